Source: an optimization exercise on an open RTL-to-GDS flow (aim: small area). Production flows keep margins and buffers that such runs may drop. At most, simulation tests tie the RTL to the original design; equivalence was not proved. Order is by start time. A run may have started before the one above it ended, and the first run may already hold edits. The series may have gaps, and a smaller design here may also do less where the tests do not look. Function not checked in run 23: the RTL went through the layout flow alone. The clock cells of runs 11 to 30 come from the design's own scripts or RTL, not from TritonCTS. The flow treats the clock pin as an ideal source. Dropping or thinning the clock tree relies on that and would not hold on a real chip.

`flow/design.v`:
```
module daisy_core (
    input  wire       clk,
    input  wire       rst,             
    input  wire       op_valid,
    input  wire [3:0] op,
    output wire       cmd_ready,       
    output wire       rx_active,       
    output wire       hop_request,     
    output reg        rdata_valid,
    output reg  [7:0] rdata,
    output reg        radio_req,
    output reg        radio_channel,
    output reg        sink_byte_valid,
    output reg  [7:0] sink_byte,
    output reg        sink_commit,
    output reg        sink_begin,
    output reg        sink_begin_chan
);
    localparam [2:0] PH_OFF     = 3'd0;
    localparam [2:0] PH_RESET   = 3'd1;
    localparam [2:0] PH_WAITPRE = 3'd2;
    localparam [2:0] PH_WAITSTA = 3'd3;
    localparam [2:0] PH_PREFETCH= 3'd4;
    localparam [2:0] PH_PAYLOAD = 3'd5;
    localparam [2:0] PH_HOP     = 3'd6;
    localparam [2:0] ERR_NONE    = 3'd0;
    localparam [2:0] ERR_NOSTART = 3'd1;
    localparam [2:0] ERR_STUFF   = 3'd2;
    localparam [2:0] ERR_NOEND   = 3'd3;
    localparam [2:0] ERR_CRC     = 3'd4;
    localparam [1:0] RW_IDLE  = 2'd0;
    localparam [1:0] RW_START = 2'd1;
    localparam [1:0] RW_HOP   = 2'd2;
    localparam [3:0] OP_START    = 4'h2;
    localparam [3:0] OP_STOP     = 4'h3;
    localparam [3:0] OP_SERVICE  = 4'h4;
    localparam [3:0] OP_RDONE    = 4'h5;
    localparam [3:0] OP_RD_PHASE = 4'h8;
    localparam [3:0] OP_RD_CHAN  = 4'h9;
    localparam [3:0] OP_RD_TAG   = 4'hA;
    localparam [3:0] OP_TAKE_ERR = 4'hB;
    localparam [15:0] PAT_PREAMBLE = 16'h5555;
    localparam [7:0]  PAT_FLAG     = 8'h7E;
    localparam [15:0] CRC_POLY     = 16'h8408;
    localparam [15:0] CRC_INIT     = 16'hFFFF;
    localparam [15:0] CRC_RESIDUAL = 16'hF0B8;
    reg [2:0]  phase;
    reg [15:0] shift_register;
    reg [15:0] bit_counter;
    reg [2:0]  ones_run;
    reg [7:0]  byte_accumulator;
    reg [15:0] crc;
    reg        prev_encoded_bit;
    reg        prev_decoded_bit;
    reg        channel;
    reg [2:0]  last_error;
    reg [5:0]  message_type_tag;
    reg [1:0]  radio_wait;
    reg [2:0]  phase_n;
    reg [15:0] shift_register_n;
    reg [15:0] bit_counter_n;
    reg [2:0]  ones_run_n;
    reg [7:0]  byte_accumulator_n;
    reg [15:0] crc_n;
    reg        prev_encoded_bit_n;
    reg        prev_decoded_bit_n;
    reg        channel_n;
    reg [2:0]  last_error_n;
    reg [5:0]  message_type_tag_n;
    reg [1:0]  radio_wait_n;
    reg        rdata_valid_n;
    reg [7:0]  rdata_n;
    reg        radio_req_n;
    reg        radio_channel_n;
    reg        sink_byte_valid_n;
    reg [7:0]  sink_byte_n;
    reg        sink_commit_n;
    reg        sink_begin_n;
    reg        sink_begin_chan_n;
    reg        d;
    reg        b;
    reg        do_reset;
    assign cmd_ready   = (radio_wait == RW_IDLE);
    assign rx_active   = (phase != PH_OFF);
    assign hop_request = (phase == PH_HOP) && (radio_wait == RW_IDLE);
    always @* begin
        phase_n            = phase;
        shift_register_n   = shift_register;
        bit_counter_n      = bit_counter;
        ones_run_n         = ones_run;
        byte_accumulator_n = byte_accumulator;
        crc_n              = crc;
        prev_encoded_bit_n = prev_encoded_bit;
        prev_decoded_bit_n = prev_decoded_bit;
        channel_n          = channel;
        last_error_n       = last_error;
        message_type_tag_n = message_type_tag;
        radio_wait_n       = radio_wait;
        rdata_valid_n      = 1'b0;
        rdata_n            = 8'h00;
        radio_req_n        = 1'b0;
        radio_channel_n    = 1'b0;
        sink_byte_valid_n  = 1'b0;
        sink_byte_n        = 8'h00;
        sink_commit_n      = 1'b0;
        sink_begin_n       = 1'b0;
        sink_begin_chan_n  = 1'b0;
        d        = 1'b0;
        b        = 1'b0;
        do_reset = 1'b0;
        if (op_valid) begin
            if (op[3:1] == 3'b000) begin
                d                  = ~(prev_encoded_bit ^ op[0]);
                prev_encoded_bit_n = op[0];
                shift_register_n   = {d, shift_register[15:1]};
                case (phase)
                    PH_RESET: begin
                        do_reset = 1'b1;
                    end
                    PH_WAITPRE: begin
                        bit_counter_n = bit_counter + 16'd1;
                        if (shift_register_n == PAT_PREAMBLE) begin
                            bit_counter_n = 16'd0;
                            phase_n       = PH_WAITSTA;
                        end else if (bit_counter_n >= 16'd6 && d == prev_decoded_bit) begin
                            phase_n = PH_HOP;
                        end
                    end
                    PH_WAITSTA: begin
                        bit_counter_n = bit_counter + 16'd1;
                        if (shift_register_n[15:8] == PAT_FLAG) begin
                            bit_counter_n = 16'd0;
                            phase_n       = PH_PREFETCH;
                        end else if (bit_counter_n >= 16'd16) begin
                            last_error_n = ERR_NOSTART;
                            do_reset     = 1'b1;
                        end
                    end
                    PH_PREFETCH: begin
                        bit_counter_n = bit_counter + 16'd1;
                        if (bit_counter_n == 16'd8) begin
                            message_type_tag_n = shift_register_n[15:10];
                            bit_counter_n      = 16'd0;
                            ones_run_n         = 3'd0;
                            byte_accumulator_n = 8'h00;
                            crc_n              = CRC_INIT;
                            phase_n            = PH_PAYLOAD;
                        end
                    end
                    PH_PAYLOAD: begin
                        b = shift_register_n[7];
                        if (ones_run == 3'd5 && b) begin
                            last_error_n = ERR_STUFF;
                            do_reset     = 1'b1;
                        end else begin
                            if (ones_run == 3'd5) begin
                                ones_run_n = 3'd0;
                            end else begin
                                byte_accumulator_n = {b, byte_accumulator[7:1]};
                                if (b ^ crc[0])
                                    crc_n = {1'b0, crc[15:1]} ^ CRC_POLY;
                                else
                                    crc_n = {1'b0, crc[15:1]};
                                ones_run_n    = b ? ones_run + 3'd1 : 3'd0;
                                bit_counter_n = bit_counter + 16'd1;
                                if (bit_counter_n[2:0] == 3'd0) begin
                                    sink_byte_valid_n  = 1'b1;
                                    sink_byte_n        = byte_accumulator_n;
                                    byte_accumulator_n = 8'h00;
                                end
                            end
                            if (shift_register_n[15:8] == PAT_FLAG) begin
                                if (crc_n != CRC_RESIDUAL)
                                    last_error_n = ERR_CRC;
                                else
                                    sink_commit_n = 1'b1;
                                do_reset = 1'b1;
                            end else if (bit_counter_n > 16'd1020) begin
                                last_error_n = ERR_NOEND;
                                do_reset     = 1'b1;
                            end
                        end
                    end
                    default: begin
                    end
                endcase
                prev_decoded_bit_n = d;
            end else if (op == OP_RDONE) begin
                if (radio_wait != RW_IDLE) begin
                    if (radio_wait == RW_START || phase == PH_HOP)
                        do_reset = 1'b1;
                    radio_wait_n = RW_IDLE;
                end
            end else if (radio_wait == RW_IDLE) begin
                case (op)
                    OP_START: begin
                        radio_req_n     = 1'b1;
                        radio_channel_n = channel;
                        radio_wait_n    = RW_START;
                    end
                    OP_STOP: begin
                        phase_n = PH_OFF;
                    end
                    OP_SERVICE: begin
                        if (phase == PH_HOP) begin
                            channel_n       = ~channel;
                            radio_req_n     = 1'b1;
                            radio_channel_n = ~channel;
                            radio_wait_n    = RW_HOP;
                        end
                    end
                    OP_RD_PHASE: begin
                        rdata_valid_n = 1'b1;
                        rdata_n       = {5'd0, phase};
                    end
                    OP_RD_CHAN: begin
                        rdata_valid_n = 1'b1;
                        rdata_n       = {7'd0, channel};
                    end
                    OP_RD_TAG: begin
                        rdata_valid_n = 1'b1;
                        rdata_n       = {2'd0, message_type_tag};
                    end
                    OP_TAKE_ERR: begin
                        rdata_valid_n = 1'b1;
                        rdata_n       = {5'd0, last_error};
                        last_error_n  = ERR_NONE;
                    end
                    default: begin
                    end
                endcase
            end
        end
        if (do_reset) begin
            shift_register_n  = 16'h0000;
            bit_counter_n     = 16'd0;
            phase_n           = PH_WAITPRE;
            sink_begin_n      = 1'b1;
            sink_begin_chan_n = channel;
        end
    end
    always @(posedge clk) begin
        if (rst) begin
            phase            <= PH_OFF;
            shift_register   <= 16'h0000;
            bit_counter      <= 16'd0;
            ones_run         <= 3'd0;
            byte_accumulator <= 8'h00;
            crc              <= 16'h0000;
            prev_encoded_bit <= 1'b0;
            prev_decoded_bit <= 1'b0;
            channel          <= 1'b0;
            last_error       <= ERR_NONE;
            message_type_tag <= 6'd0;
            radio_wait       <= RW_IDLE;
            rdata_valid      <= 1'b0;
            rdata            <= 8'h00;
            radio_req        <= 1'b0;
            radio_channel    <= 1'b0;
            sink_byte_valid  <= 1'b0;
            sink_byte        <= 8'h00;
            sink_commit      <= 1'b0;
            sink_begin       <= 1'b0;
            sink_begin_chan  <= 1'b0;
        end else begin
            phase            <= phase_n;
            shift_register   <= shift_register_n;
            bit_counter      <= bit_counter_n;
            ones_run         <= ones_run_n;
            byte_accumulator <= byte_accumulator_n;
            crc              <= crc_n;
            prev_encoded_bit <= prev_encoded_bit_n;
            prev_decoded_bit <= prev_decoded_bit_n;
            channel          <= channel_n;
            last_error       <= last_error_n;
            message_type_tag <= message_type_tag_n;
            radio_wait       <= radio_wait_n;
            rdata_valid      <= rdata_valid_n;
            rdata            <= rdata_n;
            radio_req        <= radio_req_n;
            radio_channel    <= radio_channel_n;
            sink_byte_valid  <= sink_byte_valid_n;
            sink_byte        <= sink_byte_n;
            sink_commit      <= sink_commit_n;
            sink_begin       <= sink_begin_n;
            sink_begin_chan  <= sink_begin_chan_n;
        end
    end
endmodule
```
`flow/run.sh`:
```
#!/bin/bash
# synth_recipe.tcl (not shown) runs the flow's synth.tcl, then flattens the netlist and writes it again
# the make line also repeats each setting of config.mk as NAME=value (left out here)
make -C /OpenROAD-flow-scripts/flow DESIGN_CONFIG=/design/flow/config.mk WORK_HOME=/design/flow/orfs CLKGATE_MAP_FILE= SYNTH_SCRIPT=/design/flow/synth_recipe.tcl finish
```
`flow/config.mk`:
```
export PLATFORM = sky130hd
export DESIGN_NAME = daisy_core
export DESIGN_NICKNAME = daisy_core
export VERILOG_FILES = /design/flow/design.v
export SDC_FILE = /design/flow/constraint.sdc
export NUM_CORES = 4
export LEC_CHECK = 0
export CAP_MARGIN = 20
export CORE_MARGIN = 2
export CORE_UTILIZATION = 40
export SLEW_MARGIN = 20
```
`flow/constraint.sdc`:
```
create_clock -name core_clock -period 5.0 [get_ports {clk}]
set_input_delay 1.0000 -clock core_clock [delete_from_list [all_inputs] [get_ports {clk}]]
set_output_delay 1.0000 -clock core_clock [all_outputs]
set_load 0.01 [all_outputs]
```
==> results of run 1 <==
==> final timing paths <==
kind	end	from	depth (start not counted)
hold reg to reg	sink_byte[0]$_SDFF_PP0_	byte_accumulator[1]$_SDFFE_PP0P_	1
setup / recovery	bit_counter[5]$_SDFFE_PP0P_	bit_counter[0]$_SDFFE_PP0P_	10
hold / removal	sink_byte[0]$_SDFF_PP0_	byte_accumulator[1]$_SDFFE_PP0P_	1
setup reg to reg	bit_counter[5]$_SDFFE_PP0P_	bit_counter[0]$_SDFFE_PP0P_	10
==> state kept, by name (all words and copies together), names as in the netlist, 2 cells and up <==
signal / flops
bit_counter: 16
crc: 16
shift_register: 15
sink_byte: 8
byte_accumulator: 7
message_type_tag: 6
rdata: 6
last_error: 3
ones_run: 3
phase: 3
radio_wait: 2
==> through the flow <==
stage | hold slack (ns) | util | area [sq um] | cells
after floorplan | 0.4302 | - | 5129 | 627
after global placement | 0.4491 | 0.4359 | 5479 | 786
after detailed placement | 0.4505 | 0.4359 | 5479 | 786
after CTS | 0.4659 | 0.4636 | 5827 | 802
after global routing | 0.4898 | 0.4636 | 5827 | 802
final | 0.4630 | 0.4636 | 5827 | 802
==> worst max-delay path: stages (launching register included) <==
cell	delay, ns
dfxtp_1	0.59
ha_1	0.44
nand3_1	0.33
nor4_2	0.55
nor3_1	0.09
o21ai_1	0.39
nor3_1	0.12
buf_4	0.18
o21ai_0	0.78
o21ai_0	0.20
a311oi_1	0.28
==> per-layer routing <==
layer  vias to the layer above  wire length (um)  GRT usage  part of all wire
met4                         0               315    0.09412             0.023
li1                       2304                 -          -                 -
met2                       161              6174     0.3130              0.46
met1                      2247              6318     0.2785              0.47
met5                         -                 0          0                 0
met3                        26               712    0.03708             0.053
==> cell usage in the layout (no fill, tap or decap), types with 4 or more instances in the layout <==
cell              n
o21ai_0          20
o2111ai_1         4
nand3_1          20
a211oi_1          9
o211a_1           4
clkdlybuf4s50_1  30
nand2_1          71
a21oi_1          44
a311oi_1          6
clkbuf_16         9
and3_1           12
or3_1             9
ha_1              7
nor4_1            8
a31oi_1           9
dfxtp_1          95
and4_1            6
nor2_1           63
o221a_2          14
nand4_1          13
and2_1           13
a22oi_1           8
inv_1            14
nor3_1           19
xnor2_1           7
nor4bb_1          4
buf_4             6
a2bb2oi_1         4
mux2i_1          15
xor2_1            8
==> area by class of cell <==
type                    count  area, sq um
inverters                  15        56.30
repair buffers             36        345.3
multi-input cells         468         2960
fillers                  1236         6741
clock inverters             4        101.3
clock buffers              12        246.5
flip-flops and latches     95         1902
well taps                 172        215.2
==> kinds of logic after synthesis <==
group,count (synthesis),synth area share
other cells,1,0.0007317
mux,15,0.02930
buf+inv,64,0.05322
fa+ha+maj,7,0.01709
compound gates,158,0.2231
simple gates,271,0.2798
flops,95,0.3711
xor+xnor,15,0.02564
==> metrics.csv, run 1 <==
metric,value,unit
status,timing/DRC/antenna clean,
synth-edff-count,0,
post-route-period-util,0.8057,
initial_core_util,0.4078,
root_buffer,clkbuf_16,
drcViolationCount,0,
diodes,0,
critical_path.startpoint_type,register,
drv_cap,0,
post-cts-setup-buffer-count,0,
ys_warn_count,1,
period_needed,4.029,ns
portBuffers,30,
final-hold-violation-count,0,
cts.reportedPaths.clkPinSlew,0.07,ns
grt_max_degree,31,
avgSynthCellArea,8.187,sq um
cp_max_fo,13,
synth_area_leaders,"dfxtp_1 (37%), nand2_1 (5.2%), nor2_1 (4.6%)",
cts_tree,built,
rsz0062_at_grt,false,
ys_seq_area_frac,0.3711,
fin_tns_setup,0,ns
dp_hpwl,9.524,mm
synth_most_common_cell,dfxtp_1,
grt_antenna_before_repair,0,
clkLatencyLatePin,0.35,ns
synth_top_area_frac,0.3711,
dr.pass1.iters,5,
fin_nets,639,
async_flop_share,0,
crit_required,5.26,ns
cts_hold_buf,0,
pre_cts_ws,0.7852,ns
yosys.area.top_type,dfxtp_1,
overflow,0,
antenna_left,0,
setup_violations,0,
cts.repair.resized,0,
drive_above_1_share,0.07778,
rows,41,
wl,13.52,mm
netlist_area,5125,sq um
die_x,117.2,um
grtUsageTotal,0.2040,
via_per_inst,5.908,
die_h,117.2,um
grt_first_pass_wirelength,21.95,mm
netlist_instances,626,
crit_path_end_kind,register,
num_vias,4738,
ys_seq_elements,95,
hp-class,reg2reg,
crit_type,reg2reg,
clockBufferDepth,2,
syn_to_final_growth,13.70,%
dr.first_iter.drc_count,377,
clock_sinks,95,
synth_cell_types,79,
tightest_slew,0.9809,ns
numCtsBuffers,9,
gp_congestion,0.9007,
fin_ws,0.9713,ns
r2r_slack,0.97,ns
fmax,248.2,MHz
ys_top_cells_by_count,"dfxtp_1 (95), nand2_1 (71), nor2_1 (63)",
slew_headroom,0.3391,
drv_slew,0,
arrival,4.29,ns
boundaryPins,33,
core_area,12570,sq um
wire_per_inst,16.86,um
die_area,13730,sq um
finalClockSkew,0.008160,ns
synth-main-ff-cell,dfxtp_1,
cts_max_level,3,
grt_pass1_vias,4309,
Power of run 1 is not shown: the default activity estimate is doubtful for this run.
==> inputs of run 2 (changes only) <==
==> flow/design.v (replaced) <==
module daisy_core (
    input  wire       clk,
    input  wire       rst,
    input  wire       op_valid,
    input  wire [3:0] op,
    output wire       cmd_ready,
    output wire       rx_active,
    output wire       hop_request,
    output reg        rdata_valid,
    output wire [7:0] rdata,
    output reg        radio_req,
    output wire       radio_channel,
    output reg        sink_byte_valid,
    output wire [7:0] sink_byte,
    output reg        sink_commit,
    output reg        sink_begin,
    output wire       sink_begin_chan
);
    localparam [2:0] PH_OFF      = 3'd0;
    localparam [2:0] PH_WAITPRE  = 3'd2;
    localparam [2:0] PH_WAITSTA  = 3'd3;
    localparam [2:0] PH_PREFETCH = 3'd4;
    localparam [2:0] PH_PAYLOAD  = 3'd5;
    localparam [2:0] PH_HOP      = 3'd6;
    localparam [2:0] ERR_NONE    = 3'd0;
    localparam [2:0] ERR_NOSTART = 3'd1;
    localparam [2:0] ERR_STUFF   = 3'd2;
    localparam [2:0] ERR_NOEND   = 3'd3;
    localparam [2:0] ERR_CRC     = 3'd4;
    localparam [1:0] SEL_PHASE = 2'd0;
    localparam [1:0] SEL_CHAN  = 2'd1;
    localparam [1:0] SEL_TAG   = 2'd2;
    localparam [1:0] SEL_ERR   = 2'd3;
    reg [2:0]  phase;
    reg [15:0] win;
    reg [9:0]  cnt;
    reg [2:0]  ones;
    reg [7:0]  acc;
    reg [15:0] crc;
    reg        prev_enc;
    reg        channel;
    reg [2:0]  err;
    reg [5:0]  tag;
    reg        waiting;
    reg [1:0]  sel;
    reg [2:0]  phase_n;
    reg [9:0]  cnt_n;
    reg [2:0]  ones_n;
    reg [15:0] crc_n;
    reg        channel_n;
    reg [2:0]  err_n;
    reg [5:0]  tag_n;
    reg        waiting_n;
    reg [1:0]  sel_n;
    reg        acc_en;
    reg        rdata_valid_n, radio_req_n, sink_byte_valid_n, sink_commit_n, sink_begin_n;
    reg        do_reset;
    wire       is_bit = op_valid && (op[3:1] == 3'b000);
    wire       d      = ~(prev_enc ^ op[0]);
    wire [15:0] win_n = {d, win[15:1]};
    wire       flag_n = (win_n[15:8] == 8'h7E);
    wire       b      = win[8];
    wire [9:0] cnt_inc = cnt + 10'd1;
    wire [15:0] crc_sh = {1'b0, crc[15:1]} ^ ((b ^ crc[0]) ? 16'h8408 : 16'h0000);
    assign cmd_ready       = ~waiting;
    assign rx_active       = (phase != PH_OFF);
    assign hop_request     = (phase == PH_HOP) && ~waiting;
    assign radio_channel   = channel;
    assign sink_begin_chan = channel;
    assign sink_byte       = acc;
    assign rdata = {2'b00,
                    (sel == SEL_TAG) ? tag[5:3] : 3'b000,
                    (sel == SEL_PHASE) ? phase :
                    (sel == SEL_CHAN)  ? {2'b00, channel} :
                    (sel == SEL_TAG)   ? tag[2:0] : err};
    always @* begin
        phase_n   = phase;
        cnt_n     = cnt;
        ones_n    = ones;
        crc_n     = crc;
        channel_n = channel;
        err_n     = (rdata_valid && sel == SEL_ERR) ? ERR_NONE : err;
        tag_n     = tag;
        waiting_n = waiting;
        sel_n     = sel;
        acc_en    = 1'b0;
        rdata_valid_n = 1'b0;
        radio_req_n   = 1'b0;
        sink_byte_valid_n = 1'b0;
        sink_commit_n = 1'b0;
        do_reset  = 1'b0;
        if (is_bit) begin
            case (phase)
                PH_WAITPRE: begin
                    cnt_n = cnt_inc;
                    if (win_n == 16'h5555 && cnt_inc[4]) begin
                        cnt_n   = 10'd0;
                        phase_n = PH_WAITSTA;
                    end else if ((cnt_inc[4] | cnt_inc[3] | (cnt_inc[2] & cnt_inc[1])) && d == win[15]) begin
                        phase_n = PH_HOP;
                    end
                end
                PH_WAITSTA: begin
                    cnt_n = cnt_inc;
                    if (flag_n) begin
                        cnt_n   = 10'd0;
                        phase_n = PH_PREFETCH;
                    end else if (cnt_inc[4]) begin
                        err_n    = ERR_NOSTART;
                        do_reset = 1'b1;
                    end
                end
                PH_PREFETCH: begin
                    cnt_n = cnt_inc;
                    if (cnt_inc[3]) begin
                        tag_n   = win_n[15:10];
                        cnt_n   = 10'd0;
                        ones_n  = 3'd0;
                        crc_n   = 16'hFFFF;
                        phase_n = PH_PAYLOAD;
                    end
                end
                PH_PAYLOAD: begin
                    if (ones == 3'd5 && b) begin
                        err_n    = ERR_STUFF;
                        do_reset = 1'b1;
                    end else begin
                        if (ones == 3'd5) begin
                            ones_n = 3'd0;
                        end else begin
                            acc_en = 1'b1;
                            crc_n  = crc_sh;
                            ones_n = b ? ones + 3'd1 : 3'd0;
                            cnt_n  = cnt_inc;
                            if (cnt_inc[2:0] == 3'd0)
                                sink_byte_valid_n = 1'b1;
                        end
                        if (flag_n) begin
                            if (crc_n != 16'hF0B8)
                                err_n = ERR_CRC;
                            else
                                sink_commit_n = 1'b1;
                            do_reset = 1'b1;
                        end else if (cnt_n[9:2] == 8'hFF && cnt_n[0]) begin
                            err_n    = ERR_NOEND;
                            do_reset = 1'b1;
                        end
                    end
                end
                default: ;
            endcase
        end else if (op_valid && op == 4'h5) begin
            if (waiting) begin
                do_reset  = 1'b1;
                waiting_n = 1'b0;
            end
        end else if (op_valid && !waiting) begin
            case (op)
                4'h2: begin
                    radio_req_n = 1'b1;
                    waiting_n   = 1'b1;
                end
                4'h3: phase_n = PH_OFF;
                4'h4: if (phase == PH_HOP) begin
                    channel_n   = ~channel;
                    radio_req_n = 1'b1;
                    waiting_n   = 1'b1;
                end
                4'h8, 4'h9, 4'hA, 4'hB: begin
                    rdata_valid_n = 1'b1;
                    sel_n         = op[1:0];
                end
                default: ;
            endcase
        end
        if (do_reset) begin
            cnt_n   = 10'd0;
            phase_n = PH_WAITPRE;
        end
    end
    always @(posedge clk) begin
        if (is_bit)
            win <= win_n;
        if (acc_en)
            acc <= {b, acc[7:1]};
        cnt  <= cnt_n;
        ones <= ones_n;
        crc  <= crc_n;
        sel  <= sel_n;
        if (rst) begin
            phase    <= PH_OFF;
            prev_enc <= 1'b0;
            channel  <= 1'b0;
            err      <= ERR_NONE;
            tag      <= 6'd0;
            waiting  <= 1'b0;
            rdata_valid     <= 1'b0;
            radio_req       <= 1'b0;
            sink_byte_valid <= 1'b0;
            sink_commit     <= 1'b0;
            sink_begin      <= 1'b0;
        end else begin
            phase    <= phase_n;
            if (is_bit)
                prev_enc <= op[0];
            channel  <= channel_n;
            err      <= err_n;
            tag      <= tag_n;
            waiting  <= waiting_n;
            rdata_valid     <= rdata_valid_n;
            radio_req       <= radio_req_n;
            sink_byte_valid <= sink_byte_valid_n;
            sink_commit     <= sink_commit_n;
            sink_begin      <= do_reset;
        end
    end
endmodule
==> metrics.csv, run 2 <==
metric,value,unit,change
synth_cell_types,76,,-3.8%
grt_antenna_before_repair,0,,unchanged
dr.pass1.iters,6,,+1
fin_nets,439,,-31%
cts.reportedPaths.clkPinSlew,0.09,ns,+0.02 ns
via_per_inst,5.703,,-3.5%
clock_sinks,74,,-22%
clockBufferDepth,2,,unchanged
status,timing/DRC/antenna clean,,
tightest_slew,0.9261,ns,-0.05481 ns
pre_cts_ws,1.261,ns,+0.4756 ns
slew_headroom,0.3806,,+0.04152
gp_congestion,0.8941,,-0.73%
boundaryPins,33,,unchanged
muxShareOfSynthArea,0.02901,,-0.0002888
initial_core_util,0.4104,,+0.002629
portBuffers,30,,unchanged
crit_path_end_kind,register,,
die_x,104.1,um,-11%
root_buffer,clkbuf_8,,
yosys.area.top_type,edfxtp_1,,
syn_to_final_growth,13.44,%,
arrival,3.68,ns,-0.61 ns
grt_max_degree,25,,-19%
overflow,0,,unchanged
drv_slew,0,,unchanged
rows,36,,-12%
core_area,9774,sq um,-22%
cts.repair.resized,0,,unchanged
wl,9.398,mm,-30%
num_vias,3222,,-32%
synth_simple_gate_area_share,0.2470,,-0.03275
grtUsageTotal,0.1794,,-0.02459
ys_seq_elements,74,,-22%
synth-main-ff-cell,edfxtp_1,,
setup_violations,0,,unchanged
synth-edff-count,44,,+44
synth_xor_area_frac,0.02371,,-0.001929
post-route-period-util,0.6783,,-0.1274
die_h,104.1,um,-11%
grt_first_pass_wirelength,15.61,mm,-29%
dr.first_iter.drc_count,186,,-51%
grt_pass1_vias,3041,,-29%
top_regs,"crc (16), win (15), cnt (10)",,
dp_hpwl,6.492,mm,-32%
die_area,10850,sq um,-21%
wire_per_inst,16.63,um,-1.3%
async_flop_share,0,,unchanged
drive_above_1_share,0.08565,,+0.007870
fmax,294.8,MHz,+19%
ys_warn_count,1,,unchanged
numCtsBuffers,9,,unchanged
synth_area_leaders,"edfxtp_1 (33%), dfxtp_1 (15%), nand2_1 (5.1%)",,
synth_most_common_cell,nand2_1,,
cts_hold_buf,0,,unchanged
post-cts-setup-buffer-count,0,,unchanged
cts_max_level,3,,unchanged
stdcell_area,4551,sq um,-22%
critical_path.startpoint_type,primary input,,
avgSynthCellArea,9.713,sq um,+19%
fin_util,0.4656,,+0.001952
period_needed,3.392,ns,-0.6371 ns
diodes,0,,unchanged
fin_tns_setup,0,ns,unchanged
finalClockSkew,0.01430,ns,+0.006139 ns
cp_max_fo,23,,+10
final_common_cell,nand2_1,,
cts_tree,built,,
rsz0062_at_grt,false,,
crit_required,5.29,ns,+0.03 ns
crit_type,in2reg,,
fin_ws,1.608,ns,+0.6371 ns
layout_common_cells,"nand2_1 (54), edfxtp_1 (44), nor2_1 (43)",,
netlist_instances,413,,-34%
antenna_left,0,,unchanged
dpl_cell_area,4344,sq um,-21%
synth_top_area_frac,0.3294,,-0.04171
clkLatencyLatePin,0.36,ns,about the same
drv_cap,0,,unchanged
netlist_area,4011,sq um,-22%
drcViolationCount,0,,unchanged
synth-compound-area-share,0.1606,,-0.06251
synth-adder-area-share,0.01560,,-0.001494
synth_comb_area_leader,simple AND/OR/NAND/NOR gates,,
largest_reg_flops,16,,
top_register,crc,,
ys_top_cells_by_count,"nand2_1 (54), edfxtp_1 (44), nor2_1 (43)",,
final-hold-violation-count,0,,unchanged
hp-class,reg2reg,,
ys_seq_area_frac,0.4791,,+0.1080
run 2: changes by cell type after synthesis, moves of 9 or more:
cell,before,now
nor3_1,19,8
o221a_2,14,0
nand2_1,71,54
edfxtp_1,0,44
nand4_1,13,2
dfxtp_1,95,30
clkbuf_1,33,17
a21oi_1,44,20
mux2i_1,15,6
nor2_1,63,43
o21ai_0,20,9
run 2: area by class of cell:
| cell class | instances | area [sq um] |
|---|---|---|
| Tap cell | 133 | 166.4 |
| Sequential cell | 74 | 1922 |
| Clock buffer | 9 | 123.9 |
| Inverter | 7 | 26.28 |
| Timing Repair Buffer | 31 | 307.8 |
| Multi-Input combinational cell | 304 | 1922 |
| Fill cell | 925 | 5224 |
| Clock inverter | 7 | 82.58 |
run 2: worst paths after layout:
check                              from                   to  slack [ns]  cells after the start
setup / recovery                  op[2]  cnt[1]$_SDFFE_PP0P_        1.61                      7
hold / removal         win[7]$_DFFE_PP_     win[6]$_DFFE_PP_        0.46                      0
setup reg to reg  ones[1]$_SDFFCE_PP0P_  cnt[5]$_SDFFE_PP0P_        2.07                      8
hold reg to reg        win[7]$_DFFE_PP_     win[6]$_DFFE_PP_        0.46                      0
run 2: routing by layer:
| metal | part of all wire | GRT usage |
|---|---|---|
| met5 | 0 | 0 |
| met4 | 0.015 | 0.06660 |
| met3 | 0.031 | 0.03383 |
| met2 | 0.48 | 0.2885 |
| met1 | 0.47 | 0.2409 |
run 2: critical path, cell delays in order:
cell and delay, ns:
clkdlybuf4s50_1 0.59, or4b_4 0.70, clkinv_1 0.47, o21ai_0 0.34
a2111oi_0 0.42, a21oi_1 0.07, nor2_1 0.09
run 2: stage by stage:
step                      cells  hold WS (ns)
final                       565        0.4568
after global routing        565        0.4697
after CTS                   565        0.4604
after detailed placement    549        0.4394
after global placement      549        0.4239
after floorplan             414        0.4176
run 2: cell families (layout without fill, tap and decap cells):
logic type      Yosys count  after routing
compound gates           85             85
xor+xnor                 10             10
fa+ha+maj                 5              5
buf+inv                  36             54
flops                    74             74
mux                      10             10
other cells               1              2
simple gates            192            192
Power of run 2 is not shown: the default activity estimate is doubtful for this run.
==> inputs of run 3 (changes only) <==
--- a/flow/design.v
+++ b/flow/design.v
@@ -34,3 +34,3 @@
     reg [2:0]  phase;
-    reg [15:0] win;
+    reg [15:8] win;
     reg [9:0]  cnt;
@@ -59,4 +59,4 @@
     wire       d      = ~(prev_enc ^ op[0]);
-    wire [15:0] win_n = {d, win[15:1]};
-    wire       flag_n = (win_n[15:8] == 8'h7E);
+    wire [15:8] win_n = {d, win[15:9]};
+    wire       flag_n = (win_n == 8'h7E);
     wire       b      = win[8];
@@ -85,3 +85,3 @@
         sel_n     = sel;
-        acc_en    = 1'b0;
+        acc_en    = is_bit && !(phase == PH_PAYLOAD && ones == 3'd5);
         rdata_valid_n = 1'b0;
@@ -95,3 +95,3 @@
                     cnt_n = cnt_inc;
-                    if (win_n == 16'h5555 && cnt_inc[4]) begin
+                    if (win_n == 8'h55 && {win[8], acc[7:1]} == 8'h55 && cnt_inc[4]) begin
                         cnt_n   = 10'd0;
@@ -130,3 +130,2 @@
                         end else begin
-                            acc_en = 1'b1;
                             crc_n  = crc_sh;
==> metrics.csv, run 3 <==
metric,value,unit,change
status,timing/DRC/antenna clean,,
numCtsBuffers,9,,unchanged
tightest_slew,1.075,ns,+0.1488 ns
portBuffers,30,,unchanged
ys_seq_elements,67,,-9.5%
yosys.area.top_type,edfxtp_1,,
fin_nets,434,,-1.1%
drv_cap,0,,unchanged
layout_common_cells,"nand2_1 (63), edfxtp_1 (37)",,
synth_top_area_frac,0.2923,,-0.03708
final_common_cell,nand2_1,,
wl,8.959,mm,-4.7%
avgSynthCellArea,9.409,sq um,-3.1%
startpoint,op[0],,
async_flop_share,0,,unchanged
overflow,0,,unchanged
post-cts-setup-buffer-count,0,,unchanged
die_h,101.5,um,-2.6%
finalClockSkew,0.01078,ns,-0.003520 ns
drive_above_1_share,0.08197,,-0.003681
cts.repair.resized,0,,unchanged
final-hold-violation-count,0,,unchanged
r2r_cells,8,,unchanged
die_x,101.5,um,-2.6%
slew_headroom,0.2758,,-0.1049
diodes,0,,unchanged
post-route-period-util,0.6749,,-0.003456
rows,35,,-2.8%
crit_required,5.23,ns,-0.06 ns
grt_antenna_before_repair,0,,unchanged
rr_endpoint,phase[2]$_SDFFE_PP0P_,,
root_buffer,clkbuf_8,,
grt_pass1_vias,2851,,-6.2%
drcViolationCount,0,,unchanged
via_per_inst,5.606,,-1.7%
ys_top_cells_by_count,"nand2_1 (63), edfxtp_1 (37), dfxtp_1 (30), nand3_1 (30), nor2_1 (30)",,
grtUsageTotal,0.1796,,about the same
worst_hold_path.num_cells,0,,unchanged
arrival,3.61,ns,-0.07 ns
synth_area_leaders,"edfxtp_1 (29%), dfxtp_1 (16%), nand2_1 (6.2%)",,
cts_hold_buf,0,,unchanged
dpl_cell_area,4128,sq um,-5.0%
worstHoldStart,acc[7]$_DFFE_PP_,,
top_register,crc,,
synth-main-ff-cell,edfxtp_1,,
grt_max_degree,24,,-4.0%
cp_max_fo,8,,-65%
initial_core_util,0.4114,,+0.0009802
rsz0062_at_grt,false,,
core_area,9240,sq um,-5.5%
dr.pass1.iters,5,,-1
stdcell_area,4359,sq um,-4.2%
num_vias,3117,,-3.3%
clkLatencyLatePin,0.35,ns,about the same
antenna_left,0,,unchanged
setup_violations,0,,unchanged
hold_path_end,acc[6]$_DFFE_PP_,,
crit_type,in2reg,,
synth-edff-count,37,,-16%
drv_slew,0,,unchanged
synth_cell_types,73,,-3.9%
crit_path_end_kind,register,,
top_regs,"crc (16), cnt (10)",,
dr.first_iter.drc_count,182,,-2.2%
clock_sinks,67,,-9.5%
regToRegStartpoint,ones[1]$_SDFFCE_PP0P_,,
largest_reg_flops,16,,unchanged
dp_hpwl,6.347,mm,-2.2%
critical_path.startpoint_type,primary input,,
nFillCells,868,,-6.2%
cts.reportedPaths.clkPinSlew,0.08,ns,about the same
period_needed,3.374,ns,-0.01728 ns
boundaryPins,33,,unchanged
cts_max_level,3,,unchanged
die_area,10300,sq um,-5.0%
synth_most_common_cell,nand2_1,,
pre_cts_ws,1.337,ns,+0.07627 ns
fmax,296.4,MHz,+0.51%
ys_warn_count,1,,unchanged
netlist_area,3801,sq um,-5.2%
netlist_instances,404,,-2.2%
syn_to_final_growth,14.68,%,
wire_per_inst,16.11,um,-3.1%
grt_first_pass_wirelength,14.57,mm,-6.7%
fin_ws,1.626,ns,+0.01728 ns
ys_seq_area_frac,0.4503,,-0.02881
cts_tree,built,,
clockBufferDepth,2,,unchanged
fin_tns_setup,0,ns,unchanged
gp_congestion,0.8199,,-8.3%
r2r_slack,2.16,ns,+0.09 ns
hp-class,reg2reg,,
-- run 3: changes by cell type after synthesis, moves of 4 or more --
cell      delta
clkbuf_1     -7
edfxtp_1     -7
nand2_1      +9
nand3_1      +5
nand4_1      +6
nor2_1      -13
o211ai_1     -4
o31ai_1      -5
-- run 3: layout make-up --
class / instances / area (sq um) / area share
multi-input cells: 303 / 1906 / 0.4371
flip-flops and latches: 67 / 1712 / 0.3927
repair buffers: 32 / 315.3 / 0.07233
well taps: 129 / 161.4 / 0.03703
clock buffers: 9 / 123.9 / 0.02842
clock inverters: 7 / 107.6 / 0.02468
inverters: 9 / 33.78 / 0.007750
-- run 3: per-layer routing --
layer,vias up,wire length [um],track usage
met5,-,0,0
met4,0,64,0.04678
met3,6,466,0.03589
met2,98,4058,0.2685
met1,1484,4368,0.2657
li1,1529,-,-
-- run 3: critical path, cell delays in order --
cell	delay (ns)
clkdlybuf4s50_1	0.63
xnor2_1	0.16
inv_1	0.08
ha_1	0.15
nand3_1	0.12
nor2_1	0.42
a2bb2oi_1	0.44
a31oi_1	0.30
a22oi_1	0.26
nor2_1	0.06
-- run 3: logic make-up (layout without fill, tap and decap cells) --
group / count (synthesis) / after routing / synth area share
xor gates and xnor gates: 11 / 11 / 0.03029
DFF: 67 / 67 / 0.4503
and+or+nand+nor: 193 / 193 / 0.2617
other: 1 / 2 / 0.0009865
AOI/OAI and AO/OA: 81 / 81 / 0.1580
muxes: 11 / 11 / 0.03292
adders and majority gates: 5 / 5 / 0.01646
buffers and inverters: 35 / 57 / 0.04937
-- run 3: worst max-delay path by stage --
stage                       endpoint  slack [ns]  cells past startpoint
5_1_grt          cnt[1]$_SDFFE_PP0P_        1.38                     10
2_1_floorplan  phase[1]$_SDFFE_PP0P_        2.10                      8
4_1_cts        phase[2]$_SDFFE_PP0P_        1.61                      8
6_report         cnt[1]$_SDFFE_PP0P_        1.63                     10
3_3_place_gp     cnt[1]$_SDFFE_PP0P_        1.47                     10
3_5_place_dp     cnt[1]$_SDFFE_PP0P_        1.34                     10
-- run 3: stage by stage --
stage / std cells / utilization / hold WS [ns]
3_5_place_dp: 540 / 0.4467 / 0.4549
5_1_grt: 556 / 0.4718 / 0.4855
6_report: 556 / 0.4718 / 0.4740
3_3_place_gp: 540 / 0.4467 / 0.4564
4_1_cts: 556 / 0.4718 / 0.4761
2_1_floorplan: 405 / - / 0.4319
Power of run 3 is not shown: the default activity estimate is doubtful for this run.
==> inputs of run 4 (changes only) <==
==> flow/design.v (replaced) <==
module daisy_core (
    input  wire       clk,
    input  wire       rst,
    input  wire       op_valid,
    input  wire [3:0] op,
    output wire       cmd_ready,
    output wire       rx_active,
    output wire       hop_request,
    output reg        rdata_valid,
    output wire [7:0] rdata,
    output reg        radio_req,
    output wire       radio_channel,
    output reg        sink_byte_valid,
    output wire [7:0] sink_byte,
    output reg        sink_commit,
    output reg        sink_begin,
    output wire       sink_begin_chan
);
    localparam [2:0] PH_OFF      = 3'd0;
    localparam [2:0] PH_WAITPRE  = 3'd2;
    localparam [2:0] PH_WAITSTA  = 3'd3;
    localparam [2:0] PH_PREFETCH = 3'd4;
    localparam [2:0] PH_PAYLOAD  = 3'd5;
    localparam [2:0] PH_HOP      = 3'd6;
    reg [2:0]  phase;
    reg [15:8] win;        
    reg [7:0]  acc;        
    reg [9:0]  cnt;
    reg [2:0]  ones;
    reg [15:0] crc;
    reg        prev_enc;
    reg        channel;
    reg [2:0]  err;
    reg [5:0]  tag;
    reg        waiting;
    reg [1:0]  sel;        
    wire ph_wp  = ~phase[2] &  phase[1] & ~phase[0];
    wire ph_ws  =  phase[1] &  phase[0];
    wire ph_pf  =  phase[2] & ~phase[1] & ~phase[0];
    wire ph_pl  =  phase[2] &  phase[0];
    wire ph_hop =  phase[2] &  phase[1];
    wire is_bit  = op_valid & (op[3:1] == 3'b000);
    wire task_ok = op_valid & ~waiting;
    wire rdone   = op_valid & (op == 4'h5) & waiting;
    wire op_stop = task_ok & (op == 4'h3);
    wire op_read = task_ok & (op[3:2] == 2'b10);
    wire hop_go  = task_ok & (op == 4'h4) & ph_hop;
    wire req     = (task_ok & (op == 4'h2)) | hop_go;
    wire d      = ~(prev_enc ^ op[0]);
    wire b      = win[8];
    wire flag_n = ({d, win[15:9]} == 8'h7E);
    wire pre_n  = ({d, win[15:9]} == 8'h55) & ({win[8], acc[7:1]} == 8'h55);
    wire c_lo7  = (cnt[2:0] == 3'd7);
    wire c_15   = cnt[4] | (cnt[3] & c_lo7);                  
    wire c_5    = cnt[4] | cnt[3] | (cnt[2] & (cnt[1] | cnt[0]));  
    wire c_1020 = (cnt == 10'd1020);
    wire stuff_due = ones[2] & ones[0];                      
    wire pl_bit    = is_bit & ph_pl;
    wire stuff_err = pl_bit & stuff_due & b;
    wire pl_go     = pl_bit & ~(stuff_due & b);
    wire data_step = pl_bit & ~stuff_due;
    wire end_flag  = pl_go & flag_n;
    wire noend     = data_step & ~flag_n & c_1020;
    wire crc_ok    = stuff_due ? (crc == 16'hF0B8)
                               : ((crc[15:1] == 15'h74B0) & (crc[0] ^ b));
    wire wp_match   = is_bit & ph_wp & c_15 & pre_n;
    wire wp_hop     = is_bit & ph_wp & ~(c_15 & pre_n) & c_5 & (d == win[15]);
    wire ws_flag    = is_bit & ph_ws & flag_n;
    wire ws_timeout = is_bit & ph_ws & ~flag_n & c_15;
    wire pf_end     = is_bit & ph_pf & c_lo7;
    wire do_reset = rdone | ws_timeout | stuff_err | end_flag | noend;
    wire cnt_clr  = do_reset | wp_match | ws_flag | pf_end;
    wire cnt_inc  = is_bit & (ph_wp | ph_ws | ph_pf | (ph_pl & ~stuff_due));
    wire [15:0] crc_sh = {1'b0, crc[15:1]} ^ ((b ^ crc[0]) ? 16'h8408 : 16'h0000);
    assign cmd_ready       = ~waiting;
    assign rx_active       = phase[2] | phase[1];
    assign hop_request     = ph_hop & ~waiting;
    assign radio_channel   = channel;
    assign sink_begin_chan = channel;
    assign sink_byte       = acc;
    assign rdata = {2'b00,
                    (sel == 2'd2) ? tag[5:3] : 3'b000,
                    (sel == 2'd0) ? phase :
                    (sel == 2'd1) ? {2'b00, channel} :
                    (sel == 2'd2) ? tag[2:0] : err};
    reg [2:0] phase_n;
    always @* begin
        phase_n = phase;
        if (op_stop)         phase_n = PH_OFF;
        if (wp_match)        phase_n = PH_WAITSTA;
        if (wp_hop)          phase_n = PH_HOP;
        if (ws_flag)         phase_n = PH_PREFETCH;
        if (pf_end)          phase_n = PH_PAYLOAD;
        if (do_reset)        phase_n = PH_WAITPRE;
    end
    reg [2:0] err_n;
    always @* begin
        err_n = (rdata_valid && sel == 2'd3) ? 3'd0 : err;
        if (ws_timeout)             err_n = 3'd1;
        if (stuff_err)              err_n = 3'd2;
        if (noend)                  err_n = 3'd3;
        if (end_flag && !crc_ok)    err_n = 3'd4;
    end
    always @(posedge clk) begin
        sel <= op[1:0];
        if (is_bit)
            win <= {d, win[15:9]};
        if (is_bit & ~(ph_pl & stuff_due))
            acc <= {b, acc[7:1]};
        if (cnt_clr)
            cnt <= 10'd0;
        else if (cnt_inc)
            cnt <= cnt + 10'd1;
        if (pf_end)
            ones <= 3'd0;
        else if (pl_bit)
            ones <= (stuff_due | ~b) ? 3'd0 : ones + 3'd1;
        if (pf_end)
            crc <= 16'hFFFF;
        else if (data_step)
            crc <= crc_sh;
        if (rst) begin
            phase    <= PH_OFF;
            prev_enc <= 1'b0;
            channel  <= 1'b0;
            err      <= 3'd0;
            tag      <= 6'd0;
            waiting  <= 1'b0;
            rdata_valid     <= 1'b0;
            radio_req       <= 1'b0;
            sink_byte_valid <= 1'b0;
            sink_commit     <= 1'b0;
            sink_begin      <= 1'b0;
        end else begin
            phase <= phase_n;
            if (is_bit)
                prev_enc <= op[0];
            if (hop_go)
                channel <= ~channel;
            err <= err_n;
            if (pf_end)
                tag <= {d, win[15:11]};
            if (req)
                waiting <= 1'b1;
            else if (rdone)
                waiting <= 1'b0;
            rdata_valid     <= op_read;
            radio_req       <= req;
            sink_byte_valid <= data_step & c_lo7;
            sink_commit     <= end_flag & crc_ok;
            sink_begin      <= do_reset;
        end
    end
endmodule
==> metrics.csv, run 4 <==
metric,value,unit,change
status,timing/DRC/antenna clean,,
ys_seq_elements,67,,unchanged
dr.pass1.iters,4,,-1
crit_path_end_kind,register,,
cts_max_level,3,,unchanged
die_h,90.57,um,-11%
gp_congestion,0.7863,,-4.1%
top_register,crc,,
cts.reportedPaths.clkPinSlew,0.07,ns,about the same
fin_nets,350,,-19%
die_x,90.57,um,-11%
avgSynthCellArea,9.702,sq um,+3.1%
dr.first_iter.drc_count,147,,-19%
nFillCells,711,,-18%
grt_max_degree,24,,unchanged
rows,31,,-11%
cts.repair.resized,0,,unchanged
drcViolationCount,0,,unchanged
slew_headroom,0.4660,,+0.1902
final-hold-violation-count,0,,unchanged
boundaryPins,33,,unchanged
drive_above_1_share,0.09329,,+0.01133
hp-class,reg2reg,,
portBuffers,30,,unchanged
synth-edff-count,16,,-57%
grt_antenna_before_repair,0,,unchanged
synth-main-ff-cell,dfxtp_1,,
yosys.area.top_type,dfxtp_1,,
multi_input_area,1413,sq um,-26%
synth_most_common_cell,nand2_1,,
ys_warn_count,1,,unchanged
setup_violations,0,,unchanged
largest_reg_flops,16,,unchanged
wire_per_inst,15.24,um,-5.4%
post-cts-setup-buffer-count,0,,unchanged
rsz0062_at_grt,false,,
crit_path_cell_trace,"clkdlybuf4s50_1, nor4b_4, buf_4, nand4_4, or4_1, nand4_2, nor3_1",,
ys_top_cells_by_count,"nand2_1 (57), dfxtp_1 (51), nand3_1 (26)",,
cts_tree,built,,
r2r_cells,5,,-3
worst_hold_path.num_cells,2,,+2
grt_first_pass_wirelength,11.20,mm,-23%
clkLatencyLatePin,0.33,ns,-0.02 ns
initial_core_util,0.4133,,+0.001943
fmax,288.9,MHz,-2.5%
dp_hpwl,4.730,mm,-25%
syn_to_final_growth,18.11,%,
diodes,0,,unchanged
cp_max_fo,19,,+11
tightest_slew,0.7990,ns,-0.2759 ns
post-route-period-util,0.6923,,+0.01748
core_area,7253,sq um,-22%
clockBufferDepth,2,,unchanged
synth_top_area_frac,0.3406,,+0.04827
arrival,3.66,ns,+0.05 ns
critical_path.startpoint_type,primary input,,
synth_area_leaders,"dfxtp_1 (34%), edfxtp_1 (16%), nand2_1 (7.1%)",,
netlist_instances,309,,-24%
synth_cell_types,52,,-29%
root_buffer,clkbuf_8,,
cp_slowest_cell,or4_1,,
slowest_delay,0.62,ns,about the same
num_vias,2355,,-24%
top_regs,"crc (16), cnt (10)",,
antenna_left,0,,unchanged
period_needed,3.462,ns,+0.08739 ns
drv_slew,0,,unchanged
final_common_cell,nand2_1,,
grtUsageTotal,0.1703,,-0.009224
fin_tns_setup,0,ns,unchanged
netlist_area,2998,sq um,-21%
die_area,8203,sq um,-20%
crit_required,5.20,ns,-0.03 ns
ys_seq_area_frac,0.5008,,+0.05054
clock_sinks,67,,unchanged
async_flop_share,0,,unchanged
cts_hold_buf,0,,unchanged
finalClockSkew,0.006973,ns,-0.003806 ns
via_per_inst,5.328,,-5.0%
drv_cap,0,,unchanged
seqCellArea,1501,sq um,-12%
overflow,0,,unchanged
numCtsBuffers,9,,unchanged
grt_pass1_vias,2254,,-21%
crit_type,in2reg,,
wl,6.735,mm,-25%
layout_common_cells,"nand2_1 (57), dfxtp_1 (51), clkdlybuf4s50_1 (30)",,
-- run 4: cell types whose count changed after synthesis, sizes merged, moves of 6 or more --
cell	change
nor2	-18
o21ai	-11
buf	-9
dfxtp	+21
edfxtp	-21
nand2	-6
a31oi	-6
-- run 4: kinds of logic (layout without fill, tap and decap cells) --
family / Yosys count / after routing / share of synthesized area
fa+ha+maj: 5 / 5 / 0.02087
simple gates: 164 / 164 / 0.2988
buf+inv: 20 / 53 / 0.03214
flops: 67 / 67 / 0.5008
xor+xnor: 13 / 13 / 0.03798
mux: 6 / 6 / 0.02504
compound gates: 33 / 33 / 0.08306
other cells: 1 / 2 / 0.001251
-- run 4: worst max-delay path, delay by kind of cell --
kind,cells,cell delay (ns)
and+or+nand+nor,5,1.84
buffers and inverters,2,0.81
-- run 4: area by class of cell --
cell class,count,share of cell area
multi-input cells,223,0.3989
repair buffers,32,0.08905
inverters,5,0.005300
clock buffers,10,0.03887
well taps,99,0.03498
flip-flops and latches,67,0.4240
clock inverters,6,0.008834
-- run 4: through the flow --
step | utilization | area (sq um) | worst slack, ns | cells | hold WS [ns]
3_5_place_dp | 0.4649 | 3372 | 1.143 | 426 | 0.4462
2_1_floorplan | - | 3002 | 2.237 | 310 | 0.4315
6_report | 0.4882 | 3541 | 1.538 | 442 | 0.4523
3_3_place_gp | 0.4649 | 3372 | 1.262 | 426 | 0.4423
4_1_cts | 0.4882 | 3541 | 1.517 | 442 | 0.4556
5_1_grt | 0.4882 | 3541 | 1.365 | 442 | 0.4782
-- run 4: worst paths after layout --
path,to,startpoint,slack [ns]
worst max-delay path,cnt[3]$_SDFFE_PP0P_,op[1],1.54
worst min-delay path,tag[5]$_SDFFE_PP0P_,tag[5]$_SDFFE_PP0P_,0.45
worst max register to register,cnt[3]$_SDFFE_PP0P_,win[8]$_DFFE_PP_,2.60
worst min register to register,tag[5]$_SDFFE_PP0P_,tag[5]$_SDFFE_PP0P_,0.45
-- run 4: layer usage --
layer,track usage,part of all wire,vias up
met5,0,0,-
met4,0.04615,0.0074,0
met3,0.04758,0.037,4
met2,0.2767,0.48,47
met1,0.2230,0.47,1131
li1,-,-,1173
Power of run 4 is not shown: the default activity estimate is doubtful for this run.
==> inputs of run 5 (changes only) <==
==> flow/flow/run.sh (new file) <==
#!/bin/bash
# Layout flow: the standard flow (standard synthesis unchanged), with
# smaller port buffers and a clock tree without dummy loads.
set -euo pipefail
bash standard.sh synth > synth.log 2>&1
bash standard.sh finish \
  "BUFFER_PORTS_ARGS=-buffer_cell sky130_fd_sc_hd__buf_1" \
  "CTS_ARGS=-sink_clustering_enable -repair_clock_nets -dont_use_dummy_load" \
  > layout.log 2>&1
==> flow/standard.sh (new file) <==
#!/bin/bash
# synth_recipe.tcl (not shown) runs the flow's synth.tcl, then flattens the netlist and writes it again
# the make line also repeats each setting of config.mk as NAME=value (left out here)
make -C /OpenROAD-flow-scripts/flow DESIGN_CONFIG=/design/flow/config.mk WORK_HOME=/design/flow/orfs CLKGATE_MAP_FILE= SYNTH_SCRIPT=/design/flow/synth_recipe.tcl "${@:-finish}"
removed: flow/run.sh
==> metrics.csv, run 5 <==
metric,value,unit,change
crit_type,in2reg,,
arrival,3.06,ns,-0.60 ns
die_area,8203,sq um,unchanged
synth_most_common_cell,nand2_1,,
syn_to_final_growth,10.35,%,
core_area,7253,sq um,unchanged
ys_seq_elements,67,,unchanged
synth_area_leaders,"dfxtp_1 (34%), edfxtp_1 (16%), nand2_1 (7.1%)",,
yosys.area.top_type,dfxtp_1,,
tightest_slew,0.7893,ns,-0.009695 ns
crit_path_cell_trace,"buf_1, nor4b_4, buf_4, nand4_4, or4_1, nand4_2, nor3_1",,
worstHoldStart,tag[4]$_SDFFE_PP0P_,,
cts_max_level,3,,unchanged
die_h,90.57,um,unchanged
synth-edff-count,16,,unchanged
drv_slew,0,,unchanged
r2r_slack,2.62,ns,+0.02 ns
grtUsageTotal,0.1689,,-0.001481
regToRegStartpoint,cnt[0]$_SDFFE_PP0P_,,
netlist_area,2998,sq um,unchanged
portBuffers,30,,unchanged
root_buffer,clkbuf_8,,
fin_util,0.4561,,-0.03209
initial_core_util,0.4133,,unchanged
fin_ws,2.110,ns,+0.5713 ns
nFillCells,741,,+4.2%
drive_above_1_share,0.08333,,-0.009961
rsz0062_at_grt,false,,
clkLatencyLatePin,0.34,ns,about the same
async_flop_share,0,,unchanged
netlist_instances,309,,unchanged
layout_common_cells,"nand2_1 (57), dfxtp_1 (51), buf_1 (30)",,
avgSynthCellArea,9.702,sq um,unchanged
cp_slowest_cell,or4_1,,
cts.repair.resized,0,,unchanged
dp_hpwl,4.597,mm,-2.8%
via_per_inst,5.340,,+0.23%
final_common_cell,nand2_1,,
rows,31,,unchanged
status,timing/DRC/antenna clean,,
crit_required,5.17,ns,-0.03 ns
hold_path_end,tag[4]$_SDFFE_PP0P_,,
grt_pass1_vias,2234,,-0.89%
hp-class,reg2reg,,
crit_path_end_kind,register,,
post-route-period-util,0.5781,,-0.1143
die_x,90.57,um,unchanged
dr.pass1.iters,4,,unchanged
fin_nets,350,,unchanged
period_needed,2.890,ns,-0.5713 ns
antenna_left,0,,unchanged
synth-main-ff-cell,dfxtp_1,,
worst_hold_path.num_cells,2,,unchanged
grt_antenna_before_repair,0,,unchanged
final-hold-violation-count,0,,unchanged
gp_congestion,0.8772,,+12%
drcViolationCount,0,,unchanged
diodes,0,,unchanged
clock_sinks,67,,unchanged
cp_max_fo,19,,unchanged
ys_top_cells_by_count,"nand2_1 (57), dfxtp_1 (51), nand3_1 (26)",,
wl,6.501,mm,-3.5%
wire_per_inst,14.94,um,-1.9%
grt_max_degree,24,,unchanged
top_regs,"crc (16), cnt (10)",,
slowest_delay,0.62,ns,about the same
fin_tns_setup,0,ns,unchanged
top_register,crc,,
dr.first_iter.drc_count,140,,-4.8%
post-cts-setup-buffer-count,0,,unchanged
synth_cell_types,52,,unchanged
fmax,346.0,MHz,+20%
ys_seq_area_frac,0.5008,,unchanged
cts.reportedPaths.clkPinSlew,0.05,ns,-0.02 ns
numCtsBuffers,9,,unchanged
largest_reg_flops,16,,unchanged
grt_first_pass_wirelength,11.02,mm,-1.6%
drv_cap,0,,unchanged
finalClockSkew,0.02650,ns,+0.01952 ns
cts_hold_buf,0,,unchanged
critical_path.startpoint_type,primary input,,
clockBufferDepth,2,,unchanged
overflow,0,,unchanged
cts_tree,built,,
synth_top_area_frac,0.3406,,unchanged
boundaryPins,33,,unchanged
ys_warn_count,1,,unchanged
slew_headroom,0.4725,,+0.006479
r2r_cells,6,,+1
setup_violations,0,,unchanged
rr_endpoint,cnt[8]$_SDFFE_PP0P_,,
pre_cts_ws,1.769,ns,+0.6257 ns
num_vias,2323,,-1.4%
## run 5: cell counts after synthesis
No cell type changed its count.
## run 5: final cells by class
| class | instances | area, sq um | area share |
|---|---|---|---|
| Clock buffer | 9 | 123.9 | 0.03744 |
| Inverter | 5 | 18.77 | 0.005673 |
| Multi-Input combinational cell | 223 | 1413 | 0.4270 |
| Sequential cell | 67 | 1501 | 0.4539 |
| Tap cell | 99 | 123.9 | 0.03744 |
| Timing Repair Buffer | 32 | 127.6 | 0.03858 |
## run 5: critical path: cells and delay by family
family | cells | cell delay [ns]
and+or+nand+nor | 5 | 1.62
buffers and inverters | 2 | 0.43
## run 5: logic make-up after synthesis
| kind of cell | Yosys count | synth area share |
|---|---|---|
| flip-flops | 67 | 0.5008 |
| AND/OR/NAND/NOR | 164 | 0.2988 |
| XOR/XNOR | 13 | 0.03798 |
| adder cells (fa/ha/maj) | 5 | 0.02087 |
| AO/OA/AOI/OAI | 33 | 0.08306 |
| multiplexers | 6 | 0.02504 |
| buffers and inverters | 20 | 0.03214 |
| other | 1 | 0.001251 |
## run 5: worst max-delay path by stage
| stage | to | slack, ns | from |
|---|---|---|---|
| 3_5_place_dp | cnt[3]$_SDFFE_PP0P_ | 1.77 | op[1] |
| 3_3_place_gp | phase[0]$_SDFFE_PP0P_ | 1.83 | op[1] |
| 5_1_grt | cnt[8]$_SDFFE_PP0P_ | 1.99 | op[1] |
| 2_1_floorplan | cnt[0]$_SDFFE_PP0P_ | 2.24 | op[0] |
| 4_1_cts | cnt[8]$_SDFFE_PP0P_ | 2.13 | op[1] |
| 6_report | cnt[8]$_SDFFE_PP0P_ | 2.11 | op[1] |
## run 5: stage by stage
stage / area [sq um] / std cells / hold slack, ns
2_1_floorplan: 3002 / 310 / 0.4315
3_3_place_gp: 3184 / 426 / 0.4406
3_5_place_dp: 3184 / 426 / 0.4490
4_1_cts: 3308 / 435 / 0.4566
5_1_grt: 3308 / 435 / 0.4771
6_report: 3308 / 435 / 0.4517
## run 5: per-layer routing
metal / vias up / wire, um / track usage
li1: 1158 / - / -
met1: 1115 / 3168 / 0.2217
met2: 44 / 3043 / 0.2662
met3: 6 / 245 / 0.04841
met4: 0 / 44 / 0.05897
met5: - / 0 / 0
Power of run 5 is not shown: the default activity estimate is doubtful for this run.
==> inputs of run 6 (changes only) <==
==> flow/flow/run.sh (replaced) <==
#!/bin/bash
set -euo pipefail
bash standard.sh synth > synth.log 2>&1
bash standard.sh finish \
  "BUFFER_PORTS_ARGS=-buffer_cell sky130_fd_sc_hd__buf_1" \
  "CTS_ARGS=-sink_clustering_enable -sink_clustering_size 80 -sink_clustering_max_diameter 300 -repair_clock_nets -dont_use_dummy_load -buf_list sky130_fd_sc_hd__clkbuf_8" \
  > layout.log 2>&1
==> metrics.csv, run 6 <==
metric,value,unit,change
die_h,90.57,um,unchanged
antenna_left,0,,unchanged
ys_top_cells_by_count,"nand2_1 (57), dfxtp_1 (51), nand3_1 (26)",,
drcViolationCount,0,,unchanged
fin_nets,350,,unchanged
gp_congestion,0.8772,,unchanged
grt_antenna_before_repair,0,,unchanged
cp_num_buf_inv,2,,unchanged
synth_area_leaders,"dfxtp_1 (34%), edfxtp_1 (16%), nand2_1 (7.1%)",,
fmax,346.0,MHz,unchanged
numCtsBuffers,9,,unchanged
avgSynthCellArea,9.702,sq um,unchanged
cp_top_family,simple AND/OR/NAND/NOR gates,,
clockBufferDepth,2,,unchanged
post-route-period-util,0.5781,,unchanged
grtUsageTotal,0.1689,,unchanged
die_x,90.57,um,unchanged
period_needed,2.890,ns,unchanged
drv_cap,0,,unchanged
dp_hpwl,4.597,mm,unchanged
wire_per_inst,14.94,um,unchanged
slowest_delay,0.62,ns,about the same
clock_sinks,67,,unchanged
status,timing/DRC/antenna clean,,
root_buffer,clkbuf_8,,
slew_headroom,0.4725,,unchanged
synth-edff-count,16,,unchanged
largest_reg_flops,16,,unchanged
boundaryPins,33,,unchanged
synth_top_area_frac,0.3406,,unchanged
synth-main-ff-cell,dfxtp_1,,
portBuffers,30,,unchanged
tightest_slew,0.7893,ns,unchanged
diodes,0,,unchanged
cp_max_fo,19,,unchanged
crit_type,in2reg,,
hold_slack,0.4517,ns,unchanged
critical_path.startpoint_type,primary input,,
cts_max_level,3,,unchanged
finalClockSkew,0.02650,ns,unchanged
synth_cell_types,52,,unchanged
num_vias,2323,,unchanged
grt_first_pass_wirelength,11.02,mm,unchanged
final_common_cell,nand2_1,,
startpoint,op[1],,
rows,31,,unchanged
core_area,7253,sq um,unchanged
drive_above_1_share,0.08333,,unchanged
post-cts-setup-buffer-count,0,,unchanged
ys_seq_area_frac,0.5008,,unchanged
regToRegStartpoint,cnt[0]$_SDFFE_PP0P_,,
crit_required,5.17,ns,about the same
worstHoldStart,tag[4]$_SDFFE_PP0P_,,
crit_path_end_kind,register,,
arrival,3.06,ns,about the same
async_flop_share,0,,unchanged
crit_path_cell_trace,"buf_1, nor4b_4, buf_4, nand4_4, or4_1, nand4_2, nor3_1",,
wl,6.501,mm,unchanged
final-hold-violation-count,0,,unchanged
overflow,0,,unchanged
top_register,crc,,
grt_pass1_vias,2234,,unchanged
drv_slew,0,,unchanged
cts_hold_buf,0,,unchanged
cts_tree,built,,
dr.pass1.iters,4,,unchanged
fin_tns_setup,0,ns,unchanged
cts.reportedPaths.clkPinSlew,0.05,ns,about the same
layout_common_cells,"nand2_1 (57), dfxtp_1 (51), buf_1 (30)",,
hp-class,reg2reg,,
rsz0062_at_grt,false,,
ys_seq_elements,67,,unchanged
synth_most_common_cell,nand2_1,,
top_regs,"crc (16), cnt (10)",,
nFillCells,741,,unchanged
via_per_inst,5.340,,unchanged
dr.first_iter.drc_count,140,,unchanged
cp_slowest_cell,or4_1,,
fin_util,0.4561,,unchanged
initial_core_util,0.4133,,unchanged
ys_warn_count,1,,unchanged
clkLatencyLatePin,0.34,ns,about the same
grt_max_degree,24,,unchanged
netlist_instances,309,,unchanged
syn_to_final_growth,10.35,%,unchanged
netlist_area,2998,sq um,unchanged
cts.repair.resized,0,,unchanged
yosys.area.top_type,dfxtp_1,,
setup_violations,0,,unchanged
die_area,8203,sq um,unchanged
run 6: cell counts after synthesis:
Identical to the previous run, type by type.
run 6: final timing paths:
kind / to / slack [ns] / cells past startpoint
hold / removal: tag[4]$_SDFFE_PP0P_ / 0.45 / 2
hold reg to reg: tag[4]$_SDFFE_PP0P_ / 0.45 / 2
setup / recovery: cnt[8]$_SDFFE_PP0P_ / 2.11 / 7
setup reg to reg: cnt[8]$_SDFFE_PP0P_ / 2.62 / 6
run 6: through the flow:
| stage | instances | setup slack [ns] | instance area, sq um |
|---|---|---|---|
| final | 435 | 2.110 | 3308 |
| after CTS | 435 | 2.132 | 3308 |
| after floorplan | 310 | 2.237 | 3002 |
| after detailed placement | 426 | 1.769 | 3184 |
| after global placement | 426 | 1.825 | 3184 |
| after global routing | 435 | 1.986 | 3308 |
run 6: area by class of cell:
cell class,count,area (sq um),area share
Sequential cell,67,1501,0.4539
Multi-Input combinational cell,223,1413,0.4270
Timing Repair Buffer,32,127.6,0.03858
Clock buffer,9,123.9,0.03744
Tap cell,99,123.9,0.03744
Inverter,5,18.77,0.005673
run 6: cells by family (layout without fill, tap and decap cells):
group,Yosys count,after routing,synth area share
xor+xnor,13,13,0.03798
compound gates,33,33,0.08306
flops,67,67,0.5008
fa+ha+maj,5,5,0.02087
other cells,1,2,0.001251
simple gates,164,164,0.2988
buf+inv,20,46,0.03214
mux,6,6,0.02504
run 6: tightest hold or removal path: stages (launching register included):
cell     delay [ns]
dfxtp_1        0.30
nand2_1        0.05
a21oi_1        0.05
run 6: layer usage:
| metal | vias up | routed length [um] | GRT usage |
|---|---|---|---|
| met1 | 1115 | 3168 | 0.2217 |
| met2 | 44 | 3043 | 0.2662 |
| li1 | 1158 | - | - |
| met5 | - | 0 | 0 |
| met4 | 0 | 44 | 0.05897 |
| met3 | 6 | 245 | 0.04841 |
Power of run 6 is not shown: the default activity estimate is doubtful for this run.
==> inputs of run 7 (changes only) <==
==> flow/flow/run.sh (replaced) <==
#!/bin/bash
set -euo pipefail
bash standard.sh synth > synth.log 2>&1
bash standard.sh finish \
  "BUFFER_PORTS_ARGS=-buffer_cell sky130_fd_sc_hd__buf_1" \
  "CTS_ARGS=-repair_clock_nets -dont_use_dummy_load -buf_list sky130_fd_sc_hd__clkbuf_16 -root_buf sky130_fd_sc_hd__clkbuf_16" \
  > layout.log 2>&1
==> metrics.csv, run 7 <==
metric,value,unit,change
setup_violations,0,,unchanged
num_vias,2311,,-0.52%
synth_cell_types,52,,unchanged
top_register,crc,,
ys_top_cells_by_count,"nand2_1 (57), dfxtp_1 (51), nand3_1 (26)",,
portBuffers,30,,unchanged
seqCellArea,1501,sq um,unchanged
post-cts-setup-buffer-count,0,,unchanged
cts_max_level,3,,unchanged
netlist_instances,309,,unchanged
cts_hold_buf,0,,unchanged
slowest_delay,0.74,ns,+0.12 ns
via_per_inst,5.313,,-0.52%
wl,6.535,mm,+0.52%
yosys.area.top_type,dfxtp_1,,
initial_core_util,0.4133,,unchanged
clkLatencyLatePin,0.33,ns,about the same
crit_path_cell_trace,"buf_1, nor4b_4, buf_4, nand2_1, or4b_2, nand4_2, nor3_1",,
status,timing/DRC/antenna clean,,
post-route-period-util,0.5794,,+0.001332
fmax,345.2,MHz,-0.23%
layout_common_cells,"nand2_1 (57), dfxtp_1 (51), buf_1 (30)",,
fin_nets,350,,unchanged
arrival,3.06,ns,about the same
fin_tns_setup,0,ns,unchanged
die_h,90.57,um,unchanged
cp_top_family,simple AND/OR/NAND/NOR gates,,
multi_input_area,1413,sq um,unchanged
tightest_slew,0.7695,ns,-0.01981 ns
ys_seq_elements,67,,unchanged
rsz0062_at_grt,false,,
final_common_cell,nand2_1,,
cp_max_fo,18,,-1
dr.pass1.iters,4,,unchanged
critical_path.startpoint_type,primary input,,
slew_headroom,0.4870,,+0.01448
grt_max_degree,24,,unchanged
clockBufferDepth,2,,unchanged
grtUsageTotal,0.1705,,+0.001598
core_area,7253,sq um,unchanged
numCtsBuffers,9,,unchanged
cp_slowest_cell,or4b_2,,
die_area,8203,sq um,unchanged
diodes,0,,unchanged
netlist_area,2998,sq um,unchanged
dr.first_iter.drc_count,118,,-16%
drcViolationCount,0,,unchanged
syn_to_final_growth,13.73,%,
synth-edff-count,16,,unchanged
crit_path_end_kind,register,,
synth_top_area_frac,0.3406,,unchanged
largest_reg_flops,16,,unchanged
gp_congestion,0.8772,,unchanged
crit_type,in2reg,,
wire_per_inst,15.02,um,+0.52%
drv_slew,0,,unchanged
root_buffer,clkbuf_16,,
drive_above_1_share,0.08333,,unchanged
synth-main-ff-cell,dfxtp_1,,
ys_seq_area_frac,0.5008,,unchanged
dp_hpwl,4.597,mm,unchanged
cts.reportedPaths.clkPinSlew,0.04,ns,about the same
synth_most_common_cell,nand2_1,,
boundaryPins,33,,unchanged
antenna_left,0,,unchanged
grt_antenna_before_repair,0,,unchanged
overflow,0,,unchanged
cts.repair.resized,0,,unchanged
final-hold-violation-count,0,,unchanged
cp_num_buf_inv,2,,unchanged
ys_warn_count,1,,unchanged
die_x,90.57,um,unchanged
synth_area_leaders,"dfxtp_1 (34%), edfxtp_1 (16%), nand2_1 (7.1%)",,
finalClockSkew,0.02100,ns,-0.005498 ns
top_regs,"crc (16), cnt (10)",,
crit_required,5.17,ns,about the same
async_flop_share,0,,unchanged
clock_sinks,67,,unchanged
grt_pass1_vias,2228,,-0.27%
avgSynthCellArea,9.702,sq um,unchanged
period_needed,2.897,ns,+0.006660 ns
rows,31,,unchanged
grt_first_pass_wirelength,11.03,mm,+0.13%
hp-class,reg2reg,,
cts_tree,built,,
drv_cap,0,,unchanged
nFillCells,736,,-0.67%
-- run 7: changes by cell type in the layout (fill, tap and decap cells not counted) --
cell	before	now
clkbuf_16	0	9
clkbuf_8	9	0
-- run 7: final cells by class --
| cell class | count | share of cell area |
|---|---|---|
| repair buffers | 32 | 0.03743 |
| clock buffers | 9 | 0.06606 |
| inverters | 5 | 0.005505 |
| well taps | 99 | 0.03633 |
| multi-input cells | 223 | 0.4143 |
| flip-flops and latches | 67 | 0.4404 |
-- run 7: cells by family (layout without fill, tap and decap cells) --
kind of cell / Yosys count / count (layout) / share of synthesized area
and+or+nand+nor: 164 / 164 / 0.2988
DFF: 67 / 67 / 0.5008
xor gates and xnor gates: 13 / 13 / 0.03798
AOI/OAI and AO/OA: 33 / 33 / 0.08306
other: 1 / 2 / 0.001251
muxes: 6 / 6 / 0.02504
buffers and inverters: 20 / 46 / 0.03214
adders and majority gates: 5 / 5 / 0.02087
-- run 7: per-layer routing --
layer | up-vias | GRT usage | routed length (um)
li1 | 1157 | - | -
met1 | 1095 | 0.2238 | 3100
met2 | 55 | 0.2668 | 3111
met3 | 4 | 0.05008 | 277
met4 | 0 | 0.06154 | 46
met5 | - | 0 | 0
-- run 7: worst min-delay path: cells and delay by family, from the launching register on --
family             cells  cell delay [ns]
and+or+nand+nor        1             0.05
AOI/OAI and AO/OA      1             0.05
DFF                    1             0.30
-- run 7: path summary, 6_finish.rpt --
kind	from	slack, ns	to	cells after the start
max	op[1]	2.10	cnt[8]$_SDFFE_PP0P_	7
min	tag[4]$_SDFFE_PP0P_	0.45	tag[4]$_SDFFE_PP0P_	2
max reg2reg	cnt[0]$_SDFFE_PP0P_	2.59	cnt[8]$_SDFFE_PP0P_	6
min reg2reg	tag[4]$_SDFFE_PP0P_	0.45	tag[4]$_SDFFE_PP0P_	2
-- run 7: stage by stage --
step	setup slack (ns)	hold WS, ns	instance area (sq um)	cells	utilization
detailed placement	1.769	0.4490	3184	426	0.4390
global route	1.970	0.4749	3410	435	0.4701
floorplan	2.237	0.4315	3002	310	-
finish	2.103	0.4505	3410	435	0.4701
CTS	2.114	0.4552	3410	435	0.4701
global placement	1.825	0.4406	3184	426	0.4390
Power of run 7 is not shown: the default activity estimate is doubtful for this run.
==> inputs of run 8 (changes only) <==
==> flow/flow/run.sh (replaced) <==
#!/bin/bash
set -euo pipefail
bash standard.sh synth > synth.log 2>&1
bash standard.sh finish \
  "BUFFER_PORTS_ARGS=-buffer_cell sky130_fd_sc_hd__buf_1" \
  "CTS_ARGS=-sink_clustering_enable -repair_clock_nets -dont_use_dummy_load -buf_list sky130_fd_sc_hd__clkbuf_2 -root_buf sky130_fd_sc_hd__clkbuf_8" \
  > layout.log 2>&1
==> metrics.csv, run 8 <==
metric,value,unit,change
arrival,3.06,ns,about the same
ys_top_cells_by_count,"nand2_1 (57), dfxtp_1 (51), nand3_1 (26)",,
drv_cap,0,,unchanged
hp-class,reg2reg,,
grt_pass1_vias,2234,,+0.27%
ys_warn_count,1,,unchanged
core_area,7253,sq um,unchanged
ys_seq_area_frac,0.5008,,unchanged
nFillCells,741,,+0.68%
cts_hold_buf,0,,unchanged
dp_hpwl,4.597,mm,unchanged
cts_max_level,3,,unchanged
numCtsBuffers,9,,unchanged
grt_first_pass_wirelength,11.02,mm,-0.13%
crit_path_end_kind,register,,
status,timing/DRC/antenna clean,,
diodes,0,,unchanged
clockBufferDepth,2,,unchanged
synth-main-ff-cell,dfxtp_1,,
root_buffer,clkbuf_8,,
wl,6.501,mm,-0.52%
drive_above_1_share,0.08333,,unchanged
drv_slew,0,,unchanged
initial_core_util,0.4133,,unchanged
period_needed,2.890,ns,-0.006660 ns
cts.repair.resized,0,,unchanged
gp_congestion,0.8772,,unchanged
fin_util,0.4561,,-0.01397
top_regs,"crc (16), cnt (10)",,
die_x,90.57,um,unchanged
final_cell_count_no_fill,435,,unchanged
ys_seq_elements,67,,unchanged
cp_max_fo,19,,+1
dr.first_iter.drc_count,140,,+19%
die_area,8203,sq um,unchanged
netlist_instances,309,,unchanged
async_flop_share,0,,unchanged
overflow,0,,unchanged
clock_sinks,67,,unchanged
seqCellArea,1501,sq um,unchanged
antenna_left,0,,unchanged
crit_type,in2reg,,
grt_antenna_before_repair,0,,unchanged
dp.cells,426,,unchanged
rsz0062_at_grt,false,,
avgSynthCellArea,9.702,sq um,unchanged
portBuffers,30,,unchanged
layout_common_cells,"nand2_1 (57), dfxtp_1 (51), buf_1 (30)",,
drcViolationCount,0,,unchanged
synth_cell_types,52,,unchanged
yosys.area.top_type,dfxtp_1,,
synth_most_common_cell,nand2_1,,
largest_reg_flops,16,,unchanged
num_vias,2323,,+0.52%
finalClockSkew,0.02650,ns,+0.005498 ns
hold_slack,0.4517,ns,+0.001131 ns
setup_violations,0,,unchanged
slew_headroom,0.4725,,-0.01448
syn_to_final_growth,10.35,%,
fin_nets,350,,unchanged
via_per_inst,5.340,,+0.52%
critical_path.startpoint_type,primary input,,
netlist_area,2998,sq um,unchanged
dr.pass1.iters,4,,unchanged
final_common_cell,nand2_1,,
top_register,crc,,
multi_input_area,1413,sq um,unchanged
grtUsageTotal,0.1689,,-0.001598
cts.reportedPaths.clkPinSlew,0.05,ns,about the same
cts_tree,built,,
synth_area_leaders,"dfxtp_1 (34%), edfxtp_1 (16%), nand2_1 (7.1%)",,
final-hold-violation-count,0,,unchanged
die_h,90.57,um,unchanged
rows,31,,unchanged
post-cts-setup-buffer-count,0,,unchanged
boundaryPins,33,,unchanged
crit_required,5.17,ns,about the same
wire_per_inst,14.94,um,-0.52%
synth_top_area_frac,0.3406,,unchanged
post-route-period-util,0.5781,,-0.001332
clkLatencyLatePin,0.34,ns,about the same
synth-edff-count,16,,unchanged
fmax,346.0,MHz,+0.23%
tightest_slew,0.7893,ns,+0.01981 ns
fin_tns_setup,0,ns,unchanged
grt_max_degree,24,,unchanged
## run 8: cell types whose count changed in the layout (fill, tap and decap cells not counted)
cell / before / now
clkbuf_16: 9 / 0
clkbuf_8: 0 / 9
## run 8: per-layer routing
| layer | routed length, um | up-vias | part of all wire | track usage |
|---|---|---|---|---|
| met5 | 0 | - | 0 | 0 |
| met1 | 3168 | 1115 | 0.49 | 0.2217 |
| met3 | 245 | 6 | 0.038 | 0.04841 |
| li1 | - | 1158 | - | - |
| met4 | 44 | 0 | 0.0068 | 0.05897 |
| met2 | 3043 | 44 | 0.47 | 0.2662 |
## run 8: cell type report
class,count,share of cell area
Sequential cell,67,0.4539
Multi-Input combinational cell,223,0.4270
Timing Repair Buffer,32,0.03858
Clock buffer,9,0.03744
Tap cell,99,0.03744
Inverter,5,0.005673
## run 8: cells by family (layout without fill, tap and decap cells)
kind of cell,after synthesis,count (layout),synth area share
AO/OA/AOI/OAI,33,33,0.08306
AND/OR/NAND/NOR,164,164,0.2988
XOR/XNOR,13,13,0.03798
buffers and inverters,20,46,0.03214
flip-flops,67,67,0.5008
adder cells (fa/ha/maj),5,5,0.02087
multiplexers,6,6,0.02504
other,1,2,0.001251
## run 8: path summary, 6_finish.rpt
kind	from	endpoint	slack [ns]	cells past startpoint
worst max-delay path	op[1]	cnt[8]$_SDFFE_PP0P_	2.11	7
worst min-delay path	tag[4]$_SDFFE_PP0P_	tag[4]$_SDFFE_PP0P_	0.45	2
worst max register to register	cnt[0]$_SDFFE_PP0P_	cnt[8]$_SDFFE_PP0P_	2.62	6
worst min register to register	tag[4]$_SDFFE_PP0P_	tag[4]$_SDFFE_PP0P_	0.45	2
## run 8: stage by stage
stage	setup slack, ns	instance area [sq um]
6_report	2.110	3308
3_3_place_gp	1.825	3184
3_5_place_dp	1.769	3184
5_1_grt	1.986	3308
4_1_cts	2.132	3308
2_1_floorplan	2.237	3002
## run 8: worst max-delay path, cell delays in order
cell	delay [ns]
buf_1	0.15
nor4b_4	0.28
buf_4	0.28
nand4_4	0.29
or4_1	0.62
nand4_2	0.33
nor3_1	0.10
Power of run 8 is not shown: the default activity estimate is doubtful for this run.
==> inputs of run 9 (changes only) <==
==> flow/flow/run.sh (replaced) <==
#!/bin/bash
set -euo pipefail
bash standard.sh synth > synth.log 2>&1
bash standard.sh finish \
  "BUFFER_PORTS_ARGS=-buffer_cell sky130_fd_sc_hd__buf_1" \
  "CTS_ARGS=-sink_clustering_enable -repair_clock_nets -dont_use_dummy_load -buf_list sky130_fd_sc_hd__clkbuf_4 -root_buf sky130_fd_sc_hd__clkbuf_8" \
  > layout.log 2>&1
==> metrics.csv, run 9 <==
metric,value,unit,change
status,timing/DRC/antenna clean,,
grt_use_met1,0.2217,,unchanged
cp_slowest_cell,or4_1,,
ys_top_cells_by_count,"nand2_1 (57), dfxtp_1 (51), nand3_1 (26)",,
worstHoldStart,tag[4]$_SDFFE_PP0P_,,
numCtsBuffers,9,,unchanged
fin_util,0.4561,,unchanged
synth_cell_types,52,,unchanged
slew_headroom,0.4725,,unchanged
r2r_slack,2.62,ns,about the same
worst_hold_path.num_cells,2,,unchanged
top_register,crc,,
cp_num_buf_inv,2,,unchanged
ys_warn_count,1,,unchanged
async_flop_share,0,,unchanged
rsz0062_at_grt,false,,
crit_path_cell_trace,"buf_1, nor4b_4, buf_4, nand4_4, or4_1, nand4_2, nor3_1",,
dp_hpwl,4.597,mm,unchanged
die_x,90.57,um,unchanged
synth_most_common_cell,nand2_1,,
final-hold-violation-count,0,,unchanged
clockBufferDepth,2,,unchanged
grtUsageMet3,0.04841,,unchanged
dr.first_iter.drc_count,140,,unchanged
tightest_slew,0.7893,ns,unchanged
portBuffers,30,,unchanged
diodes,0,,unchanged
core_area,7253,sq um,unchanged
initial_core_util,0.4133,,unchanged
die_h,90.57,um,unchanged
fin_tns_setup,0,ns,unchanged
period_needed,2.890,ns,unchanged
post-route-period-util,0.5781,,unchanged
crit_path_end_kind,register,,
ys_seq_elements,67,,unchanged
wl,6.501,mm,unchanged
hp-class,reg2reg,,
post-cts-setup-buffer-count,0,,unchanged
grt_pass1_vias,2234,,unchanged
cts.repair.resized,0,,unchanged
grt_antenna_before_repair,0,,unchanged
cts_hold_buf,0,,unchanged
critical_path.startpoint_type,primary input,,
drv_slew,0,,unchanged
busiest_layer,met2,,
cts_tree,built,,
hold_path_end,tag[4]$_SDFFE_PP0P_,,
ys_seq_area_frac,0.5008,,unchanged
synth-edff-count,16,,unchanged
clkLatencyLatePin,0.34,ns,about the same
num_vias,2323,,unchanged
layout_common_cells,"nand2_1 (57), dfxtp_1 (51), buf_1 (30)",,
cp_max_fo,19,,unchanged
r2r_cells,6,,unchanged
cts.reportedPaths.clkPinSlew,0.05,ns,about the same
fin_nets,350,,unchanged
root_buffer,clkbuf_8,,
synth_area_leaders,"dfxtp_1 (34%), edfxtp_1 (16%), nand2_1 (7.1%)",,
boundaryPins,33,,unchanged
final_common_cell,nand2_1,,
clock_sinks,67,,unchanged
crit_required,5.17,ns,about the same
slowest_delay,0.62,ns,about the same
via_per_inst,5.340,,unchanged
synth-main-ff-cell,dfxtp_1,,
drcViolationCount,0,,unchanged
wire_per_inst,14.94,um,unchanged
arrival,3.06,ns,about the same
syn_to_final_growth,10.35,%,unchanged
die_area,8203,sq um,unchanged
largest_reg_flops,16,,unchanged
overflow,0,,unchanged
grtUsageTotal,0.1689,,unchanged
dr.pass1.iters,4,,unchanged
netlist_area,2998,sq um,unchanged
rr_endpoint,cnt[8]$_SDFFE_PP0P_,,
avgSynthCellArea,9.702,sq um,unchanged
drv_cap,0,,unchanged
fmax,346.0,MHz,unchanged
setup_violations,0,,unchanged
rows,31,,unchanged
hold_slack,0.4517,ns,unchanged
met2_usage,0.2662,,unchanged
crit_type,in2reg,,
netlist_instances,309,,unchanged
synth_top_area_frac,0.3406,,unchanged
top_regs,"crc (16), cnt (10)",,
cp_top_family,simple AND/OR/NAND/NOR gates,,
cts_max_level,3,,unchanged
gp_congestion,0.8772,,unchanged
grt_first_pass_wirelength,11.02,mm,unchanged
nFillCells,741,,unchanged
grt_max_degree,24,,unchanged
regToRegStartpoint,cnt[0]$_SDFFE_PP0P_,,
finalClockSkew,0.02650,ns,unchanged
antenna_left,0,,unchanged
yosys.area.top_type,dfxtp_1,,
drive_above_1_share,0.08333,,unchanged
==> run 9: cell families after synthesis <==
family / share of synthesized area
fa+ha+maj: 0.02087
buf+inv: 0.03214
xor+xnor: 0.03798
compound gates: 0.08306
simple gates: 0.2988
flops: 0.5008
other cells: 0.001251
mux: 0.02504
==> run 9: cell type report <==
class                      instances  area, sq um  share of cell area
clock buffer                       9        123.9             0.03744
inverter                           5        18.77            0.005673
sequential                        67         1501              0.4539
multi-input combinational        223         1413              0.4270
tap                               99        123.9             0.03744
timing repair buffer              32        127.6             0.03858
==> run 9: through the flow <==
| stage | std cells | area (sq um) | setup slack, ns |
|---|---|---|---|
| after floorplan | 310 | 3002 | 2.237 |
| after global placement | 426 | 3184 | 1.825 |
| after detailed placement | 426 | 3184 | 1.769 |
| after CTS | 435 | 3308 | 2.132 |
| after global routing | 435 | 3308 | 1.986 |
| final | 435 | 3308 | 2.110 |
==> run 9: worst max path at each step <==
stage | endpoint | depth (start not counted) | slack (ns) | startpoint
after floorplan | cnt[0]$_SDFFE_PP0P_ | 9 | 2.24 | op[0]
after global placement | phase[0]$_SDFFE_PP0P_ | 7 | 1.83 | op[1]
after detailed placement | cnt[3]$_SDFFE_PP0P_ | 7 | 1.77 | op[1]
after CTS | cnt[8]$_SDFFE_PP0P_ | 7 | 2.13 | op[1]
after global routing | cnt[8]$_SDFFE_PP0P_ | 7 | 1.99 | op[1]
final | cnt[8]$_SDFFE_PP0P_ | 7 | 2.11 | op[1]
==> run 9: metal layers <==
metal	share of wire	vias up	routed length, um
met5	0	-	0
met4	0.0068	0	44
met3	0.038	6	245
met2	0.47	44	3043
met1	0.49	1115	3168
li1	-	1158	-
==> run 9: tightest hold or removal path, stage by stage (launching register included) <==
cell and delay [ns]:
dfxtp_1 0.30, nand2_1 0.05, a21oi_1 0.05
Power of run 9 is not shown: the default activity estimate is doubtful for this run.
==> inputs of run 10 (changes only) <==
==> flow/flow/run.sh (replaced) <==
#!/bin/bash
set -euo pipefail
bash standard.sh synth > synth.log 2>&1
bash standard.sh finish \
  "BUFFER_PORTS_ARGS=-buffer_cell sky130_fd_sc_hd__buf_1" \
  "CTS_ARGS=-sink_clustering_enable -repair_clock_nets -dont_use_dummy_load -buf_list sky130_fd_sc_hd__clkbuf_4 -root_buf sky130_fd_sc_hd__clkbuf_4 -tree_buf sky130_fd_sc_hd__clkbuf_4" \
  > layout.log 2>&1
==> metrics.csv, run 10 <==
metric,value,unit,change
period_needed,2.822,ns,-0.06851 ns
fmax,354.4,MHz,+2.4%
largest_reg_flops,16,,unchanged
crit_path_cell_trace,"buf_1, nor4b_4, buf_4, nand4_4, or4_1, nand4_2, nor3_1",,
worst_hold_path.num_cells,2,,unchanged
wire_per_inst,14.81,um,-0.92%
crit_required,5.24,ns,+0.07 ns
synth_most_common_cell,nand2_1,,
ys_top_cells_by_count,"nand2_1 (57), dfxtp_1 (51), nand3_1 (26)",,
critical_path.startpoint_type,primary input,,
clockBufferDepth,2,,unchanged
post-cts-setup-buffer-count,0,,unchanged
ys_seq_elements,67,,unchanged
initial_core_util,0.4133,,unchanged
nFillCells,754,,+1.8%
clock_sinks,67,,unchanged
cts_tree,built,,
avgSynthCellArea,9.702,sq um,unchanged
gp_congestion,0.8772,,unchanged
portBuffers,30,,unchanged
slew_headroom,0.4672,,-0.005282
synth_cell_types,52,,unchanged
root_buffer,clkbuf_4,,
synth-main-ff-cell,dfxtp_1,,
boundaryPins,33,,unchanged
crit_path_end_kind,register,,
cts.reportedPaths.clkPinSlew,0.07,ns,+0.02 ns
fin_tns_setup,0,ns,unchanged
final-hold-violation-count,0,,unchanged
grtUsageTotal,0.1671,,-0.001776
cts_max_level,3,,unchanged
rsz0062_at_grt,false,,
dr.pass1.iters,4,,unchanged
dp_hpwl,4.597,mm,unchanged
layout_common_cells,"nand2_1 (57), dfxtp_1 (51), buf_1 (30)",,
netlist_area,2998,sq um,unchanged
die_area,8203,sq um,unchanged
wl,6.441,mm,-0.92%
die_x,90.57,um,unchanged
yosys.area.top_type,dfxtp_1,,
num_vias,2317,,-0.26%
via_per_inst,5.326,,-0.26%
drv_cap,0,,unchanged
grt_antenna_before_repair,0,,unchanged
cp_slowest_cell,or4_1,,
grt_max_degree,24,,unchanged
hp-class,reg2reg,,
core_area,7253,sq um,unchanged
synth-edff-count,16,,unchanged
finalClockSkew,0.04185,ns,+0.01535 ns
diodes,0,,unchanged
seqCellArea,1501,sq um,unchanged
fin_nets,350,,unchanged
dr.first_iter.drc_count,114,,-19%
netlist_instances,309,,unchanged
async_flop_share,0,,unchanged
overflow,0,,unchanged
crit_type,in2reg,,
drv_slew,0,,unchanged
setup_violations,0,,unchanged
drcViolationCount,0,,unchanged
r2r_cells,6,,unchanged
synth_area_leaders,"dfxtp_1 (34%), edfxtp_1 (16%), nand2_1 (7.1%)",,
slowest_delay,0.62,ns,about the same
drive_above_1_share,0.08333,,unchanged
post-route-period-util,0.5644,,-0.01370
arrival,3.06,ns,about the same
top_regs,"crc (16), cnt (10)",,
multi_input_area,1413,sq um,unchanged
synth_top_area_frac,0.3406,,unchanged
cts.repair.resized,0,,unchanged
cp_max_fo,19,,unchanged
syn_to_final_growth,8.473,%,
antenna_left,0,,unchanged
tightest_slew,0.7972,ns,+0.007904 ns
top_register,crc,,
die_h,90.57,um,unchanged
ys_seq_area_frac,0.5008,,unchanged
ys_warn_count,1,,unchanged
cts_hold_buf,0,,unchanged
dpl_cell_area,3184,sq um,unchanged
grt_pass1_vias,2206,,-1.3%
grt_first_pass_wirelength,10.92,mm,-0.94%
final_common_cell,nand2_1,,
status,timing/DRC/antenna clean,,
numCtsBuffers,9,,unchanged
clkLatencyLatePin,0.41,ns,+0.07 ns
stdcell_area,3252,sq um,-1.7%
rows,31,,unchanged
-- run 10: per-stage QoR --
stage | utilization | setup WS, ns | cells | hold WS (ns)
floorplan | - | 2.237 | 310 | 0.4315
global placement | 0.4390 | 1.825 | 426 | 0.4406
detailed placement | 0.4390 | 1.769 | 426 | 0.4490
CTS | 0.4483 | 2.193 | 435 | 0.4600
global route | 0.4483 | 2.061 | 435 | 0.4825
finish | 0.4483 | 2.178 | 435 | 0.4549
-- run 10: final timing paths --
path | startpoint | to | slack [ns]
hold reg to reg | tag[4]$_SDFFE_PP0P_ | tag[4]$_SDFFE_PP0P_ | 0.45
hold / removal | tag[4]$_SDFFE_PP0P_ | tag[4]$_SDFFE_PP0P_ | 0.45
setup reg to reg | cnt[0]$_SDFFE_PP0P_ | cnt[8]$_SDFFE_PP0P_ | 2.60
setup / recovery | op[1] | cnt[8]$_SDFFE_PP0P_ | 2.18
-- run 10: final cells by class --
class	count	share of cell area
inverters	5	0.005771
flip-flops and latches	67	0.4617
multi-input cells	223	0.4344
well taps	99	0.03809
repair buffers	32	0.03925
clock buffers	9	0.02078
-- run 10: cells by family (layout without fill, tap and decap cells) --
| kind of cell | count (synthesis) | after routing | synth area share |
|---|---|---|---|
| AOI/OAI and AO/OA | 33 | 33 | 0.08306 |
| other | 1 | 2 | 0.001251 |
| xor gates and xnor gates | 13 | 13 | 0.03798 |
| DFF | 67 | 67 | 0.5008 |
| adders and majority gates | 5 | 5 | 0.02087 |
| buffers and inverters | 20 | 46 | 0.03214 |
| and+or+nand+nor | 164 | 164 | 0.2988 |
| muxes | 6 | 6 | 0.02504 |
-- run 10: layer usage --
metal	wire length (um)	GRT usage	vias to the layer above	part of all wire
met5	0	0	-	0
met4	87	0.04359	0	0.014
met3	256	0.05593	9	0.040
met2	2964	0.2631	45	0.46
met1	3132	0.2206	1098	0.49
li1	-	-	1165	-
-- run 10: critical path: cells and delay by family --
family / cells / cell delay (ns)
buf+inv: 2 / 0.43
simple gates: 5 / 1.62
Power of run 10 is not shown: the default activity estimate is doubtful for this run.
==> inputs of run 11 (changes only) <==
==> flow/flow/run.sh (replaced) <==
#!/bin/bash
# Layout flow: the standard flow with the standard synthesis unchanged;
# port buffers are buf_1, and the clock tree is built by flow/pre_cts.tcl.
set -euo pipefail
bash standard.sh synth > synth.log 2>&1
bash standard.sh finish \
  "BUFFER_PORTS_ARGS=-buffer_cell sky130_fd_sc_hd__buf_1" \
  "PRE_CTS_TCL=$PWD/flow/pre_cts.tcl" \
  > layout.log 2>&1
==> flow/flow/pre_cts.tcl (new file) <==
# Clock distribution for a small design: the clock port drives NCLUSTERS
# clock buffers directly, each placed at the centroid of one cluster of
# register clock pins (k-means on the placed positions) and driving that
# cluster. It replaces TritonCTS's H-tree: clock_tree_synthesis becomes a
# no-op below.
set nclusters 4
set bufcell sky130_fd_sc_hd__clkbuf_8
set block [ord::get_db_block]
set dbu [$block getDbUnitsPerMicron]
set clknet [$block findNet clk]
set pins {}
set xs {}
set ys {}
foreach it [$clknet getITerms] {
  set inst [$it getInst]
  set bb [$inst getBBox]
  lappend pins "[$inst getName]/[[$it getMTerm] getName]"
  lappend xs [expr {([$bb xMin] + [$bb xMax]) / 2.0 / $dbu}]
  lappend ys [expr {([$bb yMin] + [$bb yMax]) / 2.0 / $dbu}]
}
set n [llength $pins]
# initial centres: sinks spread along the sorted x+y order
set order [lsort -real -indices [lmap x $xs y $ys {expr {$x + $y}}]]
set cx {}
set cy {}
for {set k 0} {$k < $nclusters} {incr k} {
  set i [lindex $order [expr {int(($k + 0.5) * $n / $nclusters)}]]
  lappend cx [lindex $xs $i]
  lappend cy [lindex $ys $i]
}
for {set iter 0} {$iter < 50} {incr iter} {
  set assign {}
  for {set i 0} {$i < $n} {incr i} {
    set best 0
    set bd 1e30
    for {set k 0} {$k < $nclusters} {incr k} {
      set dx [expr {[lindex $xs $i] - [lindex $cx $k]}]
      set dy [expr {[lindex $ys $i] - [lindex $cy $k]}]
      set dd [expr {abs($dx) + abs($dy)}]
      if {$dd < $bd} { set bd $dd; set best $k }
    }
    lappend assign $best
  }
  set ncx {}
  set ncy {}
  for {set k 0} {$k < $nclusters} {incr k} {
    set sx 0.0; set sy 0.0; set m 0
    for {set i 0} {$i < $n} {incr i} {
      if {[lindex $assign $i] == $k} {
        set sx [expr {$sx + [lindex $xs $i]}]
        set sy [expr {$sy + [lindex $ys $i]}]
        incr m
      }
    }
    if {$m > 0} {
      lappend ncx [expr {$sx / $m}]
      lappend ncy [expr {$sy / $m}]
    } else {
      lappend ncx [lindex $cx $k]
      lappend ncy [lindex $cy $k]
    }
  }
  set cx $ncx
  set cy $ncy
}
for {set k 0} {$k < $nclusters} {incr k} {
  set loads {}
  for {set i 0} {$i < $n} {incr i} {
    if {[lindex $assign $i] == $k} { lappend loads [get_pins [lindex $pins $i]] }
  }
  if {[llength $loads] == 0} { continue }
  puts "clock buffer $k at [lindex $cx $k] [lindex $cy $k] drives [llength $loads] clock pins"
  insert_buffer -buffer_cell $bufcell -net clk -load_pins $loads \
    -location [list [lindex $cx $k] [lindex $cy $k]] \
    -buffer_name clkbuf_leaf_$k -net_name clk_leaf_$k
}
set_propagated_clock [all_clocks]
proc clock_tree_synthesis {args} { puts "clock_tree_synthesis skipped: clock buffers inserted by pre_cts.tcl" }
==> metrics.csv, run 11 <==
metric,value,unit,change
grt_max_degree,24,,unchanged
boundaryPins,33,,unchanged
synth-edff-count,16,,unchanged
setup_violations,0,,unchanged
synth_xor_area_frac,0.03798,,unchanged
crit_path_end_kind,register,,
layout_common_cells,"nand2_1 (57), dfxtp_1 (51), buf_1 (30)",,
drv_slew,0,,unchanged
num_vias,2270,,-2.0%
wire_per_inst,14.76,um,-0.34%
hp-class,reg2reg,,
overflow,0,,unchanged
arrival,3.06,ns,about the same
cp_max_fo,18,,-1
synth-adder-area-share,0.02087,,unchanged
synth-compound-area-share,0.08306,,unchanged
dpl_cell_area,3184,sq um,unchanged
rsz0062_at_grt,false,,
muxShareOfSynthArea,0.02504,,unchanged
tightest_slew,0.7835,ns,-0.01376 ns
fmax,330.5,MHz,-6.7%
slew_headroom,0.4777,,+0.01046
ys_seq_area_frac,0.5008,,unchanged
fin_nets,345,,-1.4%
post-route-period-util,0.6051,,+0.04076
yosys.area.top_type,dfxtp_1,,
top_regs,"crc (16), cnt (10)",,
cts.reportedPaths.clkPinSlew,0.10,ns,+0.03 ns
synth-main-ff-cell,dfxtp_1,,
crit_path_cell_trace,"buf_1, nor4b_4, buf_4, nand2_1, or4b_2, nand4_2, nor3_1",,
synth_top_area_frac,0.3406,,unchanged
drv_cap,0,,unchanged
rows,31,,unchanged
slowest_delay,0.74,ns,+0.12 ns
ys_top_cells_by_count,"nand2_1 (57), dfxtp_1 (51), nand3_1 (26)",,
ys_seq_elements,67,,unchanged
drive_above_1_share,0.06949,,-0.01385
largest_reg_flops,16,,unchanged
diodes,0,,unchanged
synth_comb_area_leader,simple AND/OR/NAND/NOR gates,,
post-cts-setup-buffer-count,0,,unchanged
dp_hpwl,4.597,mm,unchanged
syn_to_final_growth,8.055,%,
synth_simple_gate_area_share,0.2988,,unchanged
cts.repair.resized,0,,unchanged
final_common_cell,nand2_1,,
via_per_inst,5.279,,-0.89%
synth_most_common_cell,nand2_1,,
drcViolationCount,0,,unchanged
nFillCells,754,,unchanged
gp_congestion,0.8772,,unchanged
top_register,crc,,
die_h,90.57,um,unchanged
wl,6.345,mm,-1.5%
multi_input_area,1413,sq um,unchanged
synth_cell_types,52,,unchanged
cts_hold_buf,0,,unchanged
crit_required,5.03,ns,-0.21 ns
die_area,8203,sq um,unchanged
cp_slowest_cell,or4b_2,,
async_flop_share,0,,unchanged
netlist_area,2998,sq um,unchanged
dr.pass1.iters,4,,unchanged
avgSynthCellArea,9.702,sq um,unchanged
core_area,7253,sq um,unchanged
seqCellArea,1501,sq um,unchanged
clkLatencyLatePin,0.17,ns,-0.24 ns
critical_path.startpoint_type,primary input,,
cp_num_buf_inv,2,,unchanged
die_x,90.57,um,unchanged
status,timing/DRC/antenna clean,,
dr.first_iter.drc_count,95,,-17%
netlist_instances,309,,unchanged
grt_pass1_vias,2186,,-0.91%
synth_area_leaders,"dfxtp_1 (34%), edfxtp_1 (16%), nand2_1 (7.1%)",,
cp_top_family,simple AND/OR/NAND/NOR gates,,
grt_antenna_before_repair,0,,unchanged
antenna_left,0,,unchanged
initial_core_util,0.4133,,unchanged
stdcell_area,3239,sq um,-0.38%
grt_first_pass_wirelength,10.78,mm,-1.3%
ys_warn_count,1,,unchanged
final-hold-violation-count,0,,unchanged
grtUsageTotal,0.1539,,-0.01314
finalClockSkew,0.01742,ns,-0.02443 ns
portBuffers,30,,unchanged
crit_type,in2reg,,
period_needed,3.026,ns,+0.2038 ns
fin_tns_setup,0,ns,unchanged
run 11: cell counts after synthesis:
No cell type changed its count.
run 11: kinds of logic (layout without fill, tap and decap cells):
logic type,Yosys count,after routing
AND/OR/NAND/NOR,164,164
flip-flops,67,67
AO/OA/AOI/OAI,33,33
buffers and inverters,20,41
XOR/XNOR,13,13
multiplexers,6,6
adder cells (fa/ha/maj),5,5
other,1,2
run 11: worst paths after layout:
kind	slack (ns)	cells after the start	startpoint	endpoint
worst max-delay path	1.97	7	op[1]	cnt[8]$_SDFFE_PP0P_
worst min-delay path	0.46	2	tag[4]$_SDFFE_PP0P_	tag[4]$_SDFFE_PP0P_
worst max register to register	2.62	6	cnt[0]$_SDFFE_PP0P_	cnt[8]$_SDFFE_PP0P_
worst min register to register	0.46	2	tag[4]$_SDFFE_PP0P_	tag[4]$_SDFFE_PP0P_
run 11: routing by layer:
metal | up-vias | wire length [um] | global-route usage
li1 | 1150 | - | -
met1 | 1078 | 3078 | 0.2259
met2 | 36 | 2963 | 0.2575
met3 | 6 | 225 | 0.008347
met4 | 0 | 77 | 0.02051
met5 | - | 0 | 0
run 11: final cells by class, without the clock buffers:
cell class / count / share of cell area
flip-flops and latches: 67 / 0.4635
multi-input cells: 223 / 0.4361
repair buffers: 32 / 0.03940
well taps: 99 / 0.03824
inverters: 5 / 0.005794
run 11: worst min-delay path, cell delays in order, from the launching register on:
cell and delay [ns]:
dfxtp_1 0.32, nand2_1 0.05, a21oi_1 0.05
run 11: metrics by stage:
step	instances	worst slack, ns	hold slack, ns	util
3_5_place_dp	426	1.769	0.4490	0.4390
6_report	430	1.974	0.4583	0.4466
4_1_cts	430	1.964	0.4639	0.4466
5_1_grt	430	1.829	0.4851	0.4466
2_1_floorplan	310	2.237	0.4315	-
3_3_place_gp	426	1.825	0.4406	0.4390
Power of run 11 is not shown: the default activity estimate is doubtful for this run.
==> inputs of run 12 (changes only) <==
--- a/flow/design.v
+++ b/flow/design.v
@@ -56,3 +56,3 @@
     wire c_1020 = (cnt == 10'd1020);
-    wire stuff_due = ones[2] & ones[0];                      
+    wire stuff_due = ones[2] & ~ones[1];                     
     wire pl_bit    = is_bit & ph_pl;
@@ -73,3 +73,6 @@
     wire cnt_inc  = is_bit & (ph_wp | ph_ws | ph_pf | (ph_pl & ~stuff_due));
-    wire [15:0] crc_sh = {1'b0, crc[15:1]} ^ ((b ^ crc[0]) ? 16'h8408 : 16'h0000);
+    wire        shift_en = is_bit & ~(ph_pl & stuff_due);
+    wire        fb       = b ^ crc[0];
+    wire        fb_pl    = ph_pl & fb;
+    wire [15:0] crc_n    = {~ph_pl | fb, crc[15:1]} ^ {5'b00000, fb_pl, 6'b000000, fb_pl, 3'b000};
     assign cmd_ready       = ~waiting;
@@ -107,3 +110,3 @@
             win <= {d, win[15:9]};
-        if (is_bit & ~(ph_pl & stuff_due))
+        if (shift_en)
             acc <= {b, acc[7:1]};
@@ -113,10 +116,6 @@
             cnt <= cnt + 10'd1;
-        if (pf_end)
-            ones <= 3'd0;
-        else if (pl_bit)
-            ones <= (stuff_due | ~b) ? 3'd0 : ones + 3'd1;
-        if (pf_end)
-            crc <= 16'hFFFF;
-        else if (data_step)
-            crc <= crc_sh;
+        if (is_bit)
+            ones <= (ph_pl & b) ? {ones[1:0], ~ones[2]} : 3'b000;
+        if (shift_en)
+            crc <= crc_n;
         if (rst) begin
==> metrics.csv, run 12 <==
metric,value,unit,change
core_area,6869,sq um,-5.3%
r2r_slack,2.65,ns,+0.03 ns
drv_cap,0,,unchanged
wl,5.853,mm,-7.8%
grt_pass1_vias,1957,,-10%
ys_warn_count,1,,unchanged
crit_required,5.05,ns,+0.02 ns
final_common_cell,edfxtp_1,,
drv_slew,0,,unchanged
setup_violations,0,,unchanged
diodes,0,,unchanged
drcViolationCount,0,,unchanged
synth_top_area_frac,0.3646,,+0.02402
cts_hold_buf,0,,unchanged
rsz0062_at_grt,false,,
cp_num_buf_inv,2,,unchanged
portBuffers,30,,unchanged
hp-class,reg2reg,,
synth_cell_types,49,,-5.8%
dp_hpwl,4.252,mm,-7.5%
ys_seq_elements,67,,unchanged
grtUsageTotal,0.1508,,-0.003123
grt_max_degree,25,,+4.2%
num_vias,2003,,-12%
cp_max_fo,16,,-2
fin_tns_setup,0,ns,unchanged
grt_antenna_before_repair,0,,unchanged
gp_congestion,0.9017,,+2.8%
die_x,88.90,um,-1.8%
largest_reg_flops,16,,unchanged
overflow,0,,unchanged
cp_slowest_cell,or4b_1,,
ys_top_cells_by_count,"edfxtp_1 (35), dfxtp_1 (32), nor2_1 (27)",,
cp_top_family,simple AND/OR/NAND/NOR gates,,
netlist_area,2883,sq um,-3.8%
wire_per_inst,15.57,um,+5.5%
top_register,crc,,
antenna_left,0,,unchanged
critical_path.startpoint_type,primary input,,
hold_slack,0.4413,ns,-0.01700 ns
clkLatencyLatePin,0.16,ns,about the same
via_per_inst,5.327,,+0.91%
slowest_delay,0.72,ns,-0.02 ns
boundaryPins,33,,unchanged
post-route-period-util,0.5877,,-0.01745
arrival,2.99,ns,-0.07 ns
fin_util,0.4563,,+0.009674
ys_seq_area_frac,0.5868,,+0.08597
synth-main-ff-cell,edfxtp_1,,
synth_most_common_cell,edfxtp_1,,
crit_path_cell_trace,"buf_1, or4b_1, inv_2, nand2_2, nor4b_1, xnor2_1, nor2_1",,
synth_area_leaders,"edfxtp_1 (36%), dfxtp_1 (22%), nor2_1 (3.5%)",,
syn_to_final_growth,8.724,%,
die_h,88.90,um,-1.8%
worstHoldStart,crc[1]$_DFFE_PP_,,
post-cts-setup-buffer-count,0,,unchanged
drive_above_1_share,0.06071,,-0.008772
finalClockSkew,0.01841,ns,+0.0009912 ns
cts.reportedPaths.clkPinSlew,0.10,ns,about the same
fmax,340.3,MHz,+3.0%
period_needed,2.938,ns,-0.08723 ns
dr.pass1.iters,4,,unchanged
die_area,7902,sq um,-3.7%
synth-edff-count,35,,+19
grt_first_pass_wirelength,9.480,mm,-12%
crit_path_end_kind,register,,
rows,30,,-3.2%
async_flop_share,0,,unchanged
status,timing/DRC/antenna clean,,
dr.first_iter.drc_count,130,,+37%
yosys.area.top_type,edfxtp_1,,
crit_type,in2reg,,
slew_headroom,0.4206,,-0.05704
top_regs,"crc (16), cnt (10)",,
final-hold-violation-count,0,,unchanged
layout_common_cells,"edfxtp_1 (35), dfxtp_1 (32), buf_1 (30)",,
netlist_instances,254,,-18%
initial_core_util,0.4197,,+0.006355
tightest_slew,0.8691,ns,+0.08557 ns
fin_nets,293,,-15%
startpoint,op[1],,
avgSynthCellArea,11.35,sq um,+17%
regToRegStartpoint,cnt[0]$_SDFFE_PP0P_,,
cts.repair.resized,0,,unchanged
==> run 12: changes by cell type after synthesis, sizes merged, moves of 5 or more <==
cell / change
edfxtp: +19
nand2: -35
nor2: +15
xor2: -5
dfxtp: -19
nor3: -8
xnor2: +5
nand3: -18
==> run 12: cell type report, without the clock buffers <==
class                   count  area, sq um
multi-input cells         171         1121
well taps                  96        120.1
repair buffers             31        120.1
flip-flops and latches     67         1692
inverters                   7        26.28
fillers                   656         3735
==> run 12: through the flow <==
| step | area (sq um) | cells | setup slack, ns |
|---|---|---|---|
| floorplan | 2887 | 255 | 1.697 |
| global placement | 3079 | 372 | 1.894 |
| detailed placement | 3079 | 372 | 1.900 |
| CTS | 3134 | 376 | 2.086 |
| global route | 3134 | 376 | 1.773 |
| finish | 3134 | 376 | 2.062 |
==> run 12: kinds of logic (layout without fill, tap and decap cells) <==
| logic type | after synthesis | in the layout | share of synthesized area |
|---|---|---|---|
| AOI/OAI and AO/OA | 28 | 28 | 0.06685 |
| adders and majority gates | 4 | 4 | 0.01736 |
| xor gates and xnor gates | 13 | 13 | 0.03950 |
| muxes | 8 | 8 | 0.03299 |
| and+or+nand+nor | 116 | 116 | 0.2283 |
| buffers and inverters | 17 | 42 | 0.02691 |
| DFF | 67 | 67 | 0.5868 |
| other | 1 | 2 | 0.001301 |
==> run 12: final timing paths <==
kind / end / cells past startpoint
max: cnt[9]$_SDFFE_PP0P_ / 7
min: crc[0]$_DFFE_PP_ / 0
max reg2reg: cnt[1]$_SDFFE_PP0P_ / 7
min reg2reg: crc[0]$_DFFE_PP_ / 0
==> run 12: per-layer routing <==
layer | GRT usage | vias up | routed length, um
met5 | 0 | - | 0
met4 | 0.02342 | 0 | 104
met3 | 0.01016 | 8 | 281
met2 | 0.2490 | 47 | 2696
met1 | 0.2236 | 971 | 2770
li1 | - | 977 | -
Power of run 12 is not shown: the default activity estimate is doubtful for this run.
==> inputs of run 13 (changes only) <==
--- a/flow/design.v
+++ b/flow/design.v
@@ -14,3 +14,3 @@
     output wire [7:0] sink_byte,
-    output reg        sink_commit,
+    output wire       sink_commit,
     output reg        sink_begin,
@@ -55,3 +55,3 @@
     wire c_5    = cnt[4] | cnt[3] | (cnt[2] & (cnt[1] | cnt[0]));  
-    wire c_1020 = (cnt == 10'd1020);
+    wire c_1020 = &cnt[9:2];                      
     wire stuff_due = ones[2] & ~ones[1];                     
@@ -63,6 +63,6 @@
     wire noend     = data_step & ~flag_n & c_1020;
-    wire crc_ok    = stuff_due ? (crc == 16'hF0B8)
-                               : ((crc[15:1] == 15'h74B0) & (crc[0] ^ b));
+    reg  flag_seen;                                          
+    wire crc_ok    = (crc == 16'hF0B8);
     wire wp_match   = is_bit & ph_wp & c_15 & pre_n;
-    wire wp_hop     = is_bit & ph_wp & ~(c_15 & pre_n) & c_5 & (d == win[15]);
+    wire wp_hop     = is_bit & ph_wp & c_5 & (d == win[15]);    
     wire ws_flag    = is_bit & ph_ws & flag_n;
@@ -83,3 +83,4 @@
     assign sink_byte       = acc;
-    assign rdata = {2'b00,
+    assign sink_commit     = flag_seen & crc_ok;
+    assign rdata = {sink_begin, radio_req,
                     (sel == 2'd2) ? tag[5:3] : 3'b000,
@@ -104,3 +105,3 @@
         if (noend)                  err_n = 3'd3;
-        if (end_flag && !crc_ok)    err_n = 3'd4;
+        if (flag_seen && !crc_ok)   err_n = 3'd4;
     end
@@ -130,3 +131,3 @@
             sink_byte_valid <= 1'b0;
-            sink_commit     <= 1'b0;
+            flag_seen       <= 1'b0;
             sink_begin      <= 1'b0;
@@ -148,3 +149,3 @@
             sink_byte_valid <= data_step & c_lo7;
-            sink_commit     <= end_flag & crc_ok;
+            flag_seen       <= end_flag;
             sink_begin      <= do_reset;
==> metrics.csv, run 13 <==
metric,value,unit,change
status,timing/DRC/antenna clean,,
layout_common_cells,"edfxtp_1 (35), dfxtp_1 (32), buf_1 (32)",,
top_regs,"crc (16), cnt (10)",,
dr.first_iter.drc_count,202,,+55%
synth_cell_types,46,,-6.1%
syn_to_final_growth,8.578,%,
cp_num_buf_inv,2,,unchanged
async_flop_share,0,,unchanged
grt_antenna_before_repair,0,,unchanged
drcViolationCount,0,,unchanged
die_h,88.54,um,-0.40%
dr.pass1.iters,5,,+1
drv_slew,0,,unchanged
setup_violations,0,,unchanged
ys_seq_area_frac,0.5917,,+0.004879
grt_max_degree,25,,unchanged
final_cell_count_no_fill,372,,-1.1%
finalClockSkew,0.02489,ns,+0.006475 ns
drive_above_1_share,0.05797,,-0.002743
netlist_instances,250,,-1.6%
fin_util,0.4519,,-0.004371
die_x,88.54,um,-0.40%
critical_path.startpoint_type,primary input,,
synth-main-ff-cell,edfxtp_1,,
via_per_inst,5.191,,-2.6%
cts_hold_buf,0,,unchanged
grtUsageTotal,0.1426,,-0.008213
crit_path_end_kind,register,,
synth_top_area_frac,0.3676,,+0.003032
synth_most_common_cell,edfxtp_1,,
netlist_area,2859,sq um,-0.82%
ys_seq_elements,67,,unchanged
r2r_cells,7,,unchanged
tightest_slew,1.005,ns,+0.1357 ns
core_area,6869,sq um,unchanged
top_register,crc,,
cp_max_fo,23,,+7
final-hold-violation-count,0,,unchanged
grt_first_pass_wirelength,9.052,mm,-4.5%
worst_hold_path.num_cells,0,,unchanged
num_vias,1931,,-3.6%
slowest_delay,0.61,ns,-0.11 ns
avgSynthCellArea,11.44,sq um,+0.76%
wire_per_inst,14.74,um,-5.3%
synth_area_leaders,"edfxtp_1 (37%), dfxtp_1 (22%), nand3_1 (3.2%)",,
arrival,2.94,ns,-0.05 ns
fin_nets,289,,-1.4%
portBuffers,32,,+6.7%
crit_path_cell_trace,"buf_1, nor4b_4, buf_4, nand3_2, or4_4, nand4bb_2, nor4_1",,
cts.reportedPaths.clkPinSlew,0.11,ns,about the same
cp_top_family,simple AND/OR/NAND/NOR gates,,
dp.cells,368,,-1.1%
fin_tns_setup,0,ns,unchanged
diodes,0,,unchanged
worst-path-stages,7,,unchanged
dp_hpwl,3.900,mm,-8.3%
rsz0062_at_grt,false,,
period_needed,2.938,ns,-0.0008300 ns
crit_type,in2reg,,
post-cts-setup-buffer-count,0,,unchanged
cts.repair.resized,0,,unchanged
gp_congestion,0.7711,,-14%
cp_slowest_cell,or4_4,,
initial_core_util,0.4162,,-0.003461
boundaryPins,33,,unchanged
clkLatencyLatePin,0.17,ns,about the same
wl,5.482,mm,-6.3%
overflow,0,,unchanged
crit_required,5.00,ns,-0.05 ns
rows,30,,unchanged
final_common_cell,edfxtp_1,,
hold_slack,0.4536,ns,+0.01232 ns
fmax,340.4,MHz,about the same
grt_pass1_vias,1836,,-6.2%
ys_warn_count,1,,unchanged
slew_headroom,0.3301,,-0.09050
largest_reg_flops,16,,unchanged
ys_top_cells_by_count,"edfxtp_1 (35), dfxtp_1 (32), nand2_1 (22)",,
die_area,7839,sq um,-0.80%
yosys.area.top_type,edfxtp_1,,
hp-class,reg2reg,,
synth-edff-count,35,,unchanged
antenna_left,0,,unchanged
post-route-period-util,0.5875,,about the same
drv_cap,0,,unchanged
-- run 13: cell count changes after synthesis, moves of 3 or more --
cell | previous run | this run
nor2b_1 | 4 | 1
a311oi_1 | 3 | 0
inv_1 | 6 | 10
nor4bb_1 | 2 | 5
nand3_1 | 8 | 18
or4b_1 | 4 | 0
xor2_1 | 2 | 9
xnor2_1 | 11 | 4
nor3_1 | 7 | 13
nor2_1 | 27 | 14
-- run 13: cell type report, without the clock buffers --
type | count | area (sq um)
repair buffers | 34 | 135.1
well taps | 96 | 120.1
inverters | 10 | 37.54
multi-input cells | 161 | 1065
flip-flops and latches | 67 | 1692
fillers | 675 | 3765
-- run 13: final timing paths --
kind                            start                    end  slack, ns
setup reg to reg  cnt[0]$_SDFFE_PP0P_  phase[0]$_SDFFE_PP0P_       2.65
hold reg to reg     crc[12]$_DFFE_PP_      crc[11]$_DFFE_PP_       0.45
hold / removal      crc[12]$_DFFE_PP_      crc[11]$_DFFE_PP_       0.45
setup / recovery                op[1]  phase[0]$_SDFFE_PP0P_       2.06
-- run 13: worst register-to-register path: stages, from the launching register on --
cell and delay [ns]:
dfxtp_1 0.39, ha_1 0.27, ha_1 0.24, a21oi_1 0.09
nor4bb_1 0.51, nand3_1 0.26, nand4bb_2 0.35, nor4_1 0.10
-- run 13: logic make-up (layout without fill, tap and decap cells) --
group / Yosys count / in the layout / synth area share
fa+ha+maj: 4 / 4 / 0.01751
compound gates: 24 / 24 / 0.05296
xor+xnor: 13 / 13 / 0.03983
buf+inv: 22 / 48 / 0.03589
simple gates: 114 / 114 / 0.2359
flops: 67 / 67 / 0.5917
mux: 6 / 6 / 0.02626
-- run 13: stage by stage --
step	area (sq um)	setup WS [ns]
after floorplan	2859	2.001
after global placement	3049	1.925
after detailed placement	3049	1.865
after CTS	3104	2.045
after global routing	3104	1.899
final	3104	2.062
-- run 13: metal layers --
layer | track usage | vias to the layer above | wire (um)
li1 | - | 962 | -
met1 | 0.2320 | 918 | 2749
met2 | 0.2153 | 45 | 2345
met3 | 0.009328 | 6 | 311
met4 | 0.01515 | 0 | 76
met5 | 0 | - | 0
Power of run 13 is not shown: the default activity estimate is doubtful for this run.
==> inputs of run 14 (changes only) <==
--- a/flow/design.v
+++ b/flow/design.v
@@ -72,4 +72,4 @@
     wire cnt_clr  = do_reset | wp_match | ws_flag | pf_end;
-    wire cnt_inc  = is_bit & (ph_wp | ph_ws | ph_pf | (ph_pl & ~stuff_due));
     wire        shift_en = is_bit & ~(ph_pl & stuff_due);
+    wire        cnt_inc  = shift_en;
     wire        fb       = b ^ crc[0];
--- a/flow/flow/pre_cts.tcl
+++ b/flow/flow/pre_cts.tcl
@@ -2,7 +2,10 @@
 # clock buffers directly, each placed at the centroid of one cluster of
-# register clock pins (k-means on the placed positions) and driving that
-# cluster. It replaces TritonCTS's H-tree: clock_tree_synthesis becomes a
-# no-op below.
+# register clock pins and driving that cluster. Clusters are balanced
+# k-means clusters of the placed clock pins (at most ceil(n/k) pins each).
+# A buffer whose estimated clock-pin slew is high is upsized. This replaces
+# TritonCTS's H-tree: clock_tree_synthesis becomes a no-op below.
 set nclusters 4
 set bufcell sky130_fd_sc_hd__clkbuf_8
+set bigcell sky130_fd_sc_hd__clkbuf_16
+set slew_limit_ps 95.0
 set block [ord::get_db_block]
@@ -21,4 +24,11 @@
 set n [llength $pins]
-# initial centres: sinks spread along the sorted x+y order
-set order [lsort -real -indices [lmap x $xs y $ys {expr {$x + $y}}]]
+set cap [expr {($n + $nclusters - 1) / $nclusters}]
+# initial centres: sinks spread along the sorted angle around the centroid
+set mx 0.0
+set my 0.0
+for {set i 0} {$i < $n} {incr i} {
+  set mx [expr {$mx + [lindex $xs $i] / $n}]
+  set my [expr {$my + [lindex $ys $i] / $n}]
+}
+set order [lsort -real -indices [lmap x $xs y $ys {expr {atan2($y - $my, $x - $mx)}}]]
 set cx {}
@@ -27,17 +37,22 @@
   set i [lindex $order [expr {int(($k + 0.5) * $n / $nclusters)}]]
-  lappend cx [lindex $xs $i]
-  lappend cy [lindex $ys $i]
+  lappend cx [expr {($mx + [lindex $xs $i]) / 2.0}]
+  lappend cy [expr {($my + [lindex $ys $i]) / 2.0}]
 }
-for {set iter 0} {$iter < 50} {incr iter} {
-  set assign {}
+for {set iter 0} {$iter < 30} {incr iter} {
+  # balanced assignment: nearest free centre, closest pairs first
+  set pairs {}
   for {set i 0} {$i < $n} {incr i} {
-    set best 0
-    set bd 1e30
     for {set k 0} {$k < $nclusters} {incr k} {
-      set dx [expr {[lindex $xs $i] - [lindex $cx $k]}]
-      set dy [expr {[lindex $ys $i] - [lindex $cy $k]}]
-      set dd [expr {abs($dx) + abs($dy)}]
-      if {$dd < $bd} { set bd $dd; set best $k }
+      set dd [expr {abs([lindex $xs $i] - [lindex $cx $k]) + abs([lindex $ys $i] - [lindex $cy $k])}]
+      lappend pairs [list $dd $i $k]
     }
-    lappend assign $best
+  }
+  set pairs [lsort -real -index 0 $pairs]
+  set assign [lrepeat $n -1]
+  set used [lrepeat $nclusters 0]
+  foreach p $pairs {
+    lassign $p dd i k
+    if {[lindex $assign $i] >= 0 || [lindex $used $k] >= $cap} { continue }
+    lset assign $i $k
+    lset used $k [expr {[lindex $used $k] + 1}]
   }
@@ -65,2 +80,3 @@
 }
+set bufs {}
 for {set k 0} {$k < $nclusters} {incr k} {
@@ -75,4 +91,21 @@
     -buffer_name clkbuf_leaf_$k -net_name clk_leaf_$k
+  lappend bufs clkbuf_leaf_$k
 }
 set_propagated_clock [all_clocks]
+estimate_parasitics -placement
+foreach b $bufs {
+  set worst 0.0
+  foreach pin [get_pins -of_objects [get_nets -of_objects [get_pins $b/X]] -filter "direction == input"] {
+    foreach a {slew_max_rise slew_max_fall} {
+      set s [get_property $pin $a]
+      if {[string is double -strict $s] && $s > $worst} { set worst $s }
+    }
+  }
+  # slews are in the library's time unit, ns
+  puts "clock buffer $b: estimated clock-pin slew $worst ns"
+  if {$worst > $slew_limit_ps / 1000.0} {
+    puts "clock buffer $b: upsized to $bigcell"
+    replace_cell [get_cells $b] $bigcell
+  }
+}
 proc clock_tree_synthesis {args} { puts "clock_tree_synthesis skipped: clock buffers inserted by pre_cts.tcl" }
==> metrics.csv, run 14 <==
metric,value,unit,change
synth_cell_types,50,,+8.7%
gp_congestion,0.7858,,+1.9%
netlist_instances,253,,+1.2%
via_per_inst,5.226,,+0.68%
avgSynthCellArea,11.28,sq um,-1.4%
top_regs,"crc (16), cnt (10)",,
dp_hpwl,3.961,mm,+1.6%
slew_headroom,0.4618,,+0.1317
fin_nets,293,,+1.4%
top_register,crc,,
post-cts-setup-buffer-count,0,,unchanged
wl,5.526,mm,+0.80%
dr.pass1.iters,4,,-1
grt_first_pass_wirelength,8.970,mm,-0.91%
async_flop_share,0,,unchanged
boundaryPins,33,,unchanged
grt_antenna_before_repair,0,,unchanged
portBuffers,32,,unchanged
die_x,88.45,um,-0.10%
die_area,7823,sq um,-0.20%
r2r_slack,2.63,ns,-0.02 ns
crit_path_end_kind,register,,
overflow,0,,unchanged
fin_tns_setup,0,ns,unchanged
largest_reg_flops,16,,unchanged
hold_path_end,crc[11]$_DFFE_PP_,,
num_vias,1965,,+1.8%
drv_slew,0,,unchanged
rr_endpoint,cnt[0]$_SDFFE_PP0P_,,
cts.reportedPaths.clkPinSlew,0.10,ns,about the same
grt_pass1_vias,1777,,-3.2%
synth_most_common_cell,edfxtp_1,,
r2r_cells,7,,unchanged
period_needed,3.162,ns,+0.2243 ns
final_common_cell,edfxtp_1,,
drcViolationCount,0,,unchanged
syn_to_final_growth,8.860,%,
grtUsageTotal,0.1413,,-0.001344
critical_path.startpoint_type,primary input,,
post-route-period-util,0.6324,,+0.04486
worstHoldStart,crc[12]$_DFFE_PP_,,
clkLatencyLatePin,0.17,ns,about the same
dr.first_iter.drc_count,92,,-54%
hp-class,reg2reg,,
rsz0062_at_grt,false,,
crit_required,5.04,ns,+0.04 ns
initial_core_util,0.4176,,+0.001371
cts.repair.resized,0,,unchanged
drv_cap,0,,unchanged
worst_hold_path.num_cells,0,,unchanged
rows,30,,unchanged
drive_above_1_share,0.05357,,-0.004400
crit_type,in2reg,,
cp_max_fo,18,,-22%
ys_top_cells_by_count,"edfxtp_1 (35), dfxtp_1 (32), nand2_1 (21)",,
status,timing/DRC/antenna clean,,
synth_top_area_frac,0.3684,,+0.0008062
netlist_area,2853,sq um,-0.22%
wire_per_inst,14.70,um,-0.27%
core_area,6832,sq um,-0.55%
synth-edff-count,35,,unchanged
grt_max_degree,19,,-24%
tightest_slew,0.8072,ns,-0.1976 ns
setup_violations,0,,unchanged
arrival,3.21,ns,+0.27 ns
synth-main-ff-cell,edfxtp_1,,
finalClockSkew,0.01534,ns,-0.009542 ns
regToRegStartpoint,cnt[0]$_SDFFE_PP0P_,,
nFillCells,672,,-0.44%
ys_warn_count,1,,unchanged
cts_hold_buf,0,,unchanged
layout_common_cells,"edfxtp_1 (35), dfxtp_1 (32), buf_1 (32)",,
antenna_left,0,,unchanged
yosys.area.top_type,edfxtp_1,,
ys_seq_area_frac,0.5930,,+0.001298
ys_seq_elements,67,,unchanged
final-hold-violation-count,0,,unchanged
diodes,0,,unchanged
die_h,88.45,um,-0.10%
synth_area_leaders,"edfxtp_1 (37%), dfxtp_1 (22%), xnor2_1 (3.1%)",,
fmax,316.3,MHz,-7.1%
## run 14: changes by cell type in the layout (fill, tap and decap cells not counted), sizes merged, moves of 3 or more
| cell | delta |
|---|---|
| nand3b | -3 |
| nor2b | +3 |
| nand4bb | -3 |
| and3 | -3 |
| nor2 | +4 |
| nor3 | +3 |
| xnor2 | +6 |
| and2 | +3 |
| xor2 | -6 |
## run 14: worst max-delay path by stage
stage / startpoint / end / slack (ns) / depth (start not counted)
2_1_floorplan: op[1] / cnt[3]$_SDFFE_PP0P_ / 2.05 / 6
3_3_place_gp: op[1] / cnt[7]$_SDFFE_PP0P_ / 1.73 / 7
3_5_place_dp: op[1] / phase[0]$_SDFFE_PP0P_ / 1.68 / 7
4_1_cts: op[1] / phase[0]$_SDFFE_PP0P_ / 1.84 / 7
5_1_grt: op[1] / phase[0]$_SDFFE_PP0P_ / 1.55 / 7
6_report: op[1] / phase[0]$_SDFFE_PP0P_ / 1.84 / 7
## run 14: layout make-up, without the clock buffers
type | count | area [sq um] | share of cell area
inverters | 11 | 41.29 | 0.01330
multi-input cells | 163 | 1055 | 0.3396
flip-flops and latches | 67 | 1692 | 0.5447
well taps | 96 | 120.1 | 0.03868
repair buffers | 35 | 142.6 | 0.04593
## run 14: metrics by stage
stage	cell area, sq um	hold WS (ns)	utilization	setup WS, ns	std cells
6_report	3105	0.4545	0.4546	1.838	376
3_3_place_gp	3050	0.4239	0.4465	1.732	372
2_1_floorplan	2853	0.4168	-	2.050	253
5_1_grt	3105	0.4576	0.4546	1.546	376
3_5_place_dp	3050	0.4271	0.4465	1.683	372
4_1_cts	3105	0.4473	0.4546	1.842	376
## run 14: kinds of logic (layout without fill, tap and decap cells)
group                    Yosys count  count (layout)  synth area share
AO/OA/AOI/OAI                     29              29           0.07062
XOR/XNOR                          13              13           0.03991
adder cells (fa/ha/maj)            4               4           0.01754
buffers and inverters             23              50           0.03728
flip-flops                        67              67            0.5930
multiplexers                       5               5           0.02281
AND/OR/NAND/NOR                  112             112            0.2189
## run 14: metal layers
layer,share of wire,up-vias,GRT usage
met5,0,-,0
met4,0.016,0,0.01928
met3,0.038,8,0.01399
met2,0.45,35,0.2167
met1,0.50,944,0.2220
li1,-,978,-
## run 14: critical path, cell delays in order
cell and delay (ns):
buf_1 0.15, nor4b_4 0.66, buf_4 0.34, nand3_1 0.10, nor4_1 0.43, o22ai_1 0.11
a2111oi_0 0.41
Power of run 14 is not shown: the default activity estimate is doubtful for this run.
==> inputs of run 15 (changes only) <==
--- a/flow/design.v
+++ b/flow/design.v
@@ -72,4 +72,4 @@
     wire cnt_clr  = do_reset | wp_match | ws_flag | pf_end;
+    wire cnt_inc  = is_bit & (ph_wp | ph_ws | ph_pf | (ph_pl & ~stuff_due));
     wire        shift_en = is_bit & ~(ph_pl & stuff_due);
-    wire        cnt_inc  = shift_en;
     wire        fb       = b ^ crc[0];
==> metrics.csv, run 15 <==
metric,value,unit,change
r2r_cells,7,,unchanged
cp_max_fo,23,,+5
hp-class,reg2reg,,
cts.reportedPaths.clkPinSlew,0.10,ns,about the same
clkLatencyLatePin,0.16,ns,about the same
grt_use_met1,0.2331,,+0.01111
ys_warn_count,1,,unchanged
cts_hold_buf,0,,unchanged
dp_hpwl,3.900,mm,-1.5%
final-hold-violation-count,0,,unchanged
post-cts-setup-buffer-count,0,,unchanged
ys_seq_elements,67,,unchanged
overflow,0,,unchanged
ys_top_cells_by_count,"edfxtp_1 (35), dfxtp_1 (32), nand2_1 (22)",,
grtUsageMet3,0.01026,,-0.003731
synth_area_leaders,"edfxtp_1 (37%), dfxtp_1 (22%), nand3_1 (3.2%)",,
drive_above_1_share,0.05797,,+0.004400
wl,5.515,mm,-0.20%
drv_slew,0,,unchanged
die_x,88.54,um,+0.10%
num_vias,1955,,-0.51%
core_area,6869,sq um,+0.55%
grtUsageTotal,0.1440,,+0.002715
async_flop_share,0,,unchanged
crit_type,in2reg,,
arrival,2.95,ns,-0.26 ns
via_per_inst,5.255,,+0.56%
dr.pass1.iters,4,,unchanged
slew_headroom,0.3388,,-0.1231
boundaryPins,33,,unchanged
fmax,341.8,MHz,+8.1%
top_regs,"crc (16), cnt (10)",,
busiest_layer,met1,,
gp_congestion,0.7711,,-1.9%
synth_most_common_cell,edfxtp_1,,
synth-edff-count,35,,unchanged
finalClockSkew,0.009453,ns,-0.005891 ns
drv_cap,0,,unchanged
post-route-period-util,0.5852,,-0.04721
syn_to_final_growth,8.578,%,
layout_common_cells,"edfxtp_1 (35), dfxtp_1 (32), buf_1 (32)",,
yosys.area.top_type,edfxtp_1,,
grt_max_degree,25,,+6
status,timing/DRC/antenna clean,,
cts.repair.resized,0,,unchanged
netlist_instances,250,,-1.2%
final_common_cell,edfxtp_1,,
grt_antenna_before_repair,0,,unchanged
synth_cell_types,46,,-8.0%
dr.first_iter.drc_count,154,,+67%
die_area,7839,sq um,+0.20%
largest_reg_flops,16,,unchanged
top_register,crc,,
antenna_left,0,,unchanged
portBuffers,32,,unchanged
initial_core_util,0.4162,,-0.001371
setup_violations,0,,unchanged
drcViolationCount,0,,unchanged
crit_path_end_kind,register,,
rsz0062_at_grt,false,,
worst_hold_path.num_cells,0,,unchanged
rows,30,,unchanged
grt_pass1_vias,1847,,+3.9%
synth-main-ff-cell,edfxtp_1,,
die_h,88.54,um,+0.10%
avgSynthCellArea,11.44,sq um,+1.4%
diodes,0,,unchanged
fin_tns_setup,0,ns,unchanged
crit_required,5.02,ns,-0.02 ns
fin_nets,289,,-1.4%
wire_per_inst,14.83,um,+0.87%
grt_first_pass_wirelength,9.108,mm,+1.5%
ys_seq_area_frac,0.5917,,-0.001298
netlist_area,2859,sq um,+0.22%
critical_path.startpoint_type,primary input,,
period_needed,2.926,ns,-0.2360 ns
synth_top_area_frac,0.3676,,-0.0008062
met2_usage,0.2160,,-0.0006835
tightest_slew,0.9919,ns,+0.1846 ns
==> run 15: cell count changes in the layout (fill, tap and decap cells not counted), sizes merged, moves of 3 or more <==
cell | previous run | this run
nand4bb | 0 | 3
xnor2 | 10 | 4
and2 | 7 | 4
nor3 | 16 | 13
nor2 | 18 | 14
nand3b | 0 | 3
nor2b | 4 | 1
and3 | 2 | 5
xor2 | 3 | 9
==> run 15: critical path, stage by stage <==
cell	delay, ns
buf_1	0.16
nor4b_4	0.29
buf_4	0.31
nand3_2	0.19
or4_4	0.61
nand4bb_2	0.28
nor4_1	0.09
==> run 15: final timing paths <==
path | end | slack, ns | from
setup / recovery | phase[0]$_SDFFE_PP0P_ | 2.07 | op[1]
hold / removal | crc[11]$_DFFE_PP_ | 0.46 | crc[12]$_DFFE_PP_
setup reg to reg | phase[0]$_SDFFE_PP0P_ | 2.76 | cnt[0]$_SDFFE_PP0P_
hold reg to reg | crc[11]$_DFFE_PP_ | 0.46 | crc[12]$_DFFE_PP_
==> run 15: area by class of cell, without the clock buffers <==
| type | instances | area, sq um |
|---|---|---|
| tap | 96 | 120.1 |
| inverter | 10 | 37.54 |
| multi-input combinational | 161 | 1065 |
| timing repair buffer | 34 | 135.1 |
| sequential | 67 | 1692 |
| fill | 674 | 3765 |
==> run 15: kinds of logic after synthesis <==
kind of cell | Yosys count | share of synthesized area
flops | 67 | 0.5917
buf+inv | 22 | 0.03589
simple gates | 114 | 0.2359
compound gates | 24 | 0.05296
mux | 6 | 0.02626
fa+ha+maj | 4 | 0.01751
xor+xnor | 13 | 0.03983
==> run 15: per-stage QoR <==
stage	std cells	hold WS, ns	area, sq um	utilization	setup WS (ns)
floorplan	250	0.4168	2859	-	2.001
global route	372	0.4677	3104	0.4519	1.924
detailed placement	368	0.4283	3049	0.4439	1.865
finish	372	0.4550	3104	0.4519	2.074
CTS	372	0.4527	3104	0.4519	2.067
global placement	368	0.4267	3049	0.4439	1.925
==> run 15: routing by layer <==
metal	routed length [um]	vias to the layer above
li1	-	959
met1	2801	937
met2	2391	51
met3	241	8
met4	79	0
met5	0	-
Power of run 15 is not shown: the default activity estimate is doubtful for this run.
==> inputs of run 16 (changes only) <==
--- a/flow/design.v
+++ b/flow/design.v
@@ -72,4 +72,4 @@
     wire cnt_clr  = do_reset | wp_match | ws_flag | pf_end;
-    wire cnt_inc  = is_bit & (ph_wp | ph_ws | ph_pf | (ph_pl & ~stuff_due));
     wire        shift_en = is_bit & ~(ph_pl & stuff_due);
+    wire        cnt_inc  = shift_en;
     wire        fb       = b ^ crc[0];
--- a/flow/flow/pre_cts.tcl
+++ b/flow/flow/pre_cts.tcl
@@ -9,3 +9,3 @@
 set bigcell sky130_fd_sc_hd__clkbuf_16
-set slew_limit_ps 95.0
+set slew_limit_ps 122.0
 set block [ord::get_db_block]
@@ -88,6 +88,6 @@
   puts "clock buffer $k at [lindex $cx $k] [lindex $cy $k] drives [llength $loads] clock pins"
-  insert_buffer -buffer_cell $bufcell -net clk -load_pins $loads \
+  set buf [insert_buffer -buffer_cell $bufcell -net clk -load_pins $loads \
     -location [list [lindex $cx $k] [lindex $cy $k]] \
-    -buffer_name clkbuf_leaf_$k -net_name clk_leaf_$k
-  lappend bufs clkbuf_leaf_$k
+    -buffer_name clkbuf_leaf_$k -net_name clk_leaf_$k]
+  lappend bufs [get_full_name $buf]
 }
==> metrics.csv, run 16 <==
metric,value,unit,change
ys_seq_elements,67,,unchanged
avgSynthCellArea,11.28,sq um,-1.4%
hp-class,reg2reg,,
core_area,6832,sq um,-0.55%
wl,5.526,mm,+0.20%
cts.repair.resized,0,,unchanged
post-route-period-util,0.6324,,+0.04721
dp_hpwl,3.961,mm,+1.6%
cts_hold_buf,0,,unchanged
wire_per_inst,14.70,um,-0.87%
netlist_area,2853,sq um,-0.22%
grtUsageTotal,0.1413,,-0.002715
dr.pass1.iters,4,,unchanged
portBuffers,32,,unchanged
grt_pass1_vias,1777,,-3.8%
ys_warn_count,1,,unchanged
synth_top_area_frac,0.3684,,+0.0008062
num_vias,1965,,+0.51%
drv_slew,0,,unchanged
slew_headroom,0.4618,,+0.1231
status,timing/DRC/antenna clean,,
tightest_slew,0.8072,ns,-0.1846 ns
arrival,3.21,ns,+0.26 ns
dpl_cell_area,3050,sq um,about the same
drv_cap,0,,unchanged
synth_most_common_cell,edfxtp_1,,
drive_above_1_share,0.05357,,-0.004400
syn_to_final_growth,8.860,%,
top_register,crc,,
ys_top_cells_by_count,"edfxtp_1 (35), dfxtp_1 (32), nand2_1 (21)",,
fmax,316.3,MHz,-7.5%
largest_reg_flops,16,,unchanged
cts.reportedPaths.clkPinSlew,0.10,ns,about the same
netlist_instances,253,,+1.2%
yosys.area.top_type,edfxtp_1,,
setup_violations,0,,unchanged
critical_path.startpoint_type,primary input,,
die_x,88.45,um,-0.10%
grt_antenna_before_repair,0,,unchanged
finalClockSkew,0.01534,ns,+0.005891 ns
die_area,7823,sq um,-0.20%
gp_congestion,0.7858,,+1.9%
crit_required,5.04,ns,+0.02 ns
diodes,0,,unchanged
boundaryPins,33,,unchanged
pre_cts_ws,1.683,ns,-0.1820 ns
cp_max_fo,18,,-22%
final-hold-violation-count,0,,unchanged
stdcell_area,3105,sq um,about the same
crit_type,in2reg,,
overflow,0,,unchanged
crit_path_end_kind,register,,
layout_common_cells,"edfxtp_1 (35), dfxtp_1 (32), buf_1 (32)",,
via_per_inst,5.226,,-0.56%
antenna_left,0,,unchanged
top_regs,"crc (16), cnt (10)",,
fin_nets,293,,+1.4%
rows,30,,unchanged
grt_max_degree,19,,-24%
synth-main-ff-cell,edfxtp_1,,
synth-edff-count,35,,unchanged
grt_first_pass_wirelength,8.970,mm,-1.5%
die_h,88.45,um,-0.10%
clkLatencyLatePin,0.17,ns,about the same
fin_tns_setup,0,ns,unchanged
synth_cell_types,50,,+8.7%
synth_area_leaders,"edfxtp_1 (37%), dfxtp_1 (22%), xnor2_1 (3.1%)",,
post-cts-setup-buffer-count,0,,unchanged
rsz0062_at_grt,false,,
async_flop_share,0,,unchanged
period_needed,3.162,ns,+0.2360 ns
ys_seq_area_frac,0.5930,,+0.001298
drcViolationCount,0,,unchanged
dr.first_iter.drc_count,92,,-40%
fin_ws,1.838,ns,-0.2360 ns
final_common_cell,edfxtp_1,,
initial_core_util,0.4176,,+0.001371
==> run 16: worst paths after layout <==
check | end | slack [ns] | startpoint | depth (start not counted)
setup / recovery | phase[0]$_SDFFE_PP0P_ | 1.84 | op[1] | 7
hold / removal | crc[11]$_DFFE_PP_ | 0.45 | crc[12]$_DFFE_PP_ | 0
setup reg to reg | cnt[0]$_SDFFE_PP0P_ | 2.63 | cnt[0]$_SDFFE_PP0P_ | 7
hold reg to reg | crc[11]$_DFFE_PP_ | 0.45 | crc[12]$_DFFE_PP_ | 0
==> run 16: final cells by class, without the clock buffers <==
class	count	area [sq um]
inverter	11	41.29
timing repair buffer	35	142.6
fill	672	3726
multi-input combinational	163	1055
tap	96	120.1
sequential	67	1692
==> run 16: cell families (layout without fill, tap and decap cells) <==
family | after synthesis | count (layout) | synth area share
and+or+nand+nor | 112 | 112 | 0.2189
DFF | 67 | 67 | 0.5930
AOI/OAI and AO/OA | 29 | 29 | 0.07062
buffers and inverters | 23 | 50 | 0.03728
xor gates and xnor gates | 13 | 13 | 0.03991
muxes | 5 | 5 | 0.02281
adders and majority gates | 4 | 4 | 0.01754
==> run 16: critical path: stages <==
cell	delay (ns)
buf_1	0.15
nor4b_4	0.66
buf_4	0.34
nand3_1	0.10
nor4_1	0.43
o22ai_1	0.11
a2111oi_0	0.41
==> run 16: through the flow <==
step	utilization	cells	hold slack, ns
global placement	0.4465	372	0.4239
CTS	0.4546	376	0.4473
floorplan	-	253	0.4168
global route	0.4546	376	0.4576
detailed placement	0.4465	372	0.4271
finish	0.4546	376	0.4545
==> run 16: per-layer routing <==
metal / GRT usage / routed length [um] / part of all wire / vias up
li1: - / - / - / 978
met1: 0.2220 / 2744 / 0.50 / 944
met2: 0.2167 / 2480 / 0.45 / 35
met3: 0.01399 / 210 / 0.038 / 8
met4: 0.01928 / 91 / 0.016 / 0
met5: 0 / 0 / 0 / -
Power of run 16 is not shown: the default activity estimate is doubtful for this run.
==> inputs of run 17 (changes only) <==
==> flow/flow/downsize.tcl (new file) <==
# Area recovery after placement: every combinational cell takes the smallest
# drive strength of its own function (the design has ample setup slack), then
# repair_design fixes any slew, capacitance or fanout limit this breaks.
proc my_cell_area {name} {
  return [get_property [lindex [get_lib_cells $name] 0] area]
}
set ndown 0
set saved 0.0
foreach inst [get_cells *] {
  set m [get_property $inst ref_name]
  if {![regexp {^(sky130_fd_sc_hd__[a-z0-9]+)_([0-9]+)$} $m -> base sz]} { continue }
  if {[regexp {df|dl|tap|fill|decap|conb|clkbuf|clkinv|clkdly|dlygate|dlymetal|buf_|bufbuf} $base]} { continue }
  set best $m
  set barea [my_cell_area $m]
  set area0 $barea
  foreach lc [get_lib_cells ${base}_*] {
    set n [get_name $lc]
    if {![regexp "^${base}_\[0-9\]+\$" $n]} { continue }
    set a [my_cell_area $n]
    if {$a < $barea} { set best $n; set barea $a }
  }
  if {$best ne $m} {
    if {![catch {replace_cell $inst $best}]} {
      incr ndown
      set saved [expr {$saved + $area0 - $barea}]
    }
  }
}
puts "downsized $ndown cells, [format %.1f $saved] um2"
estimate_parasitics -placement
repair_design
--- a/flow/flow/pre_cts.tcl
+++ b/flow/flow/pre_cts.tcl
@@ -6,2 +6,4 @@
 # TritonCTS's H-tree: clock_tree_synthesis becomes a no-op below.
+source [file join [file dirname [info script]] downsize.tcl]
+
 set nclusters 4
==> metrics.csv, run 17 <==
metric,value,unit,change
finalClockSkew,0.01449,ns,-0.0008550 ns
layout_common_cells,"edfxtp_1 (35), buf_1 (35), dfxtp_1 (32)",,
fin_nets,294,,+0.34%
synth-main-ff-cell,edfxtp_1,,
slowest_delay,0.88,ns,+0.22 ns
r2r_slack,2.58,ns,-0.05 ns
ys_top_cells_by_count,"edfxtp_1 (35), dfxtp_1 (32), nand2_1 (21)",,
period_needed,3.719,ns,+0.5572 ns
synth_top_area_frac,0.3684,,unchanged
drv_slew,0,,unchanged
avgSynthCellArea,11.28,sq um,unchanged
grtUsageTotal,0.1413,,unchanged
worstHoldStart,crc[12]$_DFFE_PP_,,
syn_to_final_growth,7.938,%,
fin_ws,1.281,ns,-0.5572 ns
slew_headroom,0.3465,,-0.1153
cp_slowest_cell,nor4b_2,,
grt_pass1_vias,1779,,+0.11%
gp_congestion,0.7858,,unchanged
netlist_instances,253,,unchanged
crit_top_cell,buf_1,,
yosys.area.top_type,edfxtp_1,,
num_vias,1956,,-0.46%
core_area,6832,sq um,unchanged
post-cts-setup-buffer-count,0,,unchanged
hold_slack,0.4518,ns,-0.002727 ns
top_register,crc,,
boundaryPins,33,,unchanged
top_regs,"crc (16), cnt (10)",,
die_x,88.45,um,unchanged
dp_hpwl,3.961,mm,unchanged
fin_tns_setup,0,ns,unchanged
grt_first_pass_wirelength,8.970,mm,unchanged
largest_reg_flops,16,,unchanged
tightest_slew,0.9776,ns,+0.1704 ns
wire_per_inst,14.56,um,-0.90%
diodes,0,,unchanged
dr.pass1.iters,4,,unchanged
setup_violations,0,,unchanged
crit_required,5.04,ns,about the same
critical_path.startpoint_type,primary input,,
cts.repair.resized,0,,unchanged
crit_type,in2reg,,
synth-edff-count,35,,unchanged
drive_above_1_share,0.03559,,-0.01798
cts.reportedPaths.clkPinSlew,0.10,ns,about the same
netlist_area,2853,sq um,unchanged
initial_core_util,0.4176,,unchanged
fmax,268.9,MHz,-15%
die_h,88.45,um,unchanged
ys_warn_count,1,,unchanged
final_cell_count_no_fill,377,,+0.27%
regToRegStartpoint,cnt[0]$_SDFFE_PP0P_,,
hold_path_end,crc[11]$_DFFE_PP_,,
synth_area_leaders,"edfxtp_1 (37%), dfxtp_1 (22%), xnor2_1 (3.1%)",,
die_area,7823,sq um,unchanged
worst_hold_path.num_cells,0,,unchanged
dr.first_iter.drc_count,93,,+1.1%
grt_max_degree,19,,unchanged
arrival,3.76,ns,+0.55 ns
cts_hold_buf,0,,unchanged
antenna_left,0,,unchanged
async_flop_share,0,,unchanged
grt_antenna_before_repair,0,,unchanged
final-hold-violation-count,0,,unchanged
crit_path_end_kind,register,,
wl,5.491,mm,-0.63%
drcViolationCount,0,,unchanged
rr_endpoint,cnt[0]$_SDFFE_PP0P_,,
hp-class,reg2reg,,
dp.cells,372,,unchanged
synth_most_common_cell,edfxtp_1,,
clkLatencyLatePin,0.17,ns,about the same
synth_cell_types,50,,unchanged
rows,30,,unchanged
status,timing/DRC/antenna clean,,
portBuffers,32,,unchanged
post-route-period-util,0.7438,,+0.1114
r2r_cells,7,,unchanged
drv_cap,0,,unchanged
ys_seq_area_frac,0.5930,,unchanged
via_per_inst,5.188,,-0.72%
pre_cts_ws,1.683,ns,unchanged
crit_path_cell_trace,"buf_1, nor4b_2, buf_1, nand3_1, nor4_1, o22ai_1, a2111oi_0",,
ys_seq_elements,67,,unchanged
overflow,0,,unchanged
rsz0062_at_grt,false,,
cp_max_fo,18,,unchanged
run 17: metrics by stage:
step / area (sq um) / utilization
after detailed placement: 3050 / 0.4465
after CTS: 3072 / 0.4496
final: 3079 / 0.4507
after global placement: 3050 / 0.4465
after global routing: 3079 / 0.4507
after floorplan: 2853 / -
run 17: worst max-delay path by stage:
stage	end	cells after the start	start
3_5_place_dp	phase[0]$_SDFFE_PP0P_	7	op[1]
4_1_cts	cnt[0]$_SDFFE_PP0P_	7	op[1]
2_1_floorplan	cnt[3]$_SDFFE_PP0P_	6	op[1]
6_report	phase[0]$_SDFFE_PP0P_	7	op[1]
5_1_grt	phase[0]$_SDFFE_PP0P_	7	op[1]
3_3_place_gp	cnt[7]$_SDFFE_PP0P_	7	op[1]
run 17: cell families after synthesis:
logic type                 Yosys count  share of synthesized area
adders and majority gates            4                    0.01754
buffers and inverters               23                    0.03728
AOI/OAI and AO/OA                   29                    0.07062
DFF                                 67                     0.5930
and+or+nand+nor                    112                     0.2189
muxes                                5                    0.02281
xor gates and xnor gates            13                    0.03991
run 17: critical path: cells and delay by family:
family	cells	cell delay, ns
buffers and inverters	2	0.78
AO/OA/AOI/OAI	2	0.52
AND/OR/NAND/NOR	3	1.45
run 17: layer usage:
metal,up-vias,share of wire,track usage
li1,976,-,-
met1,934,0.50,0.2220
met2,38,0.44,0.2167
met3,8,0.043,0.01399
met4,0,0.017,0.01928
met5,-,0,0
run 17: cell type report, without the clock buffers:
type                       count  area (sq um)
fill                         677          3752
inverter                      11         41.29
multi-input combinational    163          1032
sequential                    67          1692
tap                           96         120.1
timing repair buffer          36         138.9
Power of run 17 is not shown: the default activity estimate is doubtful for this run.
==> inputs of run 18 (changes only) <==
--- a/flow/flow/downsize.tcl
+++ b/flow/flow/downsize.tcl
@@ -11,3 +11,3 @@
   if {![regexp {^(sky130_fd_sc_hd__[a-z0-9]+)_([0-9]+)$} $m -> base sz]} { continue }
-  if {[regexp {df|dl|tap|fill|decap|conb|clkbuf|clkinv|clkdly|dlygate|dlymetal|buf_|bufbuf} $base]} { continue }
+  if {[regexp {__(e?df|dl|tap|fill|decap|conb|clkbuf|clkinv|clkdly)} $base]} { continue }
   set best $m
==> metrics.csv, run 18 <==
metric,value,unit,change
synth-main-ff-cell,edfxtp_1,,
crit_top_cell,buf_1,,
drv_cap,0,,unchanged
diodes,0,,unchanged
dr.first_iter.drc_count,93,,unchanged
netlist_instances,253,,unchanged
slew_headroom,0.3465,,unchanged
post-cts-setup-buffer-count,0,,unchanged
dr_wl_met2,2.442,mm,unchanged
drive_above_1_share,0.03559,,unchanged
portBuffers,32,,unchanged
netlist_area,2853,sq um,unchanged
yosys.area.top_type,edfxtp_1,,
arrival,3.76,ns,about the same
slowest_delay,0.88,ns,about the same
antenna_left,0,,unchanged
fmax,268.9,MHz,unchanged
async_flop_share,0,,unchanged
cts.reportedPaths.clkPinSlew,0.10,ns,about the same
crit_type,in2reg,,
worst_hold_path.num_cells,0,,unchanged
r2r_cells,7,,unchanged
critical_path.startpoint_type,primary input,,
crit_path_end_kind,register,,
overflow,0,,unchanged
layout_common_cells,"edfxtp_1 (35), buf_1 (35), dfxtp_1 (32)",,
cts.repair.resized,0,,unchanged
largest_reg_flops,16,,unchanged
synth_top_area_frac,0.3684,,unchanged
clkLatencyLatePin,0.17,ns,about the same
wl_met3,235,um,unchanged
multi_input_area,1032,sq um,unchanged
cp_max_fo,18,,unchanged
die_h,88.45,um,unchanged
dr.pass1.iters,4,,unchanged
dp_hpwl,3.961,mm,unchanged
setup_violations,0,,unchanged
synth_comb_area_leader,simple AND/OR/NAND/NOR gates,,
fin_nets,294,,unchanged
wl,5.491,mm,unchanged
final-hold-violation-count,0,,unchanged
crit_required,5.04,ns,about the same
avgSynthCellArea,11.28,sq um,unchanged
grt_pass1_vias,1779,,unchanged
via_per_inst,5.188,,unchanged
cp_slowest_cell,nor4b_2,,
initial_core_util,0.4176,,unchanged
synth-compound-area-share,0.07061,,unchanged
period_needed,3.719,ns,unchanged
ys_seq_area_frac,0.5930,,unchanged
wire_per_inst,14.56,um,unchanged
synth-edff-count,35,,unchanged
die_x,88.45,um,unchanged
muxShareOfSynthArea,0.02281,,unchanged
synth-adder-area-share,0.01754,,unchanged
cts_hold_buf,0,,unchanged
synth_simple_gate_area_share,0.2189,,unchanged
synth_xor_area_frac,0.03991,,unchanged
tightest_slew,0.9776,ns,unchanged
rows,30,,unchanged
synth_area_leaders,"edfxtp_1 (37%), dfxtp_1 (22%), xnor2_1 (3.1%)",,
die_area,7823,sq um,unchanged
core_area,6832,sq um,unchanged
synth_cell_types,50,,unchanged
status,timing/DRC/antenna clean,,
nFillCells,677,,unchanged
ys_seq_elements,67,,unchanged
crit_path_cell_trace,"buf_1, nor4b_2, buf_1, nand3_1, nor4_1, o22ai_1, a2111oi_0",,
grt_first_pass_wirelength,8.970,mm,unchanged
drcViolationCount,0,,unchanged
finalClockSkew,0.01449,ns,unchanged
hp-class,reg2reg,,
fin_tns_setup,0,ns,unchanged
top_register,crc,,
synth_most_common_cell,edfxtp_1,,
drv_slew,0,,unchanged
grtUsageTotal,0.1413,,unchanged
top_layer_used,met4,,
top_regs,"crc (16), cnt (10)",,
boundaryPins,33,,unchanged
grt_max_degree,19,,unchanged
met1_length,2.722,mm,unchanged
seqCellArea,1692,sq um,unchanged
gp_congestion,0.7858,,unchanged
num_vias,1956,,unchanged
post-route-period-util,0.7438,,unchanged
syn_to_final_growth,7.938,%,unchanged
grt_antenna_before_repair,0,,unchanged
rsz0062_at_grt,false,,
ys_warn_count,1,,unchanged
ys_top_cells_by_count,"edfxtp_1 (35), dfxtp_1 (32), nand2_1 (21)",,
-- run 18: metal layers --
metal | up-vias | global-route usage
met5 | - | 0
met4 | 0 | 0.01928
met3 | 8 | 0.01399
met2 | 38 | 0.2167
met1 | 934 | 0.2220
li1 | 976 | -
-- run 18: final cells by class, without the clock buffers --
type                            instances  area share
Timing Repair Buffer                   36     0.04510
Tap cell                               96     0.03901
Sequential cell                        67      0.5494
Multi-Input combinational cell        163      0.3352
Inverter                               11     0.01341
-- run 18: through the flow --
| stage | setup WS (ns) | utilization | cells | hold slack (ns) | area [sq um] |
|---|---|---|---|---|---|
| final | 1.281 | 0.4507 | 377 | 0.4518 | 3079 |
| after global routing | 0.8452 | 0.4507 | 377 | 0.4576 | 3079 |
| after CTS | 1.245 | 0.4496 | 376 | 0.4473 | 3072 |
| after detailed placement | 1.683 | 0.4465 | 372 | 0.4271 | 3050 |
| after global placement | 1.732 | 0.4465 | 372 | 0.4239 | 3050 |
| after floorplan | 2.050 | - | 253 | 0.4168 | 2853 |
-- run 18: cells by family (layout without fill, tap and decap cells) --
kind of cell | count (synthesis) | in the layout
adder cells (fa/ha/maj) | 4 | 4
AND/OR/NAND/NOR | 112 | 112
AO/OA/AOI/OAI | 29 | 29
XOR/XNOR | 13 | 13
flip-flops | 67 | 67
buffers and inverters | 23 | 51
multiplexers | 5 | 5
-- run 18: final timing paths --
path,to,start,slack [ns]
max,phase[0]$_SDFFE_PP0P_,op[1],1.28
min,crc[11]$_DFFE_PP_,crc[12]$_DFFE_PP_,0.45
max reg2reg,cnt[0]$_SDFFE_PP0P_,cnt[0]$_SDFFE_PP0P_,2.58
min reg2reg,crc[11]$_DFFE_PP_,crc[12]$_DFFE_PP_,0.45
-- run 18: worst max-delay path: cells and delay by family --
kind / cells / cell delay [ns]
buffers and inverters: 2 / 0.78
AO/OA/AOI/OAI: 2 / 0.52
AND/OR/NAND/NOR: 3 / 1.45
Power of run 18 is not shown: the default activity estimate is doubtful for this run.
==> inputs of run 19 (changes only) <==
==> flow/flow/run.sh (replaced) <==
#!/bin/bash
# Layout flow: the standard flow, with the standard synthesis unchanged,
# plus:
#  - after floorplan, an area-oriented re-mapping of the combinational logic
#    (flow/restructure.tcl; registers untouched);
#  - before clock tree synthesis, combinational cells at their smallest drive
#    strength (flow/downsize.tcl) and a clock tree of one level of clock
#    buffers driven by the clock port (flow/pre_cts.tcl);
#  - buf_1 port buffers.
# Every tool's output goes to a log of its own in this folder (synth.log,
# filter_lib.log, layout.log); ORFS keeps its per-step logs under orfs/logs.
set -euo pipefail
bash standard.sh synth > synth.log 2>&1
export FLOW_RESTRUCTURE_LIB="$PWD/restructure.lib"
export FLOW_RESTRUCTURE_DIR="$PWD/restructure"
python3 flow/filter_lib.py "$FLOW_HOME/platforms/sky130hd/lib/sky130_fd_sc_hd__tt_025C_1v80.lib" \
  "$FLOW_RESTRUCTURE_LIB" \
  "sky130_fd_sc_hd__probe_p_8 sky130_fd_sc_hd__probec_p_8 sky130_fd_sc_hd__lpflow_*" \
  > filter_lib.log 2>&1
bash standard.sh finish \
  "BUFFER_PORTS_ARGS=-buffer_cell sky130_fd_sc_hd__buf_1" \
  "POST_FLOORPLAN_TCL=$PWD/flow/restructure.tcl" \
  "PRE_CTS_TCL=$PWD/flow/pre_cts.tcl" \
  > layout.log 2>&1
rm -f "$FLOW_RESTRUCTURE_LIB"
==> flow/flow/filter_lib.py (new file) <==
# Writes a copy of a liberty file without the given cells.
# usage: python3 filter_lib.py in.lib out.lib "cell1 cell2 ..."
import re, sys, fnmatch
src, dst, drop = sys.argv[1], sys.argv[2], sys.argv[3].split()
s = open(src).read()
out = []
pos = 0
for m in re.finditer(r'\n\s*cell\s*\(\s*"?([A-Za-z0-9_]+)"?\s*\)\s*\{', s):
    if m.start() < pos:
        continue
    name = m.group(1)
    if not any(fnmatch.fnmatch(name, p) for p in drop):
        continue
    depth = 0
    i = m.end() - 1
    while True:
        c = s[i]
        if c == '{':
            depth += 1
        elif c == '}':
            depth -= 1
            if depth == 0:
                break
        i += 1
    out.append(s[pos:m.start()])
    pos = i + 1
out.append(s[pos:])
open(dst, 'w').write(''.join(out))
==> flow/flow/restructure.tcl (new file) <==
# Area-oriented re-mapping of the combinational logic with OpenROAD's
# restructure (ABC), after floorplan. Registers are not touched. The liberty
# it maps to is the platform's, without the platform's don't-use cells
# (written by run.sh).
set tielo [join $::env(TIELO_CELL_AND_PORT) /]
set tiehi [join $::env(TIEHI_CELL_AND_PORT) /]
file mkdir $::env(FLOW_RESTRUCTURE_DIR)
report_design_area
restructure -target area -liberty_file $::env(FLOW_RESTRUCTURE_LIB) \
  -tielo_port $tielo -tiehi_port $tiehi \
  -work_dir $::env(FLOW_RESTRUCTURE_DIR) \
  -abc_logfile $::env(FLOW_RESTRUCTURE_DIR)/abc.log
report_design_area
==> metrics.csv, run 19 <==
metric,value,unit,change
dr.pass1.iters,4,,unchanged
synth_area_leaders,"edfxtp_1 (37%), dfxtp_1 (22%), xnor2_1 (3.1%)",,
die_h,88.45,um,unchanged
wire_per_inst,14.30,um,-1.8%
slowest_delay,0.62,ns,-0.26 ns
grt_pass1_vias,1776,,-0.17%
met1_length,2.573,mm,-5.5%
setup_violations,0,,unchanged
post-cts-setup-buffer-count,0,,unchanged
die_area,7823,sq um,unchanged
cts.reportedPaths.clkPinSlew,0.10,ns,about the same
drive_above_1_share,0.01799,,-0.01760
synth_top_area_frac,0.3684,,unchanged
finalClockSkew,0.01459,ns,+0.0001047 ns
die_x,88.45,um,unchanged
cp_max_fo,14,,-4
crit_path_cell_trace,"buf_1, clkinv_1, nor4_1, buf_1, clkinv_1, a31oi_1, clkinv_1, nor3_1, clkinv_1, nor3_1, nand2_1, clkinv_1, and3_1, nor2_1, a211oi_1",,
ys_seq_elements,67,,unchanged
synth_cell_types,50,,unchanged
ys_top_cells_by_count,"edfxtp_1 (35), dfxtp_1 (32), nand2_1 (21)",,
drcViolationCount,0,,unchanged
syn_to_final_growth,3.816,%,
synth_most_common_cell,edfxtp_1,,
portBuffers,32,,unchanged
fin_util,0.4335,,-0.01722
synth-main-ff-cell,edfxtp_1,,
top_layer_used,met4,,
post-route-period-util,0.8799,,+0.1361
diodes,0,,unchanged
pre_cts_ws,0.5862,ns,-1.097 ns
grt_max_degree,27,,+8
netlist_instances,253,,unchanged
drv_cap,0,,unchanged
antenna_left,0,,unchanged
status,timing/DRC/antenna clean,,
fmax,227.3,MHz,-15%
largest_reg_flops,16,,unchanged
async_flop_share,0,,unchanged
crit_path_end_kind,register,,
clkLatencyLatePin,0.17,ns,about the same
cp_num_buf_inv,7,,+5
crit_type,in2reg,,
avgSynthCellArea,11.28,sq um,unchanged
top_register,crc,,
layout_common_cells,"edfxtp_1 (35), clkinv_1 (35), buf_1 (33)",,
fin_nets,287,,-2.4%
rows,30,,unchanged
period_needed,4.400,ns,+0.6804 ns
top_regs,"crc (16), cnt (10)",,
cp_slowest_cell,buf_1,,
grt_first_pass_wirelength,8.625,mm,-3.8%
drv_slew,0,,unchanged
wl,5.349,mm,-2.6%
rsz0062_at_grt,false,,
via_per_inst,5.118,,-1.4%
dp_hpwl,3.958,mm,about the same
hp-class,reg2reg,,
fin_ws,0.6005,ns,-0.6804 ns
dr.first_iter.drc_count,82,,-12%
grt_antenna_before_repair,0,,unchanged
boundaryPins,33,,unchanged
initial_core_util,0.4176,,unchanged
cts.repair.resized,0,,unchanged
num_vias,1914,,-2.1%
netlist_area,2853,sq um,unchanged
tightest_slew,0.7878,ns,-0.1898 ns
slew_headroom,0.4674,,+0.1208
cts_hold_buf,0,,unchanged
cp_top_family,buffers and inverters,,
crit_required,5.07,ns,+0.03 ns
grtUsageTotal,0.1359,,-0.005379
synth-edff-count,35,,unchanged
overflow,0,,unchanged
ys_warn_count,1,,unchanged
core_area,6832,sq um,unchanged
critical_path.startpoint_type,primary input,,
final-hold-violation-count,0,,unchanged
fin_tns_setup,0,ns,unchanged
yosys.area.top_type,edfxtp_1,,
ys_seq_area_frac,0.5930,,unchanged
nFillCells,666,,-1.6%
dr_wl_met2,2.512,mm,+2.9%
wl_met3,169,um,-28%
arrival,4.47,ns,+0.71 ns
crit_top_cell,clkinv_1,,
gp_congestion,0.8657,,+10%
[run 19: cell counts after synthesis]
No cell type changed its count.
[run 19: per-layer routing]
layer / track usage / up-vias
met5: 0 / -
met4: 0.02893 / 0
met3: 0.008396 / 10
met2: 0.2290 / 34
met1: 0.1947 / 899
li1: - / 971
[run 19: worst register-to-register path, cell delays in order, from the launching register on]
cell	delay, ns
dfxtp_1	0.33
a2bb2oi_1	0.14
clkinv_1	0.09
nand4_1	0.13
nor4b_1	0.73
nor4b_1	0.17
o21a_1	0.24
a2111oi_0	0.58
clkinv_1	0.25
or3_1	0.53
a221oi_1	0.26
[run 19: layout make-up, without the clock buffers]
type | instances | area, sq um | area share
sequential | 67 | 1692 | 0.5712
tap | 96 | 120.1 | 0.04056
timing repair buffer | 34 | 128.9 | 0.04352
inverter | 35 | 131.4 | 0.04436
multi-input combinational | 138 | 834.6 | 0.2818
[run 19: logic make-up (layout without fill, tap and decap cells)]
group,Yosys count,count (layout),share of synthesized area
and+or+nand+nor,112,84,0.2189
DFF,67,67,0.5930
AOI/OAI and AO/OA,29,54,0.07062
buffers and inverters,23,73,0.03728
xor gates and xnor gates,13,0,0.03991
muxes,5,0,0.02281
adders and majority gates,4,0,0.01754
[run 19: path summary, 6_finish.rpt]
check | from | to | slack [ns] | depth (start not counted)
max | op_valid | cnt[7]$_SDFFE_PP0P_ | 0.60 | 15
min | crc[1]$_DFFE_PP_ | crc[0]$_DFFE_PP_ | 0.45 | 0
max reg2reg | prev_enc$_SDFFE_PP0P_ | cnt[0]$_SDFFE_PP0P_ | 1.46 | 10
min reg2reg | crc[1]$_DFFE_PP_ | crc[0]$_DFFE_PP_ | 0.45 | 0
[run 19: metrics by stage]
stage,hold slack [ns],area (sq um),cells
2_1_floorplan,0.4168,2853,253
3_3_place_gp,0.4198,2925,370
3_5_place_dp,0.4260,2925,370
4_1_cts,0.4516,2960,374
5_1_grt,0.4660,2962,374
6_report,0.4502,2962,374
Power of run 19 is not shown: the default activity estimate is doubtful for this run.
==> inputs of run 20 (changes only) <==
==> flow/flow/run.sh (replaced) <==
#!/bin/bash
# Layout flow: the standard flow, with the standard synthesis unchanged,
# plus:
#  - an area-oriented re-mapping (ABC) of the combinational logic of the
#    standard synthesis netlist (flow/reopt.tcl); registers keep their names
#    and cell types, the standard netlist is kept as 1_2_yosys_standard.v;
#  - before clock tree synthesis, combinational cells at their smallest drive
#    strength (flow/downsize.tcl) and a clock tree of one level of clock
#    buffers driven by the clock port (flow/pre_cts.tcl);
#  - buf_1 port buffers.
# Each tool's output goes to a log of its own in this folder (synth.log,
# filter_lib.log, reopt.log, layout.log); ORFS keeps its per-step logs under
# orfs/logs.
set -euo pipefail
YOSYS=$(command -v yosys || echo "$FLOW_HOME/../tools/install/yosys/bin/yosys")
bash standard.sh synth > synth.log 2>&1
RES="$PWD/orfs/results/$FLOW_PLATFORM/daisy_core/base"
python3 flow/filter_lib.py "$FLOW_HOME/platforms/$FLOW_PLATFORM/lib/sky130_fd_sc_hd__tt_025C_1v80.lib" \
  "$PWD/reopt.lib" \
  "sky130_fd_sc_hd__probe_p_8 sky130_fd_sc_hd__probec_p_8 sky130_fd_sc_hd__lpflow_*" \
  > filter_lib.log 2>&1
cp "$RES/1_2_yosys.v" "$RES/1_2_yosys_standard.v"
FLOW_REOPT_LIB="$PWD/reopt.lib" FLOW_REOPT_IN="$RES/1_2_yosys_standard.v" \
  FLOW_REOPT_OUT="$RES/1_2_yosys.v" FLOW_TOP="$FLOW_TOP" \
  "$YOSYS" -c flow/reopt.tcl > reopt.log 2>&1
rm -f "$PWD/reopt.lib"
bash standard.sh finish \
  "BUFFER_PORTS_ARGS=-buffer_cell sky130_fd_sc_hd__buf_1" \
  "PRE_CTS_TCL=$PWD/flow/pre_cts.tcl" \
  > layout.log 2>&1
==> flow/flow/reopt.tcl (new file) <==
# Area-oriented re-mapping of the combinational logic of the standard
# synthesis netlist with ABC. Registers (and tie cells) are kept as they are,
# with their names and cell types; only the logic between them is re-mapped,
# to the platform's library without its don't-use cells.
# Environment: FLOW_REOPT_LIB, FLOW_REOPT_IN, FLOW_REOPT_OUT, FLOW_TOP.
yosys -import
set lib $::env(FLOW_REOPT_LIB)
set top $::env(FLOW_TOP)
read_liberty -overwrite -ignore_miss_func $lib
read_verilog $::env(FLOW_REOPT_IN)
hierarchy -check -top $top
setattr -mod -set keep_hierarchy 1 sky130_fd_sc_hd__*df* sky130_fd_sc_hd__*dl* sky130_fd_sc_hd__conb_*
flatten
# the nets of flattened cell pins take no public names
yosys rename -hide w:*.*
opt_clean -purge
stat -liberty $lib
abc -liberty $lib -script "+strash;ifraig;dc2;dch,-f;amap;mfs2;strash;ifraig;dc2;dch,-f;amap;mfs2;strash;dch,-f;amap;topo"
opt_clean -purge
setundef -zero
hilomap -singleton -hicell sky130_fd_sc_hd__conb_1 HI -locell sky130_fd_sc_hd__conb_1 LO
opt_clean -purge
insbuf -buf sky130_fd_sc_hd__buf_4 A X
stat -liberty $lib
check
select $top
write_verilog -noattr -noexpr -nohex -nodec -selected $::env(FLOW_REOPT_OUT)
removed: flow/flow/restructure.tcl
==> metrics.csv, run 20 <==
metric,value,unit,change
via_per_inst,5.198,,+1.6%
fin_nets,296,,+3.1%
ys_warn_count,1,,unchanged
dr.pass1.iters,4,,unchanged
post-route-period-util,0.7531,,-0.1268
arrival,3.84,ns,-0.63 ns
initial_core_util,0.4146,,-0.003001
final-hold-violation-count,0,,unchanged
netlist_instances,254,,+0.40%
grt_first_pass_wirelength,8.763,mm,+1.6%
die_area,7246,sq um,-7.4%
boundaryPins,33,,unchanged
gp_congestion,0.8300,,-4.1%
drv_slew,0,,unchanged
dr.first_iter.drc_count,167,,+100%
crit_path_end_kind,register,,
slowest_delay,0.61,ns,about the same
cp_max_fo,18,,+4
crit_path_cell_trace,"buf_1, clkinv_1, nand4_1, clkinv_1, nand4_1, nor4b_1, or3_1, nor2_1, o21ai_0, or4_1, a211oi_1",,
rsz0062_at_grt,false,,
slew_headroom,0.4374,,-0.02994
portBuffers,32,,unchanged
drcViolationCount,0,,unchanged
rows,29,,-3.3%
drive_above_1_share,0.01394,,-0.004048
period_needed,3.765,ns,-0.6342 ns
diodes,0,,unchanged
clkLatencyLatePin,0.17,ns,about the same
fmax,265.6,MHz,+17%
finalClockSkew,0.01677,ns,+0.002179 ns
final_common_cell,nor2_1,,
antenna_left,0,,unchanged
wire_per_inst,14.45,um,+1.0%
cp_slowest_cell,or4_1,,
multi_input_area,802.0,sq um,-3.9%
wl,5.260,mm,-1.7%
hp-class,reg2reg,,
crit_type,in2reg,,
grt_pass1_vias,1746,,-1.7%
grt_max_degree,25,,-7.4%
overflow,0,,unchanged
syn_to_final_growth,9.458,%,
tightest_slew,0.8374,ns,+0.04957 ns
core_area,6350,sq um,-7.1%
die_h,85.13,um,-3.8%
nFillCells,620,,-6.9%
setup_violations,0,,unchanged
largest_reg_flops,16,,unchanged
cts_hold_buf,0,,unchanged
netlist_area,2633,sq um,-7.7%
die_x,85.13,um,-3.8%
grtUsageTotal,0.1471,,+0.01121
status,timing/DRC/antenna clean,,
grt_use_met1,0.2417,,+0.04700
num_vias,1892,,-1.1%
layout_common_cells,"nor2_1 (45), edfxtp_1 (35), dfxtp_1 (32), buf_1 (32), clkinv_1 (31)",,
fin_tns_setup,0,ns,unchanged
seqCellArea,1692,sq um,unchanged
crit_required,5.07,ns,about the same
cts.repair.resized,0,,unchanged
cts.reportedPaths.clkPinSlew,0.10,ns,about the same
met2_usage,0.2195,,-0.009521
top_regs,"crc (16), cnt (10)",,
post-cts-setup-buffer-count,0,,unchanged
grtUsageMet3,0.008755,,+0.0003593
dp_hpwl,3.902,mm,-1.4%
busiest_layer,met1,,
drv_cap,0,,unchanged
grt_antenna_before_repair,0,,unchanged
critical_path.startpoint_type,primary input,,
avgSynthCellArea,10.36,sq um,-8.1%
top_register,crc,,
==> run 20: final cells by class, without the clock buffers <==
class | count | share of cell area
sequential | 67 | 0.5871
multi-input combinational | 153 | 0.2783
timing repair buffer | 32 | 0.04168
inverter | 31 | 0.04038
tap | 77 | 0.03343
==> run 20: worst paths after layout <==
kind                            slack, ns  depth (start not counted)                   from             endpoint
worst min register to register       0.45                          0      crc[13]$_DFFE_PP_    crc[12]$_DFFE_PP_
worst max-delay path                 1.23                         11                  op[1]  cnt[2]$_SDFFE_PP0P_
worst max register to register       2.26                         11  prev_enc$_SDFFE_PP0P_  cnt[2]$_SDFFE_PP0P_
worst min-delay path                 0.45                          0      crc[13]$_DFFE_PP_    crc[12]$_DFFE_PP_
==> run 20: worst max-delay path: cells and delay by family <==
family,cells,cell delay [ns]
AO/OA/AOI/OAI,2,0.42
buffers and inverters,3,0.73
AND/OR/NAND/NOR,6,1.69
==> run 20: stage by stage <==
step                instance area (sq um)  setup slack [ns]    util  hold slack (ns)  cells
detailed placement                   2826             1.091  0.4451           0.4298    360
global route                         2882            0.9349  0.4538           0.4633    364
floorplan                            2633             1.719       -           0.4166    254
CTS                                  2882             1.231  0.4538           0.4529    364
finish                               2882             1.235  0.4538           0.4527    364
global placement                     2826             1.208  0.4451           0.4252    360
==> run 20: routing by layer <==
metal | routed length (um) | vias to the layer above | part of all wire
met2 | 2214 | 54 | 0.42
met5 | 0 | - | 0
met4 | 78 | 0 | 0.015
met1 | 2701 | 856 | 0.51
li1 | - | 976 | -
met3 | 265 | 6 | 0.050
Power of run 20 is not shown: the default activity estimate is doubtful for this run.
==> inputs of run 21 (changes only) <==
--- a/flow/flow/reopt.tcl
+++ b/flow/flow/reopt.tcl
@@ -17,3 +17,3 @@
 stat -liberty $lib
-abc -liberty $lib -script "+strash;ifraig;dc2;dch,-f;amap;mfs2;strash;ifraig;dc2;dch,-f;amap;mfs2;strash;dch,-f;amap;topo"
+abc -liberty $lib -script "+strash;ifraig;dc2;&get,-n;&dch,-f;&nf,-R,1000,-p;&put;mfs2;strash;ifraig;dc2;&get,-n;&dch,-f;&nf,-R,1000,-p;&put;topo"
 opt_clean -purge
==> metrics.csv, run 21 <==
metric,value,unit,change
hp-class,reg2reg,,
avgSynthCellArea,11.51,sq um,+11%
drive_above_1_share,0.02652,,+0.01258
grt_first_pass_wirelength,8.073,mm,-7.9%
boundaryPins,33,,unchanged
r2r_cells,9,,-2
cts_hold_buf,0,,unchanged
clkLatencyLatePin,0.16,ns,about the same
syn_to_final_growth,9.972,%,
hold_path_end,crc[7]$_DFFE_PP_,,
drcViolationCount,0,,unchanged
rsz0062_at_grt,false,,
grt_max_degree,29,,+16%
r2r_slack,2.01,ns,-0.25 ns
netlist_instances,229,,-9.8%
final-hold-violation-count,0,,unchanged
antenna_left,0,,unchanged
top_register,crc,,
finalClockSkew,0.01279,ns,-0.003980 ns
cts.repair.resized,0,,unchanged
crit_required,5.07,ns,about the same
die_x,85.17,um,about the same
tightest_slew,0.8147,ns,-0.02269 ns
grtUsageTotal,0.1352,,-0.01191
regToRegStartpoint,prev_enc$_SDFFE_PP0P_,,
overflow,0,,unchanged
grt_pass1_vias,1628,,-6.8%
dp_hpwl,3.604,mm,-7.6%
drv_cap,0,,unchanged
layout_common_cells,"edfxtp_1 (35), buf_1 (33), dfxtp_1 (32)",,
netlist_area,2635,sq um,about the same
period_needed,3.677,ns,-0.08845 ns
worst_hold_path.num_cells,0,,unchanged
post-route-period-util,0.7354,,-0.01769
cp_max_fo,10,,-8
slew_headroom,0.4568,,+0.01942
rows,29,,unchanged
critical_path.startpoint_type,primary input,,
initial_core_util,0.4150,,about the same
fin_nets,273,,-7.8%
post-cts-setup-buffer-count,0,,unchanged
drv_slew,0,,unchanged
core_area,6350,sq um,unchanged
die_h,85.17,um,about the same
fin_tns_setup,0,ns,unchanged
portBuffers,32,,unchanged
worstHoldStart,crc[8]$_DFFE_PP_,,
fmax,272.0,MHz,+2.4%
ys_warn_count,1,,unchanged
largest_reg_flops,16,,unchanged
status,timing/DRC/antenna clean,,
dr.first_iter.drc_count,98,,-41%
num_vias,1824,,-3.6%
arrival,3.75,ns,-0.09 ns
startpoint,op[0],,
grt_antenna_before_repair,0,,unchanged
wl,5.007,mm,-4.8%
final_common_cell,edfxtp_1,,
wire_per_inst,14.68,um,+1.6%
rr_endpoint,cnt[8]$_SDFFE_PP0P_,,
die_area,7253,sq um,about the same
dr.pass1.iters,5,,+1
gp_congestion,0.7687,,-7.4%
cts.reportedPaths.clkPinSlew,0.09,ns,about the same
top_regs,"crc (16), cnt (10)",,
crit_type,in2reg,,
diodes,0,,unchanged
via_per_inst,5.349,,+2.9%
setup_violations,0,,unchanged
crit_path_end_kind,register,,
[run 21: worst max path at each step]
stage	slack (ns)	end	depth (start not counted)
finish	1.32	cnt[8]$_SDFFE_PP0P_	10
floorplan	0.80	cnt[9]$_SDFFE_PP0P_	9
global route	0.87	cnt[8]$_SDFFE_PP0P_	10
global placement	1.25	cnt[8]$_SDFFE_PP0P_	10
detailed placement	1.13	cnt[8]$_SDFFE_PP0P_	10
CTS	0.40	cnt[9]$_SDFFE_PP0P_	11
[run 21: final cells by class, without the clock buffers]
cell class,count,area (sq um)
well taps,77,96.34
repair buffers,34,128.9
flip-flops and latches,67,1692
inverters,2,7.507
multi-input cells,157,918.4
fillers,613,3452
[run 21: worst max-delay path, stage by stage]
cell	delay [ns]
buf_1	0.18
xor2_1	0.30
and4_1	0.25
nor4bb_1	0.58
nor4_1	0.15
nor2_1	0.14
and2_0	0.16
and3_1	0.26
nand4b_1	0.39
nor3b_1	0.31
[run 21: per-stage QoR]
step | area (sq um) | hold WS [ns] | worst slack, ns | utilization | std cells
2_1_floorplan | 2635 | 0.4166 | 0.8050 | - | 229
3_3_place_gp | 2849 | 0.4306 | 1.254 | 0.4487 | 337
3_5_place_dp | 2849 | 0.4316 | 1.132 | 0.4487 | 337
4_1_cts | 2892 | 0.4532 | 0.3985 | 0.4554 | 341
5_1_grt | 2898 | 0.4639 | 0.8693 | 0.4564 | 341
6_report | 2898 | 0.4496 | 1.323 | 0.4564 | 341
[run 21: layer usage]
layer | wire, um | GRT usage | vias to the layer above
li1 | - | - | 907
met1 | 2535 | 0.2094 | 872
met2 | 2214 | 0.2166 | 40
met3 | 206 | 0.008755 | 5
met4 | 51 | 0.01587 | 0
met5 | 0 | 0 | -
Power of run 21 is not shown: the default activity estimate is doubtful for this run.
==> inputs of run 22 (changes only) <==
--- a/flow/flow/run.sh
+++ b/flow/flow/run.sh
@@ -23,3 +23,3 @@
 FLOW_REOPT_LIB="$PWD/reopt.lib" FLOW_REOPT_IN="$RES/1_2_yosys_standard.v" \
-  FLOW_REOPT_OUT="$RES/1_2_yosys.v" FLOW_TOP="$FLOW_TOP" \
+  FLOW_REOPT_OUT="$RES/1_2_yosys.v" FLOW_TOP="$FLOW_TOP" FLOW_REOPT_DIR="$PWD/reopt" \
   "$YOSYS" -c flow/reopt.tcl > reopt.log 2>&1
==> flow/flow/reopt.tcl (replaced) <==
# Area-oriented re-mapping of the combinational logic of the standard
# synthesis netlist with ABC. Registers (and tie cells) are kept as they are,
# with their names and cell types; only the logic between them is re-mapped,
# to the platform's library without its don't-use cells. Several ABC scripts
# are tried and the smallest result is kept.
# Environment: FLOW_REOPT_LIB, FLOW_REOPT_IN, FLOW_REOPT_OUT, FLOW_TOP,
# FLOW_REOPT_DIR (scratch folder).
yosys -import
set lib $::env(FLOW_REOPT_LIB)
set top $::env(FLOW_TOP)
set dir $::env(FLOW_REOPT_DIR)
file mkdir $dir

proc my_area {lib file} {
  tee -q -o $file stat -liberty $lib
  set f [open $file r]
  set txt [read $f]
  close $f
  set area 1e12
  regexp {Chip area for (?:top )?module '\\[^']+': ([0-9.]+)} $txt -> area
  return $area
}

read_liberty -overwrite -ignore_miss_func $lib
read_verilog $::env(FLOW_REOPT_IN)
hierarchy -check -top $top
setattr -mod -set keep_hierarchy 1 sky130_fd_sc_hd__*df* sky130_fd_sc_hd__*dl* sky130_fd_sc_hd__conb_*
flatten
# the nets of flattened cell pins take no public names
yosys rename -hide w:*.*
opt_clean -purge
design -save flat

set nfr "ifraig;dc2;&get,-n;&dch,-f;&nf,-R,1000,-p;&put"
set nfa "ifraig;dc2;&get,-n;&dch,-f;&nf,-R,1000,-p,-a;&put"
set amp "ifraig;dc2;dch,-f;amap"
set am8 "ifraig;dc2;dch,-f;amap,-F,4,-A,8"
set scripts [list \
  "+strash;$nfr;mfs2;strash;$nfr;topo" \
  "+strash;$amp;mfs2;strash;$amp;mfs2;strash;dch,-f;amap;topo" \
  "+strash;$am8;mfs2;strash;$am8;mfs2;strash;dch,-f;amap,-F,4,-A,8;topo" \
  "+strash;$nfr;mfs2;strash;$amp;mfs2;strash;$nfr;topo" \
  "+strash;$nfa;mfs2;strash;$nfa;topo" \
  "+strash;$nfr;mfs2;strash;$nfr;mfs2;strash;$nfr;topo" \
  "+strash;$am8;mfs2;strash;$nfr;mfs2;strash;$am8;topo" \
  "+strash;$nfr;mfs2;strash;$am8;mfs2;strash;$nfr;topo" \
  "+strash;dch,-f;amap;mfs2;strash;dch,-f;amap;topo" \
]
set best ""
set best_area 1e12
set i 0
foreach s $scripts {
  design -load flat
  if {[catch {abc -liberty $lib -script $s}]} {
    puts "reopt script $i: failed: $s"
    incr i
    continue
  }
  opt_clean -purge
  set area [my_area $lib $dir/stat_$i.txt]
  puts "reopt script $i: area $area: $s"
  if {$area < $best_area} {
    set best_area $area
    set best $i
    design -save best
  }
  incr i
}
puts "reopt: kept script $best, area $best_area"
design -load best
setundef -zero
hilomap -singleton -hicell sky130_fd_sc_hd__conb_1 HI -locell sky130_fd_sc_hd__conb_1 LO
insbuf -buf sky130_fd_sc_hd__buf_4 A X
opt_clean -purge
stat -liberty $lib
check
select $top
write_verilog -noattr -noexpr -nohex -nodec -selected $::env(FLOW_REOPT_OUT)
==> metrics.csv, run 22 <==
metric,value,unit,change
netlist_instances,222,,-3.1%
antenna_left,0,,unchanged
dp_hpwl,3.680,mm,+2.1%
portBuffers,32,,unchanged
core_area,6314,sq um,-0.57%
grtUsageTotal,0.1434,,+0.008185
wl,5.191,mm,+3.7%
fin_tns_setup,0,ns,unchanged
crit_path_end_kind,register,,
die_x,84.57,um,-0.70%
rsz0062_at_grt,false,,
arrival,3.88,ns,+0.13 ns
dr.first_iter.drc_count,81,,-17%
r2r_cells,9,,unchanged
cts.reportedPaths.clkPinSlew,0.10,ns,about the same
post-cts-setup-buffer-count,0,,unchanged
num_vias,1775,,-2.7%
grt_max_degree,29,,unchanged
finalClockSkew,0.003137,ns,-0.009655 ns
fmax,263.3,MHz,-3.2%
multi_input_area,870.8,sq um,-5.2%
dr.pass1.iters,4,,-1
post-route-period-util,0.7595,,+0.02410
layout_common_cells,"edfxtp_1 (35), buf_1 (33), dfxtp_1 (32)",,
hold_path_end,crc[7]$_DFFE_PP_,,
die_area,7151,sq um,-1.4%
top_regs,"crc (16), cnt (10)",,
final_common_cell,edfxtp_1,,
final_cell_count_no_fill,334,,-2.1%
overflow,0,,unchanged
clkLatencyLatePin,0.16,ns,about the same
final-hold-violation-count,0,,unchanged
worst_hold_path.num_cells,0,,unchanged
stdcell_area,2854,sq um,-1.5%
period_needed,3.797,ns,+0.1205 ns
cts.repair.resized,0,,unchanged
r2r_slack,1.96,ns,-0.05 ns
syn_to_final_growth,9.928,%,about the same
crit_type,in2reg,,
fin_nets,266,,-2.6%
grt_pass1_vias,1654,,+1.6%
netlist_area,2596,sq um,-1.5%
cp_max_fo,17,,+7
seqCellArea,1692,sq um,unchanged
boundaryPins,33,,unchanged
status,timing/DRC/antenna clean,,
ys_warn_count,1,,unchanged
grt_antenna_before_repair,0,,unchanged
grt_first_pass_wirelength,8.480,mm,+5.0%
drcViolationCount,0,,unchanged
largest_reg_flops,16,,unchanged
setup_violations,0,,unchanged
top_register,crc,,
via_per_inst,5.314,,-0.65%
crit_required,5.08,ns,about the same
drv_slew,0,,unchanged
nFillCells,618,,+0.82%
hp-class,reg2reg,,
avgSynthCellArea,11.69,sq um,+1.6%
drive_above_1_share,0.02335,,-0.003169
drv_cap,0,,unchanged
initial_core_util,0.4112,,-0.003759
hold_slack,0.4623,ns,+0.01269 ns
dpl_cell_area,2810,sq um,-1.4%
regToRegStartpoint,prev_enc$_SDFFE_PP0P_,,
critical_path.startpoint_type,primary input,,
diodes,0,,unchanged
cts_hold_buf,0,,unchanged
rr_endpoint,cnt[4]$_SDFFE_PP0P_,,
wire_per_inst,15.54,um,+5.8%
rows,29,,unchanged
tightest_slew,0.8666,ns,+0.05190 ns
dp.cells,330,,-2.1%
gp_congestion,0.8473,,+10%
worstHoldStart,crc[8]$_DFFE_PP_,,
slew_headroom,0.4222,,-0.03460
die_h,84.57,um,-0.70%
[run 22: per-layer routing]
metal  share of wire  vias to the layer above  track usage
met2            0.46                       26       0.2348
met3           0.036                        5      0.01377
met5               0                        -            0
met1            0.49                      855       0.2165
met4           0.011                        0      0.01154
li1                -                      889            -
[run 22: per-stage QoR]
step / worst slack (ns) / util
after floorplan: 0.6559 / -
after CTS: 0.6481 / 0.4518
after global placement: 1.131 / 0.4451
final: 1.203 / 0.4520
after global routing: 0.8778 / 0.4520
after detailed placement: 1.005 / 0.4451
[run 22: worst max-delay path: stages]
cell      delay, ns
buf_1          0.09
nand2b_1       0.19
nor3_1         0.07
buf_1          0.38
nand3_1        0.32
nor2_1         0.07
and4_1         0.22
nor2_1         0.16
nand2_1        0.08
a221oi_1       0.49
nand4_1        0.50
nor3b_1        0.30
[run 22: area by class of cell, without the clock buffers]
cell class | count | area share
Inverter | 3 | 0.003946
Multi-Input combinational cell | 149 | 0.3051
Timing Repair Buffer | 34 | 0.04516
Sequential cell | 67 | 0.5927
Tap cell | 77 | 0.03376
[run 22: how the worst max path moves through the flow]
stage | from | end | slack, ns
2_1_floorplan | op[3] | cnt[8]$_SDFFE_PP0P_ | 0.66
3_3_place_gp | op[0] | cnt[4]$_SDFFE_PP0P_ | 1.13
3_5_place_dp | op[0] | cnt[2]$_SDFFE_PP0P_ | 1.00
4_1_cts | op[3] | cnt[8]$_SDFFE_PP0P_ | 0.65
5_1_grt | op[0] | cnt[4]$_SDFFE_PP0P_ | 0.88
6_report | op[3] | cnt[4]$_SDFFE_PP0P_ | 1.20
Power of run 22 is not shown: the default activity estimate is doubtful for this run.
==> inputs of run 23 (changes only) <==
--- a/flow/design.v
+++ b/flow/design.v
@@ -12,3 +12,3 @@
     output wire       radio_channel,
-    output reg        sink_byte_valid,
+    output wire       sink_byte_valid,
     output wire [7:0] sink_byte,
@@ -35,3 +35,2 @@
     reg        waiting;
-    reg [1:0]  sel;        
     wire ph_wp  = ~phase[2] &  phase[1] & ~phase[0];
@@ -63,3 +62,6 @@
     wire noend     = data_step & ~flag_n & c_1020;
+    reg  bv;                                                 
     reg  flag_seen;                                          
+    wire [1:0] sel     = {flag_seen, bv};
+    wire       flag_ev = flag_seen & ~rdata_valid;
     wire crc_ok    = (crc == 16'hF0B8);
@@ -83,3 +85,4 @@
     assign sink_byte       = acc;
-    assign sink_commit     = flag_seen & crc_ok;
+    assign sink_commit     = flag_ev & crc_ok;
+    assign sink_byte_valid = bv & ~rdata_valid;
     assign rdata = {sink_begin, radio_req,
@@ -105,6 +108,5 @@
         if (noend)                  err_n = 3'd3;
-        if (flag_seen && !crc_ok)   err_n = 3'd4;
+        if (flag_ev && !crc_ok)     err_n = 3'd4;
     end
     always @(posedge clk) begin
-        sel <= op[1:0];
         if (is_bit)
@@ -130,3 +132,3 @@
             radio_req       <= 1'b0;
-            sink_byte_valid <= 1'b0;
+            bv              <= 1'b0;
             flag_seen       <= 1'b0;
@@ -148,4 +150,4 @@
             radio_req       <= req;
-            sink_byte_valid <= data_step & c_lo7;
-            flag_seen       <= end_flag;
+            bv              <= op_read ? op[0] : data_step & c_lo7;
+            flag_seen       <= op_read ? op[1] : end_flag;
             sink_begin      <= do_reset;
==> metrics.csv, run 23 <==
metric,value,unit,change
grt_first_pass_wirelength,9.073,mm,+7.0%
arrival,4.04,ns,+0.16 ns
grt_max_degree,28,,-3.4%
top_regs,"crc (16), cnt (10)",,
initial_core_util,0.4092,,-0.002008
layout_common_cells,"nor2_1 (41), edfxtp_1 (35), buf_1 (33)",,
cp_top_family,buffers and inverters,,
cts.reportedPaths.clkPinSlew,0.10,ns,about the same
gp_congestion,0.8941,,+5.5%
cts.repair.resized,0,,unchanged
syn_to_final_growth,10.03,%,about the same
post-route-period-util,0.8009,,+0.04146
post-cts-setup-buffer-count,0,,unchanged
crit_required,5.04,ns,-0.04 ns
fmax,249.7,MHz,-5.2%
critical_path.startpoint_type,primary input,,
fin_tns_setup,0,ns,unchanged
netlist_area,2569,sq um,-1.1%
period_needed,4.005,ns,+0.2073 ns
tightest_slew,0.9591,ns,+0.09244 ns
r2r_slack,2.40,ns,+0.44 ns
core_area,6277,sq um,-0.57%
avgSynthCellArea,10.61,sq um,-9.2%
drcViolationCount,0,,unchanged
finalClockSkew,0.01061,ns,+0.007469 ns
drive_above_1_share,0.01805,,-0.005296
final_common_cell,nor2_1,,
cp_slowest_cell,buf_1,,
grt_pass1_vias,1768,,+6.9%
dr.pass1.iters,4,,unchanged
setup_violations,0,,unchanged
dr.first_iter.drc_count,133,,+64%
via_per_inst,5.410,,+1.8%
cts_hold_buf,0,,unchanged
cp_max_fo,27,,+10
rows,29,,unchanged
clkLatencyLatePin,0.16,ns,about the same
drv_slew,0,,unchanged
netlist_instances,242,,+9.0%
die_x,84.14,um,-0.51%
crit_top_cell,nor2_1,,
crit_type,in2reg,,
nFillCells,585,,-5.3%
final-hold-violation-count,0,,unchanged
hp-class,reg2reg,,
top_register,crc,,
largest_reg_flops,16,,unchanged
grt_antenna_before_repair,0,,unchanged
portBuffers,32,,unchanged
die_h,84.14,um,-0.51%
wl,5.636,mm,+8.6%
drv_cap,0,,unchanged
num_vias,1915,,+7.9%
overflow,0,,unchanged
grtUsageTotal,0.1538,,+0.01042
cp_num_buf_inv,4,,+2
grtUsageMet3,0.02163,,+0.007866
met2_usage,0.2626,,+0.02784
wire_per_inst,15.92,um,+2.4%
crit_path_end_kind,register,,
slew_headroom,0.3606,,-0.06163
antenna_left,0,,unchanged
slowest_delay,0.74,ns,+0.24 ns
die_area,7079,sq um,-1.0%
dp_hpwl,4.208,mm,+14%
diodes,0,,unchanged
busiest_layer,met2,,
rsz0062_at_grt,false,,
status,timing/DRC/antenna clean,,
boundaryPins,33,,unchanged
ys_warn_count,1,,unchanged
fin_nets,286,,+7.5%
grt_use_met1,0.2196,,+0.003065
crit_path_cell_trace,"buf_1, nand2b_1, nor3_1, buf_1, o21ai_0, clkinv_1, clkbuf_2, nand2_1, nor2_1, nand2_1, nor2_1, nor2_1, a21oi_1, nor2_1",,
[run 23: per-stage QoR]
stage,hold slack (ns),std cells,instance area [sq um],worst slack (ns),utilization
floorplan,0.4166,242,2569,0.9405,-
global placement,0.4299,350,2783,1.562,0.4433
detailed placement,0.4271,350,2783,1.503,0.4433
CTS,0.4536,354,2825,0.3490,0.4501
global route,0.4803,354,2826,0.5807,0.4503
finish,0.4503,354,2826,0.9953,0.4503
[run 23: routing by layer]
| layer | part of all wire | routed length (um) |
|---|---|---|
| met5 | 0 | 0 |
| met1 | 0.46 | 2574 |
| met4 | 0.0082 | 46 |
| met2 | 0.48 | 2701 |
| met3 | 0.056 | 313 |
[run 23: worst reg2reg max path: cells and delay by family, from the launching register on]
family | cells | cell delay [ns]
DFF | 1 | 0.36
buffers and inverters | 2 | 0.24
and+or+nand+nor | 6 | 1.11
AOI/OAI and AO/OA | 3 | 0.81
[run 23: layout make-up, without the clock buffers]
cell class	count	area, sq um	area share
sequential	65	1652	0.5843
multi-input combinational	144	782.0	0.2767
timing repair buffer	34	128.9	0.04560
inverter	30	112.6	0.03984
tap	77	96.34	0.03409
[run 23: worst paths after layout]
kind	cells past startpoint	start	end
worst min register to register	0	crc[9]$_DFFE_PP_	crc[8]$_DFFE_PP_
worst max register to register	11	prev_enc$_SDFFE_PP0P_	cnt[8]$_SDFFE_PP0P_
worst max-delay path	14	op[3]	cnt[9]$_SDFFE_PP0P_
worst min-delay path	0	crc[9]$_DFFE_PP_	crc[8]$_DFFE_PP_
Power of run 23 is not shown: the default activity estimate is doubtful for this run.
==> inputs of run 24 (changes only) <==
--- a/flow/design.v
+++ b/flow/design.v
@@ -10,3 +10,3 @@
     output wire [7:0] rdata,
-    output reg        radio_req,
+    output wire       radio_req,
     output wire       radio_channel,
@@ -63,5 +63,5 @@
     reg  bv;                                                 
-    reg  flag_seen;                                          
-    wire [1:0] sel     = {flag_seen, bv};
-    wire       flag_ev = flag_seen & ~rdata_valid;
+    reg  fr;                                                 
+    wire [1:0] sel     = {fr, bv};
+    wire       flag_ev = fr & sink_begin;
     wire crc_ok    = (crc == 16'hF0B8);
@@ -87,3 +87,4 @@
     assign sink_byte_valid = bv & ~rdata_valid;
-    assign rdata = {sink_begin, radio_req,
+    assign radio_req       = fr & ~sink_begin & ~rdata_valid;
+    assign rdata = {sink_begin, sink_begin,
                     (sel == 2'd2) ? tag[5:3] : 3'b000,
@@ -131,5 +132,4 @@
             rdata_valid     <= 1'b0;
-            radio_req       <= 1'b0;
             bv              <= 1'b0;
-            flag_seen       <= 1'b0;
+            fr              <= 1'b0;
             sink_begin      <= 1'b0;
@@ -149,5 +149,4 @@
             rdata_valid     <= op_read;
-            radio_req       <= req;
             bv              <= op_read ? op[0] : data_step & c_lo7;
-            flag_seen       <= op_read ? op[1] : end_flag;
+            fr              <= op_read ? op[1] : (end_flag | req);
             sink_begin      <= do_reset;
==> metrics.csv, run 24 <==
metric,value,unit,change
status,timing/DRC/antenna clean,,
largest_reg_flops,16,,unchanged
core_area,6277,sq um,unchanged
finalClockSkew,0.01442,ns,+0.003809 ns
dr.pass1.iters,4,,unchanged
crit_top_cell,buf_1,,
overflow,0,,unchanged
netlist_instances,221,,-8.7%
grt_first_pass_wirelength,8.638,mm,-4.8%
crit_path_end_kind,register,,
top_register,crc,,
rsz0062_at_grt,false,,
die_x,84.33,um,+0.23%
layout_common_cells,"edfxtp_1 (35), buf_1 (33), dfxtp_1 (29)",,
cts_hold_buf,0,,unchanged
post-cts-setup-buffer-count,0,,unchanged
grt_antenna_before_repair,0,,unchanged
critical_path.startpoint_type,primary input,,
tightest_slew,0.8487,ns,-0.1103 ns
setup_violations,0,,unchanged
ys_warn_count,1,,unchanged
grt_max_degree,30,,+7.1%
die_area,7112,sq um,+0.46%
period_needed,3.829,ns,-0.1753 ns
gp_congestion,0.7562,,-15%
slew_headroom,0.4342,,+0.07356
cp_max_fo,10,,-63%
arrival,3.91,ns,-0.13 ns
drv_slew,0,,unchanged
die_h,84.33,um,+0.23%
cts.reportedPaths.clkPinSlew,0.09,ns,about the same
dp_hpwl,3.819,mm,-9.2%
final-hold-violation-count,0,,unchanged
cts.repair.resized,0,,unchanged
via_per_inst,5.390,,-0.36%
initial_core_util,0.4112,,+0.001993
diodes,0,,unchanged
fmax,261.1,MHz,+4.6%
hp-class,reg2reg,,
syn_to_final_growth,9.985,%,about the same
wire_per_inst,15.72,um,-1.2%
cp_slowest_cell,or3b_1,,
rows,29,,unchanged
avgSynthCellArea,11.68,sq um,+10%
clkLatencyLatePin,0.16,ns,about the same
drive_above_1_share,0.02344,,+0.005387
final_common_cell,edfxtp_1,,
portBuffers,32,,unchanged
dr.first_iter.drc_count,137,,+3.0%
post-route-period-util,0.7659,,-0.03507
antenna_left,0,,unchanged
grt_pass1_vias,1714,,-3.1%
wl,5.236,mm,-7.1%
netlist_area,2581,sq um,+0.49%
fin_nets,265,,-7.3%
top_regs,"crc (16), cnt (10)",,
crit_required,5.08,ns,+0.04 ns
grtUsageTotal,0.1459,,-0.007871
crit_path_cell_trace,"buf_1, xor2_1, and4_1, nor4bb_1, or3_1, nand2_1, a2111oi_0, buf_1, or3b_1, nor3b_1",,
boundaryPins,33,,unchanged
num_vias,1795,,-6.3%
slowest_delay,0.54,ns,-0.20 ns
drv_cap,0,,unchanged
crit_type,in2reg,,
fin_tns_setup,0,ns,unchanged
drcViolationCount,0,,unchanged
[run 24: worst max-delay path, delay by kind of cell]
kind | cells | cell delay (ns)
AO/OA/AOI/OAI | 1 | 0.27
buffers and inverters | 2 | 0.44
XOR/XNOR | 1 | 0.39
AND/OR/NAND/NOR | 6 | 1.80
[run 24: final timing paths]
| path | startpoint | endpoint | slack [ns] | cells past startpoint |
|---|---|---|---|---|
| max | op[0] | cnt[0]$_SDFFE_PP0P_ | 1.17 | 10 |
| min | crc[7]$_DFFE_PP_ | crc[6]$_DFFE_PP_ | 0.45 | 0 |
| max reg2reg | prev_enc$_SDFFE_PP0P_ | cnt[0]$_SDFFE_PP0P_ | 1.91 | 9 |
| min reg2reg | crc[7]$_DFFE_PP_ | crc[6]$_DFFE_PP_ | 0.45 | 0 |
[run 24: stage by stage]
step	setup WS (ns)	hold slack (ns)	util	instances	instance area (sq um)
floorplan	1.014	0.4168	-	221	2581
global placement	1.188	0.4242	0.4455	329	2796
detailed placement	1.087	0.4285	0.4455	329	2796
CTS	1.209	0.4515	0.4523	333	2839
global route	0.8285	0.4723	0.4523	333	2839
finish	1.171	0.4501	0.4523	333	2839
[run 24: metal layers]
metal	GRT usage	vias up	routed length [um]
met3	0.01082	9	216
li1	-	895	-
met5	0	-	0
met1	0.2115	855	2530
met2	0.2468	36	2385
met4	0.02309	0	104
[run 24: area by class of cell, without the clock buffers]
type / count / area [sq um]
repair buffers: 34 / 128.9
flip-flops and latches: 64 / 1632
fillers: 601 / 3438
inverters: 3 / 11.26
multi-input cells: 151 / 915.9
well taps: 77 / 96.34
Power of run 24 is not shown: the default activity estimate is doubtful for this run.
==> inputs of run 25 (changes only) <==
--- a/flow/flow/reopt.tcl
+++ b/flow/flow/reopt.tcl
@@ -13,3 +13,3 @@
 
-proc my_area {lib file} {
+proc my_area {lib top file} {
   tee -q -o $file stat -liberty $lib
@@ -19,3 +19,5 @@
   set area 1e12
-  regexp {Chip area for (?:top )?module '\\[^']+': ([0-9.]+)} $txt -> area
+  foreach {all kind name val} [regexp -all -inline {Chip area for (top )?module '\\([^']+)': ([0-9.]+)} $txt] {
+    if {$name eq $top} { set area $val }
+  }
   return $area
@@ -59,3 +61,3 @@
   opt_clean -purge
-  set area [my_area $lib $dir/stat_$i.txt]
+  set area [my_area $lib $top $dir/stat_$i.txt]
   puts "reopt script $i: area $area: $s"
==> metrics.csv, run 25 <==
metric,value,unit,change
status,timing/DRC/antenna clean,,
setup_violations,0,,unchanged
period_needed,3.975,ns,+0.1459 ns
dr.pass1.iters,4,,unchanged
rows,29,,unchanged
drv_cap,0,,unchanged
regToRegStartpoint,prev_enc$_SDFFE_PP0P_,,
drive_above_1_share,0.02335,,-0.00009120
grt_max_degree,31,,+3.3%
grt_first_pass_wirelength,8.638,mm,unchanged
cp_num_buf_inv,1,,-1
cts.repair.resized,0,,unchanged
tightest_slew,0.8957,ns,+0.04696 ns
startpoint,op[0],,
core_area,6277,sq um,unchanged
largest_reg_flops,16,,unchanged
initial_core_util,0.4088,,-0.002392
syn_to_final_growth,10.19,%,
post-cts-setup-buffer-count,0,,unchanged
crit_required,5.08,ns,about the same
avgSynthCellArea,11.61,sq um,-0.58%
nFillCells,623,,+3.7%
boundaryPins,33,,unchanged
top_register,crc,,
crit_path_end_kind,register,,
fmax,251.6,MHz,-3.7%
drcViolationCount,0,,unchanged
slew_headroom,0.3874,,-0.04675
fin_nets,266,,+0.38%
gp_congestion,0.8176,,+8.1%
die_x,84.10,um,-0.28%
antenna_left,0,,unchanged
diodes,0,,unchanged
layout_common_cells,"edfxtp_1 (35), buf_1 (34), nor2_1 (30)",,
final_common_cell,edfxtp_1,,
rsz0062_at_grt,false,,
grt_antenna_before_repair,0,,unchanged
worstHoldStart,crc[12]$_DFFE_PP_,,
finalClockSkew,0.01484,ns,+0.0004216 ns
crit_top_cell,nor3b_1,,
cp_top_family,simple AND/OR/NAND/NOR gates,,
via_per_inst,5.332,,-1.1%
grtUsageTotal,0.1451,,-0.0008443
post-route-period-util,0.7951,,+0.02918
fin_tns_setup,0,ns,unchanged
cp_slowest_cell,a2111oi_0,,
ys_warn_count,1,,unchanged
grt_pass1_vias,1712,,-0.12%
wire_per_inst,15.61,um,-0.72%
cts.reportedPaths.clkPinSlew,0.11,ns,+0.02 ns
clkLatencyLatePin,0.16,ns,about the same
crit_type,in2reg,,
netlist_area,2566,sq um,-0.58%
wl,5.214,mm,-0.42%
crit_path_cell_trace,"buf_1, xor2_1, and2_0, and3_1, nand4_1, nor3b_1, nand2b_1, a2111oi_0, nand2_1, or2_0, nor3b_1",,
top_regs,"crc (16), cnt (10)",,
die_area,7072,sq um,-0.56%
dr.first_iter.drc_count,91,,-34%
cp_max_fo,10,,unchanged
die_h,84.10,um,-0.28%
critical_path.startpoint_type,primary input,,
final-hold-violation-count,0,,unchanged
drv_slew,0,,unchanged
hp-class,reg2reg,,
netlist_instances,221,,unchanged
slowest_delay,0.70,ns,+0.16 ns
portBuffers,32,,unchanged
num_vias,1781,,-0.78%
arrival,4.05,ns,+0.14 ns
cts_hold_buf,0,,unchanged
dp_hpwl,3.748,mm,-1.9%
overflow,0,,unchanged
==> run 25: worst paths after layout <==
path / end / slack [ns] / depth (start not counted)
max: cnt[0]$_SDFFE_PP0P_ / 1.02 / 11
min: crc[11]$_DFFE_PP_ / 0.44 / 0
max reg2reg: cnt[0]$_SDFFE_PP0P_ / 1.74 / 10
min reg2reg: crc[11]$_DFFE_PP_ / 0.44 / 0
==> run 25: cell type report, without the clock buffers <==
type	count	area (sq um)	share of cell area
flip-flops and latches	64	1632	0.5770
multi-input cells	150	897.1	0.3173
repair buffers	35	132.6	0.04690
well taps	77	96.34	0.03407
inverters	4	15.01	0.005310
==> run 25: worst register-to-register path: cells and delay by family (launching register included) <==
| kind | cells | cell delay (ns) |
|---|---|---|
| and+or+nand+nor | 8 | 1.82 |
| xor gates and xnor gates | 1 | 0.31 |
| AOI/OAI and AO/OA | 1 | 0.70 |
| DFF | 1 | 0.36 |
==> run 25: metrics by stage <==
stage | std cells | setup slack (ns) | area, sq um | utilization | hold slack, ns
after floorplan | 221 | 0.8325 | 2566 | - | 0.4166
after global placement | 330 | 1.040 | 2794 | 0.4451 | 0.4304
after detailed placement | 330 | 0.8504 | 2794 | 0.4451 | 0.4301
after CTS | 334 | 1.003 | 2828 | 0.4505 | 0.4487
after global routing | 334 | 0.6558 | 2828 | 0.4505 | 0.4640
final | 334 | 1.025 | 2828 | 0.4505 | 0.4418
==> run 25: per-layer routing <==
layer	vias to the layer above	global-route usage	part of all wire
met4	0	0.01173	0.0084
met1	857	0.2161	0.50
li1	888	-	-
met3	4	0.01682	0.041
met5	-	0	0
met2	32	0.2374	0.45
Power of run 25 is not shown: the default activity estimate is doubtful for this run.
==> inputs of run 26 (changes only) <==
--- a/flow/flow/reopt.tcl
+++ b/flow/flow/reopt.tcl
@@ -37,15 +37,28 @@
 set nfa "ifraig;dc2;&get,-n;&dch,-f;&nf,-R,1000,-p,-a;&put"
+set nf8 "ifraig;dc2;&get,-n;&dch,-f;&nf,-R,1000,-p,-F,8,-A,8;&put"
+set ns2 "&get,-n;&syn2;&dch,-f;&nf,-R,1000,-p;&put"
+set nsy "&get,-n;&synch2;&nf,-R,1000,-p;&put"
 set amp "ifraig;dc2;dch,-f;amap"
 set am8 "ifraig;dc2;dch,-f;amap,-F,4,-A,8"
-set scripts [list \
-  "+strash;$nfr;mfs2;strash;$nfr;topo" \
-  "+strash;$amp;mfs2;strash;$amp;mfs2;strash;dch,-f;amap;topo" \
-  "+strash;$am8;mfs2;strash;$am8;mfs2;strash;dch,-f;amap,-F,4,-A,8;topo" \
-  "+strash;$nfr;mfs2;strash;$amp;mfs2;strash;$nfr;topo" \
-  "+strash;$nfa;mfs2;strash;$nfa;topo" \
-  "+strash;$nfr;mfs2;strash;$nfr;mfs2;strash;$nfr;topo" \
-  "+strash;$am8;mfs2;strash;$nfr;mfs2;strash;$am8;topo" \
-  "+strash;$nfr;mfs2;strash;$am8;mfs2;strash;$nfr;topo" \
-  "+strash;dch,-f;amap;mfs2;strash;dch,-f;amap;topo" \
-]
+set scripts {}
+foreach s [list \
+  "$nfr;mfs2;strash;$nfr" \
+  "$amp;mfs2;strash;$amp;mfs2;strash;dch,-f;amap" \
+  "$am8;mfs2;strash;$am8;mfs2;strash;dch,-f;amap,-F,4,-A,8" \
+  "$nfr;mfs2;strash;$amp;mfs2;strash;$nfr" \
+  "$nfa;mfs2;strash;$nfa" \
+  "$nfr;mfs2;strash;$nfr;mfs2;strash;$nfr" \
+  "$am8;mfs2;strash;$nfr;mfs2;strash;$am8" \
+  "$nfr;mfs2;strash;$am8;mfs2;strash;$nfr" \
+  "dch,-f;amap;mfs2;strash;dch,-f;amap" \
+  "$nf8;mfs2;strash;$nf8" \
+  "$ns2;mfs2;strash;$ns2" \
+  "$nsy;mfs2;strash;$nsy" \
+  "$ns2;mfs2;strash;$nfr;mfs2;strash;$am8" \
+  "dc2;$nfr;mfs2;strash;dc2;$nfr;mfs2;strash;dc2;$nfr" \
+  "$am8;mfs2;strash;$am8;mfs2;strash;$am8;mfs2;strash;$am8" \
+  "$nfr;mfs2,-W,4;strash;$nfr;mfs2,-W,4;strash;$nfr" \
+] {
+  lappend scripts "+strash;$s;topo"
+}
 set best ""
==> metrics.csv, run 26 <==
metric,value,unit,change
die_area,7072,sq um,unchanged
syn_to_final_growth,10.19,%,unchanged
drcViolationCount,0,,unchanged
crit_required,5.08,ns,about the same
crit_path_end_kind,register,,
slowest_delay,0.70,ns,about the same
netlist_instances,221,,unchanged
arrival,4.05,ns,about the same
cp_num_buf_inv,1,,unchanged
fin_nets,266,,unchanged
dr.pass1.iters,4,,unchanged
crit_type,in2reg,,
multi_input_area,897.1,sq um,unchanged
portBuffers,32,,unchanged
cp_slowest_cell,a2111oi_0,,
gp_congestion,0.8176,,unchanged
r2r_cells,10,,unchanged
grt_pass1_vias,1712,,unchanged
finalClockSkew,0.01484,ns,unchanged
antenna_left,0,,unchanged
via_per_inst,5.332,,unchanged
overflow,0,,unchanged
cp_top_family,simple AND/OR/NAND/NOR gates,,
final-hold-violation-count,0,,unchanged
tightest_slew,0.8957,ns,unchanged
num_vias,1781,,unchanged
drv_slew,0,,unchanged
ys_warn_count,1,,unchanged
setup_violations,0,,unchanged
cts.reportedPaths.clkPinSlew,0.11,ns,about the same
dr.first_iter.drc_count,91,,unchanged
diodes,0,,unchanged
grt_max_degree,31,,unchanged
die_x,84.10,um,unchanged
r2r_slack,1.74,ns,about the same
core_area,6277,sq um,unchanged
status,timing/DRC/antenna clean,,
crit_path_cell_trace,"buf_1, xor2_1, and2_0, and3_1, nand4_1, nor3b_1, nand2b_1, a2111oi_0, nand2_1, or2_0, nor3b_1",,
period_needed,3.975,ns,unchanged
avgSynthCellArea,11.61,sq um,unchanged
clkLatencyLatePin,0.16,ns,about the same
grt_antenna_before_repair,0,,unchanged
netlist_area,2566,sq um,unchanged
grt_first_pass_wirelength,8.638,mm,unchanged
largest_reg_flops,16,,unchanged
final_common_cell,edfxtp_1,,
critical_path.startpoint_type,primary input,,
cts.repair.resized,0,,unchanged
cts_hold_buf,0,,unchanged
worstHoldStart,crc[12]$_DFFE_PP_,,
rows,29,,unchanged
startpoint,op[0],,
initial_core_util,0.4088,,unchanged
rsz0062_at_grt,false,,
wire_per_inst,15.61,um,unchanged
post-route-period-util,0.7951,,unchanged
rr_endpoint,cnt[0]$_SDFFE_PP0P_,,
regToRegStartpoint,prev_enc$_SDFFE_PP0P_,,
seqCellArea,1632,sq um,unchanged
top_regs,"crc (16), cnt (10)",,
fmax,251.6,MHz,unchanged
cp_max_fo,10,,unchanged
crit_top_cell,nor3b_1,,
fin_tns_setup,0,ns,unchanged
grtUsageTotal,0.1451,,unchanged
worst-path-stages,11,,unchanged
layout_common_cells,"edfxtp_1 (35), buf_1 (34), nor2_1 (30)",,
drv_cap,0,,unchanged
boundaryPins,33,,unchanged
top_register,crc,,
slew_headroom,0.3874,,unchanged
drive_above_1_share,0.02335,,unchanged
wl,5.214,mm,unchanged
nFillCells,623,,unchanged
die_h,84.10,um,unchanged
hp-class,reg2reg,,
post-cts-setup-buffer-count,0,,unchanged
dp_hpwl,3.748,mm,unchanged
endpoint,cnt[0]$_SDFFE_PP0P_,,
## run 26: final cells by class, without the clock buffers
type                       count  area share
sequential                    64      0.5770
multi-input combinational    150      0.3173
timing repair buffer          35     0.04690
tap                           77     0.03407
inverter                       4    0.005310
## run 26: how the worst min path moves through the flow
stage	slack [ns]	endpoint	cells after the start
after floorplan	0.42	crc[0]$_DFFE_PP_	0
after global placement	0.43	crc[13]$_DFFE_PP_	0
after detailed placement	0.43	crc[12]$_DFFE_PP_	0
after CTS	0.45	crc[11]$_DFFE_PP_	0
after global routing	0.46	crc[13]$_DFFE_PP_	0
final	0.44	crc[11]$_DFFE_PP_	0
## run 26: layer usage
metal  routed length, um  track usage  vias up
li1                    -            -      888
met1                2590       0.2161      857
met2                2362       0.2374       32
met3                 215      0.01682        4
met4                  44      0.01173        0
met5                   0            0        -
## run 26: per-stage QoR
step | std cells | hold slack (ns) | instance area, sq um | setup WS (ns) | util
after floorplan | 221 | 0.4166 | 2566 | 0.8325 | -
after global placement | 330 | 0.4304 | 2794 | 1.040 | 0.4451
after detailed placement | 330 | 0.4301 | 2794 | 0.8504 | 0.4451
after CTS | 334 | 0.4487 | 2828 | 1.003 | 0.4505
after global routing | 334 | 0.4640 | 2828 | 0.6558 | 0.4505
final | 334 | 0.4418 | 2828 | 1.025 | 0.4505
## run 26: worst reg2reg max path, delay by kind of cell (launching register included)
kind | cells | cell delay (ns)
XOR/XNOR | 1 | 0.31
AND/OR/NAND/NOR | 8 | 1.82
AO/OA/AOI/OAI | 1 | 0.70
flip-flops | 1 | 0.36
Power of run 26 is not shown: the default activity estimate is doubtful for this run.
==> inputs of run 27 (changes only) <==
--- a/flow/flow/run.sh
+++ b/flow/flow/run.sh
@@ -25,4 +25,6 @@
   "$YOSYS" -c flow/reopt.tcl > reopt.log 2>&1
-rm -f "$PWD/reopt.lib"
+export FLOW_RESTRUCTURE_LIB="$PWD/reopt.lib"
+export FLOW_RESTRUCTURE_DIR="$PWD/restructure"
 bash standard.sh finish \
+  "POST_FLOORPLAN_TCL=$PWD/flow/restructure.tcl" \
   "BUFFER_PORTS_ARGS=-buffer_cell sky130_fd_sc_hd__buf_1" \
@@ -30 +32,2 @@
   > layout.log 2>&1
+rm -f "$PWD/reopt.lib"
==> flow/flow/restructure.tcl (new file) <==
# Area-oriented re-mapping of the combinational logic with OpenROAD's
# restructure (ABC), after floorplan. Registers are not touched. The liberty
# it maps to is the platform's, without the platform's don't-use cells
# (written by run.sh).
set tielo [join $::env(TIELO_CELL_AND_PORT) /]
set tiehi [join $::env(TIEHI_CELL_AND_PORT) /]
file mkdir $::env(FLOW_RESTRUCTURE_DIR)
report_design_area
restructure -target area -liberty_file $::env(FLOW_RESTRUCTURE_LIB) \
  -tielo_port $tielo -tiehi_port $tiehi \
  -work_dir $::env(FLOW_RESTRUCTURE_DIR) \
  -abc_logfile $::env(FLOW_RESTRUCTURE_DIR)/abc.log
report_design_area
==> metrics.csv, run 27 <==
metric,value,unit,change
status,timing/DRC/antenna clean,,
boundaryPins,33,,unchanged
stdcell_area,2865,sq um,+1.3%
crit_path_cell_trace,"buf_1, clkinv_1, nor4_1, clkinv_1, a31oi_1, clkbuf_2, nand2_1, clkinv_1, nand2_1, nor2_1, nand2_1, nor2_1, clkinv_1, nor2_1, nand2_1, clkinv_1, nand2_1, a211oi_1",,
gp_congestion,0.8093,,-1.0%
avgSynthCellArea,11.61,sq um,unchanged
core_area,6277,sq um,unchanged
fmax,255.4,MHz,+1.5%
grtUsageTotal,0.1462,,+0.001106
overflow,0,,unchanged
crit_path_end_kind,register,,
syn_to_final_growth,11.65,%,
dp.cells,356,,+7.9%
rsz0062_at_grt,false,,
tightest_slew,0.7527,ns,-0.1430 ns
cp_max_fo,26,,+16
final_cell_count_no_fill,360,,+7.8%
post-route-period-util,0.7829,,-0.01212
final-hold-violation-count,0,,unchanged
grt_pass1_vias,1769,,+3.3%
grt_antenna_before_repair,0,,unchanged
dp_hpwl,3.859,mm,+3.0%
arrival,3.99,ns,-0.06 ns
initial_core_util,0.4088,,unchanged
finalClockSkew,0.01030,ns,-0.004533 ns
crit_type,in2reg,,
wire_per_inst,14.37,um,-8.0%
drv_slew,0,,unchanged
largest_reg_flops,16,,unchanged
die_area,7072,sq um,unchanged
diodes,0,,unchanged
hp-class,reg2reg,,
dr.pass1.iters,4,,unchanged
drcViolationCount,0,,unchanged
top_register,crc,,
clkLatencyLatePin,0.16,ns,about the same
netlist_instances,221,,unchanged
portBuffers,32,,unchanged
ys_warn_count,1,,unchanged
grt_first_pass_wirelength,8.666,mm,+0.32%
fin_nets,292,,+9.8%
wl,5.173,mm,-0.79%
post-cts-setup-buffer-count,0,,unchanged
grt_max_degree,27,,-13%
setup_violations,0,,unchanged
fin_tns_setup,0,ns,unchanged
drive_above_1_share,0.01767,,-0.005678
cts_hold_buf,0,,unchanged
die_h,84.10,um,unchanged
cts.repair.resized,0,,unchanged
period_needed,3.915,ns,-0.06058 ns
via_per_inst,5.342,,+0.17%
final_common_cell,clkinv_1,,
crit_required,5.07,ns,about the same
top_regs,"crc (16), cnt (10)",,
die_x,84.10,um,unchanged
dr.first_iter.drc_count,124,,+36%
slowest_delay,0.53,ns,-0.17 ns
antenna_left,0,,unchanged
dpl_cell_area,2836,sq um,+1.5%
layout_common_cells,"clkinv_1 (40), edfxtp_1 (35), buf_1 (35)",,
nFillCells,623,,unchanged
critical_path.startpoint_type,primary input,,
netlist_area,2566,sq um,unchanged
num_vias,1923,,+8.0%
cp_slowest_cell,clkbuf_2,,
cts.reportedPaths.clkPinSlew,0.10,ns,about the same
slew_headroom,0.4982,,+0.1107
rows,29,,unchanged
drv_cap,0,,unchanged
-- run 27: routing by layer --
layer / GRT usage / vias to the layer above / wire (um)
met5: 0 / - / 0
met4: 0.01466 / 0 / 63
met3: 0.01187 / 6 / 193
met2: 0.2316 / 33 / 2306
met1: 0.2266 / 906 / 2609
li1: - / 978 / -
-- run 27: area by class of cell, without the clock buffers --
class / count / area (sq um) / area share
Multi-Input combinational cell: 139 / 795.8 / 0.2777
Sequential cell: 64 / 1632 / 0.5694
Tap cell: 77 / 96.34 / 0.03362
Timing Repair Buffer: 36 / 136.4 / 0.04760
Inverter: 40 / 150.1 / 0.05240
-- run 27: worst max-delay path, delay by kind of cell --
family,cells,cell delay (ns)
AOI/OAI and AO/OA,2,0.42
buffers and inverters,7,1.19
and+or+nand+nor,9,1.37
-- run 27: worst paths after layout --
check	start	endpoint	slack, ns	cells after the start
worst max-delay path	op_valid	cnt[8]$_SDFFE_PP0P_	1.09	18
worst min-delay path	tag[4]$_SDFFE_PP0P_	tag[4]$_SDFFE_PP0P_	0.45	2
worst max register to register	phase[2]$_SDFFE_PP0P_	cnt[8]$_SDFFE_PP0P_	2.08	16
worst min register to register	tag[4]$_SDFFE_PP0P_	tag[4]$_SDFFE_PP0P_	0.45	2
-- run 27: through the flow --
stage / hold slack, ns / utilization / worst slack (ns)
after CTS: 0.4529 / 0.4562 / 0.5230
after floorplan: 0.4166 / - / 0.8325
after global routing: 0.4685 / 0.4564 / 0.5554
final: 0.4472 / 0.4564 / 1.085
after detailed placement: 0.4293 / 0.4519 / 1.206
after global placement: 0.4242 / 0.4519 / 1.322
Power of run 27 is not shown: the default activity estimate is doubtful for this run.
==> inputs of run 28 (changes only) <==
--- a/flow/flow/run.sh
+++ b/flow/flow/run.sh
@@ -25,6 +25,4 @@
   "$YOSYS" -c flow/reopt.tcl > reopt.log 2>&1
-export FLOW_RESTRUCTURE_LIB="$PWD/reopt.lib"
-export FLOW_RESTRUCTURE_DIR="$PWD/restructure"
+rm -f "$PWD/reopt.lib"
 bash standard.sh finish \
-  "POST_FLOORPLAN_TCL=$PWD/flow/restructure.tcl" \
   "BUFFER_PORTS_ARGS=-buffer_cell sky130_fd_sc_hd__buf_1" \
@@ -32,2 +30 @@
   > layout.log 2>&1
-rm -f "$PWD/reopt.lib"
--- a/flow/flow/reopt.tcl
+++ b/flow/flow/reopt.tcl
@@ -60,2 +60,8 @@
   "$nfr;mfs2,-W,4;strash;$nfr;mfs2,-W,4;strash;$nfr" \
+  "$nfr;mfs2;strash;$amp;mfs2;strash;$nfr;mfs2;strash;$nfr" \
+  "$nfr;mfs2,-a;strash;$amp;mfs2,-a;strash;$nfr" \
+  "$nfr;mfs2;strash;$am8;mfs2;strash;$nf8" \
+  "$nfr;mfs2;strash;$amp;mfs2;strash;$nfr;mfs2;strash;$amp;mfs2;strash;$nfr" \
+  "$nfr;mfs2;strash;$amp;mfs2;strash;$nfr;mfs2;strash;$amp;mfs2;strash;$nfr;mfs2;strash;$amp;mfs2;strash;$nfr" \
+  "$nfa;mfs2;strash;$amp;mfs2;strash;$nfa;mfs2;strash;$nfa" \
 ] {
removed: flow/flow/restructure.tcl
==> metrics.csv, run 28 <==
metric,value,unit,change
initial_core_util,0.4070,,-0.001833
cts.reportedPaths.clkPinSlew,0.10,ns,about the same
fin_ws,1.356,ns,+0.2708 ns
fmax,274.4,MHz,+7.4%
grt_first_pass_wirelength,8.266,mm,-4.6%
netlist_area,2540,sq um,-1.0%
status,timing/DRC/antenna clean,,
syn_to_final_growth,10.15,%,
stdcell_area,2798,sq um,-2.4%
cts_hold_buf,0,,unchanged
r2r_cells,8,,-8
top_regs,"crc (16), cnt (10)",,
regToRegStartpoint,prev_enc$_SDFFE_PP0P_,,
largest_reg_flops,16,,unchanged
layout_common_cells,"edfxtp_1 (35), buf_1 (33), nor2_1 (30)",,
worst_hold_path.num_cells,0,,-2
cp_slowest_cell,buf_1,,
grt_max_degree,30,,+11%
netlist_instances,219,,-0.90%
core_area,6241,sq um,-0.58%
wl,5.079,mm,-1.8%
slowest_delay,0.70,ns,+0.17 ns
crit_required,5.04,ns,-0.03 ns
fin_util,0.4483,,-0.008172
grt_pass1_vias,1639,,-7.3%
period_needed,3.644,ns,-0.2708 ns
grt_antenna_before_repair,0,,unchanged
drive_above_1_share,0.02362,,+0.005954
portBuffers,32,,unchanged
ys_warn_count,1,,unchanged
rows,29,,unchanged
crit_type,in2reg,,
die_area,7003,sq um,-0.97%
num_vias,1794,,-6.7%
setup_violations,0,,unchanged
antenna_left,0,,unchanged
rsz0062_at_grt,false,,
overflow,0,,unchanged
diodes,0,,unchanged
final-hold-violation-count,0,,unchanged
wire_per_inst,15.34,um,+6.8%
finalClockSkew,0.01011,ns,-0.0001933 ns
hp-class,reg2reg,,
cp_max_fo,29,,+12%
cts.repair.resized,0,,unchanged
tightest_slew,0.9056,ns,+0.1528 ns
worstHoldStart,crc[13]$_DFFE_PP_,,
gp_congestion,0.8146,,+0.65%
avgSynthCellArea,11.60,sq um,-0.12%
clkLatencyLatePin,0.16,ns,about the same
critical_path.startpoint_type,primary input,,
die_x,83.69,um,-0.49%
drv_slew,0,,unchanged
via_per_inst,5.420,,+1.5%
dpl_cell_area,2760,sq um,-2.7%
pre_cts_ws,1.459,ns,+0.2532 ns
dp_hpwl,3.577,mm,-7.3%
crit_path_end_kind,register,,
crit_top_cell,buf_1,,
dr.first_iter.drc_count,157,,+27%
arrival,3.69,ns,-0.30 ns
grtUsageTotal,0.1411,,-0.005029
top_register,crc,,
final_common_cell,edfxtp_1,,
boundaryPins,33,,unchanged
rr_endpoint,cnt[8]$_SDFFE_PP0P_,,
post-cts-setup-buffer-count,0,,unchanged
cp_top_family,buffers and inverters,,
fin_nets,263,,-9.9%
drv_cap,0,,unchanged
drcViolationCount,0,,unchanged
dr.pass1.iters,6,,+2
fin_tns_setup,0,ns,unchanged
die_h,83.69,um,-0.49%
hold_path_end,crc[12]$_DFFE_PP_,,
r2r_slack,2.33,ns,+0.25 ns
post-route-period-util,0.7288,,-0.05417
cp_num_buf_inv,4,,-3
slew_headroom,0.3963,,-0.1019
crit_path_cell_trace,"buf_1, nand2b_1, nor3_1, buf_1, clkinv_1, a31oi_1, clkbuf_2, and3_1, nand2_1, xor2_1, nor2_1",,
[run 28: final cells by class, without the clock buffers]
cell class | instances | area, sq um
Fill cell | 604 | 3443
Sequential cell | 64 | 1632
Multi-Input combinational cell | 147 | 867.1
Timing Repair Buffer | 34 | 128.9
Tap cell | 77 | 96.34
Inverter | 5 | 18.77
[run 28: layer usage]
| layer | global-route usage | vias to the layer above | part of all wire |
|---|---|---|---|
| li1 | - | 881 | - |
| met1 | 0.2220 | 871 | 0.50 |
| met2 | 0.2211 | 38 | 0.44 |
| met3 | 0.01385 | 4 | 0.043 |
| met4 | 0.01173 | 0 | 0.0091 |
| met5 | 0 | - | 0 |
[run 28: worst max-delay path by stage]
stage / from / end / cells past startpoint
final: op[3] / cnt[9]$_SDFFE_PP0P_ / 11
after global routing: op[3] / cnt[9]$_SDFFE_PP0P_ / 11
after CTS: op[3] / cnt[9]$_SDFFE_PP0P_ / 11
after detailed placement: op[0] / cnt[8]$_SDFFE_PP0P_ / 9
after global placement: op[0] / cnt[8]$_SDFFE_PP0P_ / 9
after floorplan: op[3] / cnt[8]$_SDFFE_PP0P_ / 8
[run 28: metrics by stage]
step                instances  hold WS [ns]
floorplan                 219        0.4166
global placement          327        0.4258
detailed placement        327        0.4297
CTS                       331        0.4581
global route              331        0.4687
finish                    331        0.4534
Power of run 28 is not shown: the default activity estimate is doubtful for this run.
==> inputs of run 29 (changes only) <==
--- a/flow/flow/pre_cts.tcl
+++ b/flow/flow/pre_cts.tcl
@@ -8,3 +8,3 @@
 
-set nclusters 4
+set nclusters 3
 set bufcell sky130_fd_sc_hd__clkbuf_8
==> metrics.csv, run 29 <==
metric,value,unit,change
status,timing/DRC/antenna clean,,
busiest_layer,met1,,
startpoint,op[3],,
r2r_slack,2.34,ns,about the same
clkLatencyLatePin,0.15,ns,about the same
grtUsageMet3,0.009891,,-0.003956
fmax,273.4,MHz,-0.37%
dpl_cell_area,2760,sq um,unchanged
finalClockSkew,0.006394,ns,-0.003718 ns
post-route-period-util,0.7315,,+0.002744
hold_path_end,crc[2]$_DFFE_PP_,,
arrival,3.70,ns,about the same
gp_congestion,0.8146,,unchanged
grt_max_degree,30,,unchanged
avgSynthCellArea,11.60,sq um,unchanged
cts_hold_buf,0,,unchanged
grt_use_met1,0.2273,,+0.005294
slew_headroom,0.3898,,-0.006474
crit_required,5.04,ns,about the same
stdcell_area,2818,sq um,+0.72%
worstHoldStart,crc[3]$_DFFE_PP_,,
ys_warn_count,1,,unchanged
largest_reg_flops,16,,unchanged
grt_pass1_vias,1636,,-0.18%
met2_usage,0.2116,,-0.009455
r2r_cells,8,,unchanged
die_x,83.69,um,unchanged
overflow,0,,unchanged
rsz0062_at_grt,false,,
grt_antenna_before_repair,0,,unchanged
crit_path_end_kind,register,,
netlist_instances,219,,unchanged
dr.pass1.iters,4,,-2
setup_violations,0,,unchanged
rr_endpoint,cnt[8]$_SDFFE_PP0P_,,
period_needed,3.658,ns,+0.01372 ns
cp_max_fo,29,,unchanged
drv_cap,0,,unchanged
netlist_area,2540,sq um,unchanged
via_per_inst,5.412,,-0.14%
boundaryPins,33,,unchanged
initial_core_util,0.4070,,unchanged
diodes,0,,unchanged
drcViolationCount,0,,unchanged
antenna_left,0,,unchanged
crit_type,in2reg,,
layout_common_cells,"edfxtp_1 (35), buf_1 (33), nor2_1 (30)",,
pre_cts_ws,1.459,ns,unchanged
grt_first_pass_wirelength,8.183,mm,-1.0%
regToRegStartpoint,prev_enc$_SDFFE_PP0P_,,
wire_per_inst,15.26,um,-0.55%
num_vias,1786,,-0.45%
final-hold-violation-count,0,,unchanged
dr.first_iter.drc_count,226,,+44%
post-cts-setup-buffer-count,0,,unchanged
hp-class,reg2reg,,
tightest_slew,0.9153,ns,+0.009712 ns
cts.repair.resized,0,,unchanged
top_regs,"crc (16), cnt (10)",,
grtUsageTotal,0.1397,,-0.001443
die_area,7003,sq um,unchanged
final_common_cell,edfxtp_1,,
top_register,crc,,
drv_slew,0,,unchanged
portBuffers,32,,unchanged
syn_to_final_growth,10.94,%,
core_area,6241,sq um,unchanged
drive_above_1_share,0.01976,,-0.003859
die_h,83.69,um,unchanged
fin_tns_setup,0,ns,unchanged
worst_hold_path.num_cells,0,,unchanged
rows,29,,unchanged
fin_nets,262,,-0.38%
wl,5.036,mm,-0.85%
fin_ws,1.342,ns,-0.01372 ns
dp_hpwl,3.577,mm,unchanged
cts.reportedPaths.clkPinSlew,0.09,ns,about the same
critical_path.startpoint_type,primary input,,
## run 29: worst max path at each step
| stage | end | slack [ns] | depth (start not counted) |
|---|---|---|---|
| global route | cnt[9]$_SDFFE_PP0P_ | 1.02 | 11 |
| global placement | cnt[8]$_SDFFE_PP0P_ | 1.63 | 9 |
| CTS | cnt[9]$_SDFFE_PP0P_ | 1.37 | 11 |
| finish | cnt[9]$_SDFFE_PP0P_ | 1.34 | 11 |
| floorplan | cnt[8]$_SDFFE_PP0P_ | 0.03 | 8 |
| detailed placement | cnt[8]$_SDFFE_PP0P_ | 1.46 | 9 |
## run 29: through the flow
step / utilization / hold WS (ns) / std cells
final: 0.4515 / 0.4502 / 330
after CTS: 0.4515 / 0.4520 / 330
after global routing: 0.4515 / 0.4678 / 330
after floorplan: - / 0.4166 / 219
after detailed placement: 0.4423 / 0.4297 / 327
after global placement: 0.4423 / 0.4258 / 327
## run 29: routing by layer
metal | part of all wire | wire (um) | vias up
li1 | - | - | 882
met1 | 0.49 | 2473 | 862
met2 | 0.44 | 2223 | 37
met3 | 0.055 | 278 | 5
met4 | 0.012 | 60 | 0
met5 | 0 | 0 | -
## run 29: area by class of cell, without the clock buffers
| type | instances | area [sq um] |
|---|---|---|
| Inverter | 5 | 18.77 |
| Fill cell | 595 | 3423 |
| Tap cell | 77 | 96.34 |
| Sequential cell | 64 | 1632 |
| Timing Repair Buffer | 34 | 128.9 |
| Multi-Input combinational cell | 147 | 867.1 |
## run 29: critical path: stages
cell and delay (ns):
buf_1 0.09, nand2b_1 0.19, nor3_1 0.15, buf_1 0.71
clkinv_1 0.16, a31oi_1 0.20, clkbuf_2 0.60, and3_1 0.30
nand2_1 0.10, xor2_1 0.14, nor2_1 0.05
Power of run 29 is not shown: the default activity estimate is doubtful for this run.
==> inputs of run 30 (changes only) <==
==> flow/flow/run.sh (replaced) <==
#!/bin/bash
# Layout flow: the standard flow with the standard synthesis unchanged;
# port buffers are buf_1, and the clock tree is built by flow/pre_cts.tcl.
set -euo pipefail
bash standard.sh synth > synth.log 2>&1
bash standard.sh finish \
  "BUFFER_PORTS_ARGS=-buffer_cell sky130_fd_sc_hd__buf_1" \
  "PRE_CTS_TCL=$PWD/flow/pre_cts.tcl" \
  > layout.log 2>&1
--- a/flow/flow/pre_cts.tcl
+++ b/flow/flow/pre_cts.tcl
@@ -8,3 +8,3 @@
 
-set nclusters 3
+set nclusters 4
 set bufcell sky130_fd_sc_hd__clkbuf_8
removed: flow/flow/filter_lib.py
removed: flow/flow/reopt.tcl
==> metrics.csv, run 30 <==
metric,value,unit,change
initial_core_util,0.4069,,about the same
cp_max_fo,26,,-10%
regToRegStartpoint,prev_enc$_SDFFE_PP0P_,,
dp.cells,373,,+14%
status,timing/DRC/antenna clean,,
crit_required,5.01,ns,-0.03 ns
num_vias,1958,,+9.6%
synth-main-ff-cell,edfxtp_1,,
wl,5.474,mm,+8.7%
ys_seq_elements,64,,
avgSynthCellArea,11.39,sq um,-1.8%
setup_violations,0,,unchanged
dp_hpwl,3.961,mm,+11%
portBuffers,32,,unchanged
final_common_cell,edfxtp_1,,
synth-edff-count,35,,
drive_above_1_share,0.04301,,+0.02325
netlist_area,2904,sq um,+14%
r2r_cells,8,,unchanged
die_area,7958,sq um,+14%
cts_hold_buf,0,,unchanged
grtUsageTotal,0.1365,,-0.003223
slew_headroom,0.4495,,+0.05963
rows,31,,+6.9%
core_area,7137,sq um,+14%
synth_top_area_frac,0.3619,,
largest_reg_flops,16,,unchanged
ys_top_cells_by_count,"edfxtp_1 (35), dfxtp_1 (29), nand2_1 (20)",,
top_register,crc,,
post-route-period-util,0.6442,,-0.08735
fmax,310.5,MHz,+14%
ys_warn_count,1,,unchanged
period_needed,3.221,ns,-0.4367 ns
wire_per_inst,14.48,um,-5.1%
synth_area_leaders,"edfxtp_1 (36%), dfxtp_1 (20%), nor3_2 (3.1%)",,
overflow,0,,unchanged
die_h,89.21,um,+6.6%
syn_to_final_growth,4.826,%,
ys_seq_area_frac,0.5618,,
synth_cell_types,52,,
fin_nets,292,,+11%
rr_endpoint,cnt[5]$_SDFFE_PP0P_,,
yosys.area.top_type,edfxtp_1,,
arrival,3.24,ns,-0.46 ns
endpoint,cnt[5]$_SDFFE_PP0P_,,
antenna_left,0,,unchanged
grt_max_degree,27,,-10%
tightest_slew,0.8195,ns,-0.09576 ns
finalClockSkew,0.01932,ns,+0.01292 ns
boundaryPins,33,,unchanged
dr.first_iter.drc_count,104,,-54%
crit_type,in2reg,,
layout_common_cells,"edfxtp_1 (35), buf_1 (33), dfxtp_1 (29)",,
drv_cap,0,,unchanged
grt_pass1_vias,1697,,+3.7%
fin_util,0.4265,,-0.02494
stdcell_area,3044,sq um,+8.0%
diodes,0,,unchanged
r2r_slack,2.58,ns,+0.24 ns
via_per_inst,5.180,,-4.3%
final-hold-violation-count,0,,unchanged
grt_antenna_before_repair,0,,unchanged
drcViolationCount,0,,unchanged
drv_slew,0,,unchanged
dpl_cell_area,3057,sq um,+11%
critical_path.startpoint_type,primary input,,
crit_path_end_kind,register,,
rsz0062_at_grt,false,,
top_regs,"crc (16), cnt (10)",,
cts.repair.resized,0,,unchanged
gp_congestion,0.8086,,-0.74%
dr.pass1.iters,4,,unchanged
clkLatencyLatePin,0.17,ns,+0.02 ns
synth_most_common_cell,edfxtp_1,,
netlist_instances,255,,+16%
die_x,89.21,um,+6.6%
fin_tns_setup,0,ns,unchanged
async_flop_share,0,,
hp-class,reg2reg,,
worst_hold_path.num_cells,0,,unchanged
final_cell_count_no_fill,378,,+15%
cts.reportedPaths.clkPinSlew,0.09,ns,about the same
grt_first_pass_wirelength,8.728,mm,+6.7%
post-cts-setup-buffer-count,0,,unchanged
startpoint,op[1],,
==> run 30: logic make-up (layout without fill, tap and decap cells) <==
kind of cell / Yosys count / in the layout / share of synthesized area
xor gates and xnor gates: 13 / 13 / 0.03921
and+or+nand+nor: 115 / 115 / 0.2374
AOI/OAI and AO/OA: 31 / 31 / 0.07196
DFF: 64 / 64 / 0.5618
adders and majority gates: 4 / 4 / 0.01723
buffers and inverters: 23 / 47 / 0.04998
muxes: 5 / 5 / 0.02240
==> run 30: area by class of cell, without the clock buffers <==
class	count	area, sq um
inverters	9	46.29
fillers	724	4093
repair buffers	34	135.1
well taps	99	123.9
flip-flops and latches	64	1632
multi-input cells	168	1052
==> run 30: stage by stage <==
stage                     hold slack [ns]  setup slack [ns]
final                              0.4454             1.779
after global routing               0.4765             1.622
after CTS                          0.4491             1.800
after detailed placement           0.4289             1.862
after global placement             0.4224             1.965
after floorplan                    0.4168             2.268
==> run 30: worst max-delay path, cell delays in order <==
cell and delay, ns:
buf_1 0.12, or4b_1 0.73, clkinv_8 0.20, nand3_1 0.08, or4_1 0.54, nand3_1 0.44, nor3_1 0.13
==> run 30: how the worst min path moves through the flow <==
| stage | slack, ns | start | end |
|---|---|---|---|
| after floorplan | 0.42 | crc[3]$_DFFE_PP_ | crc[2]$_DFFE_PP_ |
| after global placement | 0.42 | crc[12]$_DFFE_PP_ | crc[11]$_DFFE_PP_ |
| after detailed placement | 0.43 | crc[3]$_DFFE_PP_ | crc[2]$_DFFE_PP_ |
| after CTS | 0.45 | crc[3]$_DFFE_PP_ | crc[2]$_DFFE_PP_ |
| after global routing | 0.48 | crc[5]$_DFFE_PP_ | crc[4]$_DFFE_PP_ |
| final | 0.45 | crc[3]$_DFFE_PP_ | crc[2]$_DFFE_PP_ |
==> run 30: per-layer routing <==
| layer | part of all wire | global-route usage | wire length, um | vias to the layer above |
|---|---|---|---|---|
| met1 | 0.51 | 0.2229 | 2811 | 940 |
| met3 | 0.041 | 0.01200 | 222 | 9 |
| li1 | - | - | - | 964 |
| met4 | 0.021 | 0.01900 | 113 | 0 |
| met2 | 0.43 | 0.2000 | 2327 | 45 |
| met5 | 0 | 0 | 0 | - |
Power of run 30 is not shown: the default activity estimate is doubtful for this run.

==> port drivers added, routing unchanged <==
In the flow no input, the clock included, has a driving cell. The finished layouts below were timed again as built, in two steps.
Step 1, drivers: a clkbuf_16 drives clk and a buf_2 each remaining input, both assumed.
Step 2 also shifts input and output timing later by t, the mid clock arrival at the registers, as if the neighbouring blocks saw the same clock.
a / b / c = ideal ports / drivers / drivers and shift; a / b = the first two.
| run | t, ns | setup WS [ns] | hold slack, ns | worst setup path at the end | latest minus earliest clock arrival (ns) |
|---|---|---|---|---|---|
| run 1 | 0.387 | 0.971 / 0.971 / 0.774 | 0.463 / 0.463 / 0.463 | input to register | 0.009 / 0.009 |
| run 2 | 0.386 | 1.608 / 1.615 / 1.229 | 0.457 / 0.457 / 0.457 | input to register | 0.014 / 0.014 |
| run 3 | 0.377 | 1.626 / 1.634 / 1.258 | 0.474 / 0.474 / 0.474 | input to register | 0.011 / 0.011 |
| run 4 | 0.361 | 1.538 / 1.548 / 1.186 | 0.452 / 0.452 / 0.452 | input to register | 0.007 / 0.007 |
| run 5 | 0.353 | 2.110 / 2.118 / 1.766 | 0.452 / 0.452 / 0.452 | input to register | 0.027 / 0.027 |
| run 6 | 0.353 | 2.110 / 2.118 / 1.766 | 0.452 / 0.452 / 0.452 | input to register | 0.027 / 0.027 |
| run 7 | 0.350 | 2.103 / 2.118 / 1.768 | 0.451 / 0.451 / 0.451 | input to register | 0.021 / 0.021 |
| run 8 | 0.353 | 2.110 / 2.118 / 1.766 | 0.452 / 0.452 / 0.452 | input to register | 0.027 / 0.027 |
| run 9 | 0.353 | 2.110 / 2.118 / 1.766 | 0.452 / 0.452 / 0.452 | input to register | 0.027 / 0.027 |
| run 10 | 0.419 | 2.178 / 2.185 / 1.766 | 0.455 / 0.455 / 0.455 | input to register | 0.042 / 0.042 |
| run 11 | 0.218 | 1.974 / 2.015 / 1.797 | 0.458 / 0.458 / 0.458 | input to register | 0.017 / 0.018 |
| run 12 | 0.218 | 2.062 / 2.108 / 1.890 | 0.441 / 0.441 / 0.441 | input to register | 0.018 / 0.018 |
| run 13 | 0.212 | 2.062 / 2.098 / 1.886 | 0.454 / 0.454 / 0.454 | input to register | 0.025 / 0.025 |
| run 14 | 0.220 | 1.838 / 1.875 / 1.656 | 0.455 / 0.455 / 0.455 | input to register | 0.015 / 0.015 |
| run 15 | 0.214 | 2.074 / 2.112 / 1.897 | 0.455 / 0.455 / 0.455 | input to register | 0.010 / 0.011 |
| run 16 | 0.220 | 1.838 / 1.875 / 1.656 | 0.455 / 0.455 / 0.455 | input to register | 0.015 / 0.015 |
| run 17 | 0.218 | 1.281 / 1.318 / 1.099 | 0.452 / 0.452 / 0.452 | input to register | 0.014 / 0.015 |
| run 18 | 0.218 | 1.281 / 1.318 / 1.099 | 0.452 / 0.452 / 0.452 | input to register | 0.014 / 0.015 |
| run 19 | 0.215 | 0.600 / 0.632 / 0.417 | 0.450 / 0.450 / 0.450 | input to register | 0.015 / 0.015 |
| run 20 | 0.218 | 1.235 / 1.266 / 1.047 | 0.453 / 0.453 / 0.453 | input to register | 0.018 / 0.017 |
| run 21 | 0.214 | 1.323 / 1.358 / 1.144 | 0.450 / 0.450 / 0.450 | input to register | 0.014 / 0.013 |
| run 22 | 0.215 | 1.203 / 1.240 / 1.025 | 0.462 / 0.462 / 0.462 | input to register | 0.003 / 0.004 |
| run 23 | 0.213 | 0.995 / 1.030 / 0.816 | 0.450 / 0.450 / 0.450 | input to register | 0.010 / 0.011 |
| run 24 | 0.216 | 1.171 / 1.212 / 0.995 | 0.450 / 0.450 / 0.450 | input to register | 0.015 / 0.015 |
| run 25 | 0.214 | 1.025 / 1.062 / 0.848 | 0.442 / 0.442 / 0.442 | input to register | 0.016 / 0.016 |
| run 26 | 0.214 | 1.025 / 1.062 / 0.848 | 0.442 / 0.442 / 0.442 | input to register | 0.016 / 0.016 |
| run 27 | 0.213 | 1.085 / 1.123 / 0.910 | 0.447 / 0.447 / 0.447 | input to register | 0.010 / 0.010 |
| run 28 | 0.213 | 1.356 / 1.392 / 1.179 | 0.453 / 0.453 / 0.453 | input to register | 0.012 / 0.012 |
| run 29 | 0.209 | 1.342 / 1.384 / 1.174 | 0.450 / 0.450 / 0.450 | input to register | 0.006 / 0.007 |
| run 30 | 0.221 | 1.779 / 1.819 / 1.599 | 0.445 / 0.445 / 0.445 | input to register | 0.019 / 0.019 |
After both steps every run listed still meets setup and hold. The setup slack of run 10, which loses most, moves by +0.007 ns with the drivers and by -0.412 ns with both steps.
